Source: an optimization exercise on an open RTL-to-GDS flow (aim: small area, a short achievable clock period and few clock cycles per item). Production flows keep margins and buffers that such runs may drop.
Where RTL was checked, it was by simulation tests only, not by an equivalence proof against the original.
Runs are listed by start time; runs that overlapped did not see each other's results, and the first one shown may already differ from the original design.
The series may have gaps, and a smaller design here may also do less where the tests do not look.
Only the layout flow was run in runs 1, 3 to 7, 12, 13 and 17; the RTL was not checked for function there.

--- flow/config.mk ---
export PLATFORM = sky130hd
export DESIGN_NAME = wib_transpose8
export DESIGN_NICKNAME = wib_transpose8
export VERILOG_FILES = /design/flow/design.v
export SDC_FILE = /design/flow/constraint.sdc
export NUM_CORES = 8
export LEC_CHECK = 0
export CAP_MARGIN = 20
export CORE_MARGIN = 2
export CORE_UTILIZATION = 25
export PLACE_DENSITY = 0.35
export SLEW_MARGIN = 20
--- flow/constraint.sdc ---
create_clock -name core_clock -period 8.5 [get_ports {clk}]
set_input_delay 1.7000 -clock core_clock [delete_from_list [all_inputs] [get_ports {clk}]]
set_output_delay 1.7000 -clock core_clock [all_outputs]
set_load 0.01 [all_outputs]
--- flow/design.v ---
module wib_transpose8 (
    input  wire        clk,
    input  wire        rst,         
    input  wire        in_valid,
    output wire        in_ready,
    input  wire [63:0] in_data,
    output wire        out_valid,
    input  wire        out_ready,
    output wire [63:0] out_data,
    output wire        out_last     
);
    localparam S_LOAD = 1'b0;
    localparam S_EMIT = 1'b1;
    reg       state;
    reg [4:0] wcnt;      
    reg [2:0] fcnt;      
    reg [7:0] ocnt;      
    wire in_fire  = in_valid  && in_ready;
    wire out_fire = out_valid && out_ready;
    assign in_ready  = (state == S_LOAD);
    assign out_valid = (state == S_EMIT);
    wire       s_in   = (wcnt >= 5'd16);
    wire [4:0] j_full = s_in ? (wcnt - 5'd18) : (wcnt - 5'd4);
    wire [3:0] j_in   = j_full[3:0];
    wire       is_adc = (wcnt >= 5'd4 && wcnt <= 5'd15) || (wcnt >= 5'd18);
    wire       we     = in_fire && is_adc;
    wire [767:0] strm [0:15];
    genvar gi, gj;
    generate
        for (gi = 0; gi < 16; gi = gi + 1) begin : g_strm
            reg [767:0] d;
            for (gj = 0; gj < 12; gj = gj + 1) begin : g_word
                always @(posedge clk) begin
                    if (we && {fcnt, s_in} == gi && j_in == gj)
                        d[64*gj +: 64] <= in_data;
                end
            end
            assign strm[gi] = d;
        end
    endgenerate
    wire [6:0] chan = ocnt[7:1];
    wire       half = ocnt[0];
    wire       s_rd = chan[6];
    wire [5:0] k_rd = chan[5:0];
    genvar ge;
    generate
        for (ge = 0; ge < 4; ge = ge + 1) begin : g_lane
            wire [3:0]   idx = {half, ge[1:0], s_rd};
            wire [767:0] st  = strm[idx];
            wire [11:0]  adc = st[12*k_rd +: 12];
            assign out_data[16*ge +: 16] = {4'h0, adc};
        end
    endgenerate
    assign out_last = (state == S_EMIT) && (ocnt == 8'd255);
    always @(posedge clk) begin
        if (rst) begin
            state <= S_LOAD;
            wcnt  <= 5'd0;
            fcnt  <= 3'd0;
            ocnt  <= 8'd0;
        end else begin
            case (state)
                S_LOAD: begin
                    if (in_fire) begin
                        if (wcnt == 5'd29) begin
                            wcnt <= 5'd0;
                            fcnt <= fcnt + 3'd1;
                            if (fcnt == 3'd7)
                                state <= S_EMIT;
                        end else begin
                            wcnt <= wcnt + 5'd1;
                        end
                    end
                end
                S_EMIT: begin
                    if (out_fire) begin
                        ocnt <= ocnt + 8'd1;
                        if (ocnt == 8'd255)
                            state <= S_LOAD;
                    end
                end
            endcase
        end
    end
endmodule
--- flow/run.sh ---
#!/bin/bash
# synth_recipe.tcl (not shown) runs the flow's synth.tcl, then flattens the netlist and writes it again
# the make line also repeats each setting of config.mk as NAME=value (left out here)
make -C /OpenROAD-flow-scripts/flow DESIGN_CONFIG=/design/flow/config.mk WORK_HOME=/design/flow/orfs CLKGATE_MAP_FILE= SYNTH_SCRIPT=/design/flow/synth_recipe.tcl finish
==> results.sh, run 1 <==
export IMPL_yosys_area_share_simple_pct=1.127
export IMPL_rr_startpoint="wcnt[4]"
export IMPL_clockBufferDepth=6
export IMPL_hold_class="reg -> reg"
export IMPL_drtIter0Drc=31880
export IMPL_cts_tree="built"
export IMPL_start_util_pct=25.04
export IMPL_wirelength_um=1900000
export IMPL_synthMuxAreaShare_pct=17.22
export IMPL_tightestPinTransition_ps=1463
export IMPL_numCtsBuffers=1496
export IMPL_antenna_found_initial=331
export IMPL_use_met2_pct=32.75
export IMPL_final_setup_viol_count=0
export IMPL_synth_warnings=1
export IMPL_yosys_area_share_adder_pct=0.03453
export IMPL_yosys_register_bits=12305
export IMPL_clock_skew_final_ps=111.0
export IMPL_clock_fmax_ghz=0.1182
export IMPL_antenna_left=0
export IMPL_io_buffers=118
export IMPL_dr_total_vias=235754
export IMPL_h_tree_depth=7
export IMPL_worst_hold_startpoint="fcnt[2]"
export IMPL_rows=504
export IMPL_hold_viol_final=0
export IMPL_drtPass1Iterations=6
export IMPL_fp_dieH_um=1377
export IMPL_place_congestion=0.7478
export IMPL_overflow=0
export IMPL_synth_top_area_share_pct=78.34
export IMPL_areaGrowthSynthToFinish_pct=19.47
export IMPL_grt_use_total_pct=19.61
export IMPL_outcome="timing/DRC/antenna clean"
export IMPL_finalMaxSlewViolations=0
export IMPL_slowest_stage="a22oi_1"
export IMPL_root_buffer="clkbuf_16"
export IMPL_syn_area_per_cell_um2=23.60
export IMPL_max_slew_margin_pct=2.478
export IMPL_stdcell_count=48269
export IMPL_use_met3_pct=1.935
export IMPL_fin_crit_sh_pct=99.56
export IMPL_synth_edf_count=12288
export IMPL_seq_area_frac_synth_pct=78.42
export IMPL_place_inst=45506
export IMPL_synth_area_mm2=0.4710
export IMPL_critPathCaptureType="output pin"
export IMPL_io_pins=135
export IMPL_synthCells=19956
export IMPL_worst_hold_slack_ps=554.4
export IMPL_via_per_inst=4.884
export IMPL_critical_path_class="reg -> out"
export IMPL_ctsHoldBuffers=0
export IMPL_dieArea_mm2=1.895
export IMPL_worstPathRequired_ps=6800
export IMPL_grt_pass1_vias=241224
export IMPL_clock_sinks=12305
export IMPL_worstPathArrival_ps=6760
export IMPL_synthFlopType="edfxtp_1"
export IMPL_cp_max_fo=21
export IMPL_grt_pass1_wl_um=2484000
export IMPL_dp_hpwl_um=1150000
export IMPL_fin_crit_ps=8463
export IMPL_met1_usage_pct=28.13
export IMPL_synth_comb_area_leader="multiplexers"
export IMPL_synthTopCellsByArea="edfxtp_1, mux4_2, mux2i_1, nand2_1, buf_4"
export IMPL_clkTransAtPathRegs_ps=60
export IMPL_yosysTopAreaCell="edfxtp_1"
export IMPL_start_kind="flop"
export IMPL_grt_max_degree=95
export IMPL_synth_most_common_cell="edfxtp_1"
export IMPL_drive_gt1_share_pct=31.35
export IMPL_synth_xor_area_share_pct=0.02046
export IMPL_wire_per_inst_um=39.36
export IMPL_ys_types=78
export IMPL_clock_latency_ps=1330
export IMPL_drc=0
export IMPL_busiest_layer="met2"
export IMPL_drv_cap=0
export IMPL_die_w_um=1377
export IMPL_fp_coreArea_mm2=1.881
export IMPL_synth_compound_area_share_pct=1.768
export IMPL_yosys_top_cells_count="edfxtp_1, mux4_2, mux2i_1"
export IMPL_max_stage_delay_ps=770
export IMPL_startpoint="ocnt[0]"
export IMPL_fin_nets=22044
export IMPL_async_flop_share_pct=0
export IMPL_path_cells="buf_16, buf_12, buf_4, mux4_2, mux4_2, a22oi_1, a221oi_1, or4_1, buf_4, clkdlybuf4s50_1"
[path summary, 6_finish.rpt]
kind              cells past startpoint           endpoint  slack, ps
setup / recovery                     10       out_data[55]         40
hold / removal                        2            fcnt[2]        550
setup reg to reg                      8  g_strm[11].d[535]       3660
hold reg to reg                       2            fcnt[2]        550
[kinds of logic after synthesis]
kind of cell	after synthesis
compound gates	1186
fa+ha+maj	13
xor+xnor	11
buf+inv	1165
simple gates	1281
flops	12305
other cells	1
mux	3994
[routing by layer]
metal  vias to the layer above  part of all wire [%]
met5                         -                0.0015
met4                         4                   1.8
met3                      1773                   5.4
met2                      8955                    48
met1                    134628                    44
li1                      90394                     -
[state kept, by name, indices dropped and copies added, names as in the netlist]
signal    cells
fcnt          3
g_strm.d  12288
ocnt          8
state         1
wcnt          5
[repair_timing]
| action | CTS | global route |
|---|---|---|
| setup endpoints to repair | 18 | 0 |
| setup buffers | 3 | 0 |
| gates resized for setup | 14 | 0 |
[cells in the final DEF (no fill, tap or decap), drive strengths merged, types with 28 or more instances in the layout]
cell	netlist	layout
a221oi	91	91
inv	14	42
o211ai	28	28
and3	33	33
edfxtp	12288	12288
buf	898	1606
a211oi	56	56
clkinvlp	0	33
nand2	651	651
o21ai	184	184
a32oi	103	103
a22oi	72	72
diode	0	153
mux4	3284	3284
nor2	376	376
clkinv	3	603
clkbuf	250	1846
mux2	45	45
a21oi	182	182
clkdlybuf4s50	0	35
o22ai	151	151
nand3	87	87
bufinv	0	97
nor3	40	40
o221ai	70	70
mux2i	665	665
a31oi	65	65
[per-stage QoR]
stage / utilization, % / TNS (ps) / area, um2 / setup slack [ps]
after floorplan: - / 0 / 471100 / 2214
after global placement: 27.45 / -147.4 / 516300 / -147.4
after detailed placement: 27.48 / 0 / 516900 / 920.4
after CTS: 29.89 / 0 / 562300 / 3.378
after global routing: 29.89 / -7.876 / 562300 / -7.876
final: 29.91 / 0 / 562700 / 37.45
[worst max-delay path: cells and delay by family (launching register included)]
| family | cells | cell delay (ps) |
|---|---|---|
| and+or+nand+nor | 1 | 670 |
| AOI/OAI and AO/OA | 2 | 1220 |
| muxes | 2 | 900 |
| buffers and inverters | 5 | 1760 |
| DFF | 1 | 660 |
[cell type report]
type	count	area, um2
repair buffers	1642	18820
fillers	181353	1318000
diodes	153	382.9
inverters	17	118.9
clock buffers	1846	39200
clock inverters	758	6075
flip-flops and latches	12305	369400
well taps	25047	31340
multi-input cells	6501	97400
Power of run 1 is not shown: the default activity estimate is doubtful for this run.
==> inputs of run 2 (changes only) <==
==> flow/design.v (replaced) <==
module wt8_tt #(parameter I = 1, parameter OFF = 0) (
    input  wire        clk,
    input  wire        go,
    input  wire [7:0]  tau,
    input  wire [47:0] x,
    output wire [47:0] y
);
    localparam L = 1 << (I - 1);
    wire [7:0] lt  = tau - OFF;
    wire       sel = lt[I] & ~lt[I-1];
    reg  [48*L-1:0] d;
    wire [47:0] dout = d[48*L-1 -: 48];
    wire [47:0] din  = (sel | ~go) ? dout : x;
    generate
        if (L == 1) begin : g1
            always @(posedge clk) d <= din;
        end else begin : gn
            always @(posedge clk) d <= {d[48*(L-1)-1:0], din};
        end
    endgenerate
    assign y = sel ? x : dout;
endmodule
module wt8_dl #(parameter L = 1) (
    input  wire        clk,
    input  wire        go,
    input  wire [11:0] x,
    output wire [11:0] y
);
    reg  [12*L-1:0] d;
    wire [11:0] dout = d[12*L-1 -: 12];
    wire [11:0] din  = go ? x : dout;
    generate
        if (L == 1) begin : g1
            always @(posedge clk) d <= din;
        end else begin : gn
            always @(posedge clk) d <= {d[12*(L-1)-1:0], din};
        end
    endgenerate
    assign y = dout;
endmodule
module wt8_st #(parameter B = 0, parameter I = 0, parameter OFF = 0) (
    input  wire        clk,
    input  wire        go,
    input  wire [7:0]  tau,
    input  wire [47:0] x,
    output wire [47:0] y
);
    localparam L = 1 << I;
    wire [7:0] lt    = tau - OFF;
    wire       xs = lt[I];
    function integer LA(input integer pp);
        LA = (B == 0) ? 2 * pp : pp;
    endfunction
    function integer LB(input integer pp);
        LB = LA(pp) + (1 << B);
    endfunction
    genvar p;
    generate
        for (p = 0; p < 2; p = p + 1) begin : g_pair
            wire [11:0] a  = x[12*LA(p) +: 12];
            wire [11:0] bd;
            wt8_dl #(.L(L)) u_bd (.clk(clk), .go(go), .x(x[12*LB(p) +: 12]), .y(bd));
            wire [11:0] p0 = xs ? bd : a;
            wire [11:0] p1 = xs ? a  : bd;
            wire [11:0] pd;
            wt8_dl #(.L(L)) u_pd (.clk(clk), .go(go), .x(p0), .y(pd));
            assign y[12*LA(p) +: 12] = pd;
            assign y[12*LB(p) +: 12] = p1;
        end
    endgenerate
endmodule
module wt8_pr (
    input  wire        clk,
    input  wire        go,
    input  wire [47:0] x,
    output wire [47:0] y
);
    reg [47:0] r;
    always @(posedge clk) if (go) r <= x;
    assign y = r;
endmodule
module wib_transpose8 (
    input  wire        clk,
    input  wire        rst,         
    input  wire        in_valid,
    output wire        in_ready,
    input  wire [63:0] in_data,
    output wire        out_valid,
    input  wire        out_ready,
    output wire [63:0] out_data,
    output wire        out_last     
);
    localparam IDEPTH = 4;
    reg  [4:0]  wcnt;                     
    reg         in_ready_r;
    reg  [63:0] ifq [0:IDEPTH-1];         
    reg  [1:0]  ifq_wp, ifq_rp;
    reg  [2:0]  ifq_n;
    wire in_fire = in_valid & in_ready_r;
    wire is_adc  = (wcnt >= 5'd4 && wcnt <= 5'd15) || (wcnt >= 5'd18);
    wire push    = in_fire & is_adc;
    wire [4:0] wcnt_n = in_fire ? ((wcnt == 5'd29) ? 5'd0 : wcnt + 5'd1) : wcnt;
    wire adc_n   = (wcnt_n >= 5'd4 && wcnt_n <= 5'd15) || (wcnt_n >= 5'd18);
    assign in_ready = in_ready_r;
    localparam LAT = 217 + 6 + 4;         
    reg  [7:0] tau;                       
    reg        started;                   
    reg        real_cur, real_prev;       
    reg        stalling;
    reg  [5:0] scnt;
    reg  [48:0] ob0, ob1;                 
    reg  [1:0]  ob_n;
    wire fifo_ne   = (ifq_n != 3'd0);
    wire real_eff  = started ? real_cur : fifo_ne;
    wire idle      = ~started & ~fifo_ne & ~real_prev;
    wire need_pop  = (tau[1:0] != 2'd3);
    wire out_real  = (tau >= LAT) ? real_eff : real_prev;
    wire in_ok     = ~real_eff | ~need_pop | fifo_ne;
    wire out_ok    = ~out_real | (ob_n != 2'd2);
    wire go        = ~stalling & ~idle & in_ok & out_ok;
    wire pop       = go & real_eff & need_pop;
    wire opush     = go & out_real;
    reg  [47:0] resid;
    wire [63:0] head = ifq[ifq_rp];
    reg  [47:0] vin;
    always @(*) begin
        case (tau[1:0])
            2'd0:    vin = head[47:0];
            2'd1:    vin = {head[31:0], resid[15:0]};
            2'd2:    vin = {head[15:0], resid[31:0]};
            default: vin = resid;
        endcase
    end
    always @(posedge clk) begin
        if (pop) begin
            case (tau[1:0])
                2'd0:    resid <= {32'd0, head[63:48]};
                2'd1:    resid <= {16'd0, head[63:32]};
                default: resid <= head[63:16];
            endcase
        end
    end
    wire [47:0] s [0:23];
    assign s[0] = vin;
    wt8_tt #(.I(5), .OFF(0))   t0  (.clk(clk), .go(go), .tau(tau), .x(s[0]),  .y(s[1]));
    wt8_tt #(.I(4), .OFF(16))  t1  (.clk(clk), .go(go), .tau(tau), .x(s[1]),  .y(s[2]));
    wt8_tt #(.I(3), .OFF(24))  t2  (.clk(clk), .go(go), .tau(tau), .x(s[2]),  .y(s[3]));
    wt8_tt #(.I(2), .OFF(28))  t3  (.clk(clk), .go(go), .tau(tau), .x(s[3]),  .y(s[4]));
    wt8_pr                     p0  (.clk(clk), .go(go),             .x(s[4]),  .y(s[5]));
    wt8_tt #(.I(1), .OFF(31))  t4  (.clk(clk), .go(go), .tau(tau), .x(s[5]),  .y(s[6]));
    wt8_tt #(.I(6), .OFF(32))  t5  (.clk(clk), .go(go), .tau(tau), .x(s[6]),  .y(s[7]));
    wt8_tt #(.I(5), .OFF(64))  t6  (.clk(clk), .go(go), .tau(tau), .x(s[7]),  .y(s[8]));
    wt8_tt #(.I(4), .OFF(80))  t7  (.clk(clk), .go(go), .tau(tau), .x(s[8]),  .y(s[9]));
    wt8_pr                     p1  (.clk(clk), .go(go),             .x(s[9]),  .y(s[10]));
    wt8_tt #(.I(3), .OFF(89))  t8  (.clk(clk), .go(go), .tau(tau), .x(s[10]), .y(s[11]));
    wt8_tt #(.I(2), .OFF(93))  t9  (.clk(clk), .go(go), .tau(tau), .x(s[11]), .y(s[12]));
    wt8_tt #(.I(7), .OFF(95))  t10 (.clk(clk), .go(go), .tau(tau), .x(s[12]), .y(s[13]));
    wt8_tt #(.I(6), .OFF(159)) t11 (.clk(clk), .go(go), .tau(tau), .x(s[13]), .y(s[14]));
    wt8_pr                     p2  (.clk(clk), .go(go),             .x(s[14]), .y(s[15]));
    wt8_tt #(.I(5), .OFF(192)) t12 (.clk(clk), .go(go), .tau(tau), .x(s[15]), .y(s[16]));
    wt8_tt #(.I(4), .OFF(208)) t13 (.clk(clk), .go(go), .tau(tau), .x(s[16]), .y(s[17]));
    wt8_tt #(.I(3), .OFF(216)) t14 (.clk(clk), .go(go), .tau(tau), .x(s[17]), .y(s[18]));
    wt8_st #(.B(1), .I(1), .OFF(220)) u0 (.clk(clk), .go(go), .tau(tau), .x(s[18]), .y(s[19]));
    wt8_pr                     p3  (.clk(clk), .go(go),             .x(s[19]), .y(s[20]));
    wt8_st #(.B(0), .I(0), .OFF(223)) u1 (.clk(clk), .go(go), .tau(tau), .x(s[20]), .y(s[21]));
    wt8_tt #(.I(2), .OFF(224)) u2  (.clk(clk), .go(go), .tau(tau), .x(s[21]), .y(s[22]));
    wt8_tt #(.I(1), .OFF(226)) u3  (.clk(clk), .go(go), .tau(tau), .x(s[22]), .y(s[23]));
    wire [7:0] oslot = tau - LAT;
    integer q;
    always @(posedge clk) begin
        if (push) ifq[ifq_wp] <= in_data;
    end
    always @(posedge clk) begin
        if (rst) begin
            wcnt       <= 5'd0;
            in_ready_r <= 1'b1;
            ifq_wp     <= 2'd0;
            ifq_rp     <= 2'd0;
            ifq_n      <= 3'd0;
            tau        <= 8'd0;
            started    <= 1'b0;
            real_cur   <= 1'b0;
            real_prev  <= 1'b0;
            stalling   <= 1'b0;
            scnt       <= 6'd0;
            ob_n       <= 2'd0;
        end else begin
            wcnt <= wcnt_n;
            if (push) ifq_wp <= ifq_wp + 2'd1;
            if (pop)  ifq_rp <= ifq_rp + 2'd1;
            ifq_n <= ifq_n + {2'd0, push} - {2'd0, pop};
            in_ready_r <= ((ifq_n + {2'd0, push} - {2'd0, pop}) < IDEPTH) || !adc_n;
            if (go) begin
                tau <= tau + 8'd1;
                if (tau == 8'd255) begin
                    started   <= 1'b0;
                    real_prev <= real_eff;
                end else begin
                    started   <= 1'b1;
                    real_cur  <= real_eff;
                end
            end
            if (stalling) begin
                if (scnt == 6'd0) stalling <= 1'b0;
                else              scnt <= scnt - 6'd1;
            end else if (!go && !idle) begin
                stalling <= 1'b1;
                scnt     <= 6'd62;
            end
            ob_n <= ob_n + {1'b0, opush} - {1'b0, (ob_n != 2'd0) & out_ready};
        end
    end
    wire opop = (ob_n != 2'd0) & out_ready;
    wire [48:0] oword = {oslot == 8'd255, s[23]};
    always @(posedge clk) begin
        if (ob_n == 2'd0 || (ob_n == 2'd1 && opop)) begin
            if (opush) ob0 <= oword;
        end else if (opop) begin
            ob0 <= ob1;
        end
        if (opush && ((ob_n == 2'd1 && !opop) || (ob_n == 2'd2)))
            ob1 <= oword;
    end
    assign out_valid = (ob_n != 2'd0);
    assign out_last  = ob0[48];
    assign out_data  = {4'h0, ob0[47:36], 4'h0, ob0[35:24], 4'h0, ob0[23:12], 4'h0, ob0[11:0]};
endmodule
==> results.sh, run 2 <==
export IMPL_wire_per_inst_um=14.96
export IMPL_critical_path_class="reg -> reg"
export IMPL_clock_skew_final_ps=119.2
export IMPL_syn_area_per_cell_um2=16.78
export IMPL_layout_common_cells="dfxtp_1, clkbuf_16, nand2_1"
export IMPL_cts_setup_buffers=0
export IMPL_r2r_end="t8.d[22]"
export IMPL_synthTopCellsByArea="dfxtp_1, edfxtp_1, mux2_2, nand2_1, o21ai_0"
export IMPL_synth_edf_count=738
export IMPL_drive_gt1_share_pct=13.91
export IMPL_h_tree_depth=7
export IMPL_fp_coreArea_mm2=1.036
export IMPL_finalMaxSlewViolations=0
export IMPL_areaGrowthSynthToFinish_pct=22.00
export IMPL_cp_max_fo=34
export IMPL_tightestPinTransition_ps=1133
export IMPL_drv_cap=0
export IMPL_seq_area_mm2=0.2343
export IMPL_setup_tns_final_ps=0
export IMPL_fin_crit_sh_pct=55.21
export IMPL_drtPass1Iterations=5
export IMPL_reg2reg_slack_ps=3810
export IMPL_final_setup_viol_count=0
export IMPL_dp_hpwl_um=260000
export IMPL_multi_input_area_mm2=0.02345
export IMPL_grt_pass1_vias=106406
export IMPL_synthFlopType="dfxtp_1"
export IMPL_drc=0
export IMPL_dr_total_vias=107422
export IMPL_fin_nets=16525
export IMPL_seq_area_frac_synth_pct=90.22
export IMPL_rows=374
export IMPL_ctsHoldBuffers=0
export IMPL_met3_wirelength_um=22870
export IMPL_start_kind="flop"
export IMPL_io_buffers=118
export IMPL_grt_pass1_wl_um=690900
export IMPL_stdcell_count=31084
export IMPL_clock_sinks=11333
export IMPL_fp_dieH_um=1023
export IMPL_max_stage_delay_ps=750
export IMPL_drtIter0Drc=5437
export IMPL_worst_hold_startpoint="t9.d[46]"
export IMPL_antenna_left=0
export IMPL_top_layer="met5"
export IMPL_grt_use_total_pct=8.783
export IMPL_clock_fmax_ghz=0.2131
export IMPL_via_per_inst=3.456
export IMPL_min_to="t9.d[94]"
export IMPL_dieArea_mm2=1.047
export IMPL_worst_hold_slack_ps=254.4
export IMPL_root_buffer="clkbuf_16"
export IMPL_max_slew_margin_pct=24.49
export IMPL_largest_reg_flops=3072
export IMPL_synthCells=15472
export IMPL_synth_most_common_cell="dfxtp_1"
export IMPL_hold_viol_final=0
export IMPL_nFillCells=101484
export IMPL_critPathCaptureType="flop"
export IMPL_rr_startpoint="tau[0]"
export IMPL_clockBufferDepth=5
export IMPL_path_cells="ha_2, nand3b_1, a22o_1, o211ai_4, buf_4, buf_4, nor2_4, buf_4, mux2_2"
export IMPL_yosysTopAreaCell="dfxtp_1"
export IMPL_die_w_um=1023
export IMPL_cts_resized=0
export IMPL_worstPathRequired_ps=9440
export IMPL_holdPathStages=0
export IMPL_place_congestion=0.6749
export IMPL_crit_family="buffers and inverters"
export IMPL_antenna_found_initial=61
export IMPL_cts_tree="built"
export IMPL_outcome="timing/DRC/antenna clean"
export IMPL_synth_area_mm2=0.2597
export IMPL_grt_max_degree=130
export IMPL_crit_top_cell="buf_4"
export IMPL_clock_latency_ps=1130
export IMPL_numCtsBuffers=1168
export IMPL_cp_depth=9
export IMPL_place_inst=28988
export IMPL_synth_warnings=21
export IMPL_critPathBufInv=3
export IMPL_layout_commonest_cell="dfxtp_1"
export IMPL_ys_types=72
export IMPL_fin_crit_ps=4693
export IMPL_hold_class="reg -> reg"
export IMPL_top_register="t10.d"
export IMPL_met1_length_um=240700
export IMPL_io_pins=135
export IMPL_slowest_stage="nor2_4"
export IMPL_top_regs="t10.d (3072), t11.d (1536), t5.d (1536)"
export IMPL_start_util_pct=25.06
export IMPL_synth_top_area_share_pct=81.69
export IMPL_wirelength_um=465100
export IMPL_yosys_top_cells_count="dfxtp_1, nand2_1, edfxtp_1"
export IMPL_wl_met2_um=185300
export IMPL_worstPathArrival_ps=5630
export IMPL_yosys_register_bits=11333
export IMPL_rsz0062_at_grt="no"
export IMPL_async_flop_share_pct=0
export IMPL_r2r_cells=9
export IMPL_clkTransAtPathRegs_ps=60
export IMPL_overflow=0
-- run 2: cell count changes after synthesis, moves of 338 or more --
cell | previous run | this run
edfxtp_1 | 12288 | 738
dfxtp_1 | 17 | 10595
mux2i_1 | 665 | 237
mux4_2 | 3284 | 48
buf_2 | 434 | 96
o21ai_0 | 168 | 580
-- run 2: worst max-delay path by stage --
| stage | start | endpoint | slack (ps) |
|---|---|---|---|
| floorplan | tau[0] | in_ready_r | 1700 |
| global placement | in_valid | in_ready_r | 2750 |
| detailed placement | in_valid | in_ready_r | 3150 |
| CTS | tau[0] | t8.d[22] | 3640 |
| global route | tau[0] | t11.d[47] | 3570 |
| finish | tau[0] | t8.d[22] | 3810 |
-- run 2: logic make-up after synthesis --
kind of cell	count (synthesis)	synth area share [%]
AO/OA/AOI/OAI	1641	3.844
XOR/XNOR	14	0.04722
adder cells (fa/ha/maj)	23	0.1137
buffers and inverters	552	0.9035
flip-flops	11333	90.22
multiplexers	657	2.948
other	1	0.001444
AND/OR/NAND/NOR	1251	1.921
-- run 2: final cells by class --
cell class	count	area share, %
Antenna cell	26	0.02054
Tap cell	13724	5.421
Inverter	103	0.1244
Clock inverter	348	1.358
Timing Repair Buffer	226	0.6679
Multi-Input combinational cell	3602	7.403
Sequential cell	11333	73.96
Clock buffer	1722	11.05
-- run 2: per-stage QoR --
stage	worst slack [ps]	utilization, %	instance area [um2]
after floorplan	1702	-	259700
after global placement	2748	26.78	277400
after detailed placement	3154	26.78	277400
after CTS	3644	30.57	316700
after global routing	3565	30.57	316700
final	3807	30.58	316800
-- run 2: metal layers --
layer,track usage [%],vias up
met5,0,-
met4,3.662,6
met3,2.097,1158
met2,12.35,2026
met1,12.81,51210
li1,-,53022
Testbench counts for the RTL of run 2, summed over its fixed seeds: cycles 18,248, blocks 64.
Power of run 2 is not shown: the default activity estimate is doubtful for this run.
==> inputs of run 3 (changes only) <==
==> flow/design.v (replaced) <==
module wt8_tt #(parameter I = 1) (
    input  wire        clk,
    input  wire        osel,
    input  wire        dsel,
    input  wire [47:0] x,
    output wire [47:0] y
);
    localparam L = 1 << (I - 1);
    reg  [48*L-1:0] d;
    wire [47:0] dout = d[48*L-1 -: 48];
    wire [47:0] din  = dsel ? dout : x;
    generate
        if (L == 1) begin : g1
            always @(posedge clk) d <= din;
        end else begin : gn
            always @(posedge clk) d <= {d[48*(L-1)-1:0], din};
        end
    endgenerate
    assign y = osel ? x : dout;
endmodule
module wt8_dl #(parameter L = 1) (
    input  wire        clk,
    input  wire        go,
    input  wire [11:0] x,
    output wire [11:0] y
);
    reg  [12*L-1:0] d;
    wire [11:0] dout = d[12*L-1 -: 12];
    wire [11:0] din  = go ? x : dout;
    generate
        if (L == 1) begin : g1
            always @(posedge clk) d <= din;
        end else begin : gn
            always @(posedge clk) d <= {d[12*(L-1)-1:0], din};
        end
    endgenerate
    assign y = dout;
endmodule
module wt8_st #(parameter B = 0, parameter I = 0) (
    input  wire        clk,
    input  wire        go,
    input  wire        xs,
    input  wire [47:0] x,
    output wire [47:0] y
);
    localparam L = 1 << I;
    function integer LA(input integer pp);
        LA = (B == 0) ? 2 * pp : pp;
    endfunction
    function integer LB(input integer pp);
        LB = LA(pp) + (1 << B);
    endfunction
    genvar p;
    generate
        for (p = 0; p < 2; p = p + 1) begin : g_pair
            wire [11:0] a  = x[12*LA(p) +: 12];
            wire [11:0] bd;
            wt8_dl #(.L(L)) u_bd (.clk(clk), .go(go), .x(x[12*LB(p) +: 12]), .y(bd));
            wire [11:0] p0 = xs ? bd : a;
            wire [11:0] p1 = xs ? a  : bd;
            wire [11:0] pd;
            wt8_dl #(.L(L)) u_pd (.clk(clk), .go(go), .x(p0), .y(pd));
            assign y[12*LA(p) +: 12] = pd;
            assign y[12*LB(p) +: 12] = p1;
        end
    endgenerate
endmodule
module wt8_pr (
    input  wire        clk,
    input  wire        go,
    input  wire [47:0] x,
    output wire [47:0] y
);
    reg [47:0] r;
    always @(posedge clk) if (go) r <= x;
    assign y = r;
endmodule
module wib_transpose8 (
    input  wire        clk,
    input  wire        rst,         
    input  wire        in_valid,
    output wire        in_ready,
    input  wire [63:0] in_data,
    output wire        out_valid,
    input  wire        out_ready,
    output wire [63:0] out_data,
    output wire        out_last     
);
    localparam IDEPTH = 4;       
    localparam LAT    = 226;          
    function is_adc(input [4:0] w);
        is_adc = (w >= 5'd4 && w <= 5'd15) || (w >= 5'd18);
    endfunction
    function tt_sel(input [7:0] lt, input integer i);
        tt_sel = lt[i] & ~lt[i-1];
    endfunction
    function tau_bit(input [7:0] lt, input integer i);
        tau_bit = lt[i];
    endfunction
    reg  [4:0]  wcnt;                     
    reg         adc_cur, adc_nxt;         
    reg         in_ready_r;
    reg  [63:0] ifq [0:IDEPTH-1];         
    reg  [1:0]  ifq_wp, ifq_rp;
    reg  [2:0]  ifq_n;
    wire in_fire = in_valid & in_ready_r;
    wire push    = in_fire & adc_cur;
    wire [4:0] wcnt_n  = in_fire ? ((wcnt == 5'd29) ? 5'd0 : wcnt + 5'd1) : wcnt;
    wire [4:0] wcnt_n1 = (wcnt_n == 5'd29) ? 5'd0 : wcnt_n + 5'd1;
    wire adc_n   = in_fire ? adc_nxt : adc_cur;
    assign in_ready = in_ready_r;
    reg  [7:0] tau;                       
    reg        started;                   
    reg        real_cur, real_prev;       
    reg        go;                        
    reg  [6:0] hold;                      
    reg  [1:0]  ob_n;                     
    reg         ovalid;
    reg  [48:0] ob0, ob1;                 
    wire fifo_ne  = (ifq_n != 3'd0);
    wire real_eff = started ? real_cur : fifo_ne;
    wire need_pop = (tau[1:0] != 2'd3);
    wire out_real = (tau >= LAT) ? real_eff : real_prev;
    wire pop      = go & real_eff & need_pop;
    wire opush    = go & out_real;
    wire opop     = ovalid & out_ready;
    wire [7:0] tau_n       = tau + {7'd0, go};
    wire       wrap        = go & (tau == 8'd255);
    wire       started_n   = go ? ~wrap : started;
    wire       real_cur_n  = (go & ~wrap) ? real_eff : real_cur;
    wire       real_prev_n = wrap ? real_eff : real_prev;
    wire [2:0] cnt_n       = ifq_n + {2'd0, push} - {2'd0, pop};
    wire [1:0] obn_n       = ob_n + {1'b0, opush} - {1'b0, opop};
    wire       fifo_ne_n   = (cnt_n != 3'd0);
    wire       real_eff_n  = started_n ? real_cur_n : fifo_ne_n;
    wire       idle_n      = ~started_n & ~fifo_ne_n & ~real_prev_n;
    wire       need_pop_n  = (tau_n[1:0] != 2'd3);
    wire       out_real_n  = (tau_n >= LAT) ? real_eff_n : real_prev_n;
    wire       cond_n      = ~idle_n & (~real_eff_n | ~need_pop_n | fifo_ne_n)
                                     & (~out_real_n | (obn_n != 2'd2));
    wire       in_win      = (hold > 7'd1);
    wire       go_n        = ~in_win & cond_n;
    wire [6:0] hold_n      = in_win ? hold - 7'd1 : ((cond_n | idle_n) ? 7'd0 : 7'd64);
    wire [7:0] tau_nx = rst ? 8'd0 : tau_n;
    wire       go_nx  = ~rst & go_n;
    reg  [47:0] resid;
    wire [63:0] head = ifq[ifq_rp];
    reg  [47:0] vin;
    always @(*) begin
        case (tau[1:0])
            2'd0:    vin = head[47:0];
            2'd1:    vin = {head[31:0], resid[15:0]};
            2'd2:    vin = {head[15:0], resid[31:0]};
            default: vin = resid;
        endcase
    end
    always @(posedge clk) begin
        if (pop) begin
            case (tau[1:0])
                2'd0:    resid <= {32'd0, head[63:48]};
                2'd1:    resid <= {16'd0, head[63:32]};
                default: resid <= head[63:16];
            endcase
        end
    end
    reg t0_o, t0_d;
    reg t1_o, t1_d;
    reg t2_o, t2_d;
    reg t3_o, t3_d;
    reg t4_o, t4_d;
    reg t6_o, t6_d;
    reg t7_o, t7_d;
    reg t8_o, t8_d;
    reg t9_o, t9_d;
    reg t10_o, t10_d;
    reg t12_o, t12_d;
    reg t13_o, t13_d;
    reg t14_o, t14_d;
    reg t15_o, t15_d;
    reg t16_o, t16_d;
    reg u18_x;
    reg u19_x;
    reg t20_o, t20_d;
    reg t21_o, t21_d;
    always @(posedge clk) begin
        t0_o <= tt_sel(tau_nx - 8'd0, 5);
        t0_d <= tt_sel(tau_nx - 8'd0, 5) | ~go_nx;
        t1_o <= tt_sel(tau_nx - 8'd16, 4);
        t1_d <= tt_sel(tau_nx - 8'd16, 4) | ~go_nx;
        t2_o <= tt_sel(tau_nx - 8'd24, 3);
        t2_d <= tt_sel(tau_nx - 8'd24, 3) | ~go_nx;
        t3_o <= tt_sel(tau_nx - 8'd28, 2);
        t3_d <= tt_sel(tau_nx - 8'd28, 2) | ~go_nx;
        t4_o <= tt_sel(tau_nx - 8'd30, 1);
        t4_d <= tt_sel(tau_nx - 8'd30, 1) | ~go_nx;
        t6_o <= tt_sel(tau_nx - 8'd32, 6);
        t6_d <= tt_sel(tau_nx - 8'd32, 6) | ~go_nx;
        t7_o <= tt_sel(tau_nx - 8'd64, 5);
        t7_d <= tt_sel(tau_nx - 8'd64, 5) | ~go_nx;
        t8_o <= tt_sel(tau_nx - 8'd80, 4);
        t8_d <= tt_sel(tau_nx - 8'd80, 4) | ~go_nx;
        t9_o <= tt_sel(tau_nx - 8'd88, 3);
        t9_d <= tt_sel(tau_nx - 8'd88, 3) | ~go_nx;
        t10_o <= tt_sel(tau_nx - 8'd92, 2);
        t10_d <= tt_sel(tau_nx - 8'd92, 2) | ~go_nx;
        t12_o <= tt_sel(tau_nx - 8'd95, 7);
        t12_d <= tt_sel(tau_nx - 8'd95, 7) | ~go_nx;
        t13_o <= tt_sel(tau_nx - 8'd159, 6);
        t13_d <= tt_sel(tau_nx - 8'd159, 6) | ~go_nx;
        t14_o <= tt_sel(tau_nx - 8'd191, 5);
        t14_d <= tt_sel(tau_nx - 8'd191, 5) | ~go_nx;
        t15_o <= tt_sel(tau_nx - 8'd207, 4);
        t15_d <= tt_sel(tau_nx - 8'd207, 4) | ~go_nx;
        t16_o <= tt_sel(tau_nx - 8'd215, 3);
        t16_d <= tt_sel(tau_nx - 8'd215, 3) | ~go_nx;
        u18_x <= tau_bit(tau_nx - 8'd220, 1);
        u19_x <= tau_bit(tau_nx - 8'd222, 0);
        t20_o <= tt_sel(tau_nx - 8'd223, 2);
        t20_d <= tt_sel(tau_nx - 8'd223, 2) | ~go_nx;
        t21_o <= tt_sel(tau_nx - 8'd225, 1);
        t21_d <= tt_sel(tau_nx - 8'd225, 1) | ~go_nx;
    end
    wire [47:0] s [0:22];
    assign s[0] = vin;
    wt8_tt #(.I(5)) t0 (.clk(clk), .osel(t0_o), .dsel(t0_d), .x(s[0]), .y(s[1]));
    wt8_tt #(.I(4)) t1 (.clk(clk), .osel(t1_o), .dsel(t1_d), .x(s[1]), .y(s[2]));
    wt8_tt #(.I(3)) t2 (.clk(clk), .osel(t2_o), .dsel(t2_d), .x(s[2]), .y(s[3]));
    wt8_tt #(.I(2)) t3 (.clk(clk), .osel(t3_o), .dsel(t3_d), .x(s[3]), .y(s[4]));
    wt8_tt #(.I(1)) t4 (.clk(clk), .osel(t4_o), .dsel(t4_d), .x(s[4]), .y(s[5]));
    wt8_pr p5 (.clk(clk), .go(go), .x(s[5]), .y(s[6]));
    wt8_tt #(.I(6)) t6 (.clk(clk), .osel(t6_o), .dsel(t6_d), .x(s[6]), .y(s[7]));
    wt8_tt #(.I(5)) t7 (.clk(clk), .osel(t7_o), .dsel(t7_d), .x(s[7]), .y(s[8]));
    wt8_tt #(.I(4)) t8 (.clk(clk), .osel(t8_o), .dsel(t8_d), .x(s[8]), .y(s[9]));
    wt8_tt #(.I(3)) t9 (.clk(clk), .osel(t9_o), .dsel(t9_d), .x(s[9]), .y(s[10]));
    wt8_tt #(.I(2)) t10 (.clk(clk), .osel(t10_o), .dsel(t10_d), .x(s[10]), .y(s[11]));
    wt8_pr p11 (.clk(clk), .go(go), .x(s[11]), .y(s[12]));
    wt8_tt #(.I(7)) t12 (.clk(clk), .osel(t12_o), .dsel(t12_d), .x(s[12]), .y(s[13]));
    wt8_tt #(.I(6)) t13 (.clk(clk), .osel(t13_o), .dsel(t13_d), .x(s[13]), .y(s[14]));
    wt8_tt #(.I(5)) t14 (.clk(clk), .osel(t14_o), .dsel(t14_d), .x(s[14]), .y(s[15]));
    wt8_tt #(.I(4)) t15 (.clk(clk), .osel(t15_o), .dsel(t15_d), .x(s[15]), .y(s[16]));
    wt8_tt #(.I(3)) t16 (.clk(clk), .osel(t16_o), .dsel(t16_d), .x(s[16]), .y(s[17]));
    wt8_pr p17 (.clk(clk), .go(go), .x(s[17]), .y(s[18]));
    wt8_st #(.B(1), .I(1)) u18 (.clk(clk), .go(go), .xs(u18_x), .x(s[18]), .y(s[19]));
    wt8_st #(.B(0), .I(0)) u19 (.clk(clk), .go(go), .xs(u19_x), .x(s[19]), .y(s[20]));
    wt8_tt #(.I(2)) t20 (.clk(clk), .osel(t20_o), .dsel(t20_d), .x(s[20]), .y(s[21]));
    wt8_tt #(.I(1)) t21 (.clk(clk), .osel(t21_o), .dsel(t21_d), .x(s[21]), .y(s[22]));
    wire [7:0] oslot = tau - LAT;
    always @(posedge clk) begin
        if (push) ifq[ifq_wp] <= in_data;
    end
    always @(posedge clk) begin
        if (rst) begin
            wcnt       <= 5'd0;
            adc_cur    <= 1'b0;
            adc_nxt    <= 1'b0;
            in_ready_r <= 1'b1;
            ifq_wp     <= 2'd0;
            ifq_rp     <= 2'd0;
            ifq_n      <= 3'd0;
            tau        <= 8'd0;
            started    <= 1'b0;
            real_cur   <= 1'b0;
            real_prev  <= 1'b0;
            go         <= 1'b0;
            hold       <= 7'd0;
            ob_n       <= 2'd0;
            ovalid     <= 1'b0;
        end else begin
            wcnt       <= wcnt_n;
            adc_cur    <= adc_n;
            if (in_fire) adc_nxt <= is_adc(wcnt_n1);
            in_ready_r <= (cnt_n != IDEPTH) | ~adc_n;
            if (push) ifq_wp <= ifq_wp + 2'd1;
            if (pop)  ifq_rp <= ifq_rp + 2'd1;
            ifq_n      <= cnt_n;
            tau        <= tau_n;
            started    <= started_n;
            real_cur   <= real_cur_n;
            real_prev  <= real_prev_n;
            go         <= go_n;
            hold       <= hold_n;
            ob_n       <= obn_n;
            ovalid     <= (obn_n != 2'd0);
        end
    end
    wire [48:0] oword = {oslot == 8'd255, s[22]};
    always @(posedge clk) begin
        if (ob_n == 2'd0 || (ob_n == 2'd1 && opop)) begin
            if (opush) ob0 <= oword;
        end else if (opop) begin
            ob0 <= ob1;
        end
        if (opush && ob_n != 2'd0 && !(ob_n == 2'd1 && opop))
            ob1 <= oword;
    end
    assign out_valid = ovalid;
    assign out_last  = ob0[48];
    assign out_data  = {4'h0, ob0[47:36], 4'h0, ob0[35:24], 4'h0, ob0[23:12], 4'h0, ob0[11:0]};
endmodule
==> results.sh, run 3 <==
export IMPL_max_stage_delay_ps=710
export IMPL_final_setup_viol_count=0
export IMPL_critPathCaptureType="flop"
export IMPL_tightestPinTransition_ps=1100
export IMPL_io_pins=135
export IMPL_via_per_inst=3.346
export IMPL_drc=0
export IMPL_synthCells=14795
export IMPL_grt_max_degree=116
export IMPL_synth_compound_area_share_pct=1.729
export IMPL_rows=373
export IMPL_synth_xor_area_share_pct=0.08851
export IMPL_clock_fmax_ghz=0.1985
export IMPL_min_to="t6.d[515]"
export IMPL_synth_warnings=11
export IMPL_yosys_register_bits=11315
export IMPL_wirelength_um=438400
export IMPL_place_area_mm2=0.2765
export IMPL_slowest_stage="a211oi_4"
export IMPL_fp_coreArea_mm2=1.031
export IMPL_rr_startpoint="go"
export IMPL_fin_crit_ps=5038
export IMPL_cts_tree="built"
export IMPL_grt_pass1_vias=102272
export IMPL_start_util_pct=25.08
export IMPL_synthFlopType="dfxtp_1"
export IMPL_overflow=0
export IMPL_drv_cap=0
export IMPL_yosys_area_share_simple_pct=1.218
export IMPL_place_congestion=0.6709
export IMPL_cts_setup_buffers=0
export IMPL_r2r_end="t12_d"
export IMPL_synthMuxAreaShare_pct=5.617
export IMPL_synth_top_area_share_pct=82.22
export IMPL_top_register="t12.d"
export IMPL_crit_family="compound AO/OA/AOI/OAI gates"
export IMPL_hold_class="reg -> reg"
export IMPL_syn_area_per_cell_um2=17.49
export IMPL_largest_reg_flops=3072
export IMPL_critical_path_class="in -> reg"
export IMPL_yosys_area_share_adder_pct=0.1045
export IMPL_cts_resized=0
export IMPL_ctsHoldBuffers=0
export IMPL_grt_use_total_pct=8.312
export IMPL_stdcell_count=30438
export IMPL_layout_common_cells="dfxtp_1, clkbuf_16, edfxtp_1"
export IMPL_yosysTopAreaCell="dfxtp_1"
export IMPL_start_kind="primary input"
export IMPL_dr_total_vias=101846
export IMPL_layout_commonest_cell="dfxtp_1"
export IMPL_synth_comb_area_leader="multiplexers"
export IMPL_worstPathArrival_ps=5890
export IMPL_numCtsBuffers=1161
export IMPL_fin_crit_sh_pct=59.27
export IMPL_top_regs="t12.d (3072), t13.d (1536), t6.d (1536)"
export IMPL_root_buffer="clkbuf_16"
export IMPL_clock_sinks=11315
export IMPL_antenna_found_initial=29
export IMPL_synth_edf_count=690
export IMPL_fin_area_mm2=0.3148
export IMPL_dieArea_mm2=1.043
export IMPL_crit_top_cell="ha_1"
export IMPL_setup_tns_final_ps=0
export IMPL_synth_most_common_cell="dfxtp_1"
export IMPL_r2r_cells=11
export IMPL_clkTransAtPathRegs_ps=80
export IMPL_holdPathStages=0
export IMPL_drtIter0Drc=4699
export IMPL_clock_latency_ps=1080
export IMPL_seq_area_frac_synth_pct=90.23
export IMPL_areaGrowthSynthToFinish_pct=21.67
export IMPL_cp_max_fo=14
export IMPL_worst_hold_startpoint="t6.d[467]"
export IMPL_synthTopCellsByArea="dfxtp_1, edfxtp_1, mux2_2, mux2i_1, mux4_2"
export IMPL_async_flop_share_pct=0
export IMPL_outcome="timing/DRC/antenna clean"
export IMPL_grt_pass1_wl_um=657300
export IMPL_clockBufferDepth=5
export IMPL_hold_viol_final=0
export IMPL_fin_nets=15935
export IMPL_ys_types=67
export IMPL_antenna_left=0
export IMPL_io_buffers=118
export IMPL_wire_per_inst_um=14.40
export IMPL_rsz0062_at_grt="no"
export IMPL_clock_skew_final_ps=51.00
export IMPL_max_slew_margin_pct=26.65
export IMPL_place_inst=28370
export IMPL_finalMaxSlewViolations=0
export IMPL_critPathBufInv=2
export IMPL_fp_dieH_um=1021
export IMPL_cp_depth=12
export IMPL_reg2reg_slack_ps=4020
export IMPL_drive_gt1_share_pct=15.72
export IMPL_yosys_top_cells_count="dfxtp_1, edfxtp_1, mux2i_1"
export IMPL_dp_hpwl_um=241200
export IMPL_path_cells="clkdlybuf4s50_1, and2_1, nand2_1, ha_1, inv_1, ha_1, fa_1, xnor3_1, nor3_1, o311ai_0, a211oi_4, o221ai_1"
export IMPL_worstPathRequired_ps=9360
export IMPL_synth_area_mm2=0.2587
export IMPL_drtPass1Iterations=5
export IMPL_h_tree_depth=7
export IMPL_die_w_um=1021
## run 3: cell types whose count changed in the layout (fill, tap and decap cells not counted), moves of 59 or more
cell and delta:
a211oi_1 -87, a21oi_1 -235, a22oi_1 -69, a31oi_1 -59, inv_1 +226, mux2_2 +205, mux2i_1 +340, nand2_1 -450
nor2_1 -72, o21a_1 -65, o21ai_0 -244
## run 3: layout make-up
type                            instances  area (um2)
Multi-Input combinational cell       2836       22810
Antenna cell                           26       65.06
Clock buffer                         1716       34750
Fill cell                          100981      716600
Timing Repair Buffer                  201        1849
Tap cell                            13687       17130
Inverter                              331        1247
Sequential cell                     11315      233500
Clock inverter                        326        3410
## run 3: per-stage QoR
| stage | hold WS, ps | utilization (%) | setup WS (ps) |
|---|---|---|---|
| detailed placement | 312.1 | 26.81 | 2110 |
| global placement | 309.5 | 26.81 | 1910 |
| floorplan | 309.6 | - | 937.1 |
| CTS | 264.1 | 30.51 | 3258 |
| global route | 276.6 | 30.51 | 3209 |
| finish | 273.8 | 30.52 | 3462 |
## run 3: kinds of logic (layout without fill, tap and decap cells)
| logic type | count (synthesis) | after routing |
|---|---|---|
| flops | 11315 | 11315 |
| compound gates | 769 | 769 |
| fa+ha+maj | 21 | 21 |
| mux | 1257 | 1257 |
| other cells | 1 | 42 |
| simple gates | 750 | 750 |
| buf+inv | 659 | 2574 |
| xor+xnor | 23 | 23 |
## run 3: metal layers
layer	track usage, %	vias to the layer above	part of all wire (%)
li1	-	50324	-
met1	11.81	48709	51
met2	11.95	1660	41
met3	1.975	1151	4.3
met4	3.717	2	3.9
met5	0	-	0.0030
## run 3: how the worst max path moves through the flow
stage                  start  slack, ps  endpoint
floorplan                 go        940    ob0[0]
detailed placement  in_valid       2110     t12_d
finish              in_valid       3460     t12_d
global route        in_valid       3210     t12_d
global placement    in_valid       1910     t12_d
CTS                 in_valid       3260     t12_d
## run 3: worst reg2reg max path, stage by stage, from the launching register on
cell and delay, ps:
dfxtp_4 710, inv_1 200, a2111oi_4 410, ha_1 220
inv_1 60, ha_1 190, fa_1 400, xnor3_1 420
nor3_1 370, o311ai_0 310, a211oi_4 710, o221ai_1 260
Power of run 3 is not shown: the default activity estimate is doubtful for this run.
==> inputs of run 4 (changes only) <==
--- a/flow/config.mk
+++ b/flow/config.mk
@@ -9,4 +9,7 @@
 export CORE_MARGIN = 2
-export CORE_UTILIZATION = 25
-export PLACE_DENSITY = 0.35
+export CORE_UTILIZATION = 55
+export CTS_BUF_LIST = sky130_fd_sc_hd__clkbuf_4 sky130_fd_sc_hd__clkbuf_8
+export CTS_CLUSTER_SIZE = 30
+export PLACE_DENSITY = 0.65
+export SETUP_SLACK_MARGIN = 4.5
 export SLEW_MARGIN = 20
==> results.sh, run 4 <==
export IMPL_clockBufferDepth=5
export IMPL_r2r_cells=15
export IMPL_grt_pass1_vias=105350
export IMPL_synth_area_mm2=0.2587
export IMPL_final_setup_viol_count=0
export IMPL_synth_most_common_cell="dfxtp_1"
export IMPL_fin_nets=16366
export IMPL_reg2reg_slack_ps=4700
export IMPL_drtPass1Iterations=5
export IMPL_holdPathStages=0
export IMPL_layout_common_cells="dfxtp_1, clkbuf_8, edfxtp_1"
export IMPL_r2r_end="t8_d"
export IMPL_wirelength_um=382100
export IMPL_die_w_um=689.8
export IMPL_synth_top_area_share_pct=82.22
export IMPL_critical_path_class="in -> reg"
export IMPL_rr_startpoint="go"
export IMPL_fp_coreArea_mm2=0.4679
export IMPL_top_register="t12.d"
export IMPL_critPathCaptureType="flop"
export IMPL_cp_max_fo=9
export IMPL_fp_dieH_um=689.8
export IMPL_areaGrowthSynthToFinish_pct=16.16
export IMPL_start_util_pct=55.29
export IMPL_antenna_left=0
export IMPL_hold_class="reg -> reg"
export IMPL_clock_skew_final_ps=67.53
export IMPL_rows=251
export IMPL_cts_tree="built"
export IMPL_ctsHoldBuffers=0
export IMPL_clock_fmax_ghz=0.2561
export IMPL_tightestPinTransition_ps=1080
export IMPL_drv_cap=0
export IMPL_largest_reg_flops=3072
export IMPL_dieArea_mm2=0.4759
export IMPL_worst_hold_startpoint="t1.d[162]"
export IMPL_root_buffer="clkbuf_8"
export IMPL_overflow=0
export IMPL_async_flop_share_pct=0
export IMPL_dr_total_vias=103512
export IMPL_grt_use_total_pct=16.28
export IMPL_seq_area_frac_synth_pct=90.23
export IMPL_h_tree_depth=7
export IMPL_drive_gt1_share_pct=20.55
export IMPL_io_pins=135
export IMPL_rsz0062_at_grt="yes"
export IMPL_synth_edf_count=690
export IMPL_fin_crit_ps=3904
export IMPL_top_regs="t12.d (3072), t13.d (1536), t6.d (1536)"
export IMPL_yosys_top_cells_count="dfxtp_1, edfxtp_1, mux2i_1"
export IMPL_grt_max_degree=95
export IMPL_syn_area_per_cell_um2=17.49
export IMPL_worstPathRequired_ps=9700
export IMPL_io_buffers=118
export IMPL_yosysTopAreaCell="dfxtp_1"
export IMPL_grt_pass1_wl_um=590500
export IMPL_via_per_inst=4.375
export IMPL_setup_tns_final_ps=0
export IMPL_synthFlopType="dfxtp_1"
export IMPL_layout_commonest_cell="dfxtp_1"
export IMPL_fin_crit_sh_pct=45.93
export IMPL_clkTransAtPathRegs_ps=60
export IMPL_synth_warnings=11
export IMPL_synthTopCellsByArea="dfxtp_1, edfxtp_1, mux2_2, mux2i_1, mux4_2"
export IMPL_place_congestion=0.7524
export IMPL_clock_sinks=11315
export IMPL_max_slew_margin_pct=27.99
export IMPL_wire_per_inst_um=16.15
export IMPL_hold_viol_final=0
export IMPL_min_to="t1.d[210]"
export IMPL_drtIter0Drc=5205
export IMPL_outcome="timing/DRC/antenna clean"
export IMPL_worstPathArrival_ps=5100
export IMPL_clock_latency_ps=1340
export IMPL_start_kind="primary input"
export IMPL_numCtsBuffers=1601
export IMPL_antenna_found_initial=13
export IMPL_finalMaxSlewViolations=0
export IMPL_yosys_register_bits=11315
export IMPL_synthCells=14795
export IMPL_dp_hpwl_um=213200
export IMPL_drc=0
export IMPL_ys_types=67
## run 4: cell counts after synthesis
No cell type changed its count.
## run 4: kinds of logic after synthesis
| logic type | Yosys count | synth area share, % |
|---|---|---|
| simple gates | 750 | 1.218 |
| fa+ha+maj | 21 | 0.1045 |
| other cells | 1 | 0.001450 |
| buf+inv | 659 | 1.013 |
| mux | 1257 | 5.617 |
| compound gates | 769 | 1.729 |
| flops | 11315 | 90.23 |
| xor+xnor | 23 | 0.08850 |
## run 4: per-layer routing
layer | part of all wire, % | vias to the layer above | global-route usage (%)
li1 | - | 51236 | -
met1 | 51 | 49692 | 23.52
met2 | 43 | 1824 | 23.38
met3 | 3.7 | 760 | 3.774
met4 | 2.6 | 0 | 7.567
met5 | 0 | - | 0
## run 4: repair_timing
item / 4_1_cts / 5_1_grt
setup buffers: 5 / 1
resized for setup: 55 / 4
pin swaps: 1 / 0
cloned: 0 / 0
endpoints found under the setup margin: 66 / 28
## run 4: worst max path at each step
stage / cells past startpoint / endpoint / startpoint
2_1_floorplan: 13 / t12_d / go
3_3_place_gp: 12 / t12_d / in_valid
3_5_place_dp: 12 / t12_d / in_valid
4_1_cts: 1 / out_data[9] / ob0[9]
5_1_grt: 15 / t8_d / go
6_report: 15 / t8_d / in_valid
## run 4: worst max-delay path, stage by stage
cell	delay, ps
clkdlybuf4s50_1	510
and2_2	250
nand2_1	130
ha_1	310
inv_1	40
ha_2	170
fa_1	410
xnor3_1	440
nand2b_4	180
o21ai_1	120
o311ai_1	180
a211oi_4	290
buf_4	190
buf_4	120
nand2b_1	50
## run 4: final cells by class
type	instances	area, um2
Sequential cell	11315	233500
Fill cell	32417	167400
Clock buffer	2523	31510
Multi-Input combinational cell	2836	22810
Tap cell	6198	7755
Clock inverter	258	1944
Timing Repair Buffer	192	1719
Inverter	331	1247
Antenna cell	8	20.02
## run 4: metrics by stage
stage | instance area [um2] | utilization, % | setup slack [ps] | instances | hold slack [ps]
2_1_floorplan | 258800 | - | 2370 | 14810 | 309.6
3_3_place_gp | 267000 | 57.05 | 2623 | 20865 | 309.5
3_5_place_dp | 267000 | 57.06 | 2636 | 20866 | 312.1
4_1_cts | 300500 | 64.21 | 4504 | 23652 | 276.0
5_1_grt | 300500 | 64.22 | 4466 | 23654 | 277.6
6_report | 300500 | 64.22 | 4596 | 23661 | 278.5
Power of run 4 is not shown: the default activity estimate is doubtful for this run.
==> inputs of run 5 (changes only) <==
--- a/flow/design.v
+++ b/flow/design.v
@@ -103,6 +103,10 @@
     reg  [63:0] ifq [0:IDEPTH-1];         
-    reg  [1:0]  ifq_wp, ifq_rp;
-    reg  [2:0]  ifq_n;
+    localparam IPW = $clog2(IDEPTH);
+    reg  [IPW-1:0] ifq_wp, ifq_rp;
+    reg  [IPW:0]   ifq_n;
+    reg  [63:0] ireg;                     
+    reg         ireg_v;                   
     wire in_fire = in_valid & in_ready_r;
-    wire push    = in_fire & adc_cur;
+    wire take    = in_fire & adc_cur;     
+    wire push    = ireg_v;
     wire [4:0] wcnt_n  = in_fire ? ((wcnt == 5'd29) ? 5'd0 : wcnt + 5'd1) : wcnt;
@@ -118,4 +122,4 @@
     reg         ovalid;
-    reg  [48:0] ob0, ob1;                 
-    wire fifo_ne  = (ifq_n != 3'd0);
+    reg  [48:0] ob0, ob1, ob2;            
+    wire fifo_ne  = (ifq_n != 0);
     wire real_eff = started ? real_cur : fifo_ne;
@@ -131,11 +135,12 @@
     wire       real_prev_n = wrap ? real_eff : real_prev;
-    wire [2:0] cnt_n       = ifq_n + {2'd0, push} - {2'd0, pop};
+    wire [IPW:0] cnt_n     = ifq_n + push - pop;
     wire [1:0] obn_n       = ob_n + {1'b0, opush} - {1'b0, opop};
-    wire       fifo_ne_n   = (cnt_n != 3'd0);
-    wire       real_eff_n  = started_n ? real_cur_n : fifo_ne_n;
-    wire       idle_n      = ~started_n & ~fifo_ne_n & ~real_prev_n;
+    wire       fifo_ne_p   = (cnt_n != 0);
+    wire       ob_room_p   = (ob_n != 2'd3) && !(ob_n == 2'd2 && opush);
+    wire       real_eff_n  = started_n ? real_cur_n : fifo_ne_p;
+    wire       idle_n      = ~started_n & ~fifo_ne_p & ~real_prev_n;
     wire       need_pop_n  = (tau_n[1:0] != 2'd3);
     wire       out_real_n  = (tau_n >= LAT) ? real_eff_n : real_prev_n;
-    wire       cond_n      = ~idle_n & (~real_eff_n | ~need_pop_n | fifo_ne_n)
-                                     & (~out_real_n | (obn_n != 2'd2));
+    wire       cond_n      = ~idle_n & (~real_eff_n | ~need_pop_n | fifo_ne_p)
+                                     & (~out_real_n | ob_room_p);
     wire       in_win      = (hold > 7'd1);
@@ -143,2 +148,7 @@
     wire [6:0] hold_n      = in_win ? hold - 7'd1 : ((cond_n | idle_n) ? 7'd0 : 7'd64);
+    wire       pop_n        = go_n & real_eff_n & need_pop_n;
+    wire [IPW:0] cnt_nn     = cnt_n - pop_n;
+    wire       rdy_if_idle  = (cnt_nn < IDEPTH) | ~adc_cur;
+    wire       rdy_if_valid = in_ready_r ? ((cnt_nn + adc_cur < IDEPTH) | ~adc_nxt)
+                                         : rdy_if_idle;
     wire [7:0] tau_nx = rst ? 8'd0 : tau_n;
@@ -248,3 +258,4 @@
     always @(posedge clk) begin
-        if (push) ifq[ifq_wp] <= in_data;
+        ireg <= in_data;
+        if (push) ifq[ifq_wp] <= ireg;
     end
@@ -256,5 +267,6 @@
             in_ready_r <= 1'b1;
-            ifq_wp     <= 2'd0;
-            ifq_rp     <= 2'd0;
-            ifq_n      <= 3'd0;
+            ifq_wp     <= 0;
+            ifq_rp     <= 0;
+            ifq_n      <= 0;
+            ireg_v     <= 1'b0;
             tau        <= 8'd0;
@@ -271,6 +283,7 @@
             if (in_fire) adc_nxt <= is_adc(wcnt_n1);
-            in_ready_r <= (cnt_n != IDEPTH) | ~adc_n;
-            if (push) ifq_wp <= ifq_wp + 2'd1;
-            if (pop)  ifq_rp <= ifq_rp + 2'd1;
+            in_ready_r <= in_valid ? rdy_if_valid : rdy_if_idle;
+            if (push) ifq_wp <= ifq_wp + 1'b1;
+            if (pop)  ifq_rp <= ifq_rp + 1'b1;
             ifq_n      <= cnt_n;
+            ireg_v     <= take;
             tau        <= tau_n;
@@ -286,10 +299,9 @@
     wire [48:0] oword = {oslot == 8'd255, s[22]};
+    wire [1:0]  ob_w  = ob_n - {1'b0, opop};      
     always @(posedge clk) begin
-        if (ob_n == 2'd0 || (ob_n == 2'd1 && opop)) begin
-            if (opush) ob0 <= oword;
-        end else if (opop) begin
-            ob0 <= ob1;
-        end
-        if (opush && ob_n != 2'd0 && !(ob_n == 2'd1 && opop))
-            ob1 <= oword;
+        if (opush && ob_w == 2'd0) ob0 <= oword;
+        else if (opop)             ob0 <= ob1;
+        if (opush && ob_w == 2'd1) ob1 <= oword;
+        else if (opop)             ob1 <= ob2;
+        if (opush && ob_w == 2'd2) ob2 <= oword;
     end
--- a/flow/config.mk
+++ b/flow/config.mk
@@ -10,6 +10,4 @@
 export CORE_UTILIZATION = 55
-export CTS_BUF_LIST = sky130_fd_sc_hd__clkbuf_4 sky130_fd_sc_hd__clkbuf_8
-export CTS_CLUSTER_SIZE = 30
 export PLACE_DENSITY = 0.65
-export SETUP_SLACK_MARGIN = 4.5
+export SETUP_SLACK_MARGIN = 5
 export SLEW_MARGIN = 20
==> results.sh, run 5 <==
export IMPL_r2r_end="in_ready_r"
export IMPL_drv_cap=0
export IMPL_grt_max_degree=166
export IMPL_rows=253
export IMPL_grt_pass1_wl_um=612000
export IMPL_dieArea_mm2=0.4832
export IMPL_dr_total_vias=103453
export IMPL_crit_end="out_data[50]"
export IMPL_ys_types=68
export IMPL_antenna_left=0
export IMPL_clock_skew_final_ps=85.03
export IMPL_yosysTopAreaCell="dfxtp_1"
export IMPL_critPathBufInv=1
export IMPL_antenna_found_initial=17
export IMPL_areaGrowthSynthToFinish_pct=15.76
export IMPL_reg2reg_slack_ps=4740
export IMPL_critPathCaptureType="output pin"
export IMPL_start_util_pct=55.29
export IMPL_wire_per_inst_um=17.32
export IMPL_clock_sinks=11429
export IMPL_numCtsBuffers=946
export IMPL_layout_common_cells="dfxtp_1, clkbuf_16, edfxtp_1"
export IMPL_synth_top_area_share_pct=81.47
export IMPL_largest_reg_flops=3072
export IMPL_rsz0062_at_grt="yes"
export IMPL_synthTopCellsByArea="dfxtp_1, edfxtp_1, mux2i_1, mux2_2, o21ai_0"
export IMPL_fin_nets=16221
export IMPL_hold_viol_final=0
export IMPL_drtPass1Iterations=6
export IMPL_cp_max_fo=1
export IMPL_hold_class="reg -> reg"
export IMPL_setup_tns_final_ps=0
export IMPL_async_flop_share_pct=0
export IMPL_clock_fmax_ghz=0.2602
export IMPL_outcome="timing/DRC/antenna clean"
export IMPL_max_slew_margin_pct=28.00
export IMPL_synth_area_mm2=0.2627
export IMPL_seq_area_frac_synth_pct=89.91
export IMPL_worstPathRequired_ps=6800
export IMPL_finalMaxSlewViolations=0
export IMPL_clock_latency_ps=1100
export IMPL_drc=0
export IMPL_die_w_um=695.1
export IMPL_root_buffer="clkbuf_16"
export IMPL_dp_hpwl_um=228200
export IMPL_tightestPinTransition_ps=1075
export IMPL_cp_depth=1
export IMPL_yosys_register_bits=11429
export IMPL_overflow=0
export IMPL_start_kind="flop"
export IMPL_yosys_top_cells_count="dfxtp_1, edfxtp_1, mux2i_1"
export IMPL_place_congestion=0.7825
export IMPL_max_stage_delay_ps=790
export IMPL_grt_pass1_vias=103486
export IMPL_clkTransAtPathRegs_ps=60
export IMPL_io_buffers=118
export IMPL_synth_edf_count=739
export IMPL_top_regs="t12.d (3072), t13.d (1536), t6.d (1536)"
export IMPL_clockBufferDepth=4
export IMPL_h_tree_depth=6
export IMPL_fp_coreArea_mm2=0.4751
export IMPL_cts_tree="built"
export IMPL_fp_dieH_um=695.1
export IMPL_synthFlopType="dfxtp_1"
export IMPL_synth_most_common_cell="dfxtp_1"
export IMPL_critical_path_class="reg -> out"
export IMPL_via_per_inst=4.435
export IMPL_final_setup_viol_count=0
export IMPL_startpoint="ob0[38]"
export IMPL_fin_crit_sh_pct=45.21
export IMPL_path_cells="buf_6"
export IMPL_drive_gt1_share_pct=13.70
export IMPL_fin_crit_ps=3843
export IMPL_wirelength_um=404000
export IMPL_grt_use_total_pct=16.47
export IMPL_layout_commonest_cell="dfxtp_1"
export IMPL_io_pins=135
export IMPL_synthCells=15313
export IMPL_nFillCells=32924
export IMPL_rr_startpoint="ifq_n[0]"
export IMPL_r2r_cells=17
export IMPL_synth_warnings=11
export IMPL_slowest_stage="edfxtp_1"
export IMPL_drtIter0Drc=6069
export IMPL_crit_family="flip-flops"
export IMPL_worstPathArrival_ps=2140
export IMPL_syn_area_per_cell_um2=17.15
export IMPL_top_register="t12.d"
==> run 5: changes by cell type in the layout (fill, tap and decap cells not counted), moves of 51 or more <==
cell           change
clkbuf_1         +214
clkbuf_16        +986
clkbuf_4         -514
clkbuf_8        -1804
dfxtp_1           +62
dlygate4sd2_1     -51
inv_1            +126
mux2_2           -144
mux2i_1          +108
nand2_1           +91
o21ai_0          +108
==> run 5: worst min-delay path by stage <==
| stage | start | end | depth (start not counted) |
|---|---|---|---|
| after floorplan | t0.d[52] | t0.d[100] | 0 |
| after global placement | t7.d[465] | t7.d[513] | 0 |
| after detailed placement | t0.d[70] | t0.d[118] | 0 |
| after CTS | t13.d[1342] | t13.d[1390] | 0 |
| after global routing | t13.d[1342] | t13.d[1390] | 0 |
| final | t14.d[651] | t14.d[699] | 0 |
==> run 5: cell type report <==
class | instances | area [um2] | area share, %
Sequential cell | 11429 | 236300 | 77.70
Clock buffer | 1405 | 28300 | 9.306
Multi-Input combinational cell | 3091 | 23570 | 7.750
Tap cell | 6375 | 7976 | 2.623
Clock inverter | 352 | 4377 | 1.439
Timing Repair Buffer | 201 | 1826 | 0.6003
Inverter | 460 | 1734 | 0.5703
Antenna cell | 13 | 32.53 | 0.01070
==> run 5: cell families after synthesis <==
logic type / count (synthesis) / synth area share, %
compound gates: 891 / 1.930
xor+xnor: 26 / 0.09193
fa+ha+maj: 24 / 0.1172
buf+inv: 814 / 1.222
flops: 11429 / 89.91
mux: 1218 / 5.250
other cells: 1 / 0.001428
simple gates: 910 / 1.472
==> run 5: metal layers <==
| layer | global-route usage [%] | wire length [um] | share of wire (%) | vias to the layer above |
|---|---|---|---|---|
| li1 | - | - | - | 51202 |
| met1 | 24.02 | 199700 | 49 | 49759 |
| met2 | 25.11 | 176000 | 44 | 1751 |
| met3 | 2.659 | 15950 | 3.9 | 741 |
| met4 | 5.820 | 12290 | 3.0 | 0 |
| met5 | 0 | 0 | 0 | - |
==> run 5: what timing repair did <==
action                                 CTS  global route
cloned                                   2             6
gates resized for setup                263            21
setup endpoints to repair              237           227
setup buffers                            4             7
pin swaps                                3             4
hold buffers                             0             0
endpoints found under the hold margin    0             0
==> run 5: per-stage QoR <==
stage / area (um2) / cells / hold slack [ps] / util [%] / worst slack [ps]
final: 304100 / 23326 / 260.2 / 64.00 / 4657
after global routing: 304100 / 23315 / 255.5 / 63.99 / 4593
after CTS: 303900 / 23300 / 238.7 / 63.96 / 4478
after detailed placement: 271200 / 21537 / 312.1 / 57.07 / 3456
after global placement: 271200 / 21537 / 309.5 / 57.07 / 3488
after floorplan: 262900 / 15328 / 309.6 / - / 1863
Power of run 5 is not shown: the default activity estimate is doubtful for this run.
==> inputs of run 6 (changes only) <==
==> flow/design.v (replaced) <==
module wt8_tt #(parameter L = 1) (
    input  wire        clk,
    input  wire        osel,
    input  wire        dsel,
    input  wire [47:0] x,
    output wire [47:0] y
);
    reg  [48*L-1:0] d;
    wire [47:0] dout = d[48*L-1 -: 48];
    wire [47:0] din  = dsel ? dout : x;
    generate
        if (L == 1) begin : g1
            always @(posedge clk) d <= din;
        end else begin : gn
            always @(posedge clk) d <= {d[48*(L-1)-1:0], din};
        end
    endgenerate
    assign y = osel ? x : dout;
endmodule
module wt8_dl #(parameter L = 1) (
    input  wire        clk,
    input  wire        go,
    input  wire [11:0] x,
    output wire [11:0] y
);
    reg  [12*L-1:0] d;
    wire [11:0] dout = d[12*L-1 -: 12];
    wire [11:0] din  = go ? x : dout;
    generate
        if (L == 1) begin : g1
            always @(posedge clk) d <= din;
        end else begin : gn
            always @(posedge clk) d <= {d[12*(L-1)-1:0], din};
        end
    endgenerate
    assign y = dout;
endmodule
module wt8_st #(parameter B = 0, parameter I = 0) (
    input  wire        clk,
    input  wire        go,
    input  wire        xs,
    input  wire [47:0] x,
    output wire [47:0] y
);
    localparam L = 1 << I;
    function integer LA(input integer pp);
        LA = (B == 0) ? 2 * pp : pp;
    endfunction
    function integer LB(input integer pp);
        LB = LA(pp) + (1 << B);
    endfunction
    genvar p;
    generate
        for (p = 0; p < 2; p = p + 1) begin : g_pair
            wire [11:0] a  = x[12*LA(p) +: 12];
            wire [11:0] bd;
            wt8_dl #(.L(L)) u_bd (.clk(clk), .go(go), .x(x[12*LB(p) +: 12]), .y(bd));
            wire [11:0] p0 = xs ? bd : a;
            wire [11:0] p1 = xs ? a  : bd;
            wire [11:0] pd;
            wt8_dl #(.L(L)) u_pd (.clk(clk), .go(go), .x(p0), .y(pd));
            assign y[12*LA(p) +: 12] = pd;
            assign y[12*LB(p) +: 12] = p1;
        end
    endgenerate
endmodule
module wt8_pr (
    input  wire        clk,
    input  wire        go,
    input  wire [47:0] x,
    output wire [47:0] y
);
    reg [47:0] r;
    always @(posedge clk) if (go) r <= x;
    assign y = r;
endmodule
module wib_transpose8 (
    input  wire        clk,
    input  wire        rst,         
    input  wire        in_valid,
    output wire        in_ready,
    input  wire [63:0] in_data,
    output wire        out_valid,
    input  wire        out_ready,
    output wire [63:0] out_data,
    output wire        out_last     
);
    localparam LAT = 225;             
    localparam WIN = 336;             
    function is_adc(input [4:0] w);
        is_adc = (w >= 5'd4 && w <= 5'd15) || (w >= 5'd18);
    endfunction
    function tt_sel(input [7:0] lt, input integer i, input integer j);
        tt_sel = lt[i] & ~lt[j];
    endfunction
    function tau_bit(input [7:0] lt, input integer i);
        tau_bit = lt[i];
    endfunction
    reg  [4:0]  wcnt;                     
    reg         adc_cur, adc_nxt;         
    reg         in_ready_r;
    reg  [63:0] ireg;
    reg         ireg_v;
    reg  [63:0] ifq [0:3];
    reg  [1:0]  ifq_wp, ifq_rp;
    reg  [4:1]  fq;                       
    wire in_fire = in_valid & in_ready_r;
    wire take    = in_fire & adc_cur;
    wire push    = ireg_v;
    wire [4:0] wcnt_n  = in_fire ? ((wcnt == 5'd29) ? 5'd0 : wcnt + 5'd1) : wcnt;
    wire [4:0] wcnt_n1 = (wcnt_n == 5'd29) ? 5'd0 : wcnt_n + 5'd1;
    wire adc_n   = in_fire ? adc_nxt : adc_cur;
    assign in_ready = in_ready_r;
    reg  [7:0] tau;                       
    reg        started;                   
    reg        real_cur, real_prev;       
    reg        go;                        
    reg  [9-1:0] hold;                 
    reg        in_win;                    
    reg        lat_c, lat_x;              
    reg        np_c, np_x;                
    reg        last_c;                    
    reg  [3:1]  ob;                       
    reg  [48:0] ob0, ob1, ob2;            
    reg  [48:0] outr;                     
    wire fifo_ne  = fq[1];
    wire real_eff = started ? real_cur : fifo_ne;
    wire out_real = lat_c ? real_eff : real_prev;
    wire pop      = go & real_eff & np_c;
    wire opush    = go & out_real;
    wire opop     = ob[1] & out_ready;
    wire       wrap        = go & last_c;
    wire       started_n   = go ? ~last_c : started;
    wire       real_cur_n  = (go & ~last_c) ? real_eff : real_cur;
    wire       real_prev_n = wrap ? real_eff : real_prev;
    wire       f_up        = push & ~pop;
    wire       f_dn        = pop & ~push;
    wire [4:1] fq_n        = f_up ? {fq[3:1], 1'b1} : (f_dn ? {1'b0, fq[4:2]} : fq);
    wire       o_up        = opush & ~opop;
    wire       o_dn        = opop & ~opush;
    wire [3:1] ob_n        = o_up ? {ob[2:1], 1'b1} : (o_dn ? {1'b0, ob[3:2]} : ob);
    wire       lat_n       = go ? lat_x : lat_c;
    wire       np_n        = go ? np_x : np_c;
    wire       fifo_ne_n   = fq_n[1];
    wire       real_eff_n  = started_n ? real_cur_n : fifo_ne_n;
    wire       idle_n      = ~started_n & ~fifo_ne_n & ~real_prev_n;
    wire       out_real_n  = lat_n ? real_eff_n : real_prev_n;
    wire       ob_room_p   = ~ob[3] & ~(ob[2] & opush);
    wire       cond_n      = ~idle_n & (~real_eff_n | ~np_n | fifo_ne_n)
                                     & (~out_real_n | ob_room_p);
    wire       go_n        = ~in_win & cond_n;
    wire [9-1:0] hold_n = in_win ? hold - 1'b1 : ((cond_n | idle_n) ? 0 : WIN);
    wire       pop_n       = go_n & real_eff_n & np_n;
    wire       room_1      = pop_n | ~fq_n[4];            
    wire       room_2      = pop_n ? ~fq_n[4] : ~fq_n[3];  
    wire       rdy_if_idle  = ~adc_cur | room_1;
    wire       rdy_if_valid = in_ready_r ? (~adc_nxt | (adc_cur ? room_2 : room_1))
                                         : rdy_if_idle;
    wire       go_nx  = ~rst & go_n;
    wire [7:0] tau_n  = rst ? 8'd0 : tau + {7'd0, go};
    wire [7:0] tau_n1 = tau_n + 8'd1;
    reg  [47:0] resid;
    wire [63:0] head = ifq[ifq_rp];
    reg  [47:0] vin;
    always @(*) begin
        case (tau[1:0])
            2'd0:    vin = head[47:0];
            2'd1:    vin = {head[31:0], resid[15:0]};
            2'd2:    vin = {head[15:0], resid[31:0]};
            default: vin = resid;
        endcase
    end
    always @(posedge clk) begin
        if (pop) begin
            case (tau[1:0])
                2'd0:    resid <= {32'd0, head[63:48]};
                2'd1:    resid <= {16'd0, head[63:32]};
                default: resid <= head[63:16];
            endcase
        end
    end
    reg t0_o, t0_x, t0_d;
    wire t0_on = rst ? tt_sel(8'd0 - 8'd0, 6, 3) : (go ? t0_x : t0_o);
    reg t1_o, t1_x, t1_d;
    wire t1_on = rst ? tt_sel(8'd0 - 8'd56, 3, 1) : (go ? t1_x : t1_o);
    reg t2_o, t2_x, t2_d;
    wire t2_on = rst ? tt_sel(8'd0 - 8'd62, 7, 4) : (go ? t2_x : t2_o);
    reg t4_o, t4_x, t4_d;
    wire t4_on = rst ? tt_sel(8'd0 - 8'd175, 4, 3) : (go ? t4_x : t4_o);
    reg t5_o, t5_x, t5_d;
    wire t5_on = rst ? tt_sel(8'd0 - 8'd183, 3, 2) : (go ? t5_x : t5_o);
    reg t6_o, t6_x, t6_d;
    wire t6_on = rst ? tt_sel(8'd0 - 8'd187, 5, 3) : (go ? t6_x : t6_o);
    reg t7_o, t7_x, t7_d;
    wire t7_on = rst ? tt_sel(8'd0 - 8'd211, 3, 0) : (go ? t7_x : t7_o);
    reg u9_o, u9_x;
    reg u10_o, u10_x;
    reg t11_o, t11_x, t11_d;
    wire t11_on = rst ? tt_sel(8'd0 - 8'd222, 2, 1) : (go ? t11_x : t11_o);
    reg t12_o, t12_x, t12_d;
    wire t12_on = rst ? tt_sel(8'd0 - 8'd224, 1, 0) : (go ? t12_x : t12_o);
    always @(posedge clk) begin
        t0_o <= t0_on;
        t0_x <= tt_sel(tau_n1 - 8'd0, 6, 3);
        t0_d <= t0_on | ~go_nx;
        t1_o <= t1_on;
        t1_x <= tt_sel(tau_n1 - 8'd56, 3, 1);
        t1_d <= t1_on | ~go_nx;
        t2_o <= t2_on;
        t2_x <= tt_sel(tau_n1 - 8'd62, 7, 4);
        t2_d <= t2_on | ~go_nx;
        t4_o <= t4_on;
        t4_x <= tt_sel(tau_n1 - 8'd175, 4, 3);
        t4_d <= t4_on | ~go_nx;
        t5_o <= t5_on;
        t5_x <= tt_sel(tau_n1 - 8'd183, 3, 2);
        t5_d <= t5_on | ~go_nx;
        t6_o <= t6_on;
        t6_x <= tt_sel(tau_n1 - 8'd187, 5, 3);
        t6_d <= t6_on | ~go_nx;
        t7_o <= t7_on;
        t7_x <= tt_sel(tau_n1 - 8'd211, 3, 0);
        t7_d <= t7_on | ~go_nx;
        u9_o <= rst ? tau_bit(8'd0 - 8'd219, 1) : (go ? u9_x : u9_o);
        u9_x <= tau_bit(tau_n1 - 8'd219, 1);
        u10_o <= rst ? tau_bit(8'd0 - 8'd221, 0) : (go ? u10_x : u10_o);
        u10_x <= tau_bit(tau_n1 - 8'd221, 0);
        t11_o <= t11_on;
        t11_x <= tt_sel(tau_n1 - 8'd222, 2, 1);
        t11_d <= t11_on | ~go_nx;
        t12_o <= t12_on;
        t12_x <= tt_sel(tau_n1 - 8'd224, 1, 0);
        t12_d <= t12_on | ~go_nx;
    end
    wire [47:0] s [0:13];
    assign s[0] = vin;
    wt8_tt #(.L(56)) t0 (.clk(clk), .osel(t0_o), .dsel(t0_d), .x(s[0]), .y(s[1]));
    wt8_tt #(.L(6)) t1 (.clk(clk), .osel(t1_o), .dsel(t1_d), .x(s[1]), .y(s[2]));
    wt8_tt #(.L(112)) t2 (.clk(clk), .osel(t2_o), .dsel(t2_d), .x(s[2]), .y(s[3]));
    wt8_pr p3 (.clk(clk), .go(go), .x(s[3]), .y(s[4]));
    wt8_tt #(.L(8)) t4 (.clk(clk), .osel(t4_o), .dsel(t4_d), .x(s[4]), .y(s[5]));
    wt8_tt #(.L(4)) t5 (.clk(clk), .osel(t5_o), .dsel(t5_d), .x(s[5]), .y(s[6]));
    wt8_tt #(.L(24)) t6 (.clk(clk), .osel(t6_o), .dsel(t6_d), .x(s[6]), .y(s[7]));
    wt8_tt #(.L(7)) t7 (.clk(clk), .osel(t7_o), .dsel(t7_d), .x(s[7]), .y(s[8]));
    wt8_pr p8 (.clk(clk), .go(go), .x(s[8]), .y(s[9]));
    wt8_st #(.B(1), .I(1)) u9 (.clk(clk), .go(go), .xs(u9_o), .x(s[9]), .y(s[10]));
    wt8_st #(.B(0), .I(0)) u10 (.clk(clk), .go(go), .xs(u10_o), .x(s[10]), .y(s[11]));
    wt8_tt #(.L(2)) t11 (.clk(clk), .osel(t11_o), .dsel(t11_d), .x(s[11]), .y(s[12]));
    wt8_tt #(.L(1)) t12 (.clk(clk), .osel(t12_o), .dsel(t12_d), .x(s[12]), .y(s[13]));
    wire [7:0] oslot = tau - LAT;
    always @(posedge clk) begin
        ireg <= in_data;
        if (push) ifq[ifq_wp] <= ireg;
    end
    always @(posedge clk) begin
        if (rst) begin
            wcnt       <= 5'd0;
            adc_cur    <= 1'b0;
            adc_nxt    <= 1'b0;
            in_ready_r <= 1'b1;
            ireg_v     <= 1'b0;
            ifq_wp     <= 2'd0;
            ifq_rp     <= 2'd0;
            fq         <= 4'd0;
            tau        <= 8'd0;
            started    <= 1'b0;
            real_cur   <= 1'b0;
            real_prev  <= 1'b0;
            go         <= 1'b0;
            hold       <= 0;
            in_win     <= 1'b0;
            ob         <= 3'd0;
        end else begin
            wcnt       <= wcnt_n;
            adc_cur    <= adc_n;
            if (in_fire) adc_nxt <= is_adc(wcnt_n1);
            in_ready_r <= in_valid ? rdy_if_valid : rdy_if_idle;
            ireg_v     <= take;
            if (push) ifq_wp <= ifq_wp + 2'd1;
            if (pop)  ifq_rp <= ifq_rp + 2'd1;
            fq         <= fq_n;
            tau        <= tau_n;
            started    <= started_n;
            real_cur   <= real_cur_n;
            real_prev  <= real_prev_n;
            go         <= go_n;
            hold       <= hold_n;
            in_win     <= (hold_n > 1);
            ob         <= ob_n;
        end
        lat_c  <= (tau_n >= LAT);
        lat_x  <= (tau_n1 >= LAT) && (tau_n != 8'd255);
        np_c   <= (tau_n[1:0] != 2'd3);
        np_x   <= (tau_n1[1:0] != 2'd3);
        last_c <= (tau_n == 8'd255);
    end
    wire [48:0] oword = {oslot == 8'd255, s[13]};
    wire ow0 = opush & (ob[1] ? (ob[2] ? 1'b0 : opop) : 1'b1);
    wire ow1 = opush & (ob[2] ? (ob[3] ? 1'b0 : opop) : (ob[1] & ~opop));
    wire ow2 = opush & ob[2] & ~opop;
    wire [48:0] ob0_n = ow0 ? oword : (opop ? ob1 : ob0);
    always @(posedge clk) begin
        ob0  <= ob0_n;
        outr <= ob0_n;
        if (ow1)       ob1 <= oword;
        else if (opop) ob1 <= ob2;
        if (ow2)       ob2 <= oword;
    end
    assign out_valid = ob[1];
    assign out_last  = outr[48];
    assign out_data  = {4'h0, outr[47:36], 4'h0, outr[35:24], 4'h0, outr[23:12], 4'h0, outr[11:0]};
endmodule
==> flow/flow/run.sh (new file) <==
#!/bin/bash
# Standard ORFS layout with two changes: port buffers use buf_2 instead of the
# default pick, and clock-tree sinks are clustered into larger groups.
set -euo pipefail
export BUFFER_PORTS_ARGS="-buffer_cell sky130_fd_sc_hd__buf_2"
export CTS_ARGS="-sink_clustering_enable -repair_clock_nets -sink_clustering_size 20 -sink_clustering_max_diameter 45 -sink_buffer_max_cap_derate 1.0 -buf_list {sky130_fd_sc_hd__clkbuf_8 sky130_fd_sc_hd__clkbuf_16}"
bash standard.sh > standard.log 2>&1
==> flow/standard.sh (new file) <==
#!/bin/bash
# synth_recipe.tcl (not shown) runs the flow's synth.tcl, then flattens the netlist and writes it again
# the make line also repeats each setting of config.mk as NAME=value (left out here)
make -C /OpenROAD-flow-scripts/flow DESIGN_CONFIG=/design/flow/config.mk WORK_HOME=/design/flow/orfs CLKGATE_MAP_FILE= SYNTH_SCRIPT=/design/flow/synth_recipe.tcl "${@:-finish}"
removed: flow/run.sh
==> results.sh, run 6 <==
export IMPL_critPathBufInv=1
export IMPL_grt_use_total_pct=13.66
export IMPL_critical_path_class="reg -> out"
export IMPL_dr_total_vias=89288
export IMPL_layout_common_cells="dfxtp_1, clkbuf_8, edfxtp_1"
export IMPL_syn_area_per_cell_um2=18.52
export IMPL_overflow=0
export IMPL_clock_skew_final_ps=42.37
export IMPL_grt_max_degree=175
export IMPL_synthTopCellsByArea="dfxtp_1, edfxtp_1, mux2_2, mux2i_1, mux4_2"
export IMPL_io_pins=135
export IMPL_worstPathRequired_ps=6800
export IMPL_synth_edf_count=643
export IMPL_r2r_end="p3.r[46]"
export IMPL_dp_slack_ps=3742
export IMPL_yosys_register_bits=11395
export IMPL_drtIter0Drc=4769
export IMPL_clkTransAtPathRegs_ps=120
export IMPL_drc=0
export IMPL_synth_area_mm2=0.2521
export IMPL_fin_crit_ps=3493
export IMPL_drtPass1Iterations=8
export IMPL_hold_viol_final=0
export IMPL_clock_sinks=11395
export IMPL_synth_top_area_share_pct=85.39
export IMPL_areaGrowthSynthToFinish_pct=9.282
export IMPL_rsz0062_at_grt="yes"
export IMPL_synth_warnings=13
export IMPL_synth_most_common_cell="dfxtp_1"
export IMPL_final_setup_viol_count=0
export IMPL_clock_latency_ps=1190
export IMPL_fp_dieH_um=681
export IMPL_wire_per_inst_um=15.41
export IMPL_critPathCaptureType="output pin"
export IMPL_dp_hpwl_um=183100
export IMPL_tightestPinTransition_ps=1103
export IMPL_cts_tree="built"
export IMPL_antenna_found_initial=42
export IMPL_ys_types=67
export IMPL_seq_area_frac_synth_pct=93.05
export IMPL_top_regs="t2.d (5376), t0.d (2688), t6.d (1152)"
export IMPL_synthCells=13614
export IMPL_worst_hold_startpoint="t7.d[253]"
export IMPL_fin_crit_sh_pct=41.09
export IMPL_holdPathStages=0
export IMPL_yosys_top_cells_count="dfxtp_1, edfxtp_1, mux2_2"
export IMPL_rows=248
export IMPL_fin_nets=14388
export IMPL_startpoint="outr[45]"
export IMPL_place_congestion=0.7489
export IMPL_root_buffer="clkbuf_8"
export IMPL_yosysTopAreaCell="dfxtp_1"
export IMPL_outcome="timing/DRC/antenna clean"
export IMPL_setup_tns_final_ps=0
export IMPL_slowest_stage="edfxtp_1"
export IMPL_async_flop_share_pct=0
export IMPL_start_kind="flop"
export IMPL_via_per_inst=4.279
export IMPL_numCtsBuffers=726
export IMPL_fp_coreArea_mm2=0.4564
export IMPL_dieArea_mm2=0.4638
export IMPL_clockBufferDepth=4
export IMPL_die_w_um=681
export IMPL_crit_family="flip-flops"
export IMPL_start_util_pct=55.23
export IMPL_grt_pass1_wl_um=493600
export IMPL_h_tree_depth=6
export IMPL_place_inst=19688
export IMPL_path_cells="buf_6"
export IMPL_reg2reg_slack_ps=5210
export IMPL_clock_fmax_ghz=0.2863
export IMPL_stdcell_count=20866
export IMPL_wirelength_um=321500
export IMPL_max_slew_margin_pct=26.47
export IMPL_r2r_cells=7
export IMPL_hold_class="reg -> reg"
export IMPL_synthFlopType="dfxtp_1"
export IMPL_layout_commonest_cell="dfxtp_1"
export IMPL_drv_cap=0
export IMPL_top_register="t2.d"
export IMPL_finalMaxSlewViolations=0
export IMPL_cp_depth=1
export IMPL_worstPathArrival_ps=1790
export IMPL_antenna_left=0
export IMPL_max_stage_delay_ps=470
export IMPL_cp_max_fo=1
export IMPL_finalWorstSetupSlack_ps=5007
export IMPL_drive_gt1_share_pct=13.06
export IMPL_final_util_pct=60.35
export IMPL_grt_pass1_vias=86773
export IMPL_largest_reg_flops=5376
export IMPL_min_to="t7.d[301]"
export IMPL_io_buffers=118
run 6: cell types whose count changed after synthesis, moves of 108 or more:
cell,previous run,this run
inv_1,459,154
mux2_2,428,568
nand2_1,471,160
o21ai_0,443,85
mux2i_1,690,309
a21oi_1,252,144
run 6: metal layers:
metal	share of wire, %	global-route usage (%)
met1	54	21.82
met2	38	18.69
met3	4.6	2.533
met4	2.7	4.352
met5	0	0
run 6: worst max path at each step:
| stage | endpoint | slack, ps |
|---|---|---|
| 5_1_grt | out_data[53] | 4880 |
| 6_report | out_data[57] | 5010 |
| 3_3_place_gp | lat_x | 3810 |
| 2_1_floorplan | in_ready_r | 4840 |
| 3_5_place_dp | lat_x | 3740 |
| 4_1_cts | out_data[53] | 4820 |
run 6: stage by stage:
stage | area (um2) | hold WS [ps]
after floorplan | 252200 | 309.6
after global placement | 259800 | 309.5
after detailed placement | 259800 | 312.1
after CTS | 275300 | 305.2
after global routing | 275400 | 295.8
final | 275500 | 300.5
run 6: final cells by class:
class | count | area [um2]
inverter | 154 | 581.8
timing repair inverter | 1 | 5.005
multi-input combinational | 1866 | 16130
clock buffer | 802 | 12070
timing repair buffer | 156 | 994.7
clock inverter | 342 | 3344
tap | 6125 | 7664
fill | 32917 | 181000
antenna | 25 | 62.56
sequential | 11395 | 234600
run 6: timing repair:
action / in CTS / in global routing
endpoints found under the hold margin: 0 / 0
hold buffers: 0 / 0
pin swaps: 0 / 1
gates resized for setup: 16 / 11
setup buffers: 3 / 5
cloned: 0 / 1
setup endpoints to repair: 95 / 56
run 6: cells by family (layout without fill, tap and decap cells):
family | Yosys count | after routing | synth area share, %
compound gates | 365 | 365 | 0.8398
xor+xnor | 26 | 26 | 0.09332
fa+ha+maj | 20 | 20 | 0.09927
buf+inv | 368 | 1455 | 0.6026
flops | 11395 | 11395 | 93.05
mux | 958 | 958 | 4.484
other cells | 1 | 41 | 0.001488
simple gates | 481 | 481 | 0.8324
Power of run 6 is not shown: the default activity estimate is doubtful for this run.
==> inputs of run 7 (changes only) <==
==> flow/run.sh (new file) <==
#!/bin/bash
# synth_recipe.tcl (not shown) runs the flow's synth.tcl, then flattens the netlist and writes it again
# the make line also repeats each setting of config.mk as NAME=value (left out here)
make -C /OpenROAD-flow-scripts/flow DESIGN_CONFIG=/design/flow/config.mk WORK_HOME=/design/flow/orfs CLKGATE_MAP_FILE= SYNTH_SCRIPT=/design/flow/synth_recipe.tcl finish
removed: flow/flow/run.sh
removed: flow/standard.sh
==> results.sh, run 7 <==
export IMPL_layout_commonest_cell="dfxtp_1"
export IMPL_slowest_stage="dfxtp_1"
export IMPL_wirelength_um=336600
export IMPL_die_w_um=681
export IMPL_dieArea_mm2=0.4638
export IMPL_wire_per_inst_um=15.68
export IMPL_clock_fmax_ghz=0.2860
export IMPL_synthTopCellsByArea="dfxtp_1, edfxtp_1, mux2_2, mux2i_1, mux4_2"
export IMPL_place_inst=19686
export IMPL_root_buffer="clkbuf_16"
export IMPL_yosys_register_bits=11395
export IMPL_synthCells=13614
export IMPL_start_util_pct=55.23
export IMPL_via_per_inst=4.279
export IMPL_clockBufferDepth=4
export IMPL_synth_edf_count=643
export IMPL_start_kind="flop"
export IMPL_worstPathRequired_ps=6800
export IMPL_critical_path_class="reg -> out"
export IMPL_antenna_left=0
export IMPL_synthFlopType="dfxtp_1"
export IMPL_finalMaxSlewViolations=0
export IMPL_io_pins=135
export IMPL_place_congestion=0.7541
export IMPL_io_buffers=118
export IMPL_yosysTopAreaCell="dfxtp_1"
export IMPL_areaGrowthSynthToFinish_pct=16.20
export IMPL_top_register="t2.d"
export IMPL_max_slew_margin_pct=28.73
export IMPL_hold_viol_final=0
export IMPL_rsz0062_at_grt="yes"
export IMPL_clock_sinks=11395
export IMPL_layout_common_cells="dfxtp_1, clkbuf_16, edfxtp_1"
export IMPL_ys_types=67
export IMPL_crit_family="flip-flops"
export IMPL_fin_nets=14598
export IMPL_hold_class="reg -> reg"
export IMPL_dp_hpwl_um=182100
export IMPL_drtPass1Iterations=6
export IMPL_grt_pass1_vias=92047
export IMPL_fin_crit_ps=3497
export IMPL_ctsHoldBuffers=0
export IMPL_synth_most_common_cell="dfxtp_1"
export IMPL_numCtsBuffers=944
export IMPL_max_stage_delay_ps=460
export IMPL_antenna_found_initial=37
export IMPL_setup_tns_final_ps=0
export IMPL_async_flop_share_pct=0
export IMPL_clkTransAtPathRegs_ps=60
export IMPL_outcome="timing/DRC/antenna clean"
export IMPL_fp_dieH_um=681
export IMPL_drc=0
export IMPL_cts_tree="built"
export IMPL_synth_warnings=13
export IMPL_critPathCaptureType="output pin"
export IMPL_synth_area_mm2=0.2521
export IMPL_worstPathArrival_ps=1800
export IMPL_path_cells="buf_4"
export IMPL_critPathBufInv=1
export IMPL_largest_reg_flops=5376
export IMPL_drtIter0Drc=4593
export IMPL_clock_skew_final_ps=49.34
export IMPL_overflow=0
export IMPL_synth_top_area_share_pct=85.39
export IMPL_syn_area_per_cell_um2=18.52
export IMPL_worst_hold_slack_ps=286.3
export IMPL_top_regs="t2.d (5376), t0.d (2688), t6.d (1152)"
export IMPL_fin_crit_sh_pct=41.14
export IMPL_drv_cap=0
export IMPL_grt_max_degree=84
export IMPL_tightestPinTransition_ps=1069
export IMPL_seq_area_frac_synth_pct=93.05
export IMPL_grt_pass1_wl_um=522800
export IMPL_drive_gt1_share_pct=15.35
export IMPL_yosys_top_cells_count="dfxtp_1, edfxtp_1, mux2_2"
export IMPL_h_tree_depth=6
export IMPL_clock_latency_ps=1110
export IMPL_dr_total_vias=91884
export IMPL_fp_coreArea_mm2=0.4564
export IMPL_grt_use_total_pct=14.41
export IMPL_final_setup_viol_count=0
export IMPL_cp_max_fo=6
export IMPL_rows=248
export IMPL_stdcell_count=21472
## run 7: cell count changes in the layout (fill, tap and decap cells not counted), sizes merged
cell / change
buf: -76
bufinv: +42
inv: -176
clkdlybuf4s15: +3
clkbuf: +598
diode: -9
clkinv: +153
clkdlybuf4s50: +66
clkinvlp: +5
## run 7: cells by family (layout without fill, tap and decap cells)
family,count (synthesis),count (layout),synth area share [%]
xor gates and xnor gates,26,26,0.09332
and+or+nand+nor,481,481,0.8324
buffers and inverters,368,2070,0.6026
AOI/OAI and AO/OA,365,365,0.8398
DFF,11395,11395,93.05
muxes,958,958,4.484
adders and majority gates,20,20,0.09927
other,1,32,0.001488
## run 7: layout make-up
type,count,area [um2]
fill,30947,163500
antenna,16,40.04
clock inverter,367,4340
clock buffer,1400,28320
inverter,154,581.8
multi-input combinational,1866,16130
tap,6125,7664
sequential,11395,234600
timing repair buffer,149,1217
## run 7: worst paths after layout
check                                  end  startpoint  depth (start not counted)  slack, ps
worst max register to register    p3.r[43]        flop                          7       5210
worst min-delay path            t2.d[2352]  t2.d[2304]                          0        290
worst max-delay path              in_ready  in_ready_r                          1       5000
worst min register to register  t2.d[2352]  t2.d[2304]                          0        290
## run 7: stage by stage
| step | cell area (um2) | util (%) | setup WS, ps |
|---|---|---|---|
| 3_5_place_dp | 260400 | 57.04 | 3625 |
| 3_3_place_gp | 260400 | 57.04 | 3662 |
| 5_1_grt | 292900 | 64.17 | 4859 |
| 2_1_floorplan | 252200 | - | 4843 |
| 4_1_cts | 292800 | 64.15 | 4823 |
| 6_report | 292900 | 64.17 | 5003 |
## run 7: timing repair
action / in CTS / in global routing
resized for setup: 208 / 6
setup buffers: 2 / 1
endpoints found under the setup margin: 138 / 34
## run 7: per-layer routing
layer	vias to the layer above	routed length (um)	track usage, %
met5	-	51	0
met4	8	8830	4.988
met3	664	16040	3.012
met2	1573	134000	19.85
met1	43836	177700	22.50
li1	45803	-	-
Power of run 7 is not shown: the default activity estimate is doubtful for this run.
==> inputs of run 8 (changes only) <==
--- a/flow/design.v
+++ b/flow/design.v
@@ -159,4 +159,5 @@
     wire       go_nx  = ~rst & go_n;
-    wire [7:0] tau_n  = rst ? 8'd0 : tau + {7'd0, go};
-    wire [7:0] tau_n1 = tau_n + 8'd1;
+    wire [7:0] tau1   = tau + 8'd1;
+    wire [7:0] tau2   = tau + 8'd2;
+    wire [7:0] tau_n  = rst ? 8'd0 : (go ? tau1 : tau);
     reg  [47:0] resid;
@@ -203,31 +204,31 @@
         t0_o <= t0_on;
-        t0_x <= tt_sel(tau_n1 - 8'd0, 6, 3);
+        t0_x <= rst ? tt_sel(8'd1 - 8'd0, 6, 3) : (go ? tt_sel(tau2 - 8'd0, 6, 3) : t0_x);
         t0_d <= t0_on | ~go_nx;
         t1_o <= t1_on;
-        t1_x <= tt_sel(tau_n1 - 8'd56, 3, 1);
+        t1_x <= rst ? tt_sel(8'd1 - 8'd56, 3, 1) : (go ? tt_sel(tau2 - 8'd56, 3, 1) : t1_x);
         t1_d <= t1_on | ~go_nx;
         t2_o <= t2_on;
-        t2_x <= tt_sel(tau_n1 - 8'd62, 7, 4);
+        t2_x <= rst ? tt_sel(8'd1 - 8'd62, 7, 4) : (go ? tt_sel(tau2 - 8'd62, 7, 4) : t2_x);
         t2_d <= t2_on | ~go_nx;
         t4_o <= t4_on;
-        t4_x <= tt_sel(tau_n1 - 8'd175, 4, 3);
+        t4_x <= rst ? tt_sel(8'd1 - 8'd175, 4, 3) : (go ? tt_sel(tau2 - 8'd175, 4, 3) : t4_x);
         t4_d <= t4_on | ~go_nx;
         t5_o <= t5_on;
-        t5_x <= tt_sel(tau_n1 - 8'd183, 3, 2);
+        t5_x <= rst ? tt_sel(8'd1 - 8'd183, 3, 2) : (go ? tt_sel(tau2 - 8'd183, 3, 2) : t5_x);
         t5_d <= t5_on | ~go_nx;
         t6_o <= t6_on;
-        t6_x <= tt_sel(tau_n1 - 8'd187, 5, 3);
+        t6_x <= rst ? tt_sel(8'd1 - 8'd187, 5, 3) : (go ? tt_sel(tau2 - 8'd187, 5, 3) : t6_x);
         t6_d <= t6_on | ~go_nx;
         t7_o <= t7_on;
-        t7_x <= tt_sel(tau_n1 - 8'd211, 3, 0);
+        t7_x <= rst ? tt_sel(8'd1 - 8'd211, 3, 0) : (go ? tt_sel(tau2 - 8'd211, 3, 0) : t7_x);
         t7_d <= t7_on | ~go_nx;
         u9_o <= rst ? tau_bit(8'd0 - 8'd219, 1) : (go ? u9_x : u9_o);
-        u9_x <= tau_bit(tau_n1 - 8'd219, 1);
+        u9_x <= rst ? tau_bit(8'd1 - 8'd219, 1) : (go ? tau_bit(tau2 - 8'd219, 1) : u9_x);
         u10_o <= rst ? tau_bit(8'd0 - 8'd221, 0) : (go ? u10_x : u10_o);
-        u10_x <= tau_bit(tau_n1 - 8'd221, 0);
+        u10_x <= rst ? tau_bit(8'd1 - 8'd221, 0) : (go ? tau_bit(tau2 - 8'd221, 0) : u10_x);
         t11_o <= t11_on;
-        t11_x <= tt_sel(tau_n1 - 8'd222, 2, 1);
+        t11_x <= rst ? tt_sel(8'd1 - 8'd222, 2, 1) : (go ? tt_sel(tau2 - 8'd222, 2, 1) : t11_x);
         t11_d <= t11_on | ~go_nx;
         t12_o <= t12_on;
-        t12_x <= tt_sel(tau_n1 - 8'd224, 1, 0);
+        t12_x <= rst ? tt_sel(8'd1 - 8'd224, 1, 0) : (go ? tt_sel(tau2 - 8'd224, 1, 0) : t12_x);
         t12_d <= t12_on | ~go_nx;
@@ -287,10 +288,10 @@
             hold       <= hold_n;
-            in_win     <= (hold_n > 1);
+            in_win     <= in_win ? (hold > 2) : ~(cond_n | idle_n);
             ob         <= ob_n;
         end
-        lat_c  <= (tau_n >= LAT);
-        lat_x  <= (tau_n1 >= LAT) && (tau_n != 8'd255);
-        np_c   <= (tau_n[1:0] != 2'd3);
-        np_x   <= (tau_n1[1:0] != 2'd3);
-        last_c <= (tau_n == 8'd255);
+        lat_c  <= rst ? 1'b0 : (go ? lat_x : lat_c);
+        lat_x  <= rst ? 1'b0 : (go ? ((tau2 >= LAT) && (tau1 != 8'd255)) : lat_x);
+        np_c   <= rst ? 1'b1 : (go ? np_x : np_c);
+        np_x   <= rst ? 1'b1 : (go ? (tau2[1:0] != 2'd3) : np_x);
+        last_c <= rst ? 1'b0 : (go ? (tau1 == 8'd255) : last_c);
     end
@@ -300,6 +301,8 @@
     wire ow2 = opush & ob[2] & ~opop;
-    wire [48:0] ob0_n = ow0 ? oword : (opop ? ob1 : ob0);
+    wire        hchg     = ow0 | opop;
+    wire [48:0] head_new = ow0 ? oword : ob1;
     always @(posedge clk) begin
-        ob0  <= ob0_n;
-        outr <= ob0_n;
+        if (ow0)       ob0 <= oword;
+        else if (opop) ob0 <= ob1;
+        outr <= hchg ? head_new : ob0;
         if (ow1)       ob1 <= oword;
==> flow/flow/run.sh (new file) <==
#!/bin/bash
# Standard ORFS layout with two changes: port buffers use buf_2 instead of the
# default pick, and clock-tree sinks are clustered into larger groups.
set -euo pipefail
export BUFFER_PORTS_ARGS="-buffer_cell sky130_fd_sc_hd__buf_2"
export CTS_ARGS="-sink_clustering_enable -repair_clock_nets -sink_clustering_size 20 -sink_clustering_max_diameter 45 -sink_buffer_max_cap_derate 1.0 -buf_list {sky130_fd_sc_hd__clkbuf_8 sky130_fd_sc_hd__clkbuf_16}"
bash standard.sh > standard.log 2>&1
==> flow/standard.sh (new file) <==
#!/bin/bash
# synth_recipe.tcl (not shown) runs the flow's synth.tcl, then flattens the netlist and writes it again
# the make line also repeats each setting of config.mk as NAME=value (left out here)
make -C /OpenROAD-flow-scripts/flow DESIGN_CONFIG=/design/flow/config.mk WORK_HOME=/design/flow/orfs CLKGATE_MAP_FILE= SYNTH_SCRIPT=/design/flow/synth_recipe.tcl "${@:-finish}"
removed: flow/run.sh
==> results.sh, run 8 <==
export IMPL_fp_coreArea_mm2=0.4595
export IMPL_largest_reg_flops=5376
export IMPL_io_pins=135
export IMPL_top_regs="t2.d (5376), t0.d (2688), t6.d (1152)"
export IMPL_finalMaxSlewViolations=0
export IMPL_clock_latency_ps=1170
export IMPL_grt_use_total_pct=14.11
export IMPL_r2r_end="p3.r[17]"
export IMPL_drv_cap=0
export IMPL_fin_crit_ps=3504
export IMPL_synth_top_area_share_pct=85.26
export IMPL_dieArea_mm2=0.4665
export IMPL_antenna_found_initial=62
export IMPL_start_util_pct=55.19
export IMPL_rows=249
export IMPL_h_tree_depth=6
export IMPL_grt_pass1_vias=89988
export IMPL_syn_area_per_cell_um2=18.07
export IMPL_synth_most_common_cell="dfxtp_1"
export IMPL_min_to="t2.d[1923]"
export IMPL_drtIter0Drc=5313
export IMPL_max_slew_margin_pct=27.05
export IMPL_cp_max_fo=18
export IMPL_critPathCaptureType="flop"
export IMPL_synth_edf_count=643
export IMPL_worstPathRequired_ps=9380
export IMPL_yosys_register_bits=11443
export IMPL_final_setup_viol_count=0
export IMPL_critical_path_class="reg -> reg"
export IMPL_outcome="timing/DRC/antenna clean"
export IMPL_seq_area_frac_synth_pct=92.87
export IMPL_drc=0
export IMPL_via_per_inst=4.357
export IMPL_synth_warnings=13
export IMPL_reg2reg_slack_ps=5000
export IMPL_fin_crit_sh_pct=41.23
export IMPL_setup_tns_final_ps=0
export IMPL_grt_pass1_wl_um=511200
export IMPL_dr_total_vias=92808
export IMPL_overflow=0
export IMPL_io_buffers=118
export IMPL_worstPathArrival_ps=4380
export IMPL_fin_nets=14790
export IMPL_ys_types=63
export IMPL_clockBufferDepth=4
export IMPL_start_kind="flop"
export IMPL_tightestPinTransition_ps=1093
export IMPL_synthTopCellsByArea="dfxtp_1, edfxtp_1, mux2_2, mux2i_1, mux4_2"
export IMPL_die_w_um=683.0
export IMPL_startpoint="tau[0]"
export IMPL_clock_sinks=11443
export IMPL_antenna_left=0
export IMPL_dp_hpwl_um=193700
export IMPL_rr_startpoint="tau[0]"
export IMPL_rsz0062_at_grt="yes"
export IMPL_clock_skew_final_ps=53.21
export IMPL_hold_viol_final=0
export IMPL_layout_commonest_cell="dfxtp_1"
export IMPL_numCtsBuffers=737
export IMPL_synthCells=14037
export IMPL_top_register="t2.d"
export IMPL_yosys_top_cells_count="dfxtp_1, edfxtp_1, mux2_2"
export IMPL_fp_dieH_um=683.0
export IMPL_nFillCells=33330
export IMPL_clkTransAtPathRegs_ps=100
export IMPL_wire_per_inst_um=15.70
export IMPL_grt_max_degree=87
export IMPL_worst_hold_startpoint="t2.d[1875]"
export IMPL_hold_class="reg -> reg"
export IMPL_yosysTopAreaCell="dfxtp_1"
export IMPL_synthFlopType="dfxtp_1"
export IMPL_holdPathStages=0
export IMPL_drtPass1Iterations=6
export IMPL_drive_gt1_share_pct=11.56
export IMPL_clock_fmax_ghz=0.2854
export IMPL_areaGrowthSynthToFinish_pct=9.404
export IMPL_place_congestion=0.7550
export IMPL_root_buffer="clkbuf_8"
export IMPL_r2r_cells=9
export IMPL_layout_common_cells="dfxtp_1, clkbuf_8, edfxtp_1"
export IMPL_wirelength_um=334400
export IMPL_cts_tree="built"
export IMPL_async_flop_share_pct=0
export IMPL_synth_area_mm2=0.2536
## run 8: cell count changes after synthesis, moves of 26 or more
cell / change
mux2_2: -196
nand2_1: +188
a31oi_1: +71
o21ai_0: +60
o21ai_1: +60
a22oi_1: +48
dfxtp_1: +48
nor2b_1: +32
a222oi_1: +31
clkbuf_1: +30
mux2_1: +30
mux2i_1: -26
## run 8: kinds of logic (layout without fill, tap and decap cells)
logic type | count (synthesis) | in the layout | share of synthesized area, %
flip-flops | 11443 | 11443 | 92.87
multiplexers | 750 | 750 | 3.475
AND/OR/NAND/NOR | 720 | 721 | 1.205
AO/OA/AOI/OAI | 640 | 640 | 1.554
buffers and inverters | 435 | 1511 | 0.6981
XOR/XNOR | 26 | 26 | 0.08979
adder cells (fa/ha/maj) | 22 | 22 | 0.1085
other | 1 | 41 | 0.001479
## run 8: worst max-delay path by stage
| stage | cells past startpoint | endpoint | slack, ps |
|---|---|---|---|
| final | 9 | p3.r[17] | 5000 |
| after global routing | 8 | p3.r[26] | 4910 |
| after CTS | 1 | in_ready | 4990 |
| after detailed placement | 7 | outr[25] | 4240 |
| after global placement | 7 | outr[11] | 4280 |
| after floorplan | 9 | t11_d | 5050 |
## run 8: layout make-up
cell class                 count  area [um2]  share of cell area, %
antenna                       25       62.56                0.02255
clock buffer                 809       12160                  4.382
clock inverter               359        3744                  1.349
inverter                     179       671.9                 0.2422
multi-input combinational   2175       16480                  5.940
sequential                 11443      235600                  84.92
tap                         6149        7694                  2.773
timing repair buffer         164        1031                 0.3716
## run 8: routing by layer
| layer | global-route usage [%] | wire [um] | up-vias |
|---|---|---|---|
| li1 | - | - | 46364 |
| met1 | 22.21 | 177400 | 44051 |
| met2 | 19.13 | 128600 | 1670 |
| met3 | 3.243 | 19030 | 683 |
| met4 | 4.631 | 9167 | 40 |
| met5 | 0 | 261 | - |
## run 8: stage by stage
step	area [um2]	utilization, %	hold WS [ps]	std cells	worst slack [ps]
finish	277500	60.38	302.0	21303	4996
global route	277400	60.37	302.3	21283	4913
CTS	277300	60.35	308.9	21276	4993
detailed placement	261300	56.86	312.1	20106	4240
global placement	261300	56.86	309.5	20106	4283
floorplan	253700	-	309.6	14052	5054
## run 8: critical path, stage by stage, from the launching register on
cell and delay, ps:
dfxtp_1 600, inv_1 210, ha_1 270, buf_4 250
or2_1 410, buf_4 280, a222oi_1 770, nand2_1 160
o211ai_1 170, a31oi_1 120
## run 8: timing repair
item                       CTS  global route
hold buffers                 0             0
pin swaps                    0             1
gates resized for setup     40             6
setup buffers                2             1
setup endpoints to repair  166            60
gates cloned                 0             1
Testbench counts for the RTL of run 8, summed over its fixed seeds: cycles 18,240, blocks 64.
Power of run 8 is not shown: the default activity estimate is doubtful for this run.
==> inputs of run 9 (changes only) <==
--- a/flow/flow/run.sh
+++ b/flow/flow/run.sh
@@ -6,2 +6,3 @@
 export CTS_ARGS="-sink_clustering_enable -repair_clock_nets -sink_clustering_size 20 -sink_clustering_max_diameter 45 -sink_buffer_max_cap_derate 1.0 -buf_list {sky130_fd_sc_hd__clkbuf_8 sky130_fd_sc_hd__clkbuf_16}"
+export SETUP_SLACK_MARGIN=5.4
 bash standard.sh > standard.log 2>&1
--- a/flow/config.mk
+++ b/flow/config.mk
@@ -11,3 +11,2 @@
 export PLACE_DENSITY = 0.65
-export SETUP_SLACK_MARGIN = 5
 export SLEW_MARGIN = 20
==> results.sh, run 9 <==
export IMPL_clock_sinks=11443
export IMPL_critical_path_class="reg -> out"
export IMPL_synth_area_mm2=0.2536
export IMPL_hold_viol_final=0
export IMPL_fin_crit_ps=3358
export IMPL_clockBufferDepth=4
export IMPL_grt_pass1_vias=89257
export IMPL_nFillCells=33403
export IMPL_min_to="t0.d[2269]"
export IMPL_top_register="t2.d"
export IMPL_root_buffer="clkbuf_8"
export IMPL_grt_max_degree=87
export IMPL_critPathBufInv=1
export IMPL_reg2reg_slack_ps=5500
export IMPL_worstPathArrival_ps=1660
export IMPL_ctsHoldBuffers=0
export IMPL_crit_family="flip-flops"
export IMPL_fp_coreArea_mm2=0.4595
export IMPL_tightestPinTransition_ps=1061
export IMPL_drive_gt1_share_pct=11.71
export IMPL_synth_most_common_cell="dfxtp_1"
export IMPL_synth_warnings=13
export IMPL_drtPass1Iterations=6
export IMPL_fin_nets=14799
export IMPL_rows=249
export IMPL_critPathCaptureType="output pin"
export IMPL_yosysTopAreaCell="dfxtp_1"
export IMPL_syn_area_per_cell_um2=18.07
export IMPL_synthCells=14037
export IMPL_start_util_pct=55.19
export IMPL_top_regs="t2.d (5376), t0.d (2688), t6.d (1152)"
export IMPL_finalMaxSlewViolations=0
export IMPL_async_flop_share_pct=0
export IMPL_max_slew_margin_pct=29.26
export IMPL_synth_top_area_share_pct=85.26
export IMPL_r2r_cells=7
export IMPL_cts_tree="built"
export IMPL_worst_hold_startpoint="t0.d[2221]"
export IMPL_dr_total_vias=92638
export IMPL_layout_commonest_cell="dfxtp_1"
export IMPL_hold_class="reg -> reg"
export IMPL_yosys_top_cells_count="dfxtp_1, edfxtp_1, mux2_2"
export IMPL_drv_cap=0
export IMPL_grt_pass1_wl_um=512500
export IMPL_seq_area_frac_synth_pct=92.87
export IMPL_clock_skew_final_ps=38.73
export IMPL_fp_dieH_um=683.0
export IMPL_cp_max_fo=2
export IMPL_io_pins=135
export IMPL_via_per_inst=4.350
export IMPL_overflow=0
export IMPL_antenna_left=0
export IMPL_drc=0
export IMPL_dp_hpwl_um=193100
export IMPL_start_kind="flop"
export IMPL_clock_fmax_ghz=0.2978
export IMPL_layout_common_cells="dfxtp_1, clkbuf_8, edfxtp_1"
export IMPL_rr_startpoint="tau[1]"
export IMPL_rsz0062_at_grt="yes"
export IMPL_antenna_found_initial=43
export IMPL_clkTransAtPathRegs_ps=110
export IMPL_max_stage_delay_ps=370
export IMPL_r2r_end="p3.r[3]"
export IMPL_worstPathRequired_ps=6800
export IMPL_clock_latency_ps=1150
export IMPL_wire_per_inst_um=15.72
export IMPL_multi_input_area_mm2=0.01655
export IMPL_holdPathStages=0
export IMPL_outcome="timing/DRC/antenna clean"
export IMPL_ys_types=63
export IMPL_yosys_register_bits=11443
export IMPL_setup_tns_final_ps=0
export IMPL_place_congestion=0.7611
export IMPL_h_tree_depth=6
export IMPL_wirelength_um=334800
export IMPL_path_cells="buf_8"
export IMPL_grt_use_total_pct=14.12
export IMPL_dieArea_mm2=0.4665
export IMPL_areaGrowthSynthToFinish_pct=9.355
export IMPL_fin_crit_sh_pct=39.50
export IMPL_numCtsBuffers=733
export IMPL_die_w_um=683.0
export IMPL_synthFlopType="dfxtp_1"
export IMPL_seq_area_mm2=0.2356
export IMPL_slowest_stage="dfxtp_4"
export IMPL_drtIter0Drc=5501
export IMPL_synth_edf_count=643
export IMPL_largest_reg_flops=5376
export IMPL_final_setup_viol_count=0
export IMPL_io_buffers=118
export IMPL_synthTopCellsByArea="dfxtp_1, edfxtp_1, mux2_2, mux2i_1, mux4_2"
## run 9: cell counts after synthesis
Identical to the previous run, type by type.
## run 9: timing repair
| item | CTS | global route |
|---|---|---|
| setup buffers | 14 | 4 |
| endpoints found under the setup margin | 322 | 88 |
| cloned | 3 | 0 |
| pin swaps | 13 | 1 |
| gates resized for setup | 93 | 22 |
## run 9: cell families after synthesis
logic type	Yosys count	synth area share, %
fa+ha+maj	22	0.1085
mux	750	3.475
buf+inv	435	0.6981
other cells	1	0.001479
flops	11443	92.87
compound gates	640	1.554
simple gates	720	1.205
xor+xnor	26	0.08979
## run 9: area by class of cell
cell class	count	area share, %
well taps	6149	2.774
inverters	179	0.2423
flip-flops and latches	11443	84.97
repair buffers	175	0.4877
diodes	25	0.02256
clock buffers	804	4.356
clock inverters	345	1.180
multi-input cells	2177	5.967
## run 9: metal layers
layer	wire length (um)	track usage, %	share of wire [%]
met2	128800	19.17	38
met5	182	0	0.054
met4	9456	4.679	2.8
met1	180200	22.57	54
met3	16130	2.698	4.8
## run 9: worst max-delay path by stage
stage                          start   endpoint  slack [ps]  cells past startpoint
final                     in_ready_r   in_ready        5140                      1
after global routing           ob[1]  out_valid        5040                      1
after CTS                 in_ready_r   in_ready        4990                      1
after detailed placement   out_ready   outr[29]        3970                      6
after global placement     out_ready   outr[24]        4000                      6
after floorplan                   go      t11_d        5280                      9
## run 9: per-stage QoR
step           utilization [%]  std cells  cell area, um2  setup slack, ps  hold WS, ps
3_3_place_gp             56.86      20102          261300             4000        309.5
3_5_place_dp             56.86      20102          261300             3970        312.1
4_1_cts                  60.30      21268          277100             4988        299.9
2_1_floorplan                -      14052          253800             5278        309.6
6_report                 60.35      21297          277300             5142        304.2
5_1_grt                  60.34      21276          277300             5045        305.9
Power of run 9 is not shown: the default activity estimate is doubtful for this run.
==> inputs of run 10 (changes only) <==
==> flow/flow/run.sh (replaced) <==
#!/bin/bash
# Standard ORFS layout with two changes: port buffers use buf_2 instead of the
# default pick, and clock-tree sinks are clustered into larger groups.
set -euo pipefail
export BUFFER_PORTS_ARGS="-buffer_cell sky130_fd_sc_hd__buf_2"
export CTS_ARGS="-sink_clustering_enable -repair_clock_nets -sink_clustering_size 20 -sink_clustering_max_diameter 45 -sink_buffer_max_cap_derate 1.0 -root_buf sky130_fd_sc_hd__clkbuf_16 -buf_list {sky130_fd_sc_hd__clkbuf_8 sky130_fd_sc_hd__clkbuf_16}"
export SETUP_SLACK_MARGIN=5.5
bash standard.sh > standard.log 2>&1
==> results.sh, run 10 <==
export IMPL_outcome="timing/DRC/antenna clean"
export IMPL_clock_fmax_ghz=0.3079
export IMPL_drtIter0Drc=5569
export IMPL_synth_warnings=13
export IMPL_fin_crit_sh_pct=38.21
export IMPL_dieArea_mm2=0.4665
export IMPL_top_layer="met5"
export IMPL_clock_latency_ps=1070
export IMPL_root_buffer="clkbuf_16"
export IMPL_dp_hpwl_um=193600
export IMPL_antenna_found_initial=46
export IMPL_worstPathRequired_ps=6800
export IMPL_wirelength_um=335900
export IMPL_top_register="t2.d"
export IMPL_synthTopCellsByArea="dfxtp_1, edfxtp_1, mux2_2, mux2i_1, mux4_2"
export IMPL_via_per_inst=4.345
export IMPL_drive_gt1_share_pct=11.89
export IMPL_io_buffers=118
export IMPL_hold_viol_final=0
export IMPL_place_congestion=0.7590
export IMPL_grt_pass1_vias=89403
export IMPL_start_kind="flop"
export IMPL_rows=249
export IMPL_finalMaxSlewViolations=0
export IMPL_layout_common_cells="dfxtp_1, clkbuf_8, edfxtp_1"
export IMPL_slowest_stage="dfxtp_4"
export IMPL_drv_cap=0
export IMPL_layout_commonest_cell="dfxtp_1"
export IMPL_drtPass1Iterations=8
export IMPL_synth_most_common_cell="dfxtp_1"
export IMPL_yosysTopAreaCell="dfxtp_1"
export IMPL_max_slew_margin_pct=28.19
export IMPL_synthFlopType="dfxtp_1"
export IMPL_worst_hold_slack_ps=298.9
export IMPL_overflow=0
export IMPL_grt_pass1_wl_um=512800
export IMPL_critPathCaptureType="output pin"
export IMPL_drc=0
export IMPL_fin_crit_ps=3248
export IMPL_seq_area_frac_synth_pct=92.87
export IMPL_nFillCells=33262
export IMPL_synth_area_mm2=0.2536
export IMPL_cp_max_fo=1
export IMPL_final_setup_viol_count=0
export IMPL_met1_length_um=180600
export IMPL_areaGrowthSynthToFinish_pct=9.618
export IMPL_grt_max_degree=87
export IMPL_largest_reg_flops=5376
export IMPL_worstPathArrival_ps=1550
export IMPL_max_stage_delay_ps=370
export IMPL_syn_area_per_cell_um2=18.07
export IMPL_clkTransAtPathRegs_ps=110
export IMPL_fp_dieH_um=683.0
export IMPL_wl_met2_um=129300
export IMPL_clockBufferDepth=4
export IMPL_clock_sinks=11443
export IMPL_synth_top_area_share_pct=85.26
export IMPL_wire_per_inst_um=15.77
export IMPL_numCtsBuffers=729
export IMPL_critical_path_class="reg -> out"
export IMPL_fin_nets=14804
export IMPL_hold_class="reg -> reg"
export IMPL_async_flop_share_pct=0
export IMPL_synthCells=14037
export IMPL_die_w_um=683.0
export IMPL_fp_coreArea_mm2=0.4595
export IMPL_antenna_left=0
export IMPL_synth_edf_count=643
export IMPL_cts_tree="built"
export IMPL_path_cells="buf_6"
export IMPL_yosys_register_bits=11443
export IMPL_tightestPinTransition_ps=1075
export IMPL_dr_total_vias=92557
export IMPL_clock_skew_final_ps=49.59
export IMPL_io_pins=135
export IMPL_yosys_top_cells_count="dfxtp_1, edfxtp_1, mux2_2"
export IMPL_ys_types=63
export IMPL_crit_family="flip-flops"
export IMPL_setup_tns_final_ps=0
export IMPL_h_tree_depth=6
export IMPL_top_regs="t2.d (5376), t0.d (2688), t6.d (1152)"
export IMPL_grt_use_total_pct=14.17
export IMPL_rsz0062_at_grt="yes"
export IMPL_met3_wirelength_um=16700
export IMPL_critPathBufInv=1
export IMPL_start_util_pct=55.19
-- run 10: cells by family (layout without fill, tap and decap cells) --
group / count (synthesis) / count (layout) / synth area share, %
XOR/XNOR: 26 / 26 / 0.08979
other: 1 / 40 / 0.001479
multiplexers: 750 / 750 / 3.475
AND/OR/NAND/NOR: 720 / 723 / 1.205
flip-flops: 11443 / 11443 / 92.87
adder cells (fa/ha/maj): 22 / 22 / 0.1085
buffers and inverters: 435 / 1511 / 0.6981
AO/OA/AOI/OAI: 640 / 640 / 1.554
-- run 10: area by class of cell --
cell class,instances,area [um2],area share [%]
Clock inverter,345,3775,1.358
Clock buffer,803,12100,4.352
Antenna cell,24,60.06,0.02160
Timing Repair inverter,1,7.507,0.002700
Timing Repair Buffer,183,1451,0.5221
Inverter,179,675.6,0.2430
Tap cell,6149,7694,2.768
Multi-Input combinational cell,2177,16580,5.964
Sequential cell,11443,235700,84.77
-- run 10: worst paths after layout --
kind	slack, ps	end	from	cells past startpoint
max	5250	out_data[43]	outr[35]	1
max reg2reg	5640	p8.r[9]	t4_o	5
min	300	t2.d[1974]	t2.d[1926]	0
min reg2reg	300	t2.d[1974]	t2.d[1926]	0
-- run 10: routing by layer --
metal / global-route usage (%) / vias to the layer above
met4: 4.356 / 30
li1: - / 46379
met1: 22.59 / 43838
met5: 0 / -
met2: 19.34 / 1620
met3: 2.826 / 690
-- run 10: per-stage QoR --
step	util [%]	std cells	worst slack, ps	cell area, um2
2_1_floorplan	-	14052	5278	253800
3_3_place_gp	56.87	20107	3986	261300
3_5_place_dp	56.87	20107	3933	261300
4_1_cts	60.44	21270	5126	277700
5_1_grt	60.48	21283	5145	277900
6_report	60.49	21304	5252	278000
-- run 10: what timing repair did --
action / 4_1_cts / 5_1_grt
cloned: 3 / 1
resized for setup: 110 / 37
pin swaps: 11 / 1
hold buffers: 0 / 0
setup endpoints to repair: 365 / 220
setup buffers: 12 / 9
Power of run 10 is not shown: the default activity estimate is doubtful for this run.
==> inputs of run 11 (changes only) <==
==> flow/flow/run.sh (replaced) <==
#!/bin/bash
# Standard ORFS layout with two changes: port buffers use buf_2 instead of the
# default pick, and clock-tree sinks are clustered into larger groups.
set -euo pipefail
export BUFFER_PORTS_ARGS="-buffer_cell sky130_fd_sc_hd__buf_2"
export CTS_ARGS="-sink_clustering_enable -repair_clock_nets -sink_clustering_size 20 -sink_clustering_max_diameter 45 -sink_buffer_max_cap_derate 1.0 -root_buf sky130_fd_sc_hd__clkbuf_16 -tree_buf sky130_fd_sc_hd__clkbuf_16 -buf_list {sky130_fd_sc_hd__clkbuf_8 sky130_fd_sc_hd__clkbuf_16}"
export SETUP_SLACK_MARGIN=5.6
bash standard.sh > standard.log 2>&1
==> results.sh, run 11 <==
export IMPL_slowest_stage="dfxtp_4"
export IMPL_cp_depth=1
export IMPL_syn_area_per_cell_um2=18.07
export IMPL_setup_tns_final_ps=0
export IMPL_synthCells=14037
export IMPL_grt_max_degree=173
export IMPL_clock_latency_ps=1090
export IMPL_worstPathRequired_ps=6800
export IMPL_critPathCaptureType="output pin"
export IMPL_grt_pass1_vias=89316
export IMPL_fin_nets=14806
export IMPL_holdPathStages=0
export IMPL_start_kind="flop"
export IMPL_drv_cap=0
export IMPL_antenna_left=0
export IMPL_place_congestion=0.7522
export IMPL_grt_pass1_wl_um=513400
export IMPL_final_util_pct=60.45
export IMPL_h_tree_depth=6
export IMPL_startpoint="in_ready_r"
export IMPL_final_setup_viol_count=0
export IMPL_synth_area_mm2=0.2536
export IMPL_wirelength_um=335100
export IMPL_ctsHoldBuffers=0
export IMPL_rr_startpoint="tau[0]"
export IMPL_dieArea_mm2=0.4665
export IMPL_largest_reg_flops=5376
export IMPL_cp_max_fo=2
export IMPL_place_area_mm2=0.2614
export IMPL_fin_crit_ps=3239
export IMPL_critPathBufInv=1
export IMPL_clock_fmax_ghz=0.3087
export IMPL_fp_coreArea_mm2=0.4595
export IMPL_tightestPinTransition_ps=1136
export IMPL_yosys_top_cells_count="dfxtp_1, edfxtp_1, mux2_2"
export IMPL_io_buffers=118
export IMPL_layout_commonest_cell="dfxtp_1"
export IMPL_ys_types=63
export IMPL_dr_total_vias=92736
export IMPL_r2r_end="p3.r[13]"
export IMPL_top_regs="t2.d (5376), t0.d (2688), t6.d (1152)"
export IMPL_crit_family="flip-flops"
export IMPL_via_per_inst=4.354
export IMPL_rsz0062_at_grt="yes"
export IMPL_start_util_pct=55.19
export IMPL_drive_gt1_share_pct=11.88
export IMPL_synthFlopType="dfxtp_1"
export IMPL_wire_per_inst_um=15.73
export IMPL_synthTopCellsByArea="dfxtp_1, edfxtp_1, mux2_2, mux2i_1, mux4_2"
export IMPL_finalMaxSlewViolations=0
export IMPL_drtPass1Iterations=6
export IMPL_synth_comb_area_leader="multiplexers"
export IMPL_numCtsBuffers=729
export IMPL_cts_tree="built"
export IMPL_drc=0
export IMPL_synth_compound_area_share_pct=1.554
export IMPL_synth_edf_count=643
export IMPL_die_w_um=683.0
export IMPL_top_register="t2.d"
export IMPL_path_cells="buf_8"
export IMPL_worst_hold_startpoint="t0.d[2461]"
export IMPL_clockBufferDepth=4
export IMPL_clock_sinks=11443
export IMPL_async_flop_share_pct=0
export IMPL_root_buffer="clkbuf_16"
export IMPL_outcome="timing/DRC/antenna clean"
export IMPL_rows=249
export IMPL_max_slew_margin_pct=24.29
export IMPL_yosys_area_share_adder_pct=0.1085
export IMPL_yosys_area_share_simple_pct=1.205
export IMPL_worstPathArrival_ps=1540
export IMPL_synth_warnings=13
export IMPL_critical_path_class="reg -> out"
export IMPL_min_to="t0.d[2509]"
export IMPL_synth_most_common_cell="dfxtp_1"
export IMPL_drtIter0Drc=5218
export IMPL_seq_area_frac_synth_pct=92.87
export IMPL_hold_class="reg -> reg"
export IMPL_yosysTopAreaCell="dfxtp_1"
export IMPL_clock_skew_final_ps=54.24
export IMPL_dp_hpwl_um=192200
export IMPL_overflow=0
export IMPL_fin_crit_sh_pct=38.11
export IMPL_max_stage_delay_ps=370
export IMPL_io_pins=135
export IMPL_fin_area_mm2=0.2778
export IMPL_grt_use_total_pct=14.16
export IMPL_areaGrowthSynthToFinish_pct=9.536
export IMPL_layout_common_cells="dfxtp_1, clkbuf_8, edfxtp_1"
export IMPL_synthMuxAreaShare_pct=3.475
export IMPL_reg2reg_slack_ps=5700
export IMPL_nFillCells=33140
export IMPL_hold_viol_final=0
export IMPL_synth_xor_area_share_pct=0.08979
export IMPL_yosys_register_bits=11443
export IMPL_clkTransAtPathRegs_ps=120
export IMPL_antenna_found_initial=35
export IMPL_fp_dieH_um=683.0
export IMPL_r2r_cells=9
export IMPL_synth_top_area_share_pct=85.26
[run 11: cells by family (layout without fill, tap and decap cells)]
| kind of cell | Yosys count | in the layout |
|---|---|---|
| mux | 750 | 750 |
| fa+ha+maj | 22 | 22 |
| compound gates | 640 | 640 |
| xor+xnor | 26 | 26 |
| flops | 11443 | 11443 |
| simple gates | 720 | 724 |
| buf+inv | 435 | 1507 |
| other cells | 1 | 38 |
[run 11: area by class of cell]
type	instances	area [um2]	share of cell area [%]
sequential	11443	235700	84.83
multi-input combinational	2178	16630	5.985
clock buffer	809	12170	4.381
tap	6149	7694	2.770
clock inverter	334	3445	1.240
timing repair buffer	184	1461	0.5261
inverter	179	675.6	0.2432
antenna	22	55.05	0.01982
timing repair inverter	1	7.507	0.002703
[run 11: timing repair]
item / in CTS / in global routing
gates resized for setup: 102 / 27
endpoints found under the setup margin: 383 / 178
pin swaps: 12 / 4
setup buffers: 20 / 7
cloned: 3 / 2
[run 11: worst max-delay path by stage]
| stage | slack [ps] | end |
|---|---|---|
| after global placement | 4030 | outr[17] |
| final | 5260 | in_ready |
| after detailed placement | 4380 | outr[21] |
| after floorplan | 5280 | t11_d |
| after CTS | 5120 | in_ready |
| after global routing | 5150 | out_data[18] |
[run 11: stage by stage]
stage | setup WS (ps) | cells | hold slack (ps)
2_1_floorplan | 5278 | 14052 | 309.6
3_3_place_gp | 4031 | 20102 | 309.5
3_5_place_dp | 4381 | 20102 | 312.1
4_1_cts | 5118 | 21268 | 291.6
5_1_grt | 5154 | 21279 | 296.2
6_report | 5261 | 21299 | 284.3
[run 11: routing by layer]
metal / vias to the layer above / share of wire (%) / global-route usage, %
li1: 46353 / - / -
met1: 44011 / 54 / 22.67
met2: 1634 / 38 / 19.16
met3: 704 / 5.1 / 2.912
met4: 34 / 2.8 / 4.369
met5: - / 0.061 / 0
Power of run 11 is not shown: the default activity estimate is doubtful for this run.
==> inputs of run 12 (changes only) <==
--- a/flow/design.v
+++ b/flow/design.v
@@ -87,3 +87,3 @@
 );
-    localparam LAT = 225;             
+    localparam LAT = 226;             
     localparam WIN = 336;             
@@ -158,3 +158,2 @@
                                          : rdy_if_idle;
-    wire       go_nx  = ~rst & go_n;
     wire [7:0] tau1   = tau + 8'd1;
@@ -182,22 +181,22 @@
     end
-    reg t0_o, t0_x, t0_d;
+    reg t0_o, t0_x;
     wire t0_on = rst ? tt_sel(8'd0 - 8'd0, 6, 3) : (go ? t0_x : t0_o);
-    reg t1_o, t1_x, t1_d;
+    reg t1_o, t1_x;
     wire t1_on = rst ? tt_sel(8'd0 - 8'd56, 3, 1) : (go ? t1_x : t1_o);
-    reg t2_o, t2_x, t2_d;
-    wire t2_on = rst ? tt_sel(8'd0 - 8'd62, 7, 4) : (go ? t2_x : t2_o);
-    reg t4_o, t4_x, t4_d;
+    reg t3_o, t3_x;
+    wire t3_on = rst ? tt_sel(8'd0 - 8'd63, 7, 4) : (go ? t3_x : t3_o);
+    reg t4_o, t4_x;
     wire t4_on = rst ? tt_sel(8'd0 - 8'd175, 4, 3) : (go ? t4_x : t4_o);
-    reg t5_o, t5_x, t5_d;
+    reg t5_o, t5_x;
     wire t5_on = rst ? tt_sel(8'd0 - 8'd183, 3, 2) : (go ? t5_x : t5_o);
-    reg t6_o, t6_x, t6_d;
-    wire t6_on = rst ? tt_sel(8'd0 - 8'd187, 5, 3) : (go ? t6_x : t6_o);
-    reg t7_o, t7_x, t7_d;
-    wire t7_on = rst ? tt_sel(8'd0 - 8'd211, 3, 0) : (go ? t7_x : t7_o);
+    reg t7_o, t7_x;
+    wire t7_on = rst ? tt_sel(8'd0 - 8'd188, 5, 3) : (go ? t7_x : t7_o);
+    reg t8_o, t8_x;
+    wire t8_on = rst ? tt_sel(8'd0 - 8'd212, 3, 0) : (go ? t8_x : t8_o);
     reg u9_o, u9_x;
-    reg u10_o, u10_x;
-    reg t11_o, t11_x, t11_d;
-    wire t11_on = rst ? tt_sel(8'd0 - 8'd222, 2, 1) : (go ? t11_x : t11_o);
-    reg t12_o, t12_x, t12_d;
-    wire t12_on = rst ? tt_sel(8'd0 - 8'd224, 1, 0) : (go ? t12_x : t12_o);
+    reg u11_o, u11_x;
+    reg t12_o, t12_x;
+    wire t12_on = rst ? tt_sel(8'd0 - 8'd223, 2, 1) : (go ? t12_x : t12_o);
+    reg t13_o, t13_x;
+    wire t13_on = rst ? tt_sel(8'd0 - 8'd225, 1, 0) : (go ? t13_x : t13_o);
     always @(posedge clk) begin
@@ -205,47 +204,39 @@
         t0_x <= rst ? tt_sel(8'd1 - 8'd0, 6, 3) : (go ? tt_sel(tau2 - 8'd0, 6, 3) : t0_x);
-        t0_d <= t0_on | ~go_nx;
         t1_o <= t1_on;
         t1_x <= rst ? tt_sel(8'd1 - 8'd56, 3, 1) : (go ? tt_sel(tau2 - 8'd56, 3, 1) : t1_x);
-        t1_d <= t1_on | ~go_nx;
-        t2_o <= t2_on;
-        t2_x <= rst ? tt_sel(8'd1 - 8'd62, 7, 4) : (go ? tt_sel(tau2 - 8'd62, 7, 4) : t2_x);
-        t2_d <= t2_on | ~go_nx;
+        t3_o <= t3_on;
+        t3_x <= rst ? tt_sel(8'd1 - 8'd63, 7, 4) : (go ? tt_sel(tau2 - 8'd63, 7, 4) : t3_x);
         t4_o <= t4_on;
         t4_x <= rst ? tt_sel(8'd1 - 8'd175, 4, 3) : (go ? tt_sel(tau2 - 8'd175, 4, 3) : t4_x);
-        t4_d <= t4_on | ~go_nx;
         t5_o <= t5_on;
         t5_x <= rst ? tt_sel(8'd1 - 8'd183, 3, 2) : (go ? tt_sel(tau2 - 8'd183, 3, 2) : t5_x);
-        t5_d <= t5_on | ~go_nx;
-        t6_o <= t6_on;
-        t6_x <= rst ? tt_sel(8'd1 - 8'd187, 5, 3) : (go ? tt_sel(tau2 - 8'd187, 5, 3) : t6_x);
-        t6_d <= t6_on | ~go_nx;
         t7_o <= t7_on;
-        t7_x <= rst ? tt_sel(8'd1 - 8'd211, 3, 0) : (go ? tt_sel(tau2 - 8'd211, 3, 0) : t7_x);
-        t7_d <= t7_on | ~go_nx;
+        t7_x <= rst ? tt_sel(8'd1 - 8'd188, 5, 3) : (go ? tt_sel(tau2 - 8'd188, 5, 3) : t7_x);
+        t8_o <= t8_on;
+        t8_x <= rst ? tt_sel(8'd1 - 8'd212, 3, 0) : (go ? tt_sel(tau2 - 8'd212, 3, 0) : t8_x);
         u9_o <= rst ? tau_bit(8'd0 - 8'd219, 1) : (go ? u9_x : u9_o);
         u9_x <= rst ? tau_bit(8'd1 - 8'd219, 1) : (go ? tau_bit(tau2 - 8'd219, 1) : u9_x);
-        u10_o <= rst ? tau_bit(8'd0 - 8'd221, 0) : (go ? u10_x : u10_o);
-        u10_x <= rst ? tau_bit(8'd1 - 8'd221, 0) : (go ? tau_bit(tau2 - 8'd221, 0) : u10_x);
-        t11_o <= t11_on;
-        t11_x <= rst ? tt_sel(8'd1 - 8'd222, 2, 1) : (go ? tt_sel(tau2 - 8'd222, 2, 1) : t11_x);
-        t11_d <= t11_on | ~go_nx;
+        u11_o <= rst ? tau_bit(8'd0 - 8'd222, 0) : (go ? u11_x : u11_o);
+        u11_x <= rst ? tau_bit(8'd1 - 8'd222, 0) : (go ? tau_bit(tau2 - 8'd222, 0) : u11_x);
         t12_o <= t12_on;
-        t12_x <= rst ? tt_sel(8'd1 - 8'd224, 1, 0) : (go ? tt_sel(tau2 - 8'd224, 1, 0) : t12_x);
-        t12_d <= t12_on | ~go_nx;
+        t12_x <= rst ? tt_sel(8'd1 - 8'd223, 2, 1) : (go ? tt_sel(tau2 - 8'd223, 2, 1) : t12_x);
+        t13_o <= t13_on;
+        t13_x <= rst ? tt_sel(8'd1 - 8'd225, 1, 0) : (go ? tt_sel(tau2 - 8'd225, 1, 0) : t13_x);
     end
-    wire [47:0] s [0:13];
+    wire [47:0] s [0:14];
     assign s[0] = vin;
-    wt8_tt #(.L(56)) t0 (.clk(clk), .osel(t0_o), .dsel(t0_d), .x(s[0]), .y(s[1]));
-    wt8_tt #(.L(6)) t1 (.clk(clk), .osel(t1_o), .dsel(t1_d), .x(s[1]), .y(s[2]));
-    wt8_tt #(.L(112)) t2 (.clk(clk), .osel(t2_o), .dsel(t2_d), .x(s[2]), .y(s[3]));
-    wt8_pr p3 (.clk(clk), .go(go), .x(s[3]), .y(s[4]));
-    wt8_tt #(.L(8)) t4 (.clk(clk), .osel(t4_o), .dsel(t4_d), .x(s[4]), .y(s[5]));
-    wt8_tt #(.L(4)) t5 (.clk(clk), .osel(t5_o), .dsel(t5_d), .x(s[5]), .y(s[6]));
-    wt8_tt #(.L(24)) t6 (.clk(clk), .osel(t6_o), .dsel(t6_d), .x(s[6]), .y(s[7]));
-    wt8_tt #(.L(7)) t7 (.clk(clk), .osel(t7_o), .dsel(t7_d), .x(s[7]), .y(s[8]));
-    wt8_pr p8 (.clk(clk), .go(go), .x(s[8]), .y(s[9]));
+    wt8_tt #(.L(56)) t0 (.clk(clk), .osel(t0_o), .dsel(t0_o | ~go), .x(s[0]), .y(s[1]));
+    wt8_tt #(.L(6)) t1 (.clk(clk), .osel(t1_o), .dsel(t1_o | ~go), .x(s[1]), .y(s[2]));
+    wt8_pr p2 (.clk(clk), .go(go), .x(s[2]), .y(s[3]));
+    wt8_tt #(.L(112)) t3 (.clk(clk), .osel(t3_o), .dsel(t3_o | ~go), .x(s[3]), .y(s[4]));
+    wt8_tt #(.L(8)) t4 (.clk(clk), .osel(t4_o), .dsel(t4_o | ~go), .x(s[4]), .y(s[5]));
+    wt8_tt #(.L(4)) t5 (.clk(clk), .osel(t5_o), .dsel(t5_o | ~go), .x(s[5]), .y(s[6]));
+    wt8_pr p6 (.clk(clk), .go(go), .x(s[6]), .y(s[7]));
+    wt8_tt #(.L(24)) t7 (.clk(clk), .osel(t7_o), .dsel(t7_o | ~go), .x(s[7]), .y(s[8]));
+    wt8_tt #(.L(7)) t8 (.clk(clk), .osel(t8_o), .dsel(t8_o | ~go), .x(s[8]), .y(s[9]));
     wt8_st #(.B(1), .I(1)) u9 (.clk(clk), .go(go), .xs(u9_o), .x(s[9]), .y(s[10]));
-    wt8_st #(.B(0), .I(0)) u10 (.clk(clk), .go(go), .xs(u10_o), .x(s[10]), .y(s[11]));
-    wt8_tt #(.L(2)) t11 (.clk(clk), .osel(t11_o), .dsel(t11_d), .x(s[11]), .y(s[12]));
-    wt8_tt #(.L(1)) t12 (.clk(clk), .osel(t12_o), .dsel(t12_d), .x(s[12]), .y(s[13]));
+    wt8_pr p10 (.clk(clk), .go(go), .x(s[10]), .y(s[11]));
+    wt8_st #(.B(0), .I(0)) u11 (.clk(clk), .go(go), .xs(u11_o), .x(s[11]), .y(s[12]));
+    wt8_tt #(.L(2)) t12 (.clk(clk), .osel(t12_o), .dsel(t12_o | ~go), .x(s[12]), .y(s[13]));
+    wt8_tt #(.L(1)) t13 (.clk(clk), .osel(t13_o), .dsel(t13_o | ~go), .x(s[13]), .y(s[14]));
     wire [7:0] oslot = tau - LAT;
@@ -297,3 +288,3 @@
     end
-    wire [48:0] oword = {oslot == 8'd255, s[13]};
+    wire [48:0] oword = {oslot == 8'd255, s[14]};
     wire ow0 = opush & (ob[1] ? (ob[2] ? 1'b0 : opop) : 1'b1);
==> results.sh, run 12 <==
export IMPL_outcome="timing/DRC/antenna clean"
export IMPL_antenna_found_initial=36
export IMPL_yosys_register_bits=11483
export IMPL_min_to="t12.d[59]"
export IMPL_grt_max_degree=97
export IMPL_worst_hold_startpoint="t12.d[11]"
export IMPL_setup_tns_final_ps=0
export IMPL_layout_common_cells="dfxtp_1, clkbuf_8, edfxtp_1"
export IMPL_dp_hpwl_um=188200
export IMPL_via_per_inst=4.331
export IMPL_multi_input_area_mm2=0.01619
export IMPL_fin_crit_ps=3249
export IMPL_clock_sinks=11483
export IMPL_io_buffers=118
export IMPL_start_util_pct=55.27
export IMPL_slowest_stage="dfxtp_4"
export IMPL_ys_types=61
export IMPL_layout_commonest_cell="dfxtp_1"
export IMPL_met3_wirelength_um=15080
export IMPL_rr_startpoint="t4_o"
export IMPL_tightestPinTransition_ps=1012
export IMPL_overflow=0
export IMPL_seq_area_mm2=0.2369
export IMPL_finalMaxSlewViolations=0
export IMPL_wl_met2_um=130000
export IMPL_largest_reg_flops=5376
export IMPL_antenna_left=0
export IMPL_place_congestion=0.7500
export IMPL_seq_area_frac_synth_pct=93.11
export IMPL_worst_hold_slack_ps=296.2
export IMPL_fp_coreArea_mm2=0.4602
export IMPL_top_register="t3.d"
export IMPL_crit_family="flip-flops"
export IMPL_synth_top_area_share_pct=84.95
export IMPL_clock_latency_ps=1070
export IMPL_critical_path_class="reg -> out"
export IMPL_drtPass1Iterations=5
export IMPL_top_layer="met5"
export IMPL_areaGrowthSynthToFinish_pct=9.401
export IMPL_syn_area_per_cell_um2=17.86
export IMPL_r2r_cells=3
export IMPL_worstPathArrival_ps=1550
export IMPL_synth_area_mm2=0.2543
export IMPL_yosysTopAreaCell="dfxtp_1"
export IMPL_die_w_um=684.0
export IMPL_holdPathStages=0
export IMPL_grt_use_total_pct=13.94
export IMPL_hold_class="reg -> reg"
export IMPL_hold_viol_final=0
export IMPL_top_regs="t3.d (5376), t0.d (2688), t7.d (1152)"
export IMPL_r2r_end="p6.r[39]"
export IMPL_fin_crit_sh_pct=38.22
export IMPL_grt_pass1_vias=91098
export IMPL_rows=249
export IMPL_wirelength_um=331800
export IMPL_drv_cap=0
export IMPL_path_cells="buf_6"
export IMPL_drive_gt1_share_pct=10.88
export IMPL_final_setup_viol_count=0
export IMPL_cts_tree="built"
export IMPL_fp_dieH_um=684.0
export IMPL_reg2reg_slack_ps=5710
export IMPL_synthTopCellsByArea="dfxtp_1, edfxtp_1, mux2i_1, mux2_2, nand2_1"
export IMPL_dr_total_vias=93046
export IMPL_clkTransAtPathRegs_ps=110
export IMPL_root_buffer="clkbuf_16"
export IMPL_wire_per_inst_um=15.44
export IMPL_met1_length_um=177400
export IMPL_max_stage_delay_ps=370
export IMPL_drtIter0Drc=5279
export IMPL_clock_fmax_ghz=0.3078
export IMPL_ctsHoldBuffers=0
export IMPL_cp_max_fo=2
export IMPL_critPathCaptureType="output pin"
export IMPL_final_util_pct=60.47
export IMPL_synth_most_common_cell="dfxtp_1"
export IMPL_async_flop_share_pct=0
export IMPL_nFillCells=33466
export IMPL_clock_skew_final_ps=47.90
export IMPL_grt_pass1_wl_um=517900
export IMPL_yosys_top_cells_count="dfxtp_1, edfxtp_1, nand2_1"
export IMPL_dieArea_mm2=0.4679
export IMPL_worstPathRequired_ps=6800
export IMPL_numCtsBuffers=731
export IMPL_synthCells=14239
export IMPL_critPathBufInv=1
export IMPL_clockBufferDepth=4
export IMPL_drc=0
export IMPL_io_pins=135
export IMPL_h_tree_depth=6
export IMPL_rsz0062_at_grt="yes"
export IMPL_synthFlopType="dfxtp_1"
export IMPL_synth_warnings=13
export IMPL_synth_edf_count=691
export IMPL_fin_nets=14990
export IMPL_max_slew_margin_pct=32.52
export IMPL_start_kind="flop"
run 12: cell families (layout without fill, tap and decap cells):
| logic type | count (synthesis) | after routing | share of synthesized area (%) |
|---|---|---|---|
| flops | 11483 | 11483 | 93.11 |
| buf+inv | 403 | 1467 | 0.6632 |
| xor+xnor | 29 | 29 | 0.09987 |
| mux | 598 | 598 | 2.787 |
| simple gates | 941 | 947 | 1.494 |
| compound gates | 760 | 760 | 1.730 |
| other cells | 1 | 28 | 0.001474 |
| fa+ha+maj | 24 | 24 | 0.1181 |
run 12: layout make-up:
class	count	share of cell area, %
well taps	6149	2.765
repair buffers	179	0.5054
diodes	12	0.01079
flip-flops and latches	11483	85.14
clock inverters	331	1.091
clock buffers	828	4.492
inverters	129	0.1776
multi-input cells	2374	5.818
run 12: worst max-delay path by stage:
stage	start	to	depth (start not counted)
5_1_grt	in_ready_r	in_ready	1
6_report	in_ready_r	in_ready	1
3_5_place_dp	out_ready	ob1[23]	4
4_1_cts	in_ready_r	in_ready	1
3_3_place_gp	out_ready	ob1[38]	4
2_1_floorplan	go	hold[4]	9
run 12: repair_timing:
item / CTS / global route
setup buffers: 6 / 10
cloned: 4 / 2
endpoints found under the setup margin: 435 / 442
pin swaps: 7 / 4
resized for setup: 114 / 26
hold endpoints to repair: 0 / 0
run 12: metal layers:
metal | vias to the layer above | global-route usage [%]
met3 | 696 | 2.601
met2 | 1469 | 19.35
li1 | 46843 | -
met5 | - | 0
met4 | 22 | 4.507
met1 | 44016 | 21.98
run 12: per-stage QoR:
stage	cells	setup slack, ps	instance area (um2)
2_1_floorplan	14254	4944	254700
3_3_place_gp	20292	4548	262000
3_5_place_dp	20292	4507	262000
4_1_cts	21461	5126	278000
5_1_grt	21477	5159	278200
6_report	21485	5251	278200
Power of run 12 is not shown: the default activity estimate is doubtful for this run.
==> inputs of run 13 (changes only) <==
--- a/flow/design.v
+++ b/flow/design.v
@@ -87,3 +87,3 @@
 );
-    localparam LAT = 226;             
+    localparam LAT = 224;             
     localparam WIN = 336;             
@@ -185,18 +185,18 @@
     wire t1_on = rst ? tt_sel(8'd0 - 8'd56, 3, 1) : (go ? t1_x : t1_o);
+    reg t2_o, t2_x;
+    wire t2_on = rst ? tt_sel(8'd0 - 8'd62, 7, 4) : (go ? t2_x : t2_o);
     reg t3_o, t3_x;
-    wire t3_on = rst ? tt_sel(8'd0 - 8'd63, 7, 4) : (go ? t3_x : t3_o);
+    wire t3_on = rst ? tt_sel(8'd0 - 8'd174, 4, 3) : (go ? t3_x : t3_o);
     reg t4_o, t4_x;
-    wire t4_on = rst ? tt_sel(8'd0 - 8'd175, 4, 3) : (go ? t4_x : t4_o);
-    reg t5_o, t5_x;
-    wire t5_on = rst ? tt_sel(8'd0 - 8'd183, 3, 2) : (go ? t5_x : t5_o);
+    wire t4_on = rst ? tt_sel(8'd0 - 8'd182, 3, 2) : (go ? t4_x : t4_o);
+    reg t6_o, t6_x;
+    wire t6_on = rst ? tt_sel(8'd0 - 8'd187, 5, 3) : (go ? t6_x : t6_o);
     reg t7_o, t7_x;
-    wire t7_on = rst ? tt_sel(8'd0 - 8'd188, 5, 3) : (go ? t7_x : t7_o);
-    reg t8_o, t8_x;
-    wire t8_on = rst ? tt_sel(8'd0 - 8'd212, 3, 0) : (go ? t8_x : t8_o);
+    wire t7_on = rst ? tt_sel(8'd0 - 8'd211, 3, 0) : (go ? t7_x : t7_o);
+    reg u8_o, u8_x;
     reg u9_o, u9_x;
-    reg u11_o, u11_x;
-    reg t12_o, t12_x;
-    wire t12_on = rst ? tt_sel(8'd0 - 8'd223, 2, 1) : (go ? t12_x : t12_o);
-    reg t13_o, t13_x;
-    wire t13_on = rst ? tt_sel(8'd0 - 8'd225, 1, 0) : (go ? t13_x : t13_o);
+    reg t10_o, t10_x;
+    wire t10_on = rst ? tt_sel(8'd0 - 8'd221, 2, 1) : (go ? t10_x : t10_o);
+    reg t11_o, t11_x;
+    wire t11_on = rst ? tt_sel(8'd0 - 8'd223, 1, 0) : (go ? t11_x : t11_o);
     always @(posedge clk) begin
@@ -206,22 +206,22 @@
         t1_x <= rst ? tt_sel(8'd1 - 8'd56, 3, 1) : (go ? tt_sel(tau2 - 8'd56, 3, 1) : t1_x);
+        t2_o <= t2_on;
+        t2_x <= rst ? tt_sel(8'd1 - 8'd62, 7, 4) : (go ? tt_sel(tau2 - 8'd62, 7, 4) : t2_x);
         t3_o <= t3_on;
-        t3_x <= rst ? tt_sel(8'd1 - 8'd63, 7, 4) : (go ? tt_sel(tau2 - 8'd63, 7, 4) : t3_x);
+        t3_x <= rst ? tt_sel(8'd1 - 8'd174, 4, 3) : (go ? tt_sel(tau2 - 8'd174, 4, 3) : t3_x);
         t4_o <= t4_on;
-        t4_x <= rst ? tt_sel(8'd1 - 8'd175, 4, 3) : (go ? tt_sel(tau2 - 8'd175, 4, 3) : t4_x);
-        t5_o <= t5_on;
-        t5_x <= rst ? tt_sel(8'd1 - 8'd183, 3, 2) : (go ? tt_sel(tau2 - 8'd183, 3, 2) : t5_x);
+        t4_x <= rst ? tt_sel(8'd1 - 8'd182, 3, 2) : (go ? tt_sel(tau2 - 8'd182, 3, 2) : t4_x);
+        t6_o <= t6_on;
+        t6_x <= rst ? tt_sel(8'd1 - 8'd187, 5, 3) : (go ? tt_sel(tau2 - 8'd187, 5, 3) : t6_x);
         t7_o <= t7_on;
-        t7_x <= rst ? tt_sel(8'd1 - 8'd188, 5, 3) : (go ? tt_sel(tau2 - 8'd188, 5, 3) : t7_x);
-        t8_o <= t8_on;
-        t8_x <= rst ? tt_sel(8'd1 - 8'd212, 3, 0) : (go ? tt_sel(tau2 - 8'd212, 3, 0) : t8_x);
-        u9_o <= rst ? tau_bit(8'd0 - 8'd219, 1) : (go ? u9_x : u9_o);
-        u9_x <= rst ? tau_bit(8'd1 - 8'd219, 1) : (go ? tau_bit(tau2 - 8'd219, 1) : u9_x);
-        u11_o <= rst ? tau_bit(8'd0 - 8'd222, 0) : (go ? u11_x : u11_o);
-        u11_x <= rst ? tau_bit(8'd1 - 8'd222, 0) : (go ? tau_bit(tau2 - 8'd222, 0) : u11_x);
-        t12_o <= t12_on;
-        t12_x <= rst ? tt_sel(8'd1 - 8'd223, 2, 1) : (go ? tt_sel(tau2 - 8'd223, 2, 1) : t12_x);
-        t13_o <= t13_on;
-        t13_x <= rst ? tt_sel(8'd1 - 8'd225, 1, 0) : (go ? tt_sel(tau2 - 8'd225, 1, 0) : t13_x);
+        t7_x <= rst ? tt_sel(8'd1 - 8'd211, 3, 0) : (go ? tt_sel(tau2 - 8'd211, 3, 0) : t7_x);
+        u8_o <= rst ? tau_bit(8'd0 - 8'd218, 1) : (go ? u8_x : u8_o);
+        u8_x <= rst ? tau_bit(8'd1 - 8'd218, 1) : (go ? tau_bit(tau2 - 8'd218, 1) : u8_x);
+        u9_o <= rst ? tau_bit(8'd0 - 8'd220, 0) : (go ? u9_x : u9_o);
+        u9_x <= rst ? tau_bit(8'd1 - 8'd220, 0) : (go ? tau_bit(tau2 - 8'd220, 0) : u9_x);
+        t10_o <= t10_on;
+        t10_x <= rst ? tt_sel(8'd1 - 8'd221, 2, 1) : (go ? tt_sel(tau2 - 8'd221, 2, 1) : t10_x);
+        t11_o <= t11_on;
+        t11_x <= rst ? tt_sel(8'd1 - 8'd223, 1, 0) : (go ? tt_sel(tau2 - 8'd223, 1, 0) : t11_x);
     end
-    wire [47:0] s [0:14];
+    wire [47:0] s [0:12];
     assign s[0] = vin;
@@ -229,14 +229,12 @@
     wt8_tt #(.L(6)) t1 (.clk(clk), .osel(t1_o), .dsel(t1_o | ~go), .x(s[1]), .y(s[2]));
-    wt8_pr p2 (.clk(clk), .go(go), .x(s[2]), .y(s[3]));
-    wt8_tt #(.L(112)) t3 (.clk(clk), .osel(t3_o), .dsel(t3_o | ~go), .x(s[3]), .y(s[4]));
-    wt8_tt #(.L(8)) t4 (.clk(clk), .osel(t4_o), .dsel(t4_o | ~go), .x(s[4]), .y(s[5]));
-    wt8_tt #(.L(4)) t5 (.clk(clk), .osel(t5_o), .dsel(t5_o | ~go), .x(s[5]), .y(s[6]));
-    wt8_pr p6 (.clk(clk), .go(go), .x(s[6]), .y(s[7]));
-    wt8_tt #(.L(24)) t7 (.clk(clk), .osel(t7_o), .dsel(t7_o | ~go), .x(s[7]), .y(s[8]));
-    wt8_tt #(.L(7)) t8 (.clk(clk), .osel(t8_o), .dsel(t8_o | ~go), .x(s[8]), .y(s[9]));
-    wt8_st #(.B(1), .I(1)) u9 (.clk(clk), .go(go), .xs(u9_o), .x(s[9]), .y(s[10]));
-    wt8_pr p10 (.clk(clk), .go(go), .x(s[10]), .y(s[11]));
-    wt8_st #(.B(0), .I(0)) u11 (.clk(clk), .go(go), .xs(u11_o), .x(s[11]), .y(s[12]));
-    wt8_tt #(.L(2)) t12 (.clk(clk), .osel(t12_o), .dsel(t12_o | ~go), .x(s[12]), .y(s[13]));
-    wt8_tt #(.L(1)) t13 (.clk(clk), .osel(t13_o), .dsel(t13_o | ~go), .x(s[13]), .y(s[14]));
+    wt8_tt #(.L(112)) t2 (.clk(clk), .osel(t2_o), .dsel(t2_o | ~go), .x(s[2]), .y(s[3]));
+    wt8_tt #(.L(8)) t3 (.clk(clk), .osel(t3_o), .dsel(t3_o | ~go), .x(s[3]), .y(s[4]));
+    wt8_tt #(.L(4)) t4 (.clk(clk), .osel(t4_o), .dsel(t4_o | ~go), .x(s[4]), .y(s[5]));
+    wt8_pr p5 (.clk(clk), .go(go), .x(s[5]), .y(s[6]));
+    wt8_tt #(.L(24)) t6 (.clk(clk), .osel(t6_o), .dsel(t6_o | ~go), .x(s[6]), .y(s[7]));
+    wt8_tt #(.L(7)) t7 (.clk(clk), .osel(t7_o), .dsel(t7_o | ~go), .x(s[7]), .y(s[8]));
+    wt8_st #(.B(1), .I(1)) u8 (.clk(clk), .go(go), .xs(u8_o), .x(s[8]), .y(s[9]));
+    wt8_st #(.B(0), .I(0)) u9 (.clk(clk), .go(go), .xs(u9_o), .x(s[9]), .y(s[10]));
+    wt8_tt #(.L(2)) t10 (.clk(clk), .osel(t10_o), .dsel(t10_o | ~go), .x(s[10]), .y(s[11]));
+    wt8_tt #(.L(1)) t11 (.clk(clk), .osel(t11_o), .dsel(t11_o | ~go), .x(s[11]), .y(s[12]));
     wire [7:0] oslot = tau - LAT;
@@ -288,3 +286,3 @@
     end
-    wire [48:0] oword = {oslot == 8'd255, s[14]};
+    wire [48:0] oword = {oslot == 8'd255, s[12]};
     wire ow0 = opush & (ob[1] ? (ob[2] ? 1'b0 : opop) : 1'b1);
==> results.sh, run 13 <==
export IMPL_reg2reg_slack_ps=5620
export IMPL_dieArea_mm2=0.4637
export IMPL_layout_common_cells="dfxtp_1, clkbuf_8, edfxtp_1"
export IMPL_synth_area_mm2=0.2521
export IMPL_critPathCaptureType="output pin"
export IMPL_setup_tns_final_ps=0
export IMPL_via_per_inst=4.408
export IMPL_yosys_top_cells_count="dfxtp_1, edfxtp_1, o21ai_0"
export IMPL_synth_edf_count=595
export IMPL_hold_class="reg -> reg"
export IMPL_clock_latency_ps=1090
export IMPL_fp_dieH_um=681.0
export IMPL_die_w_um=681.0
export IMPL_antenna_found_initial=44
export IMPL_drtIter0Drc=6349
export IMPL_grt_max_degree=101
export IMPL_async_flop_share_pct=0
export IMPL_dp_hpwl_um=199900
export IMPL_critPathBufInv=1
export IMPL_synthFlopType="dfxtp_1"
export IMPL_antenna_left=0
export IMPL_critical_path_class="reg -> out"
export IMPL_yosys_register_bits=11387
export IMPL_ys_types=70
export IMPL_max_slew_margin_pct=24.21
export IMPL_worstPathArrival_ps=1500
export IMPL_synthCells=14346
export IMPL_fp_coreArea_mm2=0.4564
export IMPL_nFillCells=33269
export IMPL_dr_total_vias=94956
export IMPL_path_cells="buf_6"
export IMPL_start_util_pct=55.22
export IMPL_crit_family="flip-flops"
export IMPL_clock_skew_final_ps=91.69
export IMPL_place_congestion=0.7766
export IMPL_cts_tree="built"
export IMPL_wirelength_um=347200
export IMPL_h_tree_depth=6
export IMPL_ctsHoldBuffers=0
export IMPL_syn_area_per_cell_um2=17.57
export IMPL_final_setup_viol_count=0
export IMPL_fin_crit_ps=3202
export IMPL_areaGrowthSynthToFinish_pct=9.682
export IMPL_hold_viol_final=0
export IMPL_cp_max_fo=1
export IMPL_max_stage_delay_ps=370
export IMPL_drtPass1Iterations=7
export IMPL_top_register="t2.d"
export IMPL_clock_sinks=11387
export IMPL_drc=0
export IMPL_outcome="timing/DRC/antenna clean"
export IMPL_overflow=0
export IMPL_synth_top_area_share_pct=85.71
export IMPL_clock_fmax_ghz=0.3123
export IMPL_grt_pass1_vias=91702
export IMPL_largest_reg_flops=5376
export IMPL_finalMaxSlewViolations=0
export IMPL_worstPathRequired_ps=6800
export IMPL_io_pins=135
export IMPL_drv_cap=0
export IMPL_grt_use_total_pct=14.68
export IMPL_layout_commonest_cell="dfxtp_1"
export IMPL_tightestPinTransition_ps=1137
export IMPL_io_buffers=118
export IMPL_synth_most_common_cell="dfxtp_1"
export IMPL_fin_nets=15079
export IMPL_start_kind="flop"
export IMPL_drive_gt1_share_pct=10.78
export IMPL_yosysTopAreaCell="dfxtp_1"
export IMPL_slowest_stage="dfxtp_2"
export IMPL_grt_pass1_wl_um=528700
export IMPL_rsz0062_at_grt="yes"
export IMPL_numCtsBuffers=733
export IMPL_fin_crit_sh_pct=37.67
export IMPL_clkTransAtPathRegs_ps=110
export IMPL_clockBufferDepth=4
export IMPL_synth_warnings=13
export IMPL_rows=248
export IMPL_wire_per_inst_um=16.11
export IMPL_seq_area_frac_synth_pct=92.80
export IMPL_root_buffer="clkbuf_16"
export IMPL_synthTopCellsByArea="dfxtp_1, edfxtp_1, o21ai_0, mux2_2, mux2i_1"
export IMPL_top_regs="t2.d (5376), t0.d (2688), t6.d (1152)"
[run 13: layout make-up]
cell class | count | area (um2) | area share [%]
multi-input cells | 2541 | 16920 | 6.119
well taps | 6125 | 7664 | 2.772
clock buffers | 809 | 12160 | 4.398
inverters | 124 | 473.0 | 0.1711
clock inverters | 343 | 3513 | 1.271
repair buffers | 201 | 1700 | 0.6150
flip-flops and latches | 11387 | 234000 | 84.64
diodes | 13 | 32.53 | 0.01177
[run 13: worst paths after layout]
| path | startpoint | to | cells past startpoint |
|---|---|---|---|
| min reg2reg | t3.d[3] | t3.d[51] | 0 |
| max | outr[17] | out_data[21] | 1 |
| max reg2reg | tau[1] | p5.r[0] | 9 |
| min | t3.d[3] | t3.d[51] | 0 |
[run 13: cell families (layout without fill, tap and decap cells)]
logic type | after synthesis | count (layout) | synth area share, %
AOI/OAI and AO/OA | 1080 | 1080 | 2.553
adders and majority gates | 23 | 23 | 0.1142
buffers and inverters | 435 | 1477 | 0.7024
other | 1 | 29 | 0.001488
muxes | 407 | 407 | 2.032
xor gates and xnor gates | 30 | 30 | 0.1042
DFF | 11387 | 11387 | 92.80
and+or+nand+nor | 983 | 985 | 1.693
[run 13: metal layers]
layer | vias up | share of wire (%) | global-route usage (%)
li1 | 47276 | - | -
met1 | 44968 | 50 | 22.11
met2 | 2006 | 41 | 21.33
met3 | 700 | 5.1 | 2.644
met4 | 6 | 3.3 | 5.342
met5 | - | 0.0098 | 0
[run 13: per-stage QoR]
step	area (um2)	setup WS (ps)	utilization [%]	instances	hold slack (ps)
3_5_place_dp	259800	4544	56.91	20349	312.1
5_1_grt	276400	5209	60.56	21534	295.2
2_1_floorplan	252400	4776	-	14361	309.6
3_3_place_gp	259800	4579	56.91	20349	309.5
6_report	276500	5298	60.57	21543	267.4
4_1_cts	276100	5166	60.48	21517	279.6
[run 13: timing repair]
action	CTS	global route
setup endpoints to repair	335	209
setup buffers	14	10
gates cloned	2	2
resized for setup	111	53
pin swaps	5	7
Power of run 13 is not shown: the default activity estimate is doubtful for this run.
==> inputs of run 14 (changes only) <==
--- a/flow/design.v
+++ b/flow/design.v
@@ -122,4 +122,4 @@
     reg        last_c;                    
-    reg  [3:1]  ob;                       
-    reg  [48:0] ob0, ob1, ob2;            
+    reg  [2:1]  ob;                       
+    reg  [48:0] ob0, ob1;                 
     reg  [48:0] outr;                     
@@ -140,3 +140,3 @@
     wire       o_dn        = opop & ~opush;
-    wire [3:1] ob_n        = o_up ? {ob[2:1], 1'b1} : (o_dn ? {1'b0, ob[3:2]} : ob);
+    wire [2:1] ob_n        = o_up ? {ob[1], 1'b1} : (o_dn ? {1'b0, ob[2]} : ob);
     wire       lat_n       = go ? lat_x : lat_c;
@@ -147,3 +147,3 @@
     wire       out_real_n  = lat_n ? real_eff_n : real_prev_n;
-    wire       ob_room_p   = ~ob[3] & ~(ob[2] & opush);
+    wire       ob_room_p   = ~ob[1] | out_ready | (~ob[2] & ~opush);   
     wire       cond_n      = ~idle_n & (~real_eff_n | ~np_n | fifo_ne_n)
@@ -261,3 +261,3 @@
             in_win     <= 1'b0;
-            ob         <= 3'd0;
+            ob         <= 2'd0;
         end else begin
@@ -287,5 +287,4 @@
     wire [48:0] oword = {oslot == 8'd255, s[12]};
-    wire ow0 = opush & (ob[1] ? (ob[2] ? 1'b0 : opop) : 1'b1);
-    wire ow1 = opush & (ob[2] ? (ob[3] ? 1'b0 : opop) : (ob[1] & ~opop));
-    wire ow2 = opush & ob[2] & ~opop;
+    wire ow0 = opush & (~ob[1] | (~ob[2] & opop));
+    wire ow1 = opush & (ob[2] ? opop : (ob[1] & ~opop));
     wire        hchg     = ow0 | opop;
@@ -297,4 +296,2 @@
         if (ow1)       ob1 <= oword;
-        else if (opop) ob1 <= ob2;
-        if (ow2)       ob2 <= oword;
     end
==> flow/flow/run.sh (replaced) <==
#!/bin/bash
# Standard ORFS layout with two changes: port buffers use buf_2 instead of the
# default pick, and clock-tree sinks are clustered into larger groups.
set -euo pipefail
export BUFFER_PORTS_ARGS="-buffer_cell sky130_fd_sc_hd__buf_2"
export CTS_ARGS="-sink_clustering_enable -repair_clock_nets -sink_clustering_size 36 -sink_clustering_max_diameter 60 -sink_buffer_max_cap_derate 1.0 -root_buf sky130_fd_sc_hd__clkbuf_16 -tree_buf sky130_fd_sc_hd__clkbuf_16 -buf_list {sky130_fd_sc_hd__clkbuf_16}"
export SETUP_SLACK_MARGIN=5.6
bash standard.sh > standard.log 2>&1
==> results.sh, run 14 <==
export IMPL_outcome="timing/DRC/antenna clean"
export IMPL_synthFlopType="dfxtp_1"
export IMPL_final_util_pct=61.19
export IMPL_worstPathArrival_ps=1540
export IMPL_dp_hpwl_um=196900
export IMPL_clkTransAtPathRegs_ps=100
export IMPL_via_per_inst=4.442
export IMPL_fp_coreArea_mm2=0.4528
export IMPL_syn_area_per_cell_um2=17.62
export IMPL_worstPathRequired_ps=6800
export IMPL_top_register="t2.d"
export IMPL_io_buffers=118
export IMPL_max_stage_delay_ps=390
export IMPL_drtIter0Drc=6173
export IMPL_dr_total_vias=93586
export IMPL_clock_fmax_ghz=0.3089
export IMPL_yosys_register_bits=11337
export IMPL_numCtsBuffers=522
export IMPL_drv_cap=0
export IMPL_clockBufferDepth=4
export IMPL_place_inst=20052
export IMPL_antenna_found_initial=34
export IMPL_fin_crit_ps=3237
export IMPL_path_cells="buf_6"
export IMPL_start_kind="flop"
export IMPL_wire_per_inst_um=16.35
export IMPL_fin_crit_sh_pct=38.08
export IMPL_hold_viol_final=0
export IMPL_setup_tns_final_ps=0
export IMPL_clock_sinks=11337
export IMPL_place_congestion=0.7931
export IMPL_root_buffer="clkbuf_16"
export IMPL_yosys_top_cells_count="dfxtp_1, edfxtp_1, o21ai_0"
export IMPL_synth_area_mm2=0.2502
export IMPL_cts_tree="built"
export IMPL_cp_max_fo=2
export IMPL_synth_top_area_share_pct=86.33
export IMPL_die_w_um=678.5
export IMPL_synth_edf_count=546
export IMPL_rows=247
export IMPL_seq_area_frac_synth_pct=92.89
export IMPL_layout_common_cells="dfxtp_1, edfxtp_1, clkbuf_16"
export IMPL_rsz0062_at_grt="yes"
export IMPL_largest_reg_flops=5376
export IMPL_synthTopCellsByArea="dfxtp_1, edfxtp_1, o21ai_0, mux2_2, mux2i_1"
export IMPL_final_setup_viol_count=0
export IMPL_grt_pass1_vias=89841
export IMPL_worst_hold_slack_ps=292.8
export IMPL_synthCells=14203
export IMPL_top_regs="t2.d (5376), t0.d (2688), t6.d (1152)"
export IMPL_antenna_left=0
export IMPL_clock_latency_ps=1050
export IMPL_critPathBufInv=1
export IMPL_tightestPinTransition_ps=1171
export IMPL_clock_skew_final_ps=55.36
export IMPL_max_slew_margin_pct=21.97
export IMPL_drc=0
export IMPL_stdcell_count=21069
export IMPL_synth_warnings=13
export IMPL_hold_class="reg -> reg"
export IMPL_crit_family="flip-flops"
export IMPL_dieArea_mm2=0.4604
export IMPL_ys_types=66
export IMPL_layout_commonest_cell="dfxtp_1"
export IMPL_grt_max_degree=82
export IMPL_start_util_pct=55.27
export IMPL_synth_most_common_cell="dfxtp_1"
export IMPL_drive_gt1_share_pct=9.737
export IMPL_grt_pass1_wl_um=523900
export IMPL_h_tree_depth=6
export IMPL_yosysTopAreaCell="dfxtp_1"
export IMPL_critical_path_class="reg -> out"
export IMPL_grt_use_total_pct=14.64
export IMPL_wirelength_um=344500
export IMPL_overflow=0
export IMPL_areaGrowthSynthToFinish_pct=10.72
export IMPL_slowest_stage="dfxtp_4"
export IMPL_io_pins=135
export IMPL_fp_dieH_um=678.5
export IMPL_critPathCaptureType="output pin"
export IMPL_finalMaxSlewViolations=0
export IMPL_drtPass1Iterations=8
export IMPL_fin_nets=14734
export IMPL_async_flop_share_pct=0
## run 14: path summary, 6_finish.rpt
| check | startpoint | end | slack (ps) | cells after the start |
|---|---|---|---|---|
| max | in_ready_r | in_ready | 5260 | 1 |
| min | t2.d[1684] | t2.d[1732] | 290 | 0 |
| max reg2reg | tau[1] | p5.r[13] | 5640 | 9 |
| min reg2reg | t2.d[1684] | t2.d[1732] | 290 | 0 |
## run 14: repair_timing
action,in CTS,in global routing
pin swaps,5,5
setup buffers,18,17
gates resized for setup,121,39
cloned,4,4
hold buffers,0,0
setup endpoints to repair,513,232
## run 14: through the flow
step	worst slack, ps	area (um2)
4_1_cts	5136	276600
6_report	5263	277100
3_5_place_dp	4380	257600
3_3_place_gp	4448	257600
5_1_grt	5191	277000
2_1_floorplan	5547	250500
## run 14: cells by family after synthesis
group | Yosys count | synth area share [%]
simple gates | 939 | 1.652
mux | 406 | 2.033
compound gates | 1035 | 2.493
buf+inv | 432 | 0.7131
other cells | 1 | 0.001499
fa+ha+maj | 23 | 0.1150
xor+xnor | 30 | 0.1050
flops | 11337 | 92.89
## run 14: cell type report
cell class              count  area, um2
flip-flops and latches  11337     232500
fillers                 32660     175700
multi-input cells        2454      16460
clock buffers             543      13590
well taps                5976       7477
clock inverters           415       4715
repair buffers            204       1783
inverters                 124      465.4
diodes                     16      40.04
## run 14: metal layers
layer  routed length, um  global-route usage [%]  part of all wire, %  vias up
li1                    -                       -                    -    46561
met3               17550                   2.339                  5.1      651
met2              141000                   21.28                   41     1768
met5                  13                       0               0.0038        -
met4               12660                   5.573                  3.7        2
met1              173200                   22.15                   50    44604
Testbench counts for the RTL of run 14, summed over its fixed seeds: cycles 18,232, blocks 64.
Power of run 14 is not shown: the default activity estimate is doubtful for this run.
==> inputs of run 15 (changes only) <==
==> flow/flow/run.sh (replaced) <==
#!/bin/bash
# Standard ORFS layout with two changes: port buffers use buf_2 instead of the
# default pick, and clock-tree sinks are clustered into larger groups.
set -euo pipefail
export BUFFER_PORTS_ARGS="-buffer_cell sky130_fd_sc_hd__buf_2"
export CTS_ARGS="-sink_clustering_enable -repair_clock_nets -sink_clustering_size 30 -sink_clustering_max_diameter 55 -sink_buffer_max_cap_derate 1.0 -root_buf sky130_fd_sc_hd__clkbuf_16 -tree_buf sky130_fd_sc_hd__clkbuf_16 -buf_list {sky130_fd_sc_hd__clkbuf_16}"
export SETUP_SLACK_MARGIN=5.6
bash standard.sh > standard.log 2>&1
==> results.sh, run 15 <==
export IMPL_outcome="timing/DRC/antenna clean"
export IMPL_rows=247
export IMPL_grt_max_degree=82
export IMPL_layout_commonest_cell="dfxtp_1"
export IMPL_ys_types=66
export IMPL_top_register="t2.d"
export IMPL_drtIter0Drc=6304
export IMPL_fin_crit_sh_pct=38.07
export IMPL_async_flop_share_pct=0
export IMPL_largest_reg_flops=5376
export IMPL_drtPass1Iterations=7
export IMPL_place_inst=20052
export IMPL_r2r_end="p5.r[5]"
export IMPL_clkTransAtPathRegs_ps=100
export IMPL_grt_pass1_wl_um=524900
export IMPL_dr_total_vias=93725
export IMPL_areaGrowthSynthToFinish_pct=10.59
export IMPL_yosys_register_bits=11337
export IMPL_final_setup_viol_count=0
export IMPL_critPathCaptureType="output pin"
export IMPL_hold_class="reg -> reg"
export IMPL_h_tree_depth=6
export IMPL_finalWorstSetupSlack_ps=5264
export IMPL_fp_coreArea_mm2=0.4528
export IMPL_synth_area_mm2=0.2502
export IMPL_wire_per_inst_um=16.42
export IMPL_stdcell_count=21024
export IMPL_root_buffer="clkbuf_16"
export IMPL_numCtsBuffers=540
export IMPL_drv_cap=0
export IMPL_die_w_um=678.5
export IMPL_busiest_layer="met1"
export IMPL_seq_area_frac_synth_pct=92.89
export IMPL_overflow=0
export IMPL_antenna_found_initial=37
export IMPL_finalMaxSlewViolations=0
export IMPL_setup_tns_final_ps=0
export IMPL_rr_startpoint="tau[0]"
export IMPL_max_stage_delay_ps=390
export IMPL_wirelength_um=345200
export IMPL_grt_use_total_pct=14.68
export IMPL_critPathBufInv=1
export IMPL_fp_dieH_um=678.5
export IMPL_use_met2_pct=21.39
export IMPL_ctsHoldBuffers=0
export IMPL_dp_slack_ps=4380
export IMPL_slowest_stage="dfxtp_4"
export IMPL_clockBufferDepth=4
export IMPL_synthTopCellsByArea="dfxtp_1, edfxtp_1, o21ai_0, mux2_2, mux2i_1"
export IMPL_tightestPinTransition_ps=1153
export IMPL_critical_path_class="reg -> out"
export IMPL_yosysTopAreaCell="dfxtp_1"
export IMPL_cts_tree="built"
export IMPL_max_slew_margin_pct=23.15
export IMPL_dieArea_mm2=0.4604
export IMPL_dp_hpwl_um=196900
export IMPL_crit_end="in_ready"
export IMPL_syn_area_per_cell_um2=17.62
export IMPL_use_met3_pct=2.487
export IMPL_io_buffers=118
export IMPL_clock_skew_final_ps=47.61
export IMPL_grt_pass1_vias=90029
export IMPL_cp_depth=1
export IMPL_path_cells="buf_6"
export IMPL_fin_nets=14759
export IMPL_cp_max_fo=2
export IMPL_clock_sinks=11337
export IMPL_clock_fmax_ghz=0.3090
export IMPL_met1_usage_pct=22.04
export IMPL_top_regs="t2.d (5376), t0.d (2688), t6.d (1152)"
export IMPL_rsz0062_at_grt="yes"
export IMPL_crit_family="flip-flops"
export IMPL_synthFlopType="dfxtp_1"
export IMPL_worstPathArrival_ps=1540
export IMPL_worstPathRequired_ps=6800
export IMPL_clock_latency_ps=1070
export IMPL_synth_warnings=13
export IMPL_startpoint="in_ready_r"
export IMPL_antenna_left=0
export IMPL_synth_edf_count=546
export IMPL_start_kind="flop"
export IMPL_synth_top_area_share_pct=86.33
export IMPL_fin_crit_ps=3236
export IMPL_via_per_inst=4.458
export IMPL_start_util_pct=55.27
export IMPL_synth_most_common_cell="dfxtp_1"
export IMPL_io_pins=135
export IMPL_layout_common_cells="dfxtp_1, clkbuf_16, edfxtp_1"
export IMPL_yosys_top_cells_count="dfxtp_1, edfxtp_1, o21ai_0"
export IMPL_place_congestion=0.7931
export IMPL_reg2reg_slack_ps=5660
export IMPL_hold_viol_final=0
export IMPL_synthCells=14203
export IMPL_r2r_cells=11
export IMPL_drc=0
export IMPL_drive_gt1_share_pct=9.675
==> run 15: timing repair <==
action	CTS	global route
cloned	3	3
endpoints found under the setup margin	514	239
setup buffers	23	21
resized for setup	126	51
pin swaps	4	5
==> run 15: logic make-up after synthesis <==
family                     count (synthesis)  synth area share [%]
xor gates and xnor gates                  30                0.1050
muxes                                    406                 2.033
buffers and inverters                    432                0.7131
adders and majority gates                 23                0.1150
and+or+nand+nor                          939                 1.652
DFF                                    11337                 92.89
other                                      1              0.001499
AOI/OAI and AO/OA                       1035                 2.493
==> run 15: how the worst min path moves through the flow <==
stage	start	to	cells after the start
after floorplan	t0.d[952]	t0.d[1000]	0
after global placement	t6.d[895]	t6.d[943]	0
after detailed placement	t0.d[1709]	t0.d[1757]	0
after CTS	t0.d[1283]	t0.d[1331]	0
after global routing	t1.d[32]	t1.d[80]	0
final	t0.d[1914]	t0.d[1962]	0
==> run 15: stage by stage <==
step	hold slack, ps	util, %	instance area (um2)
floorplan	309.6	-	250500
global placement	309.5	56.90	257600
detailed placement	312.1	56.90	257600
CTS	303.8	61.01	276200
global route	309.2	61.11	276700
finish	303.9	61.12	276700
==> run 15: area by class of cell <==
cell class,count,area [um2]
clock inverters,339,3719
diodes,19,47.55
clock buffers,564,14110
repair buffers,213,1881
flip-flops and latches,11337,232500
multi-input cells,2452,16490
inverters,124,473.0
fillers,32738,176000
well taps,5976,7477
==> run 15: per-layer routing <==
layer	up-vias	part of all wire, %
li1	46577	-
met1	44637	50
met2	1826	41
met3	679	5.2
met4	6	3.9
met5	-	0.0090
Power of run 15 is not shown: the default activity estimate is doubtful for this run.
==> inputs of run 16 (changes only) <==
==> flow/flow/run.sh (replaced) <==
#!/bin/bash
# Standard ORFS layout with two changes: port buffers use buf_2 instead of the
# default pick, and clock-tree sinks are clustered into larger groups.
set -euo pipefail
export BUFFER_PORTS_ARGS="-buffer_cell sky130_fd_sc_hd__buf_2"
export CTS_ARGS="-sink_clustering_enable -repair_clock_nets -sink_clustering_size 20 -sink_clustering_max_diameter 45 -sink_buffer_max_cap_derate 1.0 -root_buf sky130_fd_sc_hd__clkbuf_16 -tree_buf sky130_fd_sc_hd__clkbuf_16 -buf_list {sky130_fd_sc_hd__clkbuf_8 sky130_fd_sc_hd__clkbuf_16}"
export SETUP_SLACK_MARGIN=5.6
bash standard.sh > standard.log 2>&1
==> results.sh, run 16 <==
export IMPL_synth_xor_area_share_pct=0.1050
export IMPL_areaGrowthSynthToFinish_pct=9.594
export IMPL_hold_viol_final=0
export IMPL_drtIter0Drc=6336
export IMPL_yosys_top_cells_count="dfxtp_1, edfxtp_1, o21ai_0"
export IMPL_fin_crit_sh_pct=38.14
export IMPL_root_buffer="clkbuf_16"
export IMPL_synth_compound_area_share_pct=2.493
export IMPL_antenna_left=0
export IMPL_dieArea_mm2=0.4604
export IMPL_dp_slack_ps=4380
export IMPL_yosys_area_share_adder_pct=0.1150
export IMPL_rows=247
export IMPL_finalWorstSetupSlack_ps=5258
export IMPL_start_kind="flop"
export IMPL_grt_pass1_vias=91373
export IMPL_async_flop_share_pct=0
export IMPL_seq_area_frac_synth_pct=92.89
export IMPL_synth_comb_area_leader="compound AO/OA/AOI/OAI gates"
export IMPL_overflow=0
export IMPL_synth_area_mm2=0.2502
export IMPL_synthMuxAreaShare_pct=2.033
export IMPL_fin_crit_ps=3242
export IMPL_clock_skew_final_ps=64.07
export IMPL_outcome="timing/DRC/antenna clean"
export IMPL_yosys_area_share_simple_pct=1.652
export IMPL_grt_pass1_wl_um=527600
export IMPL_synth_edf_count=546
export IMPL_critical_path_class="reg -> out"
export IMPL_worst_hold_startpoint="t0.d[2250]"
export IMPL_max_stage_delay_ps=400
export IMPL_fin_area_mm2=0.2742
export IMPL_synthCells=14203
export IMPL_place_congestion=0.7931
export IMPL_dr_total_vias=94453
export IMPL_antenna_found_initial=37
export IMPL_reg2reg_slack_ps=5660
export IMPL_finalMaxSlewViolations=0
export IMPL_grt_use_total_pct=14.73
export IMPL_clock_latency_ps=1060
export IMPL_io_pins=135
export IMPL_dp_hpwl_um=196900
export IMPL_final_setup_viol_count=0
export IMPL_clock_fmax_ghz=0.3084
export IMPL_synth_most_common_cell="dfxtp_1"
export IMPL_fp_dieH_um=678.5
export IMPL_critPathCaptureType="output pin"
export IMPL_synth_top_area_share_pct=86.33
export IMPL_syn_area_per_cell_um2=17.62
export IMPL_drive_gt1_share_pct=10.90
export IMPL_die_w_um=678.5
export IMPL_layout_common_cells="dfxtp_1, clkbuf_8, edfxtp_1"
export IMPL_path_cells="buf_6"
export IMPL_rr_startpoint="tau[0]"
export IMPL_clkTransAtPathRegs_ps=100
export IMPL_worstPathRequired_ps=6800
export IMPL_setup_tns_final_ps=0
export IMPL_drc=0
export IMPL_cts_tree="built"
export IMPL_critPathBufInv=1
export IMPL_place_area_mm2=0.2576
export IMPL_fp_coreArea_mm2=0.4528
export IMPL_synthFlopType="dfxtp_1"
export IMPL_slowest_stage="dfxtp_4"
export IMPL_layout_commonest_cell="dfxtp_1"
export IMPL_via_per_inst=4.442
export IMPL_rsz0062_at_grt="yes"
export IMPL_max_slew_margin_pct=22.01
export IMPL_yosysTopAreaCell="dfxtp_1"
export IMPL_grt_max_degree=82
export IMPL_crit_family="flip-flops"
export IMPL_tightestPinTransition_ps=1170
export IMPL_cp_max_fo=2
export IMPL_drtPass1Iterations=8
export IMPL_largest_reg_flops=5376
export IMPL_startpoint="in_ready_r"
export IMPL_yosys_register_bits=11337
export IMPL_numCtsBuffers=724
export IMPL_clockBufferDepth=4
export IMPL_clock_sinks=11337
export IMPL_h_tree_depth=6
export IMPL_worstPathArrival_ps=1540
export IMPL_synthTopCellsByArea="dfxtp_1, edfxtp_1, o21ai_0, mux2_2, mux2i_1"
export IMPL_synth_warnings=13
export IMPL_top_register="t2.d"
export IMPL_top_regs="t2.d (5376), t0.d (2688), t6.d (1152)"
export IMPL_ctsHoldBuffers=0
export IMPL_final_util_pct=60.57
export IMPL_ys_types=66
export IMPL_start_util_pct=55.27
export IMPL_wirelength_um=345900
export IMPL_hold_class="reg -> reg"
export IMPL_drv_cap=0
export IMPL_wire_per_inst_um=16.27
export IMPL_io_buffers=118
export IMPL_fin_nets=14936
## run 16: worst paths after layout
path                                    to  depth (start not counted)
worst min-delay path            t0.d[2298]                          0
worst max-delay path              in_ready                          1
worst min register to register  t0.d[2298]                          0
worst max register to register    p5.r[21]                          9
## run 16: layout make-up
class                      instances  area (um2)
sequential                     11337      232500
fill                           33137      178500
multi-input combinational       2452       16500
clock buffer                     792       11880
tap                             5976        7477
clock inverter                   356        3492
timing repair buffer             206        1834
inverter                         124       465.4
antenna                           21       52.55
## run 16: metrics by stage
stage | hold slack (ps) | cells
CTS | 292.7 | 21222
finish | 286.5 | 21264
detailed placement | 312.1 | 20052
global placement | 309.5 | 20052
floorplan | 309.6 | 14218
global route | 305.6 | 21247
## run 16: what timing repair did
action / 4_1_cts / 5_1_grt
cloned: 3 / 3
endpoints found under the setup margin: 511 / 223
resized for setup: 132 / 45
pin swaps: 5 / 4
setup buffers: 19 / 18
## run 16: kinds of logic (layout without fill, tap and decap cells)
kind of cell	Yosys count	in the layout
multiplexers	406	406
XOR/XNOR	30	30
other	1	37
flip-flops	11337	11337
AND/OR/NAND/NOR	939	942
buffers and inverters	432	1478
adder cells (fa/ha/maj)	23	23
AO/OA/AOI/OAI	1035	1035
## run 16: metal layers
| metal | vias to the layer above | GRT usage [%] | routed length, um |
|---|---|---|---|
| met5 | - | 0 | 25 |
| met4 | 4 | 6.098 | 13590 |
| met3 | 735 | 2.606 | 18890 |
| met2 | 2034 | 21.28 | 141000 |
| met1 | 44899 | 22.04 | 172400 |
| li1 | 46781 | - | - |
Power of run 16 is not shown: the default activity estimate is doubtful for this run.
==> inputs of run 17 (changes only) <==
--- a/flow/design.v
+++ b/flow/design.v
@@ -88,3 +88,3 @@
     localparam LAT = 224;             
-    localparam WIN = 336;             
+    localparam WIN = 112;             
     function is_adc(input [4:0] w);
@@ -117,3 +117,3 @@
     reg        go;                        
-    reg  [9-1:0] hold;                 
+    reg  [7-1:0] hold;                 
     reg        in_win;                    
@@ -151,3 +151,3 @@
     wire       go_n        = ~in_win & cond_n;
-    wire [9-1:0] hold_n = in_win ? hold - 1'b1 : ((cond_n | idle_n) ? 0 : WIN);
+    wire [7-1:0] hold_n = in_win ? hold - 1'b1 : ((cond_n | idle_n) ? 0 : WIN);
     wire       pop_n       = go_n & real_eff_n & np_n;
@@ -182,13 +182,13 @@
     reg t0_o, t0_x;
-    wire t0_on = rst ? tt_sel(8'd0 - 8'd0, 6, 3) : (go ? t0_x : t0_o);
+    wire t0_on = rst ? tt_sel(8'd0 - 8'd0, 5, 2) : (go ? t0_x : t0_o);
     reg t1_o, t1_x;
-    wire t1_on = rst ? tt_sel(8'd0 - 8'd56, 3, 1) : (go ? t1_x : t1_o);
+    wire t1_on = rst ? tt_sel(8'd0 - 8'd28, 2, 1) : (go ? t1_x : t1_o);
     reg t2_o, t2_x;
-    wire t2_on = rst ? tt_sel(8'd0 - 8'd62, 7, 4) : (go ? t2_x : t2_o);
+    wire t2_on = rst ? tt_sel(8'd0 - 8'd30, 6, 3) : (go ? t2_x : t2_o);
     reg t3_o, t3_x;
-    wire t3_on = rst ? tt_sel(8'd0 - 8'd174, 4, 3) : (go ? t3_x : t3_o);
-    reg t4_o, t4_x;
-    wire t4_on = rst ? tt_sel(8'd0 - 8'd182, 3, 2) : (go ? t4_x : t4_o);
+    wire t3_on = rst ? tt_sel(8'd0 - 8'd86, 3, 2) : (go ? t3_x : t3_o);
+    reg t5_o, t5_x;
+    wire t5_on = rst ? tt_sel(8'd0 - 8'd91, 7, 4) : (go ? t5_x : t5_o);
     reg t6_o, t6_x;
-    wire t6_on = rst ? tt_sel(8'd0 - 8'd187, 5, 3) : (go ? t6_x : t6_o);
+    wire t6_on = rst ? tt_sel(8'd0 - 8'd203, 4, 3) : (go ? t6_x : t6_o);
     reg t7_o, t7_x;
@@ -197,44 +197,34 @@
     reg u9_o, u9_x;
-    reg t10_o, t10_x;
-    wire t10_on = rst ? tt_sel(8'd0 - 8'd221, 2, 1) : (go ? t10_x : t10_o);
-    reg t11_o, t11_x;
-    wire t11_on = rst ? tt_sel(8'd0 - 8'd223, 1, 0) : (go ? t11_x : t11_o);
     always @(posedge clk) begin
         t0_o <= t0_on;
-        t0_x <= rst ? tt_sel(8'd1 - 8'd0, 6, 3) : (go ? tt_sel(tau2 - 8'd0, 6, 3) : t0_x);
+        t0_x <= rst ? tt_sel(8'd1 - 8'd0, 5, 2) : (go ? tt_sel(tau2 - 8'd0, 5, 2) : t0_x);
         t1_o <= t1_on;
-        t1_x <= rst ? tt_sel(8'd1 - 8'd56, 3, 1) : (go ? tt_sel(tau2 - 8'd56, 3, 1) : t1_x);
+        t1_x <= rst ? tt_sel(8'd1 - 8'd28, 2, 1) : (go ? tt_sel(tau2 - 8'd28, 2, 1) : t1_x);
         t2_o <= t2_on;
-        t2_x <= rst ? tt_sel(8'd1 - 8'd62, 7, 4) : (go ? tt_sel(tau2 - 8'd62, 7, 4) : t2_x);
+        t2_x <= rst ? tt_sel(8'd1 - 8'd30, 6, 3) : (go ? tt_sel(tau2 - 8'd30, 6, 3) : t2_x);
         t3_o <= t3_on;
-        t3_x <= rst ? tt_sel(8'd1 - 8'd174, 4, 3) : (go ? tt_sel(tau2 - 8'd174, 4, 3) : t3_x);
-        t4_o <= t4_on;
-        t4_x <= rst ? tt_sel(8'd1 - 8'd182, 3, 2) : (go ? tt_sel(tau2 - 8'd182, 3, 2) : t4_x);
+        t3_x <= rst ? tt_sel(8'd1 - 8'd86, 3, 2) : (go ? tt_sel(tau2 - 8'd86, 3, 2) : t3_x);
+        t5_o <= t5_on;
+        t5_x <= rst ? tt_sel(8'd1 - 8'd91, 7, 4) : (go ? tt_sel(tau2 - 8'd91, 7, 4) : t5_x);
         t6_o <= t6_on;
-        t6_x <= rst ? tt_sel(8'd1 - 8'd187, 5, 3) : (go ? tt_sel(tau2 - 8'd187, 5, 3) : t6_x);
+        t6_x <= rst ? tt_sel(8'd1 - 8'd203, 4, 3) : (go ? tt_sel(tau2 - 8'd203, 4, 3) : t6_x);
         t7_o <= t7_on;
         t7_x <= rst ? tt_sel(8'd1 - 8'd211, 3, 0) : (go ? tt_sel(tau2 - 8'd211, 3, 0) : t7_x);
-        u8_o <= rst ? tau_bit(8'd0 - 8'd218, 1) : (go ? u8_x : u8_o);
-        u8_x <= rst ? tau_bit(8'd1 - 8'd218, 1) : (go ? tau_bit(tau2 - 8'd218, 1) : u8_x);
-        u9_o <= rst ? tau_bit(8'd0 - 8'd220, 0) : (go ? u9_x : u9_o);
-        u9_x <= rst ? tau_bit(8'd1 - 8'd220, 0) : (go ? tau_bit(tau2 - 8'd220, 0) : u9_x);
-        t10_o <= t10_on;
-        t10_x <= rst ? tt_sel(8'd1 - 8'd221, 2, 1) : (go ? tt_sel(tau2 - 8'd221, 2, 1) : t10_x);
-        t11_o <= t11_on;
-        t11_x <= rst ? tt_sel(8'd1 - 8'd223, 1, 0) : (go ? tt_sel(tau2 - 8'd223, 1, 0) : t11_x);
-    end
-    wire [47:0] s [0:12];
+        u8_o <= rst ? tau_bit(8'd0 - 8'd218, 2) : (go ? u8_x : u8_o);
+        u8_x <= rst ? tau_bit(8'd1 - 8'd218, 2) : (go ? tau_bit(tau2 - 8'd218, 2) : u8_x);
+        u9_o <= rst ? tau_bit(8'd0 - 8'd222, 1) : (go ? u9_x : u9_o);
+        u9_x <= rst ? tau_bit(8'd1 - 8'd222, 1) : (go ? tau_bit(tau2 - 8'd222, 1) : u9_x);
+    end
+    wire [47:0] s [0:10];
     assign s[0] = vin;
-    wt8_tt #(.L(56)) t0 (.clk(clk), .osel(t0_o), .dsel(t0_o | ~go), .x(s[0]), .y(s[1]));
-    wt8_tt #(.L(6)) t1 (.clk(clk), .osel(t1_o), .dsel(t1_o | ~go), .x(s[1]), .y(s[2]));
-    wt8_tt #(.L(112)) t2 (.clk(clk), .osel(t2_o), .dsel(t2_o | ~go), .x(s[2]), .y(s[3]));
-    wt8_tt #(.L(8)) t3 (.clk(clk), .osel(t3_o), .dsel(t3_o | ~go), .x(s[3]), .y(s[4]));
-    wt8_tt #(.L(4)) t4 (.clk(clk), .osel(t4_o), .dsel(t4_o | ~go), .x(s[4]), .y(s[5]));
-    wt8_pr p5 (.clk(clk), .go(go), .x(s[5]), .y(s[6]));
-    wt8_tt #(.L(24)) t6 (.clk(clk), .osel(t6_o), .dsel(t6_o | ~go), .x(s[6]), .y(s[7]));
+    wt8_tt #(.L(28)) t0 (.clk(clk), .osel(t0_o), .dsel(t0_o | ~go), .x(s[0]), .y(s[1]));
+    wt8_tt #(.L(2)) t1 (.clk(clk), .osel(t1_o), .dsel(t1_o | ~go), .x(s[1]), .y(s[2]));
+    wt8_tt #(.L(56)) t2 (.clk(clk), .osel(t2_o), .dsel(t2_o | ~go), .x(s[2]), .y(s[3]));
+    wt8_tt #(.L(4)) t3 (.clk(clk), .osel(t3_o), .dsel(t3_o | ~go), .x(s[3]), .y(s[4]));
+    wt8_pr p4 (.clk(clk), .go(go), .x(s[4]), .y(s[5]));
+    wt8_tt #(.L(112)) t5 (.clk(clk), .osel(t5_o), .dsel(t5_o | ~go), .x(s[5]), .y(s[6]));
+    wt8_tt #(.L(8)) t6 (.clk(clk), .osel(t6_o), .dsel(t6_o | ~go), .x(s[6]), .y(s[7]));
     wt8_tt #(.L(7)) t7 (.clk(clk), .osel(t7_o), .dsel(t7_o | ~go), .x(s[7]), .y(s[8]));
-    wt8_st #(.B(1), .I(1)) u8 (.clk(clk), .go(go), .xs(u8_o), .x(s[8]), .y(s[9]));
-    wt8_st #(.B(0), .I(0)) u9 (.clk(clk), .go(go), .xs(u9_o), .x(s[9]), .y(s[10]));
-    wt8_tt #(.L(2)) t10 (.clk(clk), .osel(t10_o), .dsel(t10_o | ~go), .x(s[10]), .y(s[11]));
-    wt8_tt #(.L(1)) t11 (.clk(clk), .osel(t11_o), .dsel(t11_o | ~go), .x(s[11]), .y(s[12]));
+    wt8_st #(.B(1), .I(2)) u8 (.clk(clk), .go(go), .xs(u8_o), .x(s[8]), .y(s[9]));
+    wt8_st #(.B(0), .I(1)) u9 (.clk(clk), .go(go), .xs(u9_o), .x(s[9]), .y(s[10]));
     wire [7:0] oslot = tau - LAT;
@@ -286,3 +276,3 @@
     end
-    wire [48:0] oword = {oslot == 8'd255, s[12]};
+    wire [48:0] oword = {oslot == 8'd255, s[10]};
     wire ow0 = opush & (~ob[1] | (~ob[2] & opop));
==> results.sh, run 17 <==
export IMPL_yosys_top_cells_count="dfxtp_1, nand2_1, edfxtp_1"
export IMPL_synth_warnings=11
export IMPL_top_register="t5.d"
export IMPL_path_cells="buf_6, buf_6"
export IMPL_grt_max_degree=158
export IMPL_synthFlopType="dfxtp_1"
export IMPL_drv_cap=0
export IMPL_synth_most_common_cell="dfxtp_1"
export IMPL_fp_coreArea_mm2=0.4491
export IMPL_synthTopCellsByArea="dfxtp_1, edfxtp_1, nand2_1, mux2i_1, mux2_2"
export IMPL_use_met2_pct=20.99
export IMPL_reg2reg_slack_ps=5650
export IMPL_io_buffers=118
export IMPL_nFillCells=32595
export IMPL_ys_types=72
export IMPL_via_per_inst=4.383
export IMPL_cp_depth=2
export IMPL_min_to="t5.d[886]"
export IMPL_dr_total_vias=92182
export IMPL_synth_top_area_share_pct=87.73
export IMPL_hold_class="reg -> reg"
export IMPL_cts_tree="built"
export IMPL_crit_top_cell="buf_6"
export IMPL_fin_crit_ps=3320
export IMPL_start_util_pct=55.29
export IMPL_io_pins=135
export IMPL_slowest_stage="dfxtp_2"
export IMPL_finalMaxSlewViolations=0
export IMPL_synthCells=14026
export IMPL_drtPass1Iterations=7
export IMPL_holdPathStages=0
export IMPL_drc=0
export IMPL_grt_use_total_pct=14.60
export IMPL_grt_pass1_wl_um=517900
export IMPL_rows=246
export IMPL_wire_per_inst_um=16.11
export IMPL_h_tree_depth=6
export IMPL_yosysTopAreaCell="dfxtp_1"
export IMPL_top_regs="t5.d (5376), t2.d (2688), t0.d (1344)"
export IMPL_die_w_um=675.9
export IMPL_r2r_end="t3.d[31]"
export IMPL_root_buffer="clkbuf_16"
export IMPL_stdcell_count=21034
export IMPL_cp_max_fo=2
export IMPL_clkTransAtPathRegs_ps=110
export IMPL_clock_skew_final_ps=45.78
export IMPL_max_stage_delay_ps=350
export IMPL_wirelength_um=338800
export IMPL_yosys_register_bits=11331
export IMPL_worst_hold_slack_ps=305.2
export IMPL_use_met3_pct=2.847
export IMPL_ctsHoldBuffers=0
export IMPL_fin_nets=14753
export IMPL_final_setup_viol_count=0
export IMPL_fin_crit_sh_pct=39.06
export IMPL_antenna_found_initial=34
export IMPL_syn_area_per_cell_um2=17.70
export IMPL_worstPathArrival_ps=1620
export IMPL_start_kind="flop"
export IMPL_clockBufferDepth=4
export IMPL_max_slew_margin_pct=31.86
export IMPL_fp_dieH_um=675.9
export IMPL_clock_sinks=11331
export IMPL_drtIter0Drc=5120
export IMPL_critPathBufInv=2
export IMPL_dp_hpwl_um=194400
export IMPL_numCtsBuffers=718
export IMPL_seq_area_frac_synth_pct=93.18
export IMPL_tightestPinTransition_ps=1021
export IMPL_synth_edf_count=450
export IMPL_overflow=0
export IMPL_clock_latency_ps=1040
export IMPL_dieArea_mm2=0.4568
export IMPL_areaGrowthSynthToFinish_pct=9.549
export IMPL_rsz0062_at_grt="yes"
export IMPL_grt_pass1_vias=89297
export IMPL_busiest_layer="met1"
export IMPL_worst_hold_startpoint="t5.d[838]"
export IMPL_worstPathRequired_ps=6800
export IMPL_hold_viol_final=0
export IMPL_critical_path_class="reg -> out"
export IMPL_synth_area_mm2=0.2483
export IMPL_layout_common_cells="dfxtp_1, clkbuf_8, nand2_1"
export IMPL_antenna_left=0
export IMPL_place_inst=19872
export IMPL_layout_commonest_cell="dfxtp_1"
export IMPL_drive_gt1_share_pct=10.48
export IMPL_met1_usage_pct=22.04
export IMPL_rr_startpoint="go"
export IMPL_critPathCaptureType="output pin"
export IMPL_largest_reg_flops=5376
export IMPL_outcome="timing/DRC/antenna clean"
export IMPL_setup_tns_final_ps=0
export IMPL_clock_fmax_ghz=0.3012
export IMPL_place_congestion=0.7671
export IMPL_crit_family="flip-flops"
export IMPL_async_flop_share_pct=0
export IMPL_r2r_cells=4
-- run 17: cells by family after synthesis --
| group | Yosys count | synth area share (%) |
|---|---|---|
| buffers and inverters | 318 | 0.5558 |
| muxes | 349 | 1.797 |
| DFF | 11331 | 93.18 |
| and+or+nand+nor | 1028 | 1.785 |
| AOI/OAI and AO/OA | 949 | 2.476 |
| other | 1 | 0.001510 |
| adders and majority gates | 22 | 0.1109 |
| xor gates and xnor gates | 28 | 0.09877 |
-- run 17: layout make-up --
| cell class | count | area [um2] | area share, % |
|---|---|---|---|
| timing repair buffer | 182 | 1559 | 0.5732 |
| multi-input combinational | 2396 | 15920 | 5.854 |
| tap | 5952 | 7447 | 2.738 |
| clock inverter | 309 | 3239 | 1.191 |
| sequential | 11331 | 231500 | 85.11 |
| inverter | 34 | 130.1 | 0.04784 |
| clock buffer | 809 | 12150 | 4.466 |
| antenna | 21 | 52.55 | 0.01932 |
-- run 17: worst max path at each step --
stage	startpoint	slack, ps	to
after floorplan	in_valid	5450	adc_nxt
after global placement	out_ready	4350	ob0[40]
after detailed placement	out_ready	4330	ob0[40]
after CTS	outr[5]	5040	out_data[5]
after global routing	outr[5]	5080	out_data[5]
final	ob[1]	5180	out_valid
-- run 17: per-layer routing --
layer  part of all wire, %  wire length, um
met5                 0.048              164
met4                   3.3            11070
met3                   5.1            17210
met2                    40           137100
met1                    51           173300
-- run 17: through the flow --
step	area [um2]	setup WS [ps]	util, %
detailed placement	255600	4333	56.93
CTS	271800	5035	60.52
floorplan	248400	5447	-
finish	272000	5180	60.57
global route	272000	5084	60.56
global placement	255600	4350	56.93
-- run 17: timing repair --
item	CTS	global route
cloned	4	1
resized for setup	172	35
pin swaps	10	0
setup buffers	16	2
hold endpoints to repair	0	0
setup endpoints to repair	442	337
Power of run 17 is not shown: the default activity estimate is doubtful for this run.
==> inputs of run 18 (changes only) <==
--- a/flow/design.v
+++ b/flow/design.v
@@ -101,10 +101,8 @@
     reg         in_ready_r;
-    reg  [63:0] ireg;
-    reg         ireg_v;
-    reg  [63:0] ifq [0:3];
+    reg  [63:0] ifq [0:3-1];
     reg  [1:0]  ifq_wp, ifq_rp;
-    reg  [4:1]  fq;                       
+    reg  [3:1]  fq;                    
     wire in_fire = in_valid & in_ready_r;
     wire take    = in_fire & adc_cur;
-    wire push    = ireg_v;
+    wire push    = take;
     wire [4:0] wcnt_n  = in_fire ? ((wcnt == 5'd29) ? 5'd0 : wcnt + 5'd1) : wcnt;
@@ -137,3 +135,3 @@
     wire       f_dn        = pop & ~push;
-    wire [4:1] fq_n        = f_up ? {fq[3:1], 1'b1} : (f_dn ? {1'b0, fq[4:2]} : fq);
+    wire [3:1] fq_n     = f_up ? {fq[3-1:1], 1'b1} : (f_dn ? {1'b0, fq[3:2]} : fq);
     wire       o_up        = opush & ~opop;
@@ -153,7 +151,3 @@
     wire       pop_n       = go_n & real_eff_n & np_n;
-    wire       room_1      = pop_n | ~fq_n[4];            
-    wire       room_2      = pop_n ? ~fq_n[4] : ~fq_n[3];  
-    wire       rdy_if_idle  = ~adc_cur | room_1;
-    wire       rdy_if_valid = in_ready_r ? (~adc_nxt | (adc_cur ? room_2 : room_1))
-                                         : rdy_if_idle;
+    wire       in_ready_n  = ~adc_n | pop_n | ~fq_n[3];
     wire [7:0] tau1   = tau + 8'd1;
@@ -231,4 +225,3 @@
     always @(posedge clk) begin
-        ireg <= in_data;
-        if (push) ifq[ifq_wp] <= ireg;
+        if (push) ifq[ifq_wp] <= in_data;
     end
@@ -240,6 +233,5 @@
             in_ready_r <= 1'b1;
-            ireg_v     <= 1'b0;
             ifq_wp     <= 2'd0;
             ifq_rp     <= 2'd0;
-            fq         <= 4'd0;
+            fq         <= 0;
             tau        <= 8'd0;
@@ -256,6 +248,5 @@
             if (in_fire) adc_nxt <= is_adc(wcnt_n1);
-            in_ready_r <= in_valid ? rdy_if_valid : rdy_if_idle;
-            ireg_v     <= take;
-            if (push) ifq_wp <= ifq_wp + 2'd1;
-            if (pop)  ifq_rp <= ifq_rp + 2'd1;
+            in_ready_r <= in_ready_n;
+            if (push) ifq_wp <= (ifq_wp == 3 - 1) ? 2'd0 : ifq_wp + 2'd1;
+            if (pop)  ifq_rp <= (ifq_rp == 3 - 1) ? 2'd0 : ifq_rp + 2'd1;
             fq         <= fq_n;
==> results.sh, run 18 <==
export IMPL_outcome="timing/DRC/antenna clean"
export IMPL_place_congestion=0.7525
export IMPL_synthTopCellsByArea="dfxtp_1, edfxtp_1, mux2_2, o21ai_0, nand2_1"
export IMPL_start_util_pct=55.27
export IMPL_dr_total_vias=90429
export IMPL_hold_viol_final=0
export IMPL_overflow=0
export IMPL_seq_area_frac_synth_pct=93.36
export IMPL_drive_gt1_share_pct=10.83
export IMPL_numCtsBuffers=718
export IMPL_tightestPinTransition_ps=1085
export IMPL_finalMaxSlewViolations=0
export IMPL_grt_max_degree=109
export IMPL_use_met3_pct=3.827
export IMPL_ctsHoldBuffers=0
export IMPL_synth_warnings=11
export IMPL_dp_slack_ps=4062
export IMPL_yosys_register_bits=11201
export IMPL_place_inst=19667
export IMPL_met1_usage_pct=21.99
export IMPL_setup_tns_final_ps=0
export IMPL_die_w_um=670.5
export IMPL_fin_crit_sh_pct=38.36
export IMPL_top_regs="t5.d (5376), t2.d (2688), t0.d (1344)"
export IMPL_rsz0062_at_grt="yes"
export IMPL_syn_area_per_cell_um2=17.62
export IMPL_layout_commonest_cell="dfxtp_1"
export IMPL_ys_types=64
export IMPL_synthFlopType="dfxtp_1"
export IMPL_dieArea_mm2=0.4496
export IMPL_critPathBufInv=1
export IMPL_clock_latency_ps=1020
export IMPL_areaGrowthSynthToFinish_pct=9.722
export IMPL_largest_reg_flops=5376
export IMPL_start_kind="flop"
export IMPL_path_cells="buf_6"
export IMPL_place_area_mm2=0.2517
export IMPL_layout_common_cells="dfxtp_1, clkbuf_8, o21ai_0, edfxtp_1, nand2_1"
export IMPL_drv_cap=0
export IMPL_yosys_top_cells_count="dfxtp_1, o21ai_0, edfxtp_1"
export IMPL_critPathCaptureType="output pin"
export IMPL_clkTransAtPathRegs_ps=110
export IMPL_wirelength_um=322600
export IMPL_worstPathArrival_ps=1560
export IMPL_crit_family="flip-flops"
export IMPL_max_slew_margin_pct=27.63
export IMPL_dp_hpwl_um=182800
export IMPL_grt_pass1_vias=87611
export IMPL_wire_per_inst_um=15.49
export IMPL_root_buffer="clkbuf_16"
export IMPL_fp_dieH_um=670.5
export IMPL_synth_most_common_cell="dfxtp_1"
export IMPL_critical_path_class="reg -> out"
export IMPL_cp_max_fo=1
export IMPL_cts_tree="built"
export IMPL_via_per_inst=4.341
export IMPL_clockBufferDepth=4
export IMPL_synth_edf_count=386
export IMPL_slowest_stage="dfxtp_2"
export IMPL_clock_fmax_ghz=0.3067
export IMPL_stdcell_count=20831
export IMPL_rows=244
export IMPL_synth_area_mm2=0.2443
export IMPL_drtPass1Iterations=6
export IMPL_antenna_left=0
export IMPL_top_register="t5.d"
export IMPL_use_met2_pct=18.86
export IMPL_hold_class="reg -> reg"
export IMPL_r2r_cells=8
export IMPL_worstPathRequired_ps=6800
export IMPL_async_flop_share_pct=0
export IMPL_antenna_found_initial=71
export IMPL_grt_use_total_pct=14.14
export IMPL_fin_area_mm2=0.2681
export IMPL_clock_skew_final_ps=49.43
export IMPL_drtIter0Drc=5430
export IMPL_drc=0
export IMPL_io_buffers=118
export IMPL_fin_nets=14583
export IMPL_finalWorstSetupSlack_ps=5240
export IMPL_synth_top_area_share_pct=88.62
export IMPL_cp_depth=1
export IMPL_io_pins=135
export IMPL_holdPathStages=0
export IMPL_h_tree_depth=6
export IMPL_fin_crit_ps=3260
export IMPL_max_stage_delay_ps=390
export IMPL_final_setup_viol_count=0
export IMPL_yosysTopAreaCell="dfxtp_1"
export IMPL_grt_pass1_wl_um=499500
export IMPL_clock_sinks=11201
export IMPL_fp_coreArea_mm2=0.4421
export IMPL_busiest_layer="met1"
export IMPL_synthCells=13869
-- run 18: cell count changes after synthesis, moves of 43 or more --
| cell | change |
|---|---|
| o21ai_0 | +133 |
| mux4_2 | -59 |
| a21oi_1 | +60 |
| dfxtp_1 | -66 |
| o22ai_1 | +43 |
| a211oi_1 | -46 |
| edfxtp_1 | -64 |
| nand2_1 | -97 |
| nand2b_1 | +51 |
| a22oi_1 | -52 |
| nor2_1 | -129 |
| mux2_2 | +126 |
-- run 18: cell type report --
cell class	count	area [um2]
antenna	24	60.06
clock buffer	811	12250
clock inverter	313	3231
fill	32500	174000
inverter	44	176.4
multi-input combinational	2359	15220
sequential	11201	228200
tap	5904	7387
timing repair buffer	175	1490
-- run 18: what timing repair did --
| action | 4_1_cts | 5_1_grt |
|---|---|---|
| endpoints found under the setup margin | 490 | 134 |
| setup buffers | 13 | 2 |
| resized for setup | 166 | 21 |
| gates cloned | 0 | 1 |
| pin swaps | 4 | 2 |
-- run 18: path summary, 6_finish.rpt --
kind / from / endpoint / slack, ps
hold reg to reg: t5.d[1418] / t5.d[1466] / 290
hold / removal: t5.d[1418] / t5.d[1466] / 290
setup / recovery: outr[16] / out_data[20] / 5240
setup reg to reg: tau[1] / p4.r[14] / 5610
-- run 18: layer usage --
metal,vias up,wire [um]
met5,-,466
met2,1686,121100
li1,45501,-
met1,42411,169500
met3,757,21520
met4,74,10050
-- run 18: cells by family (layout without fill, tap and decap cells) --
family                   count (synthesis)  count (layout)  share of synthesized area (%)
multiplexers                           386             386                          1.711
AO/OA/AOI/OAI                         1002            1002                          2.455
other                                    1              40                       0.001535
XOR/XNOR                                24              24                        0.08604
AND/OR/NAND/NOR                        914             915                          1.739
flip-flops                           11201           11201                          93.36
buffers and inverters                  325            1343                         0.5623
adder cells (fa/ha/maj)                 16              16                        0.08194
-- run 18: stage by stage --
step,hold WS [ps],util (%)
final,294.8,60.64
after CTS,289.8,60.60
after detailed placement,312.1,56.94
after global placement,309.6,56.94
after global routing,285.4,60.63
after floorplan,309.6,-
Testbench counts for the RTL of run 18, summed over its fixed seeds: cycles 18,224, blocks 64.
Power of run 18 is not shown: the default activity estimate is doubtful for this run.
==> inputs of run 19 (changes only) <==
==> flow/flow/run.sh (replaced) <==
#!/bin/bash
# Standard ORFS layout with two changes: port buffers use buf_2 instead of the
# default pick, and clock-tree sinks are clustered into larger groups.
set -euo pipefail
export BUFFER_PORTS_ARGS="-buffer_cell sky130_fd_sc_hd__buf_2"
export CTS_ARGS="-sink_clustering_enable -repair_clock_nets -sink_clustering_size 20 -sink_clustering_max_diameter 45 -sink_buffer_max_cap_derate 1.0 -distance_between_buffers 100 -root_buf sky130_fd_sc_hd__clkbuf_16 -tree_buf sky130_fd_sc_hd__clkbuf_16 -buf_list {sky130_fd_sc_hd__clkbuf_8 sky130_fd_sc_hd__clkbuf_16}"
export SETUP_SLACK_MARGIN=5.6
bash standard.sh > standard.log 2>&1
==> results.sh, run 19 <==
export IMPL_outcome="timing/DRC/antenna clean"
export IMPL_antenna_found_initial=54
export IMPL_rows=244
export IMPL_drv_cap=0
export IMPL_synth_most_common_cell="dfxtp_1"
export IMPL_reg2reg_slack_ps=5670
export IMPL_cts_tree="built"
export IMPL_max_slew_margin_pct=27.27
export IMPL_setup_tns_final_ps=0
export IMPL_io_pins=135
export IMPL_clock_latency_ps=1270
export IMPL_fp_dieH_um=670.5
export IMPL_crit_end="in_ready"
export IMPL_synthFlopType="dfxtp_1"
export IMPL_r2r_cells=7
export IMPL_synthTopCellsByArea="dfxtp_1, edfxtp_1, mux2_2, o21ai_0, nand2_1"
export IMPL_fin_area_mm2=0.2684
export IMPL_cp_depth=1
export IMPL_io_buffers=118
export IMPL_yosys_top_cells_count="dfxtp_1, o21ai_0, edfxtp_1"
export IMPL_clockBufferDepth=8
export IMPL_fin_crit_sh_pct=40.79
export IMPL_cp_max_fo=2
export IMPL_ys_types=64
export IMPL_layout_commonest_cell="dfxtp_1"
export IMPL_drtIter0Drc=5314
export IMPL_drc=0
export IMPL_place_area_mm2=0.2517
export IMPL_start_util_pct=55.27
export IMPL_max_stage_delay_ps=380
export IMPL_drtPass1Iterations=8
export IMPL_dr_total_vias=90649
export IMPL_synth_warnings=11
export IMPL_fin_nets=14614
export IMPL_drive_gt1_share_pct=10.87
export IMPL_clock_sinks=11201
export IMPL_dp_hpwl_um=182800
export IMPL_die_w_um=670.5
export IMPL_crit_family="flip-flops"
export IMPL_rsz0062_at_grt="yes"
export IMPL_synthCells=13869
export IMPL_async_flop_share_pct=0
export IMPL_top_regs="t5.d (5376), t2.d (2688), t0.d (1344)"
export IMPL_worstPathArrival_ps=1770
export IMPL_critical_path_class="reg -> out"
export IMPL_numCtsBuffers=748
export IMPL_final_setup_viol_count=0
export IMPL_layout_common_cells="dfxtp_1, clkbuf_8, o21ai_0, edfxtp_1, nand2_1"
export IMPL_fp_coreArea_mm2=0.4421
export IMPL_grt_pass1_wl_um=502800
export IMPL_critPathBufInv=1
export IMPL_met1_usage_pct=22.58
export IMPL_syn_area_per_cell_um2=17.62
export IMPL_h_tree_depth=6
export IMPL_yosys_register_bits=11201
export IMPL_start_kind="flop"
export IMPL_top_register="t5.d"
export IMPL_synth_area_mm2=0.2443
export IMPL_grt_use_total_pct=14.23
export IMPL_dieArea_mm2=0.4496
export IMPL_tightestPinTransition_ps=1091
export IMPL_startpoint="in_ready_r"
export IMPL_fin_crit_ps=3467
export IMPL_overflow=0
export IMPL_synth_top_area_share_pct=88.62
export IMPL_via_per_inst=4.351
export IMPL_critPathCaptureType="output pin"
export IMPL_worstPathRequired_ps=6800
export IMPL_antenna_left=0
export IMPL_seq_area_frac_synth_pct=93.36
export IMPL_wirelength_um=323600
export IMPL_grt_pass1_vias=87959
export IMPL_root_buffer="clkbuf_16"
export IMPL_clock_fmax_ghz=0.2884
export IMPL_use_met3_pct=3.144
export IMPL_synth_edf_count=386
export IMPL_place_congestion=0.7525
export IMPL_finalMaxSlewViolations=0
export IMPL_clkTransAtPathRegs_ps=110
export IMPL_yosysTopAreaCell="dfxtp_1"
export IMPL_busiest_layer="met1"
export IMPL_areaGrowthSynthToFinish_pct=9.874
export IMPL_grt_max_degree=109
export IMPL_largest_reg_flops=5376
export IMPL_path_cells="buf_12"
export IMPL_r2r_end="p4.r[41]"
export IMPL_hold_class="reg -> reg"
export IMPL_slowest_stage="dfxtp_4"
export IMPL_clock_skew_final_ps=50.75
export IMPL_hold_viol_final=0
export IMPL_ctsHoldBuffers=0
export IMPL_wire_per_inst_um=15.53
export IMPL_use_met2_pct=19.17
run 19: cell counts after synthesis:
No cell type changed its count.
run 19: through the flow:
stage / hold WS (ps) / instances / setup slack, ps / util (%)
after floorplan: 309.6 / 13884 / 4546 / -
after global placement: 309.6 / 19667 / 4121 / 56.94
after detailed placement: 312.1 / 19667 / 4062 / 56.94
after CTS: 290.7 / 20811 / 4961 / 60.68
after global routing: 291.3 / 20822 / 4962 / 60.72
final: 297.2 / 20833 / 5033 / 60.72
run 19: how the worst min path moves through the flow:
| stage | from | slack (ps) | depth (start not counted) | to |
|---|---|---|---|---|
| floorplan | t0.d[952] | 310 | 0 | t0.d[1000] |
| global placement | t3.d[61] | 310 | 0 | t3.d[109] |
| detailed placement | t0.d[282] | 310 | 0 | t0.d[330] |
| CTS | t3.d[126] | 290 | 0 | t3.d[174] |
| global route | t1.d[13] | 290 | 0 | t1.d[61] |
| finish | t5.d[1418] | 300 | 0 | t5.d[1466] |
run 19: repair_timing:
| item | in CTS | in global routing |
|---|---|---|
| gates cloned | 0 | 2 |
| setup endpoints to repair | 494 | 148 |
| pin swaps | 4 | 2 |
| resized for setup | 165 | 20 |
| setup buffers | 12 | 3 |
run 19: kinds of logic after synthesis:
kind of cell / after synthesis / synth area share [%]
and+or+nand+nor: 914 / 1.739
DFF: 11201 / 93.36
AOI/OAI and AO/OA: 1002 / 2.455
other: 1 / 0.001535
buffers and inverters: 325 / 0.5623
muxes: 386 / 1.711
adders and majority gates: 16 / 0.08194
xor gates and xnor gates: 24 / 0.08604
run 19: final cells by class:
cell class	instances	area [um2]
sequential	11201	228200
multi-input combinational	2359	15210
tap	5904	7387
fill	32467	173600
antenna	17	42.54
clock buffer	834	12770
inverter	44	176.4
timing repair buffer	176	1530
clock inverter	298	3069
run 19: routing by layer:
layer	vias to the layer above	share of wire, %
met5	-	0.11
met2	1585	38
met1	42728	54
met3	750	5.0
li1	45530	-
met4	56	2.7
Power of run 19 is not shown: the default activity estimate is doubtful for this run.
==> inputs of run 20 (changes only) <==
==> flow/flow/run.sh (replaced) <==
#!/bin/bash
# Standard ORFS layout with two changes: port buffers use buf_2 instead of the
# default pick, and clock-tree sinks are clustered into larger groups.
set -euo pipefail
export BUFFER_PORTS_ARGS="-buffer_cell sky130_fd_sc_hd__buf_2"
export CTS_ARGS="-sink_clustering_enable -repair_clock_nets -sink_clustering_size 20 -sink_clustering_max_diameter 45 -sink_buffer_max_cap_derate 1.0 -balance_levels -root_buf sky130_fd_sc_hd__clkbuf_16 -tree_buf sky130_fd_sc_hd__clkbuf_16 -buf_list {sky130_fd_sc_hd__clkbuf_8 sky130_fd_sc_hd__clkbuf_16}"
export SETUP_SLACK_MARGIN=5.6
bash standard.sh > standard.log 2>&1
==> results.sh, run 20 <==
export IMPL_areaGrowthSynthToFinish_pct=9.722
export IMPL_yosys_top_cells_count="dfxtp_1, o21ai_0, edfxtp_1"
export IMPL_ys_types=64
export IMPL_outcome="timing/DRC/antenna clean"
export IMPL_path_cells="buf_6"
export IMPL_drv_cap=0
export IMPL_io_pins=135
export IMPL_drtIter0Drc=5430
export IMPL_drive_gt1_share_pct=10.83
export IMPL_nFillCells=32500
export IMPL_top_regs="t5.d (5376), t2.d (2688), t0.d (1344)"
export IMPL_via_per_inst=4.341
export IMPL_antenna_left=0
export IMPL_largest_reg_flops=5376
export IMPL_setup_tns_final_ps=0
export IMPL_fin_nets=14583
export IMPL_synth_most_common_cell="dfxtp_1"
export IMPL_dr_total_vias=90429
export IMPL_cts_tree="built"
export IMPL_drc=0
export IMPL_syn_area_per_cell_um2=17.62
export IMPL_hold_class="reg -> reg"
export IMPL_crit_family="flip-flops"
export IMPL_seq_area_frac_synth_pct=93.36
export IMPL_worstPathArrival_ps=1560
export IMPL_synth_edf_count=386
export IMPL_place_congestion=0.7525
export IMPL_grt_max_degree=109
export IMPL_overflow=0
export IMPL_grt_pass1_wl_um=499500
export IMPL_final_setup_viol_count=0
export IMPL_start_util_pct=55.27
export IMPL_start_kind="flop"
export IMPL_critical_path_class="reg -> out"
export IMPL_synthTopCellsByArea="dfxtp_1, edfxtp_1, mux2_2, o21ai_0, nand2_1"
export IMPL_max_slew_margin_pct=27.63
export IMPL_clkTransAtPathRegs_ps=110
export IMPL_hold_viol_final=0
export IMPL_layout_commonest_cell="dfxtp_1"
export IMPL_fp_coreArea_mm2=0.4421
export IMPL_fp_dieH_um=670.5
export IMPL_wire_per_inst_um=15.49
export IMPL_clock_fmax_ghz=0.3067
export IMPL_drtPass1Iterations=6
export IMPL_h_tree_depth=6
export IMPL_clock_sinks=11201
export IMPL_synth_warnings=11
export IMPL_async_flop_share_pct=0
export IMPL_rsz0062_at_grt="yes"
export IMPL_critPathCaptureType="output pin"
export IMPL_critPathBufInv=1
export IMPL_top_register="t5.d"
export IMPL_root_buffer="clkbuf_16"
export IMPL_numCtsBuffers=718
export IMPL_fin_crit_ps=3260
export IMPL_synth_top_area_share_pct=88.62
export IMPL_layout_common_cells="dfxtp_1, clkbuf_8, o21ai_0, edfxtp_1, nand2_1"
export IMPL_io_buffers=118
export IMPL_die_w_um=670.5
export IMPL_grt_pass1_vias=87611
export IMPL_dp_hpwl_um=182800
export IMPL_max_stage_delay_ps=390
export IMPL_synthCells=13869
export IMPL_tightestPinTransition_ps=1085
export IMPL_antenna_found_initial=71
export IMPL_clockBufferDepth=4
export IMPL_slowest_stage="dfxtp_2"
export IMPL_yosysTopAreaCell="dfxtp_1"
export IMPL_clock_latency_ps=1020
export IMPL_synth_area_mm2=0.2443
export IMPL_clock_skew_final_ps=49.43
export IMPL_dieArea_mm2=0.4496
export IMPL_yosys_register_bits=11201
export IMPL_synthFlopType="dfxtp_1"
export IMPL_grt_use_total_pct=14.14
export IMPL_worstPathRequired_ps=6800
export IMPL_rows=244
export IMPL_wirelength_um=322600
export IMPL_cp_max_fo=1
export IMPL_finalMaxSlewViolations=0
export IMPL_fin_crit_sh_pct=38.36
==> run 20: cell count changes in the layout (fill, tap and decap cells not counted), moves of 2 or more <==
cell | before | now
clkbuf_16 | 116 | 97
diode_2 | 17 | 24
inv_6 | 53 | 60
inv_8 | 21 | 27
clkbuf_8 | 719 | 714
buf_4 | 38 | 40
buf_6 | 59 | 57
==> run 20: cells by family after synthesis <==
family,after synthesis,synth area share [%]
simple gates,914,1.739
mux,386,1.711
compound gates,1002,2.455
fa+ha+maj,16,0.08194
xor+xnor,24,0.08604
buf+inv,325,0.5623
other cells,1,0.001535
flops,11201,93.36
==> run 20: cell type report <==
| cell class | count | area, um2 | area share (%) |
|---|---|---|---|
| multi-input combinational | 2359 | 15220 | 5.679 |
| clock buffer | 811 | 12250 | 4.571 |
| clock inverter | 313 | 3231 | 1.205 |
| sequential | 11201 | 228200 | 85.14 |
| timing repair buffer | 175 | 1490 | 0.5559 |
| tap | 5904 | 7387 | 2.756 |
| antenna | 24 | 60.06 | 0.02240 |
| inverter | 44 | 176.4 | 0.06581 |
==> run 20: what timing repair did <==
item,CTS,global route
hold buffers,0,0
cloned,0,1
endpoints found under the setup margin,490,134
pin swaps,4,2
gates resized for setup,166,21
setup buffers,13,2
==> run 20: metal layers <==
layer,global-route usage [%],wire length [um]
met1,21.99,169500
met2,18.86,121100
met3,3.827,21520
met4,4.944,10050
met5,0,466
==> run 20: path summary, 6_finish.rpt <==
check | slack (ps) | endpoint | from | depth (start not counted)
worst max-delay path | 5240 | out_data[20] | outr[16] | 1
worst min-delay path | 290 | t5.d[1466] | t5.d[1418] | 0
worst max register to register | 5610 | p4.r[14] | tau[1] | 8
worst min register to register | 290 | t5.d[1466] | t5.d[1418] | 0
==> run 20: per-stage QoR <==
stage | hold slack (ps) | util [%] | instance area (um2) | setup WS [ps] | instances
5_1_grt | 285.4 | 60.63 | 268000 | 5149 | 20819
2_1_floorplan | 309.6 | - | 244600 | 4546 | 13884
3_3_place_gp | 309.6 | 56.94 | 251700 | 4121 | 19667
6_report | 294.8 | 60.64 | 268100 | 5240 | 20831
3_5_place_dp | 312.1 | 56.94 | 251700 | 4062 | 19667
4_1_cts | 289.8 | 60.60 | 267900 | 5116 | 20804
Power of run 20 is not shown: the default activity estimate is doubtful for this run.
==> inputs of run 21 (changes only) <==
==> flow/flow/run.sh (replaced) <==
#!/bin/bash
# Standard ORFS layout with two changes: port buffers use buf_2 instead of the
# default pick, and clock-tree sinks are clustered into larger groups.
set -euo pipefail
export BUFFER_PORTS_ARGS="-buffer_cell sky130_fd_sc_hd__buf_2"
export CTS_ARGS="-sink_clustering_enable -repair_clock_nets -sink_clustering_size 20 -sink_clustering_max_diameter 45 -sink_buffer_max_cap_derate 1.0 -root_buf sky130_fd_sc_hd__clkbuf_16 -tree_buf sky130_fd_sc_hd__clkbuf_16 -buf_list {sky130_fd_sc_hd__clkbuf_8 sky130_fd_sc_hd__clkbuf_16}"
export SETUP_SLACK_MARGIN=5.6
bash standard.sh > standard.log 2>&1
--- a/flow/config.mk
+++ b/flow/config.mk
@@ -9,4 +9,4 @@
 export CORE_MARGIN = 2
-export CORE_UTILIZATION = 55
-export PLACE_DENSITY = 0.65
+export CORE_UTILIZATION = 60
+export PLACE_DENSITY = 0.72
 export SLEW_MARGIN = 20
==> results.sh, run 21 <==
export IMPL_die_w_um=642.1
export IMPL_clock_sinks=11201
export IMPL_numCtsBuffers=705
export IMPL_drc=0
export IMPL_synth_comb_area_leader="compound AO/OA/AOI/OAI gates"
export IMPL_dp_hpwl_um=184000
export IMPL_io_buffers=118
export IMPL_synth_most_common_cell="dfxtp_1"
export IMPL_fin_crit_ps=3257
export IMPL_final_util_pct=65.80
export IMPL_worstPathRequired_ps=6800
export IMPL_holdPathStages=0
export IMPL_grt_max_degree=104
export IMPL_critical_path_class="reg -> out"
export IMPL_yosysTopAreaCell="dfxtp_1"
export IMPL_grt_use_total_pct=15.58
export IMPL_drtPass1Iterations=6
export IMPL_yosys_area_share_simple_pct=1.739
export IMPL_outcome="timing/DRC/antenna clean"
export IMPL_path_cells="buf_8"
export IMPL_drv_cap=0
export IMPL_yosys_register_bits=11201
export IMPL_top_register="t5.d"
export IMPL_min_to="t0.d[1269]"
export IMPL_clockBufferDepth=4
export IMPL_met1_usage_pct=24.08
export IMPL_via_per_inst=4.463
export IMPL_largest_reg_flops=5376
export IMPL_use_met3_pct=3.743
export IMPL_antenna_found_initial=49
export IMPL_seq_area_frac_synth_pct=93.36
export IMPL_start_kind="flop"
export IMPL_r2r_end="p4.r[40]"
export IMPL_busiest_layer="met1"
export IMPL_cts_tree="built"
export IMPL_h_tree_depth=6
export IMPL_synth_edf_count=386
export IMPL_synthTopCellsByArea="dfxtp_1, edfxtp_1, mux2_2, o21ai_0, nand2_1"
export IMPL_overflow=0
export IMPL_synth_area_mm2=0.2443
export IMPL_grt_pass1_vias=89592
export IMPL_setup_tns_final_ps=0
export IMPL_io_pins=135
export IMPL_start_util_pct=60.21
export IMPL_critPathCaptureType="output pin"
export IMPL_nFillCells=27068
export IMPL_use_met2_pct=21.68
export IMPL_wire_per_inst_um=16.08
export IMPL_fp_dieH_um=642.1
export IMPL_clock_skew_final_ps=40.41
export IMPL_synthFlopType="dfxtp_1"
export IMPL_worstPathArrival_ps=1560
export IMPL_crit_family="flip-flops"
export IMPL_clock_fmax_ghz=0.3070
export IMPL_root_buffer="clkbuf_16"
export IMPL_layout_commonest_cell="dfxtp_1"
export IMPL_synth_compound_area_share_pct=2.455
export IMPL_antenna_left=0
export IMPL_max_slew_margin_pct=29.31
export IMPL_slowest_stage="dfxtp_4"
export IMPL_async_flop_share_pct=0
export IMPL_rows=234
export IMPL_clock_latency_ps=1050
export IMPL_hold_class="reg -> reg"
export IMPL_cp_max_fo=2
export IMPL_syn_area_per_cell_um2=17.62
export IMPL_worst_hold_startpoint="t0.d[1221]"
export IMPL_synth_warnings=11
export IMPL_final_setup_viol_count=0
export IMPL_rsz0062_at_grt="yes"
export IMPL_max_stage_delay_ps=400
export IMPL_areaGrowthSynthToFinish_pct=9.298
export IMPL_synth_top_area_share_pct=88.62
export IMPL_fp_coreArea_mm2=0.4058
export IMPL_drtIter0Drc=5736
export IMPL_tightestPinTransition_ps=1060
export IMPL_synthMuxAreaShare_pct=1.711
export IMPL_fin_crit_sh_pct=38.32
export IMPL_layout_common_cells="dfxtp_1, clkbuf_8, o21ai_0, edfxtp_1, nand2_1"
export IMPL_hold_viol_final=0
export IMPL_cp_depth=1
export IMPL_fin_nets=14572
export IMPL_dr_total_vias=90668
export IMPL_r2r_cells=6
export IMPL_top_regs="t5.d (5376), t2.d (2688), t0.d (1344)"
export IMPL_reg2reg_slack_ps=5690
export IMPL_drive_gt1_share_pct=10.50
export IMPL_ys_types=64
export IMPL_critPathBufInv=1
export IMPL_synthCells=13869
export IMPL_synth_xor_area_share_pct=0.08604
export IMPL_dieArea_mm2=0.4123
export IMPL_place_congestion=0.7752
export IMPL_wirelength_um=326700
export IMPL_yosys_area_share_adder_pct=0.08194
export IMPL_yosys_top_cells_count="dfxtp_1, o21ai_0, edfxtp_1"
export IMPL_grt_pass1_wl_um=506200
export IMPL_finalMaxSlewViolations=0
export IMPL_clkTransAtPathRegs_ps=110
run 21: layout make-up:
| class | instances | area (um2) | share of cell area, % |
|---|---|---|---|
| Sequential cell | 11201 | 228200 | 85.47 |
| Multi-Input combinational cell | 2361 | 15280 | 5.722 |
| Clock buffer | 785 | 11830 | 4.430 |
| Tap cell | 5428 | 6792 | 2.543 |
| Clock inverter | 297 | 3156 | 1.182 |
| Timing Repair Buffer | 175 | 1500 | 0.5618 |
| Inverter | 44 | 181.4 | 0.06794 |
| Antenna cell | 25 | 62.56 | 0.02343 |
run 21: timing repair:
action / CTS / global route
hold buffers: 0 / 0
gates cloned: 2 / 2
resized for setup: 138 / 30
setup buffers: 15 / 2
pin swaps: 4 / 3
endpoints found under the setup margin: 631 / 144
run 21: how the worst max path moves through the flow:
stage / from / endpoint / slack (ps)
floorplan: in_valid / ifq[1][0] / 4550
finish: in_ready_r / in_ready / 5240
CTS: in_ready_r / in_ready / 5100
global route: in_ready_r / in_ready / 5160
global placement: go / outr[5] / 3600
detailed placement: go / outr[26] / 3490
run 21: cell families after synthesis:
family | Yosys count
DFF | 11201
xor gates and xnor gates | 24
adders and majority gates | 16
AOI/OAI and AO/OA | 1002
and+or+nand+nor | 914
buffers and inverters | 325
other | 1
muxes | 386
run 21: through the flow:
step,hold WS (ps),setup WS [ps],instances,cell area [um2]
3_5_place_dp,312.1,3491,19188,251100
5_1_grt,303.9,5158,20294,267000
4_1_cts,293.1,5104,20287,266800
6_report,304.0,5243,20316,267000
3_3_place_gp,309.5,3603,19187,251100
2_1_floorplan,309.6,4546,13884,244600
run 21: metal layers:
layer  vias up  part of all wire (%)
li1      45396                     -
met1     42875                    52
met2      1630                    39
met3       705                   6.2
met4        62                   2.5
met5         -                  0.12
Power of run 21 is not shown: the default activity estimate is doubtful for this run.
==> inputs of run 22 (changes only) <==
--- a/flow/flow/run.sh
+++ b/flow/flow/run.sh
@@ -6,3 +6,3 @@
 export CTS_ARGS="-sink_clustering_enable -repair_clock_nets -sink_clustering_size 20 -sink_clustering_max_diameter 45 -sink_buffer_max_cap_derate 1.0 -root_buf sky130_fd_sc_hd__clkbuf_16 -tree_buf sky130_fd_sc_hd__clkbuf_16 -buf_list {sky130_fd_sc_hd__clkbuf_8 sky130_fd_sc_hd__clkbuf_16}"
-export SETUP_SLACK_MARGIN=5.6
+export SETUP_SLACK_MARGIN=6.0
 bash standard.sh > standard.log 2>&1
--- a/flow/config.mk
+++ b/flow/config.mk
@@ -9,4 +9,4 @@
 export CORE_MARGIN = 2
-export CORE_UTILIZATION = 60
-export PLACE_DENSITY = 0.72
+export CORE_UTILIZATION = 55
+export PLACE_DENSITY = 0.65
 export SLEW_MARGIN = 20
==> results.sh, run 22 <==
export IMPL_layout_common_cells="dfxtp_1, clkbuf_8, edfxtp_1"
export IMPL_dieArea_mm2=0.4496
export IMPL_synthFlopType="dfxtp_1"
export IMPL_finalWorstSetupSlack_ps=5263
export IMPL_start_kind="flop"
export IMPL_finalMaxSlewViolations=0
export IMPL_setup_tns_final_ps=0
export IMPL_drc=0
export IMPL_antenna_left=0
export IMPL_drtIter0Drc=5219
export IMPL_yosysTopAreaCell="dfxtp_1"
export IMPL_synthTopCellsByArea="dfxtp_1, edfxtp_1, mux2_2, o21ai_0, nand2_1"
export IMPL_clockBufferDepth=4
export IMPL_overflow=0
export IMPL_r2r_end="p4.r[40]"
export IMPL_wire_per_inst_um=15.47
export IMPL_crit_family="flip-flops"
export IMPL_seq_area_mm2=0.2283
export IMPL_die_w_um=670.5
export IMPL_grt_max_degree=97
export IMPL_yosys_top_cells_count="dfxtp_1, o21ai_0, edfxtp_1"
export IMPL_yosys_register_bits=11201
export IMPL_start_util_pct=55.27
export IMPL_ctsHoldBuffers=0
export IMPL_clkTransAtPathRegs_ps=120
export IMPL_synth_top_area_share_pct=88.62
export IMPL_hold_class="reg -> reg"
export IMPL_rsz0062_at_grt="yes"
export IMPL_drv_cap=0
export IMPL_dr_total_vias=91072
export IMPL_critical_path_class="reg -> out"
export IMPL_worst_hold_slack_ps=308.8
export IMPL_clock_sinks=11201
export IMPL_worst_hold_startpoint="t2.d[1479]"
export IMPL_fin_crit_sh_pct=38.08
export IMPL_max_stage_delay_ps=380
export IMPL_fin_nets=14670
export IMPL_synth_area_mm2=0.2443
export IMPL_h_tree_depth=6
export IMPL_drive_gt1_share_pct=12.04
export IMPL_root_buffer="clkbuf_16"
export IMPL_hold_viol_final=0
export IMPL_layout_commonest_cell="dfxtp_1"
export IMPL_path_cells="buf_6"
export IMPL_multi_input_area_mm2=0.01604
export IMPL_synth_warnings=11
export IMPL_final_setup_viol_count=0
export IMPL_rows=244
export IMPL_io_pins=135
export IMPL_slowest_stage="dfxtp_4"
export IMPL_antenna_found_initial=51
export IMPL_max_slew_margin_pct=17.47
export IMPL_reg2reg_slack_ps=5890
export IMPL_fin_crit_ps=3237
export IMPL_worstPathArrival_ps=1540
export IMPL_grt_pass1_vias=88890
export IMPL_drtPass1Iterations=6
export IMPL_via_per_inst=4.349
export IMPL_final_util_pct=61.11
export IMPL_numCtsBuffers=721
export IMPL_seq_area_frac_synth_pct=93.36
export IMPL_tightestPinTransition_ps=1238
export IMPL_clock_fmax_ghz=0.3089
export IMPL_io_buffers=118
export IMPL_holdPathStages=0
export IMPL_outcome="timing/DRC/antenna clean"
export IMPL_clock_latency_ps=1030
export IMPL_nFillCells=32040
export IMPL_cp_max_fo=2
export IMPL_ys_types=64
export IMPL_worstPathRequired_ps=6800
export IMPL_place_congestion=0.7548
export IMPL_dp_hpwl_um=181400
export IMPL_largest_reg_flops=5376
export IMPL_r2r_cells=9
export IMPL_critPathCaptureType="output pin"
export IMPL_syn_area_per_cell_um2=17.62
export IMPL_synth_edf_count=386
export IMPL_cts_tree="built"
export IMPL_fp_dieH_um=670.5
export IMPL_top_register="t5.d"
export IMPL_grt_use_total_pct=14.15
export IMPL_fp_coreArea_mm2=0.4421
export IMPL_grt_pass1_wl_um=504000
export IMPL_dp_slack_ps=3891
export IMPL_clock_skew_final_ps=35.73
export IMPL_synth_most_common_cell="dfxtp_1"
export IMPL_min_to="t2.d[1527]"
export IMPL_areaGrowthSynthToFinish_pct=10.57
export IMPL_top_regs="t5.d (5376), t2.d (2688), t0.d (1344)"
export IMPL_critPathBufInv=1
export IMPL_synthCells=13869
export IMPL_async_flop_share_pct=0
export IMPL_wirelength_um=324000
run 22: cell counts after synthesis:
No cell type changed its count.
run 22: layout make-up:
| class | instances | share of cell area [%] |
|---|---|---|
| clock buffers | 810 | 4.523 |
| repair buffers | 255 | 0.9574 |
| diodes | 25 | 0.02316 |
| inverters | 44 | 0.06809 |
| clock inverters | 339 | 1.258 |
| flip-flops and latches | 11201 | 84.50 |
| well taps | 5904 | 2.735 |
| multi-input cells | 2363 | 5.938 |
run 22: worst max path at each step:
stage / from / end / slack, ps / cells past startpoint
after global placement: out_ready / outr[3] / 3940 / 7
after detailed placement: out_ready / outr[8] / 3890 / 7
after global routing: ob[1] / out_valid / 5180 / 1
after floorplan: in_valid / ifq[1][0] / 4550 / 2
final: ob[1] / out_valid / 5260 / 1
after CTS: ob[1] / out_valid / 5140 / 1
run 22: what timing repair did:
item                                   4_1_cts  5_1_grt
gates cloned                                 6        8
setup endpoints to repair                  709      451
pin swaps                                   27       68
endpoints found under the hold margin        0        0
setup buffers                               42       45
gates resized for setup                    241      129
run 22: cell families after synthesis:
logic type / Yosys count / share of synthesized area (%)
flops: 11201 / 93.36
compound gates: 1002 / 2.455
simple gates: 914 / 1.739
mux: 386 / 1.711
buf+inv: 325 / 0.5623
xor+xnor: 24 / 0.08604
fa+ha+maj: 16 / 0.08194
other cells: 1 / 0.001535
run 22: layer usage:
layer / global-route usage [%] / vias up / routed length (um)
met1: 22.61 / 43077 / 175100
met5: 0 / - / 340
met2: 18.95 / 1526 / 122100
met4: 4.537 / 54 / 8714
met3: 3.079 / 707 / 17710
li1: - / 45708 / -
run 22: metrics by stage:
| step | cell area [um2] | instances |
|---|---|---|
| after floorplan | 244900 | 13884 |
| after global placement | 251900 | 19666 |
| after detailed placement | 251900 | 19666 |
| after CTS | 269000 | 20863 |
| after global routing | 270100 | 20919 |
| final | 270100 | 20941 |
Power of run 22 is not shown: the default activity estimate is doubtful for this run.
==> inputs of run 23 (changes only) <==
==> flow/flow/run.sh (replaced) <==
#!/bin/bash
# The standard ORFS layout (standard.sh, standard synthesis unchanged)
# with these changes:
#  - port buffers are buf_2 cells (the default pick is a slow delay cell);
#  - timing repair aims for 5.6 ns of setup slack.
# The make output goes to standard.log; ORFS keeps each step's log under
# orfs/logs/.
set -euo pipefail
export BUFFER_PORTS_ARGS="-buffer_cell sky130_fd_sc_hd__buf_2"
export CTS_ARGS="-sink_clustering_enable -repair_clock_nets -sink_clustering_size 20 -sink_clustering_max_diameter 45 -sink_buffer_max_cap_derate 1.0 -root_buf sky130_fd_sc_hd__clkbuf_16 -tree_buf sky130_fd_sc_hd__clkbuf_16 -buf_list {sky130_fd_sc_hd__clkbuf_8 sky130_fd_sc_hd__clkbuf_16}"
export SETUP_SLACK_MARGIN=5.6
bash standard.sh > standard.log 2>&1
--- a/flow/config.mk
+++ b/flow/config.mk
@@ -9,4 +9,4 @@
 export CORE_MARGIN = 2
-export CORE_UTILIZATION = 55
-export PLACE_DENSITY = 0.65
+export CORE_UTILIZATION = 60
+export PLACE_DENSITY = 0.72
 export SLEW_MARGIN = 20
==> results.sh, run 23 <==
export IMPL_max_slew_margin_pct=29.31
export IMPL_wirelength_um=326700
export IMPL_dp_slack_ps=3491
export IMPL_wl_met2_um=128400
export IMPL_top_register="t5.d"
export IMPL_clock_sinks=11201
export IMPL_yosys_top_cells_count="dfxtp_1, o21ai_0, edfxtp_1"
export IMPL_drive_gt1_share_pct=10.50
export IMPL_critical_path_class="reg -> out"
export IMPL_io_buffers=118
export IMPL_die_w_um=642.1
export IMPL_drc=0
export IMPL_top_layer="met5"
export IMPL_critPathCaptureType="output pin"
export IMPL_clock_fmax_ghz=0.3070
export IMPL_wire_per_inst_um=16.08
export IMPL_antenna_found_initial=49
export IMPL_critPathBufInv=1
export IMPL_path_cells="buf_8"
export IMPL_clock_skew_final_ps=40.41
export IMPL_synth_edf_count=386
export IMPL_fin_nets=14572
export IMPL_drv_cap=0
export IMPL_finalMaxSlewViolations=0
export IMPL_drtIter0Drc=5736
export IMPL_synth_most_common_cell="dfxtp_1"
export IMPL_clkTransAtPathRegs_ps=110
export IMPL_clockBufferDepth=4
export IMPL_synth_top_area_share_pct=88.62
export IMPL_synth_area_mm2=0.2443
export IMPL_fin_crit_ps=3257
export IMPL_grt_pass1_wl_um=506200
export IMPL_final_setup_viol_count=0
export IMPL_h_tree_depth=6
export IMPL_cp_max_fo=2
export IMPL_final_util_pct=65.80
export IMPL_async_flop_share_pct=0
export IMPL_root_buffer="clkbuf_16"
export IMPL_max_stage_delay_ps=400
export IMPL_largest_reg_flops=5376
export IMPL_antenna_left=0
export IMPL_areaGrowthSynthToFinish_pct=9.298
export IMPL_crit_family="flip-flops"
export IMPL_synth_xor_area_share_pct=0.08604
export IMPL_worstPathArrival_ps=1560
export IMPL_grt_use_total_pct=15.58
export IMPL_tightestPinTransition_ps=1060
export IMPL_start_util_pct=60.21
export IMPL_synthTopCellsByArea="dfxtp_1, edfxtp_1, mux2_2, o21ai_0, nand2_1"
export IMPL_synthMuxAreaShare_pct=1.711
export IMPL_synth_comb_area_leader="compound AO/OA/AOI/OAI gates"
export IMPL_worstPathRequired_ps=6800
export IMPL_nFillCells=27068
export IMPL_fin_crit_sh_pct=38.32
export IMPL_synth_warnings=11
export IMPL_met1_length_um=169200
export IMPL_seq_area_mm2=0.2282
export IMPL_finalWorstSetupSlack_ps=5243
export IMPL_hold_class="reg -> reg"
export IMPL_place_congestion=0.7752
export IMPL_ctsHoldBuffers=0
export IMPL_seq_area_frac_synth_pct=93.36
export IMPL_outcome="timing/DRC/antenna clean"
export IMPL_hold_viol_final=0
export IMPL_layout_common_cells="dfxtp_1, clkbuf_8, o21ai_0, edfxtp_1, nand2_1"
export IMPL_ys_types=64
export IMPL_yosysTopAreaCell="dfxtp_1"
export IMPL_io_pins=135
export IMPL_clock_latency_ps=1050
export IMPL_synthFlopType="dfxtp_1"
export IMPL_top_regs="t5.d (5376), t2.d (2688), t0.d (1344)"
export IMPL_dr_total_vias=90668
export IMPL_rows=234
export IMPL_cts_tree="built"
export IMPL_dp_hpwl_um=184000
export IMPL_multi_input_area_mm2=0.01528
export IMPL_overflow=0
export IMPL_yosys_area_share_simple_pct=1.739
export IMPL_fp_dieH_um=642.1
export IMPL_numCtsBuffers=705
export IMPL_grt_max_degree=104
export IMPL_slowest_stage="dfxtp_4"
export IMPL_via_per_inst=4.463
export IMPL_start_kind="flop"
export IMPL_setup_tns_final_ps=0
export IMPL_drtPass1Iterations=6
export IMPL_synthCells=13869
export IMPL_yosys_area_share_adder_pct=0.08194
export IMPL_fp_coreArea_mm2=0.4058
export IMPL_rsz0062_at_grt="yes"
export IMPL_yosys_register_bits=11201
export IMPL_syn_area_per_cell_um2=17.62
export IMPL_grt_pass1_vias=89592
export IMPL_synth_compound_area_share_pct=2.455
export IMPL_layout_commonest_cell="dfxtp_1"
export IMPL_reg2reg_slack_ps=5690
export IMPL_dieArea_mm2=0.4123
export IMPL_met3_wirelength_um=20370
-- run 23: final cells by class --
type	count	area share, %
timing repair buffer	175	0.5618
sequential	11201	85.47
antenna	25	0.02343
tap	5428	2.543
inverter	44	0.06794
clock buffer	785	4.430
clock inverter	297	1.182
multi-input combinational	2361	5.722
-- run 23: worst paths after layout --
| path | from | to | depth (start not counted) |
|---|---|---|---|
| max reg2reg | flop | p4.r[40] | 6 |
| min | t0.d[1221] | t0.d[1269] | 0 |
| min reg2reg | t0.d[1221] | t0.d[1269] | 0 |
| max | in_ready_r | in_ready | 1 |
-- run 23: stage by stage --
step           cells  instance area [um2]  hold WS [ps]
6_report       20316               267000         304.0
5_1_grt        20294               267000         303.9
4_1_cts        20287               266800         293.1
3_5_place_dp   19188               251100         312.1
3_3_place_gp   19187               251100         309.5
2_1_floorplan  13884               244600         309.6
-- run 23: cells by family after synthesis --
kind of cell / Yosys count
compound gates: 1002
xor+xnor: 24
fa+ha+maj: 16
buf+inv: 325
flops: 11201
mux: 386
other cells: 1
simple gates: 914
-- run 23: per-layer routing --
layer | vias up | track usage [%]
li1 | 45396 | -
met1 | 42875 | 24.08
met2 | 1630 | 21.68
met3 | 705 | 3.743
met4 | 62 | 4.875
met5 | - | 0
-- run 23: repair_timing --
item | in CTS | in global routing
setup buffers | 15 | 2
pin swaps | 4 | 3
hold endpoints to repair | 0 | 0
setup endpoints to repair | 631 | 144
gates cloned | 2 | 2
gates resized for setup | 138 | 30
Power of run 23 is not shown: the default activity estimate is doubtful for this run.
==> inputs of run 24 (changes only) <==
--- a/flow/flow/run.sh
+++ b/flow/flow/run.sh
@@ -10,3 +10,3 @@
 export CTS_ARGS="-sink_clustering_enable -repair_clock_nets -sink_clustering_size 20 -sink_clustering_max_diameter 45 -sink_buffer_max_cap_derate 1.0 -root_buf sky130_fd_sc_hd__clkbuf_16 -tree_buf sky130_fd_sc_hd__clkbuf_16 -buf_list {sky130_fd_sc_hd__clkbuf_8 sky130_fd_sc_hd__clkbuf_16}"
-export SETUP_SLACK_MARGIN=5.6
+export SETUP_SLACK_MARGIN=5.35
 bash standard.sh > standard.log 2>&1
==> results.sh, run 24 <==
export IMPL_dp_slack_ps=3929
export IMPL_drtPass1Iterations=6
export IMPL_synthCells=13869
export IMPL_synth_comb_area_leader="compound AO/OA/AOI/OAI gates"
export IMPL_setup_tns_final_ps=0
export IMPL_reg2reg_slack_ps=5430
export IMPL_syn_area_per_cell_um2=17.62
export IMPL_start_kind="flop"
export IMPL_antenna_found_initial=57
export IMPL_clock_fmax_ghz=0.3060
export IMPL_layout_commonest_cell="dfxtp_1"
export IMPL_final_util_pct=65.64
export IMPL_antenna_left=0
export IMPL_synth_area_mm2=0.2443
export IMPL_grt_pass1_wl_um=499800
export IMPL_top_regs="t5.d (5376), t2.d (2688), t0.d (1344)"
export IMPL_synthFlopType="dfxtp_1"
export IMPL_cp_max_fo=2
export IMPL_synth_warnings=11
export IMPL_critPathBufInv=1
export IMPL_grt_max_degree=148
export IMPL_synth_compound_area_share_pct=2.455
export IMPL_synth_edf_count=386
export IMPL_dp_hpwl_um=181600
export IMPL_max_slew_margin_pct=23.00
export IMPL_yosys_top_cells_count="dfxtp_1, o21ai_0, edfxtp_1"
export IMPL_clock_sinks=11201
export IMPL_drv_cap=0
export IMPL_start_util_pct=60.21
export IMPL_critical_path_class="reg -> out"
export IMPL_r2r_end="p4.r[39]"
export IMPL_yosysTopAreaCell="dfxtp_1"
export IMPL_hold_viol_final=0
export IMPL_path_cells="buf_6"
export IMPL_finalMaxSlewViolations=0
export IMPL_clock_latency_ps=1040
export IMPL_finalWorstSetupSlack_ps=5232
export IMPL_multi_input_area_mm2=0.01510
export IMPL_fp_coreArea_mm2=0.4058
export IMPL_grt_pass1_vias=88468
export IMPL_largest_reg_flops=5376
export IMPL_slowest_stage="dfxtp_4"
export IMPL_layout_common_cells="dfxtp_1, clkbuf_8, o21ai_0"
export IMPL_outcome="timing/DRC/antenna clean"
export IMPL_yosys_area_share_adder_pct=0.08194
export IMPL_clock_skew_final_ps=42.90
export IMPL_nFillCells=27104
export IMPL_crit_family="flip-flops"
export IMPL_overflow=0
export IMPL_fin_crit_sh_pct=38.45
export IMPL_synthMuxAreaShare_pct=1.711
export IMPL_numCtsBuffers=706
export IMPL_holdPathStages=0
export IMPL_final_setup_viol_count=0
export IMPL_cts_tree="built"
export IMPL_yosys_register_bits=11201
export IMPL_synth_xor_area_share_pct=0.08604
export IMPL_max_stage_delay_ps=410
export IMPL_io_buffers=118
export IMPL_areaGrowthSynthToFinish_pct=9.033
export IMPL_dr_total_vias=90348
export IMPL_root_buffer="clkbuf_16"
export IMPL_drtIter0Drc=5548
export IMPL_hold_class="reg -> reg"
export IMPL_grt_use_total_pct=15.35
export IMPL_worstPathRequired_ps=6800
export IMPL_synth_top_area_share_pct=88.62
export IMPL_via_per_inst=4.452
export IMPL_ctsHoldBuffers=0
export IMPL_ys_types=64
export IMPL_rows=234
export IMPL_async_flop_share_pct=0
export IMPL_seq_area_mm2=0.2282
export IMPL_min_to="t1.d[80]"
export IMPL_clockBufferDepth=4
export IMPL_synthTopCellsByArea="dfxtp_1, edfxtp_1, mux2_2, o21ai_0, nand2_1"
export IMPL_worst_hold_startpoint="t1.d[32]"
export IMPL_wire_per_inst_um=15.94
export IMPL_drive_gt1_share_pct=10.45
export IMPL_top_register="t5.d"
export IMPL_die_w_um=642.1
export IMPL_seq_area_frac_synth_pct=93.36
export IMPL_fin_crit_ps=3268
export IMPL_place_congestion=0.7624
export IMPL_yosys_area_share_simple_pct=1.739
export IMPL_drc=0
export IMPL_h_tree_depth=6
export IMPL_r2r_cells=7
export IMPL_synth_most_common_cell="dfxtp_1"
export IMPL_rsz0062_at_grt="yes"
export IMPL_wirelength_um=323500
export IMPL_tightestPinTransition_ps=1150
export IMPL_fin_nets=14568
export IMPL_critPathCaptureType="output pin"
export IMPL_io_pins=135
export IMPL_clkTransAtPathRegs_ps=110
export IMPL_fp_dieH_um=642.1
export IMPL_dieArea_mm2=0.4123
export IMPL_worstPathArrival_ps=1570
-- run 24: cell counts after synthesis --
No cell type changed its count.
-- run 24: metrics by stage --
stage	cell area, um2	instances	hold slack [ps]
finish	266400	20296	302.1
detailed placement	251000	19185	312.1
floorplan	244400	13884	309.6
CTS	266200	20277	300.8
global placement	251000	19185	309.6
global route	266400	20285	295.5
-- run 24: kinds of logic (layout without fill, tap and decap cells) --
| kind of cell | count (synthesis) | count (layout) |
|---|---|---|
| flip-flops | 11201 | 11201 |
| AO/OA/AOI/OAI | 1002 | 1002 |
| AND/OR/NAND/NOR | 914 | 917 |
| multiplexers | 386 | 386 |
| buffers and inverters | 325 | 1294 |
| XOR/XNOR | 24 | 24 |
| adder cells (fa/ha/maj) | 16 | 16 |
| other | 1 | 28 |
-- run 24: layout make-up --
cell class | count | area share [%]
clock buffers | 773 | 4.353
well taps | 5428 | 2.550
multi-input cells | 2361 | 5.669
repair buffers | 170 | 0.5228
inverters | 44 | 0.06341
flip-flops and latches | 11201 | 85.68
clock inverters | 307 | 1.152
diodes | 12 | 0.01127
-- run 24: worst max-delay path by stage --
stage / from / to / slack [ps] / cells after the start
5_1_grt: in_ready_r / in_ready / 5160 / 1
6_report: in_ready_r / in_ready / 5230 / 1
4_1_cts: in_ready_r / in_ready / 5110 / 1
3_3_place_gp: out_ready / outr[15] / 3940 / 6
3_5_place_dp: out_ready / outr[18] / 3930 / 6
2_1_floorplan: in_valid / ifq[1][0] / 4550 / 2
-- run 24: layer usage --
layer	track usage (%)	vias up	wire length (um)
li1	-	45366	-
met1	24.36	42540	172000
met2	20.77	1656	124500
met3	3.539	714	18100
met4	4.810	72	8501
met5	0	-	459
-- run 24: what timing repair did --
action | in CTS | in global routing
pin swaps | 5 | 3
setup endpoints to repair | 365 | 180
gates resized for setup | 151 | 14
cloned | 2 | 1
setup buffers | 10 | 6
Power of run 24 is not shown: the default activity estimate is doubtful for this run.
==> inputs of run 25 (changes only) <==
--- a/flow/flow/run.sh
+++ b/flow/flow/run.sh
@@ -10,3 +10,3 @@
 export CTS_ARGS="-sink_clustering_enable -repair_clock_nets -sink_clustering_size 20 -sink_clustering_max_diameter 45 -sink_buffer_max_cap_derate 1.0 -root_buf sky130_fd_sc_hd__clkbuf_16 -tree_buf sky130_fd_sc_hd__clkbuf_16 -buf_list {sky130_fd_sc_hd__clkbuf_8 sky130_fd_sc_hd__clkbuf_16}"
-export SETUP_SLACK_MARGIN=5.35
+export SETUP_SLACK_MARGIN=5.45
 bash standard.sh > standard.log 2>&1
==> results.sh, run 25 <==
export IMPL_fp_coreArea_mm2=0.4058
export IMPL_rsz0062_at_grt="yes"
export IMPL_top_regs="t5.d (5376), t2.d (2688), t0.d (1344)"
export IMPL_finalMaxSlewViolations=0
export IMPL_cp_max_fo=2
export IMPL_areaGrowthSynthToFinish_pct=9.012
export IMPL_cts_tree="built"
export IMPL_antenna_found_initial=55
export IMPL_io_pins=135
export IMPL_crit_end="in_ready"
export IMPL_yosysTopAreaCell="dfxtp_1"
export IMPL_seq_area_mm2=0.2282
export IMPL_grt_max_degree=97
export IMPL_drtIter0Drc=5617
export IMPL_tightestPinTransition_ps=1070
export IMPL_place_congestion=0.7639
export IMPL_synth_edf_count=386
export IMPL_ys_types=64
export IMPL_via_per_inst=4.460
export IMPL_place_area_mm2=0.2510
export IMPL_async_flop_share_pct=0
export IMPL_dieArea_mm2=0.4123
export IMPL_hold_class="reg -> reg"
export IMPL_yosys_top_cells_count="dfxtp_1, o21ai_0, edfxtp_1"
export IMPL_antenna_left=0
export IMPL_syn_area_per_cell_um2=17.62
export IMPL_critical_path_class="reg -> out"
export IMPL_worstPathArrival_ps=1560
export IMPL_synth_warnings=11
export IMPL_clock_latency_ps=1060
export IMPL_reg2reg_slack_ps=5550
export IMPL_final_util_pct=65.63
export IMPL_start_kind="flop"
export IMPL_clockBufferDepth=4
export IMPL_clock_fmax_ghz=0.3064
export IMPL_fin_crit_sh_pct=38.40
export IMPL_clkTransAtPathRegs_ps=110
export IMPL_root_buffer="clkbuf_16"
export IMPL_drv_cap=0
export IMPL_wirelength_um=322400
export IMPL_max_stage_delay_ps=390
export IMPL_slowest_stage="dfxtp_4"
export IMPL_cp_depth=1
export IMPL_final_setup_viol_count=0
export IMPL_multi_input_area_mm2=0.01510
export IMPL_overflow=0
export IMPL_path_cells="buf_8"
export IMPL_hold_viol_final=0
export IMPL_fp_dieH_um=642.1
export IMPL_die_w_um=642.1
export IMPL_wire_per_inst_um=15.89
export IMPL_synthFlopType="dfxtp_1"
export IMPL_r2r_cells=6
export IMPL_seq_area_frac_synth_pct=93.36
export IMPL_startpoint="in_ready_r"
export IMPL_h_tree_depth=6
export IMPL_dr_total_vias=90511
export IMPL_worstPathRequired_ps=6800
export IMPL_rr_startpoint="t6_o"
export IMPL_yosys_register_bits=11201
export IMPL_clock_sinks=11201
export IMPL_numCtsBuffers=707
export IMPL_synthCells=13869
export IMPL_nFillCells=27291
export IMPL_crit_family="flip-flops"
export IMPL_drc=0
export IMPL_grt_use_total_pct=15.39
export IMPL_grt_pass1_wl_um=502000
export IMPL_drive_gt1_share_pct=10.38
export IMPL_max_slew_margin_pct=28.53
export IMPL_critPathBufInv=1
export IMPL_dp_hpwl_um=181800
export IMPL_rows=234
export IMPL_io_buffers=118
export IMPL_layout_common_cells="dfxtp_1, clkbuf_8, o21ai_0"
export IMPL_fin_crit_ps=3264
export IMPL_r2r_end="ob0[43]"
export IMPL_synth_most_common_cell="dfxtp_1"
export IMPL_setup_tns_final_ps=0
export IMPL_start_util_pct=60.21
export IMPL_outcome="timing/DRC/antenna clean"
export IMPL_top_register="t5.d"
export IMPL_synth_area_mm2=0.2443
export IMPL_largest_reg_flops=5376
export IMPL_drtPass1Iterations=7
export IMPL_layout_commonest_cell="dfxtp_1"
export IMPL_synthTopCellsByArea="dfxtp_1, edfxtp_1, mux2_2, o21ai_0, nand2_1"
export IMPL_fin_area_mm2=0.2663
export IMPL_synth_top_area_share_pct=88.62
export IMPL_grt_pass1_vias=88966
export IMPL_critPathCaptureType="output pin"
export IMPL_clock_skew_final_ps=52.05
export IMPL_fin_nets=14564
-- run 25: cell counts after synthesis --
Identical to the previous run, type by type.
-- run 25: worst min-delay path by stage --
stage | start | endpoint | slack (ps) | cells past startpoint
floorplan | t0.d[952] | t0.d[1000] | 310 | 0
global placement | u8.g_pair[1].u_pd.d[16] | u8.g_pair[1].u_pd.d[28] | 310 | 0
detailed placement | t0.d[1163] | t0.d[1211] | 310 | 0
CTS | t6.d[322] | t6.d[370] | 310 | 0
global route | t2.d[1834] | t2.d[1882] | 300 | 0
finish | t1.d[30] | t1.d[78] | 300 | 0
-- run 25: cell type report --
class                   instances  share of cell area (%)
flip-flops and latches      11201                   85.69
multi-input cells            2359                   5.669
clock buffers                 780                   4.390
well taps                    5428                   2.550
clock inverters               297                   1.101
repair buffers                167                  0.5205
inverters                      44                 0.06342
diodes                         17                 0.01597
-- run 25: routing by layer --
metal	GRT usage, %	part of all wire, %	vias to the layer above
li1	-	-	45371
met5	0	0.14	-
met2	21.23	39	1689
met3	3.496	6.0	678
met4	4.517	2.4	72
met1	24.20	52	42701
-- run 25: cell families after synthesis --
| family | count (synthesis) | share of synthesized area, % |
|---|---|---|
| adders and majority gates | 16 | 0.08194 |
| buffers and inverters | 325 | 0.5623 |
| and+or+nand+nor | 914 | 1.739 |
| other | 1 | 0.001535 |
| muxes | 386 | 1.711 |
| AOI/OAI and AO/OA | 1002 | 2.455 |
| DFF | 11201 | 93.36 |
| xor gates and xnor gates | 24 | 0.08604 |
-- run 25: repair_timing --
| item | CTS | global route |
|---|---|---|
| pin swaps | 2 | 2 |
| endpoints found under the setup margin | 354 | 204 |
| hold buffers | 0 | 0 |
| setup buffers | 8 | 2 |
| gates resized for setup | 147 | 14 |
| cloned | 1 | 0 |
-- run 25: stage by stage --
stage,setup WS (ps),instances,hold slack [ps]
final,5236,20293,297.9
after global routing,5160,20280,296.8
after CTS,5113,20274,307.0
after detailed placement,3913,19188,312.1
after global placement,3889,19188,309.5
after floorplan,4546,13884,309.6
-- run 25: worst register-to-register path: cells and delay by family (launching register included) --
kind,cells,cell delay [ps]
AOI/OAI and AO/OA,4,1080
DFF,1,790
buffers and inverters,1,570
muxes,1,280
Power of run 25 is not shown: the default activity estimate is doubtful for this run.
==> inputs of run 26 (changes only) <==
--- a/flow/design.v
+++ b/flow/design.v
@@ -66,2 +66,20 @@
 endmodule
+module wt8_dv #(parameter L = 1) (
+    input  wire        clk,
+    input  wire        go,
+    input  wire [47:0] x,
+    output wire [47:0] y
+);
+    reg  [48*L-1:0] d;
+    wire [47:0] dout = d[48*L-1 -: 48];
+    wire [47:0] din  = go ? x : dout;
+    generate
+        if (L == 1) begin : g1
+            always @(posedge clk) d <= din;
+        end else begin : gn
+            always @(posedge clk) d <= {d[48*(L-1)-1:0], din};
+        end
+    endgenerate
+    assign y = dout;
+endmodule
 module wt8_pr (
@@ -87,4 +105,4 @@
 );
-    localparam LAT = 224;             
-    localparam WIN = 112;             
+    localparam LAT = 256;             
+    localparam WIN = 224;             
     function is_adc(input [4:0] w);
@@ -115,3 +133,3 @@
     reg        go;                        
-    reg  [7-1:0] hold;                 
+    reg  [8-1:0] hold;                 
     reg        in_win;                    
@@ -149,3 +167,3 @@
     wire       go_n        = ~in_win & cond_n;
-    wire [7-1:0] hold_n = in_win ? hold - 1'b1 : ((cond_n | idle_n) ? 0 : WIN);
+    wire [8-1:0] hold_n = in_win ? hold - 1'b1 : ((cond_n | idle_n) ? 0 : WIN);
     wire       pop_n       = go_n & real_eff_n & np_n;
@@ -211,3 +229,3 @@
     end
-    wire [47:0] s [0:10];
+    wire [47:0] s [0:11];
     assign s[0] = vin;
@@ -223,2 +241,3 @@
     wt8_st #(.B(0), .I(1)) u9 (.clk(clk), .go(go), .xs(u9_o), .x(s[9]), .y(s[10]));
+    wt8_dv #(.L(32)) d10 (.clk(clk), .go(go), .x(s[10]), .y(s[11]));
     wire [7:0] oslot = tau - LAT;
@@ -267,3 +286,3 @@
     end
-    wire [48:0] oword = {oslot == 8'd255, s[10]};
+    wire [48:0] oword = {oslot == 8'd255, s[11]};
     wire ow0 = opush & (~ob[1] | (~ob[2] & opop));
--- a/flow/flow/run.sh
+++ b/flow/flow/run.sh
@@ -10,3 +10,3 @@
 export CTS_ARGS="-sink_clustering_enable -repair_clock_nets -sink_clustering_size 20 -sink_clustering_max_diameter 45 -sink_buffer_max_cap_derate 1.0 -root_buf sky130_fd_sc_hd__clkbuf_16 -tree_buf sky130_fd_sc_hd__clkbuf_16 -buf_list {sky130_fd_sc_hd__clkbuf_8 sky130_fd_sc_hd__clkbuf_16}"
-export SETUP_SLACK_MARGIN=5.45
+export SETUP_SLACK_MARGIN=5.6
 bash standard.sh > standard.log 2>&1
==> results.sh, run 26 <==
export IMPL_synth_top_area_share_pct=89.80
export IMPL_synthTopCellsByArea="dfxtp_1, edfxtp_1, mux2_2, mux2i_1, o21ai_0"
export IMPL_yosys_top_cells_count="dfxtp_1, edfxtp_1, o21ai_0"
export IMPL_r2r_end="p4.r[25]"
export IMPL_drv_cap=0
export IMPL_top_register="t5.d"
export IMPL_fin_area_mm2=0.2992
export IMPL_hold_class="reg -> reg"
export IMPL_fin_nets=16103
export IMPL_critPathCaptureType="output pin"
export IMPL_fp_coreArea_mm2=0.4564
export IMPL_grt_pass1_vias=97763
export IMPL_rsz0062_at_grt="yes"
export IMPL_finalMaxSlewViolations=0
export IMPL_h_tree_depth=6
export IMPL_reg2reg_slack_ps=5680
export IMPL_top_regs="t5.d (5376), t2.d (2688), d10.d (1536)"
export IMPL_critPathBufInv=1
export IMPL_synth_most_common_cell="dfxtp_1"
export IMPL_rows=248
export IMPL_finalWorstSetupSlack_ps=5154
export IMPL_die_w_um=681.4
export IMPL_antenna_left=0
export IMPL_clock_latency_ps=1080
export IMPL_hold_viol_final=0
export IMPL_synth_area_mm2=0.2753
export IMPL_grt_pass1_wl_um=557500
export IMPL_ys_types=76
export IMPL_crit_family="flip-flops"
export IMPL_clock_skew_final_ps=53.53
export IMPL_tightestPinTransition_ps=1123
export IMPL_place_area_mm2=0.2829
export IMPL_start_kind="flop"
export IMPL_max_stage_delay_ps=440
export IMPL_layout_commonest_cell="dfxtp_1"
export IMPL_dp_hpwl_um=210300
export IMPL_crit_end="out_last"
export IMPL_startpoint="outr[48]"
export IMPL_yosysTopAreaCell="dfxtp_1"
export IMPL_place_congestion=0.8138
export IMPL_worstPathRequired_ps=6800
export IMPL_dr_total_vias=99516
export IMPL_cp_max_fo=1
export IMPL_wirelength_um=365900
export IMPL_holdPathStages=0
export IMPL_drive_gt1_share_pct=9.952
export IMPL_yosys_register_bits=12737
export IMPL_drc=0
export IMPL_fin_crit_ps=3346
export IMPL_stdcell_count=22504
export IMPL_drtIter0Drc=5253
export IMPL_max_slew_margin_pct=25.16
export IMPL_synthCells=15322
export IMPL_critical_path_class="reg -> out"
export IMPL_final_setup_viol_count=0
export IMPL_largest_reg_flops=5376
export IMPL_clock_fmax_ghz=0.2989
export IMPL_io_pins=135
export IMPL_fin_crit_sh_pct=39.36
export IMPL_fp_dieH_um=681.4
export IMPL_root_buffer="clkbuf_16"
export IMPL_areaGrowthSynthToFinish_pct=8.682
export IMPL_path_cells="buf_6"
export IMPL_dp_slack_ps=4064
export IMPL_clock_sinks=12737
export IMPL_cp_depth=1
export IMPL_synth_warnings=12
export IMPL_r2r_cells=7
export IMPL_worstPathArrival_ps=1650
export IMPL_synthFlopType="dfxtp_1"
export IMPL_grt_max_degree=93
export IMPL_drtPass1Iterations=6
export IMPL_clkTransAtPathRegs_ps=110
export IMPL_antenna_found_initial=82
export IMPL_place_inst=21361
export IMPL_async_flop_share_pct=0
export IMPL_overflow=0
export IMPL_grt_use_total_pct=15.51
export IMPL_dieArea_mm2=0.4643
export IMPL_via_per_inst=4.422
export IMPL_outcome="timing/DRC/antenna clean"
export IMPL_clockBufferDepth=4
export IMPL_setup_tns_final_ps=0
export IMPL_start_util_pct=60.32
export IMPL_cts_tree="built"
export IMPL_wire_per_inst_um=16.26
export IMPL_seq_area_frac_synth_pct=94.01
export IMPL_ctsHoldBuffers=0
export IMPL_synth_edf_count=386
export IMPL_syn_area_per_cell_um2=17.97
export IMPL_numCtsBuffers=773
export IMPL_io_buffers=118
export IMPL_layout_common_cells="dfxtp_1, clkbuf_8, edfxtp_1"
export IMPL_slowest_stage="dfxtp_4"
run 26: cell count changes after synthesis, sizes merged, moves of 18 or more:
cell     delta
mux2       +54
nand2      -55
a21o       -30
o22ai      -21
o21a       -29
mux2i      +41
nor3b      +25
nand2b     -20
a22oi      +22
a2bb2oi    +21
a21oi      -18
nor2       +34
dfxtp    +1536
nor2b      -48
run 26: worst min path at each step:
stage,startpoint,to,slack (ps)
floorplan,d10.d[952],d10.d[1000],310
global placement,d10.d[1121],d10.d[1169],310
detailed placement,d10.d[1011],d10.d[1059],310
CTS,t5.d[1811],t5.d[1859],310
global route,t5.d[2298],t5.d[2346],310
finish,t2.d[662],t2.d[710],310
run 26: area by class of cell:
| type | count | area, um2 |
|---|---|---|
| clock buffer | 859 | 12950 |
| timing repair buffer | 172 | 1414 |
| inverter | 30 | 123.9 |
| fill | 29972 | 157200 |
| clock inverter | 245 | 2527 |
| tap | 6125 | 7664 |
| antenna | 30 | 75.07 |
| multi-input combinational | 2306 | 15490 |
| sequential | 12737 | 259000 |
run 26: metrics by stage:
| stage | hold slack, ps | util (%) |
|---|---|---|
| detailed placement | 312.1 | 61.99 |
| floorplan | 309.6 | - |
| global placement | 309.5 | 61.99 |
| finish | 311.1 | 65.56 |
| CTS | 309.2 | 65.51 |
| global route | 311.7 | 65.54 |
run 26: per-layer routing:
metal	vias to the layer above	wire, um	global-route usage [%]
met5	-	268	0
met4	44	10230	4.958
met3	779	18000	3.064
met2	1672	150200	22.68
met1	47055	187300	23.39
li1	49966	-	-
run 26: kinds of logic (layout without fill, tap and decap cells):
kind of cell,Yosys count,after routing,share of synthesized area (%)
compound gates,927,927,1.978
other cells,1,46,0.001362
fa+ha+maj,15,15,0.06817
flops,12737,12737,94.01
mux,481,481,1.955
xor+xnor,26,26,0.08271
buf+inv,297,1306,0.4826
simple gates,838,841,1.418
run 26: timing repair:
| action | in CTS | in global routing |
|---|---|---|
| endpoints found under the setup margin | 653 | 143 |
| hold endpoints to repair | 0 | 0 |
| pin swaps | 2 | 0 |
| cloned | 3 | 0 |
| setup buffers | 3 | 2 |
| gates resized for setup | 158 | 19 |
Testbench counts for the RTL of run 26, summed over its fixed seeds: cycles 18,480, blocks 64.
Power of run 26 is not shown: the default activity estimate is doubtful for this run.
==> inputs of run 27 (changes only) <==
--- a/flow/design.v
+++ b/flow/design.v
@@ -66,20 +66,2 @@
 endmodule
-module wt8_dv #(parameter L = 1) (
-    input  wire        clk,
-    input  wire        go,
-    input  wire [47:0] x,
-    output wire [47:0] y
-);
-    reg  [48*L-1:0] d;
-    wire [47:0] dout = d[48*L-1 -: 48];
-    wire [47:0] din  = go ? x : dout;
-    generate
-        if (L == 1) begin : g1
-            always @(posedge clk) d <= din;
-        end else begin : gn
-            always @(posedge clk) d <= {d[48*(L-1)-1:0], din};
-        end
-    endgenerate
-    assign y = dout;
-endmodule
 module wt8_pr (
@@ -105,4 +87,4 @@
 );
-    localparam LAT = 256;             
-    localparam WIN = 224;             
+    localparam LAT = 224;             
+    localparam WIN = 112;             
     function is_adc(input [4:0] w);
@@ -133,3 +115,3 @@
     reg        go;                        
-    reg  [8-1:0] hold;                 
+    reg  [7-1:0] hold;                 
     reg        in_win;                    
@@ -167,3 +149,3 @@
     wire       go_n        = ~in_win & cond_n;
-    wire [8-1:0] hold_n = in_win ? hold - 1'b1 : ((cond_n | idle_n) ? 0 : WIN);
+    wire [7-1:0] hold_n = in_win ? hold - 1'b1 : ((cond_n | idle_n) ? 0 : WIN);
     wire       pop_n       = go_n & real_eff_n & np_n;
@@ -229,3 +211,3 @@
     end
-    wire [47:0] s [0:11];
+    wire [47:0] s [0:10];
     assign s[0] = vin;
@@ -241,3 +223,2 @@
     wt8_st #(.B(0), .I(1)) u9 (.clk(clk), .go(go), .xs(u9_o), .x(s[9]), .y(s[10]));
-    wt8_dv #(.L(32)) d10 (.clk(clk), .go(go), .x(s[10]), .y(s[11]));
     wire [7:0] oslot = tau - LAT;
@@ -286,3 +267,3 @@
     end
-    wire [48:0] oword = {oslot == 8'd255, s[11]};
+    wire [48:0] oword = {oslot == 8'd255, s[10]};
     wire ow0 = opush & (~ob[1] | (~ob[2] & opop));
==> flow/run.sh (new file) <==
#!/bin/bash
# synth_recipe.tcl (not shown) runs the flow's synth.tcl, then flattens the netlist and writes it again
# the make line also repeats each setting of config.mk as NAME=value (left out here)
make -C /OpenROAD-flow-scripts/flow DESIGN_CONFIG=/design/flow/config.mk WORK_HOME=/design/flow/orfs CLKGATE_MAP_FILE= SYNTH_SCRIPT=/design/flow/synth_recipe.tcl finish
--- a/flow/config.mk
+++ b/flow/config.mk
@@ -9,4 +9,5 @@
 export CORE_MARGIN = 2
-export CORE_UTILIZATION = 60
-export PLACE_DENSITY = 0.72
+export CORE_UTILIZATION = 55
+export PLACE_DENSITY = 0.65
+export SETUP_SLACK_MARGIN = 5
 export SLEW_MARGIN = 20
removed: flow/flow/run.sh
removed: flow/standard.sh
==> results.sh, run 27 <==
export IMPL_drtIter0Drc=5191
export IMPL_async_flop_share_pct=0
export IMPL_max_stage_delay_ps=450
export IMPL_drtPass1Iterations=6
export IMPL_wire_per_inst_um=15.61
export IMPL_synth_most_common_cell="dfxtp_1"
export IMPL_antenna_left=0
export IMPL_grt_pass1_wl_um=521500
export IMPL_crit_family="flip-flops"
export IMPL_slowest_stage="dfxtp_4"
export IMPL_synth_area_mm2=0.2443
export IMPL_seq_area_frac_synth_pct=93.36
export IMPL_synthTopCellsByArea="dfxtp_1, edfxtp_1, mux2_2, o21ai_0, nand2_1"
export IMPL_setup_tns_final_ps=0
export IMPL_tightestPinTransition_ps=1145
export IMPL_max_slew_margin_pct=23.22
export IMPL_outcome="timing/DRC/antenna clean"
export IMPL_synth_edf_count=386
export IMPL_clock_skew_final_ps=69.56
export IMPL_clkTransAtPathRegs_ps=70
export IMPL_cp_max_fo=19
export IMPL_finalMaxSlewViolations=0
export IMPL_h_tree_depth=6
export IMPL_path_cells="clkbuf_2"
export IMPL_grt_use_total_pct=14.68
export IMPL_use_met3_pct=3.722
export IMPL_ctsHoldBuffers=0
export IMPL_rsz0062_at_grt="yes"
export IMPL_clock_sinks=11201
export IMPL_start_util_pct=55.27
export IMPL_cts_tree="built"
export IMPL_drive_gt1_share_pct=12.27
export IMPL_start_kind="flop"
export IMPL_synth_top_area_share_pct=88.62
export IMPL_dr_total_vias=92502
export IMPL_via_per_inst=4.326
export IMPL_yosysTopAreaCell="dfxtp_1"
export IMPL_fin_nets=14779
export IMPL_critPathCaptureType="output pin"
export IMPL_clock_latency_ps=1090
export IMPL_synthCells=13869
export IMPL_die_w_um=670.5
export IMPL_syn_area_per_cell_um2=17.62
export IMPL_largest_reg_flops=5376
export IMPL_critPathBufInv=1
export IMPL_fin_crit_ps=3456
export IMPL_fp_dieH_um=670.5
export IMPL_grt_max_degree=95
export IMPL_root_buffer="clkbuf_16"
export IMPL_place_congestion=0.7503
export IMPL_clock_fmax_ghz=0.2894
export IMPL_drc=0
export IMPL_place_area_mm2=0.2522
export IMPL_place_inst=19668
export IMPL_layout_common_cells="dfxtp_1, clkbuf_16, o21ai_0"
export IMPL_hold_viol_final=0
export IMPL_final_setup_viol_count=0
export IMPL_met1_usage_pct=22.64
export IMPL_critical_path_class="reg -> out"
export IMPL_stdcell_count=21383
export IMPL_grt_pass1_vias=92103
export IMPL_io_buffers=118
export IMPL_yosys_register_bits=11201
export IMPL_synthFlopType="dfxtp_1"
export IMPL_fin_area_mm2=0.2840
export IMPL_numCtsBuffers=924
export IMPL_fin_crit_sh_pct=40.66
export IMPL_layout_commonest_cell="dfxtp_1"
export IMPL_dieArea_mm2=0.4496
export IMPL_worst_hold_slack_ps=260.2
export IMPL_worstPathRequired_ps=6800
export IMPL_rows=244
export IMPL_busiest_layer="met1"
export IMPL_top_regs="t5.d (5376), t2.d (2688), t0.d (1344)"
export IMPL_yosys_top_cells_count="dfxtp_1, o21ai_0, edfxtp_1"
export IMPL_ys_types=64
export IMPL_overflow=0
export IMPL_io_pins=135
export IMPL_dp_hpwl_um=179600
export IMPL_fp_coreArea_mm2=0.4421
export IMPL_top_register="t5.d"
export IMPL_synth_warnings=11
export IMPL_antenna_found_initial=38
export IMPL_wirelength_um=333800
export IMPL_drv_cap=0
export IMPL_areaGrowthSynthToFinish_pct=16.23
export IMPL_worstPathArrival_ps=1760
export IMPL_reg2reg_slack_ps=5170
export IMPL_clockBufferDepth=4
export IMPL_use_met2_pct=19.97
export IMPL_hold_class="reg -> reg"
## run 27: cell types whose count changed after synthesis, sizes merged, moves of 22 or more
cell | previous run | this run
a22oi | 24 | 2
mux2i | 181 | 140
nand2 | 328 | 383
mux2 | 300 | 246
a21o | 29 | 59
o21a | 12 | 41
dfxtp | 12351 | 10815
nor2 | 233 | 199
nor3b | 29 | 4
nor2b | 55 | 103
## run 27: cells by family (layout without fill, tap and decap cells)
kind of cell | count (synthesis) | after routing | share of synthesized area (%)
compound gates | 1002 | 1002 | 2.455
xor+xnor | 24 | 24 | 0.08604
fa+ha+maj | 16 | 16 | 0.08194
buf+inv | 325 | 1907 | 0.5623
flops | 11201 | 11201 | 93.36
mux | 386 | 386 | 1.711
other cells | 1 | 28 | 0.001535
simple gates | 914 | 915 | 1.739
## run 27: per-stage QoR
| stage | utilization (%) | worst slack [ps] |
|---|---|---|
| floorplan | - | 4546 |
| global placement | 57.05 | 3217 |
| detailed placement | 57.05 | 3197 |
| CTS | 64.23 | 4748 |
| global route | 64.23 | 4918 |
| finish | 64.24 | 5044 |
## run 27: metal layers
| metal | vias to the layer above | share of wire, % |
|---|---|---|
| met5 | - | 0.077 |
| met4 | 40 | 2.8 |
| met3 | 667 | 5.9 |
| met2 | 1641 | 39 |
| met1 | 43873 | 52 |
| li1 | 46281 | - |
## run 27: layout make-up
class | count | area [um2]
antenna | 12 | 30.03
clock inverter | 326 | 4141
multi-input combinational | 2359 | 15040
fill | 30598 | 158100
inverter | 44 | 168.9
sequential | 11201 | 228200
timing repair buffer | 165 | 1562
clock buffer | 1372 | 27470
tap | 5904 | 7387
## run 27: repair_timing
item	CTS	global route
setup endpoints to repair	195	161
pin swaps	1	0
endpoints found under the hold margin	0	0
gates resized for setup	164	8
setup buffers	4	0
cloned	1	0
## run 27: worst paths after layout
path | from | to | cells past startpoint
min reg2reg | u8.g_pair[1].u_bd.d[16] | u8.g_pair[1].u_bd.d[28] | 0
min | u8.g_pair[1].u_bd.d[16] | u8.g_pair[1].u_bd.d[28] | 0
max | ob[1] | out_valid | 1
max reg2reg | go | resid[6] | 6
Testbench counts for the RTL of run 27, summed over its fixed seeds: cycles 18,224, blocks 64.
Power of run 27 is not shown: the default activity estimate is doubtful for this run.
==> inputs of run 28 (changes only) <==
--- a/flow/design.v
+++ b/flow/design.v
@@ -66,2 +66,20 @@
 endmodule
+module wt8_dv #(parameter L = 1) (
+    input  wire        clk,
+    input  wire        go,
+    input  wire [47:0] x,
+    output wire [47:0] y
+);
+    reg  [48*L-1:0] d;
+    wire [47:0] dout = d[48*L-1 -: 48];
+    wire [47:0] din  = go ? x : dout;
+    generate
+        if (L == 1) begin : g1
+            always @(posedge clk) d <= din;
+        end else begin : gn
+            always @(posedge clk) d <= {d[48*(L-1)-1:0], din};
+        end
+    endgenerate
+    assign y = dout;
+endmodule
 module wt8_pr (
@@ -87,4 +105,4 @@
 );
-    localparam LAT = 224;             
-    localparam WIN = 112;             
+    localparam LAT = 256;             
+    localparam WIN = 224;             
     function is_adc(input [4:0] w);
@@ -115,3 +133,3 @@
     reg        go;                        
-    reg  [7-1:0] hold;                 
+    reg  [8-1:0] hold;                 
     reg        in_win;                    
@@ -149,3 +167,3 @@
     wire       go_n        = ~in_win & cond_n;
-    wire [7-1:0] hold_n = in_win ? hold - 1'b1 : ((cond_n | idle_n) ? 0 : WIN);
+    wire [8-1:0] hold_n = in_win ? hold - 1'b1 : ((cond_n | idle_n) ? 0 : WIN);
     wire       pop_n       = go_n & real_eff_n & np_n;
@@ -211,3 +229,3 @@
     end
-    wire [47:0] s [0:10];
+    wire [47:0] s [0:11];
     assign s[0] = vin;
@@ -223,2 +241,3 @@
     wt8_st #(.B(0), .I(1)) u9 (.clk(clk), .go(go), .xs(u9_o), .x(s[9]), .y(s[10]));
+    wt8_dv #(.L(32)) d10 (.clk(clk), .go(go), .x(s[10]), .y(s[11]));
     wire [7:0] oslot = tau - LAT;
@@ -267,3 +286,3 @@
     end
-    wire [48:0] oword = {oslot == 8'd255, s[10]};
+    wire [48:0] oword = {oslot == 8'd255, s[11]};
     wire ow0 = opush & (~ob[1] | (~ob[2] & opop));
==> results.sh, run 28 <==
export IMPL_outcome="timing/DRC/antenna clean"
export IMPL_antenna_left=0
export IMPL_overflow=0
export IMPL_fin_crit_sh_pct=39.95
export IMPL_yosysTopAreaCell="dfxtp_1"
export IMPL_finalMaxSlewViolations=0
export IMPL_crit_family="flip-flops"
export IMPL_io_buffers=118
export IMPL_largest_reg_flops=5376
export IMPL_synth_edf_count=386
export IMPL_yosys_register_bits=12737
export IMPL_clock_skew_final_ps=65.70
export IMPL_start_kind="flop"
export IMPL_synth_warnings=12
export IMPL_start_util_pct=55.28
export IMPL_areaGrowthSynthToFinish_pct=16.68
export IMPL_synthCells=15322
export IMPL_syn_area_per_cell_um2=17.97
export IMPL_async_flop_share_pct=0
export IMPL_synth_most_common_cell="dfxtp_1"
export IMPL_root_buffer="clkbuf_16"
export IMPL_hold_viol_final=0
export IMPL_fp_dieH_um=711.5
export IMPL_clock_latency_ps=1150
export IMPL_seq_area_mm2=0.2589
export IMPL_cp_max_fo=1
export IMPL_synth_top_area_share_pct=89.80
export IMPL_dr_total_vias=102858
export IMPL_drtIter0Drc=5578
export IMPL_clock_sinks=12737
export IMPL_layout_commonest_cell="dfxtp_1"
export IMPL_path_cells="buf_6"
export IMPL_critical_path_class="reg -> out"
export IMPL_grt_pass1_vias=103618
export IMPL_multi_input_area_mm2=0.01532
export IMPL_tightestPinTransition_ps=1086
export IMPL_grt_pass1_wl_um=584600
export IMPL_critPathBufInv=1
export IMPL_fin_nets=16478
export IMPL_drtPass1Iterations=5
export IMPL_worstPathArrival_ps=1700
export IMPL_yosys_top_cells_count="dfxtp_1, edfxtp_1, o21ai_0"
export IMPL_seq_area_frac_synth_pct=94.01
export IMPL_hold_class="reg -> reg"
export IMPL_worstPathRequired_ps=6800
export IMPL_drc=0
export IMPL_nFillCells=33643
export IMPL_die_w_um=711.5
export IMPL_final_util_pct=64.50
export IMPL_synth_area_mm2=0.2753
export IMPL_clock_fmax_ghz=0.2945
export IMPL_rsz0062_at_grt="no"
export IMPL_grt_max_degree=147
export IMPL_via_per_inst=4.306
export IMPL_fp_coreArea_mm2=0.4981
export IMPL_drive_gt1_share_pct=12.77
export IMPL_max_slew_margin_pct=27.63
export IMPL_layout_common_cells="dfxtp_1, clkbuf_16, edfxtp_1"
export IMPL_critPathCaptureType="output pin"
export IMPL_setup_tns_final_ps=0
export IMPL_wire_per_inst_um=15.76
export IMPL_ys_types=76
export IMPL_slowest_stage="dfxtp_4"
export IMPL_io_pins=135
export IMPL_cts_tree="built"
export IMPL_top_register="t5.d"
export IMPL_final_setup_viol_count=0
export IMPL_worst_hold_slack_ps=276.0
export IMPL_drv_cap=0
export IMPL_dieArea_mm2=0.5063
export IMPL_dp_hpwl_um=201900
export IMPL_synthFlopType="dfxtp_1"
export IMPL_antenna_found_initial=75
export IMPL_fin_crit_ps=3396
export IMPL_synthTopCellsByArea="dfxtp_1, edfxtp_1, mux2_2, mux2i_1, o21ai_0"
export IMPL_h_tree_depth=7
export IMPL_clkTransAtPathRegs_ps=60
export IMPL_max_stage_delay_ps=440
export IMPL_clockBufferDepth=5
export IMPL_grt_use_total_pct=14.97
export IMPL_rows=259
export IMPL_place_congestion=0.7723
export IMPL_numCtsBuffers=1158
export IMPL_top_regs="t5.d (5376), t2.d (2688), d10.d (1536)"
export IMPL_wirelength_um=376400
[run 28: kinds of logic (layout without fill, tap and decap cells)]
family          Yosys count  count (layout)  share of synthesized area, %
flops                 12737           12737                         94.01
compound gates          927             927                         1.978
simple gates            838             838                         1.418
mux                     481             481                         1.955
buf+inv                 297            2158                        0.4826
xor+xnor                 26              26                       0.08271
fa+ha+maj                15              15                       0.06817
other cells               1              48                      0.001362
[run 28: layout make-up]
cell class	count	area share, %
antenna	32	0.02493
clock buffer	1688	10.66
clock inverter	275	0.8447
inverter	30	0.03661
multi-input combinational	2303	4.770
sequential	12737	80.60
tap	6655	2.592
timing repair buffer	165	0.4685
[run 28: path summary, 6_finish.rpt]
path,start,endpoint,cells past startpoint,slack (ps)
setup reg to reg,flop,p4.r[28],7,5160
setup / recovery,outr[48],out_last,1,5100
hold reg to reg,t5.d[3292],t5.d[3340],0,280
hold / removal,t5.d[3292],t5.d[3340],0,280
[run 28: routing by layer]
metal / up-vias / routed length [um] / global-route usage, % / part of all wire (%)
met4: 34 / 12890 / 7.036 / 3.4
met5: - / 227 / 0 / 0.060
li1: 51310 / - / - / -
met1: 48557 / 189900 / 21.56 / 50
met2: 1941 / 154700 / 21.25 / 41
met3: 1016 / 18620 / 3.834 / 4.9
[run 28: per-stage QoR]
stage	std cells	setup WS [ps]	cell area, um2
floorplan	15337	4530	275400
global placement	21886	3892	284100
detailed placement	21886	3792	284100
CTS	23849	4903	321100
global route	23855	5011	321200
finish	23885	5104	321300
[run 28: repair_timing]
action                                  4_1_cts  5_1_grt
hold endpoints to repair                      0        0
endpoints found under the setup margin      133       42
setup buffers                                 0        3
gates resized for setup                     230        4
hold buffers                                  0        0
Testbench counts for the RTL of run 28, summed over its fixed seeds: cycles 18,480, blocks 64.
Power of run 28 is not shown: the default activity estimate is doubtful for this run.

-- separate check: timing with driven ports --
No port has a modelled driver above. Below, the same layouts with a new extraction and two added sets of constraints.
Step 1, drivers: a clkbuf_16 drives clk and a buf_2 each remaining input, both assumed.
Step 2, shift: input delay + t, output delay - t, t = (earliest + latest rising clock arrival at the registers) / 2. This alone moves slack from input paths to output paths.
a / b / c = ideal ports / drivers / drivers and shift; a / b = the first two.
| run | shift t [ns] | slack for setup (ns) | worst slew at a driven data input, ns |
|---|---|---|---|
| run 1 | 1.483 | 0.037 / -0.146 / 1.338 | 0.52 |
| run 2 | 1.206 | 3.807 / 3.722 / 3.189 | 0.28 |
| run 3 | 1.175 | 3.462 / 3.576 / 2.401 | 0.30 |
| run 4 | 1.416 | 4.596 / 4.519 / 3.263 | 0.19 |
| run 5 | 1.179 | 4.657 / 4.537 / 3.983 | 0.14 |
| run 6 | 1.257 | 5.007 / 4.899 / 4.078 | 0.18 |
| run 7 | 1.199 | 5.003 / 4.887 / 4.186 | 0.19 |
| run 8 | 1.245 | 4.996 / 4.996 / 4.395 | 0.16 |
| run 9 | 1.248 | 5.142 / 5.025 / 4.458 | 0.19 |
| run 10 | 1.160 | 5.252 / 5.132 / 4.714 | 0.19 |
| run 11 | 1.165 | 5.261 / 5.147 / 4.687 | 0.16 |
| run 12 | 1.150 | 5.251 / 5.139 / 4.745 | 0.13 |
| run 13 | 1.139 | 5.298 / 5.190 / 4.750 | 0.14 |
| run 14 | 1.125 | 5.263 / 5.154 / 4.882 | 0.19 |
| run 15 | 1.144 | 5.264 / 5.154 / 4.887 | 0.18 |
| run 16 | 1.121 | 5.258 / 5.149 / 4.956 | 0.18 |
| run 17 | 1.122 | 5.180 / 5.075 / 4.717 | 0.08 |
| run 18 | 1.123 | 5.240 / 5.125 / 4.571 | 0.20 |
| run 19 | 1.341 | 5.033 / 4.918 / 4.549 | 0.20 |
| run 20 | 1.123 | 5.240 / 5.125 / 4.571 | 0.20 |
| run 21 | 1.131 | 5.243 / 5.131 / 4.618 | 0.18 |
| run 22 | 1.126 | 5.263 / 5.147 / 4.724 | 0.19 |
| run 23 | 1.131 | 5.243 / 5.131 / 4.618 | 0.18 |
| run 24 | 1.127 | 5.232 / 5.115 / 4.390 | 0.16 |
| run 25 | 1.134 | 5.236 / 5.122 / 4.488 | 0.19 |
| run 26 | 1.172 | 5.154 / 5.036 / 4.561 | 0.19 |
| run 27 | 1.167 | 5.044 / 4.933 / 4.074 | 0.20 |
| run 28 | 1.241 | 5.104 / 4.980 / 3.806 | 0.23 |
After both steps every run listed still meets setup and hold. The setup slack of run 4, which loses most, moves by -0.077 ns with the drivers and by -1.333 ns with both steps.
